What follows belongs to an exercise in optimizing a design on an open flow for small area, a short achievable clock period and few clock cycles; a production flow would make more cautious choices.
At most, simulation tests tie the RTL to the original design; equivalence was not proved.
The runs stand in the order in which they began. Some may have run side by side, so a run need not build on the results above it, and the first need not be the original design.
Some runs may be left out. An edit can pass the tests and still lose a function that they never use.
The RTL of runs 7, 11 and 13 was laid out without a check of its function.
Power figures rest on the tool's default switching activity, not on a simulated workload.

==> flow/design.v <==
module pcpi_spi (
    input  wire        clk,
    input  wire        rst,
    input  wire        start,
    input  wire [9:0]  prog_len,
    input  wire        spi_9bit,
    input  wire [2:0]  dsi_lanes,
    input  wire [15:0] hdisplay,
    input  wire [15:0] hsync_start,
    input  wire [15:0] hsync_end,
    input  wire [15:0] htotal,
    input  wire [15:0] vdisplay,
    input  wire [15:0] vsync_start,
    input  wire [15:0] vsync_end,
    input  wire [15:0] vtotal,
    output wire        busy,
    output wire        done,
    output wire [1:0]  result,
    output wire [9:0]  prog_addr,
    input  wire [7:0]  prog_data,
    output reg         ev_valid,
    input  wire        ev_ready,
    output reg         ev_sleep,
    output reg  [7:0]  ev_data,
    output reg         ev_last
);
    localparam [1:0] RES_OK     = 2'd0;
    localparam [1:0] RES_EINVAL = 2'd1;
    localparam [1:0] RES_UNSPEC = 2'd2;
    localparam [3:0] ST_IDLE   = 4'd0;
    localparam [3:0] ST_OP     = 4'd1;
    localparam [3:0] ST_LEN    = 4'd2;
    localparam [3:0] ST_BUFLEN = 4'd3;
    localparam [3:0] ST_ARG    = 4'd4;
    localparam [3:0] ST_FIELD  = 4'd5;
    localparam [3:0] ST_CMDW   = 4'd6;
    localparam [3:0] ST_PREP   = 4'd7;
    localparam [3:0] ST_DATA   = 4'd8;
    localparam [3:0] ST_FLUSH  = 4'd9;
    localparam [3:0] ST_SLEEP  = 4'd10;
    localparam [3:0] ST_DONE   = 4'd11;
    reg [3:0]   state;
    reg [3:0]   ret_state;
    reg         rd;           
    reg [9:0]   pc;
    reg [9:0]   len;
    reg         skip;
    reg         mode9;
    reg [2:0]   lanes;
    reg [1:0]   res;
    reg [6:0]   op7;          
    reg [7:0]   dlen;         
    reg [7:0]   di;           
    reg         from_cmd;     
    reg [2:0]   argi;
    reg [2:0]   nargs;
    reg [7:0]   arg [0:5];
    reg [511:0] tx;           
    reg [9:0]   cursor;
    reg [5:0]   fi;           
    reg [255:0] cmd;          
    assign busy      = (state != ST_IDLE);
    assign done      = (state == ST_DONE);
    assign result    = res;
    assign prog_addr = pc;
    wire [6:0] in_op7 = prog_data[6:0];
    wire       in_g   = prog_data[7];
    wire c_unknown = (in_op7 == 7'h00) || (in_op7 > 7'h54);
    wire c_inline  = (in_op7 >= 7'h01) && (in_op7 <= 7'h3B);
    wire c_lane    = (in_op7 >= 7'h48) && (in_op7 <= 7'h4B);
    wire c_read    = (in_op7 >= 7'h40) && (in_op7 <= 7'h47);
    wire c_const   = (in_op7 == 7'h4C);
    wire c_timing  = (in_op7 >= 7'h4D) && (in_op7 <= 7'h54);
    reg [7:0] body_len;
    always @* begin
        if (c_inline)              body_len = {1'b0, in_op7};
        else if (c_read)           body_len = 8'd2 + {7'd0, in_g} + {5'd0, in_op7[2:0]};
        else if (c_const)          body_len = 8'd6;
        else if (c_timing)         body_len = 8'd3;
        else if (c_lane)           body_len = 8'd0;
        else                       body_len = 8'd1;    
    end
    wire [10:0] pc_next   = {1'b0, pc} + 11'd1;
    wire        op_trunc  = ({3'b0, body_len} + pc_next) > {1'b0, len};
    wire        len_trunc = ({3'b0, prog_data} + pc_next) > {1'b0, len};
    wire [31:0] t_hsync   = {16'd0, hsync_end}   - {16'd0, hsync_start};
    wire [31:0] t_hbp     = {16'd0, htotal}      - {16'd0, hsync_end};
    wire [31:0] t_hactive = {16'd0, hdisplay};
    wire [31:0] t_hfp     = {16'd0, hsync_start} - {16'd0, hdisplay};
    wire [31:0] t_vsync   = {16'd0, vsync_end}   - {16'd0, vsync_start};
    wire [31:0] t_vbp     = {16'd0, vtotal}      - {16'd0, vsync_end};
    wire [31:0] t_vactive = {16'd0, vdisplay};
    wire [31:0] t_vfp     = {16'd0, vsync_start} - {16'd0, vdisplay};
    reg [31:0] sub_val;
    reg [7:0]  sub_ss;
    always @* begin
        sub_ss = arg[2];
        case (op7)
            7'h4C: begin sub_val = {arg[5], arg[4], arg[3], arg[2]}; sub_ss = 8'd0; end
            7'h4D: sub_val = t_hsync;
            7'h4E: sub_val = t_hbp;
            7'h4F: sub_val = t_hactive;
            7'h50: sub_val = t_hfp;
            7'h51: sub_val = t_vsync;
            7'h52: sub_val = t_vbp;
            7'h53: sub_val = t_vactive;
            default: sub_val = t_vfp;
        endcase
    end
    wire [7:0]   sub_ds    = arg[0];
    wire [7:0]   sub_dl    = arg[1];
    wire [8:0]   sub_room  = 9'd256 - {1'b0, sub_ds};
    wire [8:0]   sub_len   = ({1'b0, sub_dl} < sub_room) ? {1'b0, sub_dl} : sub_room;
    wire [255:0] sub_field = {224'd0, sub_val} >> sub_ss;
    wire [255:0] sub_fmask = (256'd1 << sub_len) - 256'd1;
    wire [255:0] sub_mask  = sub_fmask << sub_ds;
    wire [255:0] sub_bits  = (sub_field & sub_fmask) << sub_ds;
    wire [7:0]  cmd_byte  = cmd[{di[4:0], 3'b000} +: 8];
    wire [7:0]  pay_byte  = from_cmd ? cmd_byte : prog_data;
    wire        pay_avail = from_cmd | rd;
    wire        pay_last  = (di == dlen - 8'd1);
    wire        tag       = (di != 8'd0);
    wire [8:0]  word9     = {pay_byte[0], pay_byte[1], pay_byte[2], pay_byte[3],
                             pay_byte[4], pay_byte[5], pay_byte[6], pay_byte[7], tag};
    wire [8:0]  word8     = {1'b0, pay_byte[0], pay_byte[1], pay_byte[2], pay_byte[3],
                             pay_byte[4], pay_byte[5], pay_byte[6], pay_byte[7]};
    wire [3:0]  wbits     = mode9 ? 4'd9 : 4'd8;
    wire [8:0]  wword     = mode9 ? word9 : word8;
    wire [511:0] wmask    = {503'd0, (9'h1FF >> (4'd9 - wbits))} << cursor;
    wire [511:0] wdata    = {503'd0, wword} << cursor;
    wire [11:0] need9     = {4'd0, dlen} * 12'd9;
    wire        no_room9  = ({2'b0, cursor} + need9) > 12'd512;
    wire [9:0]  flush_r    = cursor + 10'd7;
    wire [6:0]  flush_m    = flush_r[9:3];
    wire [7:0]  raw_byte   = tx[{fi, 3'b000} +: 8];
    reg  [7:0]  flush_byte;
    integer j;
    always @* begin
        for (j = 0; j < 8; j = j + 1) begin
            if ({1'b0, fi, 3'b000} + j[9:0] < {1'b0, cursor})
                flush_byte[7 - j] = raw_byte[j];
            else
                flush_byte[7 - j] = 1'b1;
        end
    end
    always @* begin
        ev_valid = 1'b0;
        ev_sleep = 1'b0;
        ev_data  = 8'd0;
        ev_last  = 1'b0;
        if (state == ST_FLUSH && cursor != 10'd0) begin
            ev_valid = 1'b1;
            ev_data  = flush_byte;
            ev_last  = ({1'b0, fi} == flush_m - 7'd1);
        end else if (state == ST_SLEEP) begin
            ev_valid = 1'b1;
            ev_sleep = 1'b1;
            ev_data  = arg[0];
            ev_last  = 1'b1;
        end
    end
    always @(posedge clk) begin
        if (rst) begin
            state <= ST_IDLE;
            pc    <= 10'd0;
            rd    <= 1'b0;
            res   <= RES_OK;
        end else begin
            case (state)
            ST_IDLE: begin
                if (start) begin
                    len    <= prog_len;
                    mode9  <= spi_9bit;
                    lanes  <= dsi_lanes;
                    pc     <= 10'd0;
                    skip   <= 1'b0;
                    cursor <= 10'd0;
                    cmd    <= 256'd0;
                    rd     <= 1'b0;
                    fi     <= 6'd0;
                    state  <= ST_OP;
                end
            end
            ST_OP: begin
                if (pc == len) begin
                    res       <= RES_OK;
                    ret_state <= ST_DONE;
                    state     <= ST_FLUSH;
                end else if (!rd) begin
                    rd <= 1'b1;
                end else begin
                    rd  <= 1'b0;
                    op7 <= in_op7;
                    if (c_unknown) begin
                        res   <= RES_EINVAL;
                        state <= ST_DONE;
                    end else if (c_lane) begin
                        pc <= pc + 10'd1;
                        if ({1'b0, lanes} != {1'b0, in_op7[1:0]} + 4'd1)
                            skip <= 1'b1;
                    end else if (op_trunc) begin
                        res   <= RES_EINVAL;
                        state <= ST_DONE;
                    end else begin
                        pc <= pc + 10'd1;
                        if (in_op7 == 7'h3C) begin
                            state <= ST_LEN;
                        end else if (skip) begin
                            pc   <= pc_next[9:0] + {2'b0, body_len};
                            skip <= 1'b0;
                        end else if (c_inline) begin
                            dlen     <= {1'b0, in_op7};
                            from_cmd <= 1'b0;
                            state    <= ST_PREP;
                        end else if (in_op7 == 7'h3D) begin
                            state <= ST_BUFLEN;
                        end else if (in_op7 == 7'h3E || in_op7 == 7'h3F) begin
                            state <= ST_ARG;
                        end else if (c_read) begin
                            res   <= RES_UNSPEC;
                            state <= ST_DONE;
                        end else begin
                            argi  <= 3'd0;
                            nargs <= c_const ? 3'd6 : 3'd3;
                            state <= ST_FIELD;
                        end
                    end
                end
            end
            ST_LEN: begin
                if (!rd) begin
                    rd <= 1'b1;
                end else begin
                    rd <= 1'b0;
                    pc <= pc + 10'd1;
                    if (len_trunc) begin
                        res   <= RES_EINVAL;
                        state <= ST_DONE;
                    end else if (skip) begin
                        pc    <= pc_next[9:0] + {2'b0, prog_data};
                        skip  <= 1'b0;
                        state <= ST_OP;
                    end else if (prog_data == 8'd0) begin
                        res   <= RES_UNSPEC;
                        state <= ST_DONE;
                    end else begin
                        dlen     <= prog_data;
                        from_cmd <= 1'b0;
                        state    <= ST_PREP;
                    end
                end
            end
            ST_BUFLEN: begin
                if (!rd) begin
                    rd <= 1'b1;
                end else begin
                    rd <= 1'b0;
                    pc <= pc + 10'd1;
                    if (prog_data == 8'd0 || prog_data > 8'd24) begin
                        res   <= RES_UNSPEC;
                        state <= ST_DONE;
                    end else begin
                        dlen     <= prog_data;
                        from_cmd <= 1'b1;
                        state    <= ST_PREP;
                    end
                end
            end
            ST_ARG: begin
                if (!rd) begin
                    rd <= 1'b1;
                end else begin
                    rd     <= 1'b0;
                    pc     <= pc + 10'd1;
                    arg[0] <= prog_data;
                    if (op7 == 7'h3E) begin
                        ret_state <= ST_SLEEP;
                        state     <= ST_FLUSH;
                    end else begin
                        state <= ST_OP;
                    end
                end
            end
            ST_FIELD: begin
                if (!rd) begin
                    rd <= 1'b1;
                end else begin
                    rd        <= 1'b0;
                    pc        <= pc + 10'd1;
                    arg[argi] <= prog_data;
                    argi      <= argi + 3'd1;
                    if (argi == nargs - 3'd1)
                        state <= ST_CMDW;
                end
            end
            ST_CMDW: begin
                cmd   <= (cmd & ~sub_mask) | sub_bits;
                state <= ST_OP;
            end
            ST_PREP: begin
                di <= 8'd0;
                if (mode9 && no_room9 && cursor != 10'd0) begin
                    ret_state <= ST_PREP;
                    state     <= ST_FLUSH;
                end else if (mode9 ? (need9 > 12'd512) : (dlen > 8'd64)) begin
                    res   <= RES_EINVAL;
                    state <= ST_DONE;
                end else begin
                    state <= ST_DATA;
                end
            end
            ST_DATA: begin
                if (!from_cmd && !rd) begin
                    rd <= 1'b1;
                end else if (pay_avail) begin
                    rd     <= 1'b0;
                    if (!from_cmd)
                        pc <= pc + 10'd1;
                    tx     <= (tx & ~wmask) | wdata;
                    cursor <= cursor + {6'd0, wbits};
                    di     <= di + 8'd1;
                    if (pay_last) begin
                        if (mode9) begin
                            state <= ST_OP;
                        end else begin
                            ret_state <= ST_OP;
                            state     <= ST_FLUSH;
                        end
                    end
                end
            end
            ST_FLUSH: begin
                if (cursor == 10'd0) begin
                    state <= ret_state;
                end else if (ev_ready) begin
                    if ({1'b0, fi} == flush_m - 7'd1) begin
                        fi     <= 6'd0;
                        cursor <= 10'd0;
                        state  <= ret_state;
                    end else begin
                        fi <= fi + 6'd1;
                    end
                end
            end
            ST_SLEEP: begin
                if (ev_ready)
                    state <= ST_OP;
            end
            ST_DONE: begin
                state <= ST_IDLE;
            end
            default: state <= ST_IDLE;
            endcase
        end
    end
endmodule
==> flow/run.sh <==
#!/bin/bash
# synth_recipe.tcl (not shown) runs the flow's synth.tcl, then flattens the netlist and writes it again
# the make line also repeats each setting of config.mk as NAME=value (left out here)
make -C /OpenROAD-flow-scripts/flow DESIGN_CONFIG=/design/flow/config.mk WORK_HOME=/design/flow/orfs CLKGATE_MAP_FILE= SYNTH_SCRIPT=/design/flow/synth_recipe.tcl finish
==> flow/config.mk <==
export PLATFORM = sky130hd
export DESIGN_NAME = pcpi_spi
export DESIGN_NICKNAME = pcpi_spi
export VERILOG_FILES = /design/flow/design.v
export SDC_FILE = /design/flow/constraint.sdc
export NUM_CORES = 4
export LEC_CHECK = 0
export CAP_MARGIN = 20
export CORE_MARGIN = 2
export CORE_UTILIZATION = 25
export PLACE_DENSITY = 0.4
export SLEW_MARGIN = 20
==> flow/constraint.sdc <==
create_clock -name core_clock -period 12.0 [get_ports {clk}]
set_input_delay 2.4000 -clock core_clock [delete_from_list [all_inputs] [get_ports {clk}]]
set_output_delay 2.4000 -clock core_clock [all_outputs]
set_load 0.01 [all_outputs]
==> results of run 1 <==
==> per-stage QoR <==
step	cell area (um^2)	util, %	instances
floorplan	100000	-	12260
global placement	112000	28.10	17530
detailed placement	112300	28.18	17550
CTS	116100	29.14	17770
global route	116400	29.20	17800
finish	116500	29.22	17840
==> cells in the final DEF (no fill, tap or decap), types with 315 or more instances in the layout <==
| cell type | synthesis | layout |
|---|---|---|
| o21ai_0 | 1601 | 1585 |
| nand2_1 | 1201 | 1170 |
| nor2_1 | 1049 | 986 |
| buf_4 | 17 | 888 |
| edfxtp_1 | 880 | 880 |
| a21oi_1 | 633 | 617 |
| nand3_1 | 423 | 418 |
| mux2i_1 | 429 | 415 |
| nor3_1 | 384 | 365 |
| mux4_2 | 315 | 315 |
==> where the power goes <==
part           switching, mW  internal (mW)
clock                   1.68           2.11
sequential             0.224           3.81
combinational           3.85           1.56
total                   5.75           7.49
==> sequential cells by signal, indices dropped and copies added, names as in the netlist, 3 cells and up <==
register / count
di: 8
cmd: 256
state: 4
arg: 48
lanes: 3
op7: 7
tx: 512
len: 10
argi: 3
cursor: 10
dlen: 8
ret_state: 4
pc: 10
fi: 6
==> cell families (layout without fill, tap and decap cells) <==
logic type / after synthesis / in the layout
other cells: 1 / 69
xor+xnor: 241 / 241
flops: 897 / 897
compound gates: 4610 / 4610
mux: 949 / 949
simple gates: 4057 / 4057
fa+ha+maj: 196 / 196
buf+inv: 1312 / 1558
==> per-layer routing <==
layer  vias to the layer above  wire length [um]  part of all wire [%]
met5                         -               311                 0.036
met4                        48             83110                   9.7
met3                      2687             93790                    11
met2                      9743            350300                    41
met1                     61730            328400                    38
li1                      48520                 -                     -
==> final cells by class <==
class / instances / area share [%]
clock buffer: 144 / 2.674
antenna: 68 / 0.1461
tap: 5265 / 5.656
clock inverter: 77 / 0.6317
sequential: 897 / 22.98
inverter: 234 / 0.7907
multi-input combinational: 10050 / 59.35
timing repair buffer: 1103 / 7.767
==> worst paths after layout <==
kind	end	startpoint
max	cmd[188]	arg[0][0]
min	di[0]	di[0]
max reg2reg	cmd[188]	arg[0][0]
min reg2reg	di[0]	di[0]
==> results by group, run 1 <==
Finish
  • Share of layout cells above drive strength 1: approximately 16%
  • Final #Nets: approximately 13,000
  • Sequential Area: around 27,000 um^2
  • Fillers: 42,840
  • Area grow syn2layout: 16.53%
  • Multi-input gate area: 69,130 um^2

Worst hold path
  • Hold crit path type: reg -> reg
  • Hold depth: 1

Synthesis
  • Compound-Gate Fraction of Synth Area: 30.33%
  • Leading area contributor after synthesis: edfxtp_1
  • Synthesized flop and latch total: around 900
  • Post-synthesis xor/xnor area fraction: 2.119%
  • FFs w/ async S/R, synth: 0%
  • Area share of the largest cell type after synthesis: between 20% and 30%
  • Ranking of synthesized cells by area: edfxtp_1, o21ai_0, mux4_2
  • Ys Warns: 1
  • Netlist cell types: about 120
  • Cell Area, Synth: 99,950 um^2
  • Register area share after synthesis: between 20 and 30%
  • Synthesized Nets: 12,610
  • Number of synthesized flops with an enable pin: a little under 900
  • Simple-gate share of the synthesized area: 19.32%
  • Largest family of logic cells by synthesized area: compound AO/OA/AOI/OAI gates
  • Adder-cell share of the synthesized area: between 2 and 3%
  • Post-synth top cells: o21ai_0, nand2_1, nor2_1
  • Syn Inst Count: about 12,000
  • Synthesized area per cell: around 8.2 um^2
  • Primary FF master, synth: edfxtp_1
  • Mux cell area share after synthesis: approximately 14%
  • Most frequent cell after synthesis: o21ai_0

Floorplanning
  • Die Y: between 600 and 700 um
  • Initial Util: 25.08%
  • Die footprint: between 400,000 and 500,000 um^2
  • Core Region: between 300,000 and 400,000 um^2
  • Cell Rows: 232
  • Die width: 636.3 um
  • Ports: between 150 and 200

GRT
  • Global Route Usage Sum: 40.49%
  • Largest net degree at the start of global routing: between 100 and 150
  • Grt met1 use: between 40% and 50%
  • M3 GR Usage: between 10% and 20%
  • Grt total ovfl: 0
  • Grt met2 use: about three fifths
  • Initial antenna violation count: 90
  • Top Usage Layer GRT: met2
  • Number of global-route vias before repair: around 110k
  • Global-route wire length before repair: roughly 1100 mm

CTS
  • TritonCTS clock tree: done
  • # resized after CTS: 0
  • Root Buffer Master: clkbuf_16
  • Setup Buffers After CTS: 0
  • CTS HTree Levels: 3
  • Sink Count: 897
  • Reg clk slew, reported paths: roughly 0.070 ns
  • Clk buf depth: 4
  • Clock Latency Late Sink: 1.00 ns
  • Hold Buf Count CTS: 0
  • CTS Buf Count: about 120

Power
  • PD cells: between 100 and 150 nW/um^2
  • Max VDD drop: 0.1329 mV
  • Total design power: around 13 mW
  • Lkg Pwr: 38.79 nW

Placement
  • Setup WS pre-CTS: between 1 and 1.5 ns
  • Placed wire-length estimate: approximately 650 mm
  • I/O Buffers: around 180
  • Gpl congestion: 1.147

STA
  • Tightest Pin Transition: 1.319 ns
  • Setup TNS: 0 ns
  • Final min period: approximately 10 ns
  • Slew HR: 10.35%
  • Final Skew: 0.1127 ns
  • # setup viols final: 0
  • Final WS setup: around 1.7 ns
  • RSZ-0062 raised after global routing: no
  • Final Hold Fails: 0
  • FMAX: 0.09672 GHz
  • Slew Viols, Final: 0
  • Final hold slack: ~0.56 ns
  • Final period util: between 80 and 90%

Setup path
  • CP Launch Type: flip-flop
  • Family with the most delay on the worst path: simple AND/OR/NAND/NOR gates
  • Crit Path Class: reg -> reg
  • Setup crit end kind: flip-flop
  • R2R setup slack: 1.66 ns
  • Slowest-stage cell, CP: nor3b_1
  • Worst Path Required: ~13 ns
  • FF-to-FF path depth: 29
  • Most used cell, CP: buf_4
  • Worst Path Buf+Inv: 7
  • Levels on crit path: 29
  • WP data arrival: ~11 ns
  • Slowest stage delay, CP: ~0.81 ns
  • Crit Path Max Fanout: 35

Outcome
  • Outcome: no timing/DRC/antenna violations

Drt
  • Antenna-violating nets left: 0
  • Total vias in the final route: around 120k
  • Iter 0 DRT Violations: 20,360
  • DR vias/cell: slightly below 7
  • Drt first pass iters: 9
  • Total wire length: ~860 mm
  • Wire per inst: 47.97 um
  • DRC Markers: 0

Run
  • Max-capacitance violation count: 0
Testbench counts, summed over its fixed seeds: cycles 385,385.
==> inputs of run 2 (changes only) <==
==> flow/design.v (replaced) <==
module pcpi_spi (
    input  wire        clk,
    input  wire        rst,
    input  wire        start,
    input  wire [9:0]  prog_len,
    input  wire        spi_9bit,
    input  wire [2:0]  dsi_lanes,
    input  wire [15:0] hdisplay,
    input  wire [15:0] hsync_start,
    input  wire [15:0] hsync_end,
    input  wire [15:0] htotal,
    input  wire [15:0] vdisplay,
    input  wire [15:0] vsync_start,
    input  wire [15:0] vsync_end,
    input  wire [15:0] vtotal,
    output wire        busy,
    output wire        done,
    output wire [1:0]  result,
    output wire [9:0]  prog_addr,
    input  wire [7:0]  prog_data,
    output reg         ev_valid,
    input  wire        ev_ready,
    output reg         ev_sleep,
    output reg  [7:0]  ev_data,
    output reg         ev_last
);
    localparam [1:0] RES_OK     = 2'd0;
    localparam [1:0] RES_EINVAL = 2'd1;
    localparam [1:0] RES_UNSPEC = 2'd2;
    localparam [2:0] S_IDLE   = 3'd0;
    localparam [2:0] S_OP     = 3'd1;
    localparam [2:0] S_LEN    = 3'd2;
    localparam [2:0] S_BUFLEN = 3'd3;
    localparam [2:0] S_ARG    = 3'd4;
    localparam [2:0] S_FARG   = 3'd5;
    localparam [2:0] S_DATA   = 3'd6;
    localparam [2:0] S_FIN    = 3'd7;
    localparam [1:0] E_IDLE  = 2'd0;
    localparam [1:0] E_ALIGN = 2'd1;
    localparam [1:0] E_SKIP  = 2'd2;
    localparam [1:0] E_WRITE = 2'd3;
    reg [9:0]   pa;           
    reg         iss;          
    reg         f1;           
    reg [7:0]   q0, q1, q2;   
    reg [1:0]   qc;
    reg [2:0]   st;
    reg         busy_r, done_r;
    reg [1:0]   res;
    reg         mode9, dry, skip, hasstop, stopen, stophere, isdelay;
    reg [9:0]   pc;           
    reg [9:0]   left;         
    reg [9:0]   stop_pc;
    reg [5:0]   wc;           
    reg [6:0]   dlen, di;
    reg         from_cmd;
    reg [3:0]   eop;          
    reg [2:0]   argi;
    reg [7:0]   ms;
    reg         sl;           
    reg [16:0]  accn;
    reg [4:0]   cnt;
    reg         fl;           
    reg [1:0]   es;
    reg [38:0]  sv;           
    reg [7:0]   eds, edl;
    reg [5:0]   er;
    reg         ezero;
    reg [4:0]   eb, ebend, eb0;
    reg [2:0]   elo, ehi;
    reg [191:0] cmd;          
    assign busy      = busy_r;
    assign done      = done_r;
    assign result    = res;
    assign prog_addr = pa;
    wire       hv = (qc != 2'd0);
    wire [7:0] h  = q0;
    wire [6:0] o   = h[6:0];
    wire       g   = h[7];
    wire d_unknown = (o == 7'h00) || (o > 7'h54);
    wire d_inline  = (o >= 7'h01) && (o <= 7'h3B);
    wire d_lane    = (o[6:2] == 5'b10010);
    wire d_read    = (o[6:3] == 4'b1000);
    wire d_const   = (o == 7'h4C);
    wire d_3c      = (o == 7'h3C);
    wire d_3d      = (o == 7'h3D);
    wire d_3e      = (o == 7'h3E);
    wire d_3f      = (o == 7'h3F);
    reg [6:0] body_len;
    always @* begin
        if (d_inline)      body_len = o;
        else if (d_read)   body_len = 7'd2 + {6'd0, g} + {4'd0, o[2:0]};
        else if (d_const)  body_len = 7'd6;
        else if (d_lane)   body_len = 7'd0;
        else if (o[6])     body_len = 7'd3;     
        else               body_len = 7'd1;     
    end
    wire op_trunc  = ({3'd0, body_len} >= left);
    wire lane_miss = ({1'b0, dsi_lanes} != ({2'b0, o[1:0]} + 4'd1));
    wire at_stop   = stopen && (pc == stop_pc);
    wire [7:0] cmd_byte = cmd[{di[4:0], 3'b000} +: 8];
    wire [7:0] pb       = from_cmd ? cmd_byte : h;
    wire       room     = !fl && !sl && (cnt <= 5'd8);
    wire       eng_idle = (es == E_IDLE);
    reg        cons, jmp, restart, push, set_fl, fin;
    reg [9:0]  jd;
    reg [2:0]  n_st;
    reg [1:0]  n_res;
    reg        n_skip, n_hasstop, n_stopen, n_stophere, n_dry, n_isdelay, n_sl, ld_ms;
    reg [9:0]  n_stop_pc;
    reg [5:0]  n_wc;
    reg [6:0]  n_dlen, n_di;
    reg        n_from_cmd;
    reg        farg_take;
    reg        fp;
    reg [7:0]  dl8;
    reg [8:0]  wsum;
    always @* begin
        cons = 1'b0; jmp = 1'b0; restart = 1'b0; push = 1'b0; set_fl = 1'b0; fin = 1'b0;
        jd = 10'd0;
        n_st = st; n_res = res; n_skip = skip; n_hasstop = hasstop; n_stopen = stopen;
        n_stophere = stophere; n_dry = dry; n_isdelay = isdelay; n_sl = sl; ld_ms = 1'b0;
        n_stop_pc = stop_pc; n_wc = wc; n_dlen = dlen; n_di = di; n_from_cmd = from_cmd;
        farg_take = 1'b0;
        fp = 1'b0;
        dl8 = (st == S_OP) ? {1'b0, o} : h;
        wsum = {3'd0, wc} + {1'b0, dl8};
        case (st)
        S_OP: begin
            if (left == 10'd0) begin
                n_res = RES_OK;
                if (dry) begin
                    restart = 1'b1;
                end else begin
                    set_fl = 1'b1;
                    n_st   = S_FIN;
                end
            end else if (hv) begin
                if (d_unknown) begin
                    n_res = RES_EINVAL;
                    if (dry && hasstop) restart = 1'b1; else n_st = S_FIN;
                end else if (d_lane) begin
                    cons = 1'b1;
                    if (lane_miss) n_skip = 1'b1;
                end else if (op_trunc) begin
                    n_res = RES_EINVAL;
                    if (dry && hasstop) restart = 1'b1; else n_st = S_FIN;
                end else if (d_3c) begin
                    cons = 1'b1;
                    n_st = S_LEN;
                end else if (skip) begin
                    n_skip = 1'b0;
                    jmp    = 1'b1;
                    jd     = {3'd0, body_len} + 10'd1;
                end else if (d_inline) begin
                    fp   = mode9 && (wsum > 9'd56);
                    n_wc = fp ? o[5:0] : wsum[5:0];
                    if (fp) begin
                        if (dry) begin n_hasstop = 1'b1; n_stop_pc = pc; end
                        else set_fl = 1'b1;
                    end
                    if (mode9 && (o > 7'd56)) begin
                        n_res = RES_EINVAL;
                        if (dry) restart = 1'b1; else n_st = S_FIN;
                    end else if (dry) begin
                        jmp = 1'b1;
                        jd  = {3'd0, o} + 10'd1;
                    end else if (fp && at_stop) begin
                        n_st = S_FIN;
                    end else begin
                        cons       = 1'b1;
                        n_dlen     = o;
                        n_di       = 7'd0;
                        n_from_cmd = 1'b0;
                        n_st       = S_DATA;
                    end
                end else if (d_3d) begin
                    cons = 1'b1;
                    n_st = S_BUFLEN;
                end else if (d_3e || d_3f) begin
                    cons      = 1'b1;
                    n_st      = S_ARG;
                    n_isdelay = d_3e;
                    if (d_3e) begin
                        n_wc = 6'd0;
                        if (dry) begin n_hasstop = 1'b1; n_stop_pc = pc; end
                        else begin set_fl = 1'b1; n_stophere = at_stop; end
                    end
                end else if (d_read) begin
                    n_res = RES_UNSPEC;
                    if (dry && hasstop) restart = 1'b1; else n_st = S_FIN;
                end else begin
                    if (dry) begin
                        jmp = 1'b1;
                        jd  = {3'd0, body_len} + 10'd1;
                    end else begin
                        cons = 1'b1;
                        n_st = S_FARG;
                    end
                end
            end
        end
        S_LEN: begin
            if (hv) begin
                if ({2'd0, h} >= left) begin
                    n_res = RES_EINVAL;
                    if (dry && hasstop) restart = 1'b1; else n_st = S_FIN;
                end else if (skip) begin
                    n_skip = 1'b0;
                    jmp    = 1'b1;
                    jd     = {2'd0, h} + 10'd1;
                    n_st   = S_OP;
                end else if (h == 8'd0) begin
                    n_res = RES_UNSPEC;
                    if (dry && hasstop) restart = 1'b1; else n_st = S_FIN;
                end else begin
                    fp   = mode9 && (wsum > 9'd56);
                    n_wc = fp ? h[5:0] : wsum[5:0];
                    if (fp) begin
                        if (dry) begin n_hasstop = 1'b1; n_stop_pc = pc; end
                        else set_fl = 1'b1;
                    end
                    if (mode9 ? (h > 8'd56) : (h > 8'd64)) begin
                        n_res = RES_EINVAL;
                        if (dry) restart = 1'b1; else n_st = S_FIN;
                    end else if (dry) begin
                        jmp  = 1'b1;
                        jd   = {2'd0, h} + 10'd1;
                        n_st = S_OP;
                    end else if (fp && at_stop) begin
                        n_st = S_FIN;
                    end else begin
                        cons       = 1'b1;
                        n_dlen     = h[6:0];
                        n_di       = 7'd0;
                        n_from_cmd = 1'b0;
                        n_st       = S_DATA;
                    end
                end
            end
        end
        S_BUFLEN: begin
            if (hv) begin
                if (h == 8'd0 || h > 8'd24) begin
                    n_res = RES_UNSPEC;
                    if (dry && hasstop) restart = 1'b1; else n_st = S_FIN;
                end else begin
                    fp   = mode9 && (wsum > 9'd56);
                    n_wc = fp ? h[5:0] : wsum[5:0];
                    if (fp) begin
                        if (dry) begin n_hasstop = 1'b1; n_stop_pc = pc; end
                        else set_fl = 1'b1;
                    end
                    cons = 1'b1;
                    if (dry) begin
                        n_st = S_OP;
                    end else if (fp && at_stop) begin
                        n_st = S_FIN;
                    end else begin
                        n_dlen     = h[6:0];
                        n_di       = 7'd0;
                        n_from_cmd = 1'b1;
                        n_st       = S_DATA;
                    end
                end
            end
        end
        S_ARG: begin
            if (hv && !(isdelay && !dry && sl)) begin
                cons = 1'b1;
                if (isdelay && !dry) begin
                    ld_ms = 1'b1;
                    n_sl  = 1'b1;
                end
                n_st = stophere ? S_FIN : S_OP;
            end
        end
        S_FARG: begin
            if (hv && (argi != 3'd0 || eng_idle)) begin
                cons      = 1'b1;
                farg_take = 1'b1;
                if ((eop == 4'hC) ? (argi == 3'd5) : (argi == 3'd2))
                    n_st = S_OP;
            end
        end
        S_DATA: begin
            if ((from_cmd ? eng_idle : hv) && room) begin
                push = 1'b1;
                cons = !from_cmd;
                n_di = di + 7'd1;
                if (di == dlen - 7'd1) begin
                    if (!mode9) set_fl = 1'b1;
                    n_st = S_OP;
                end
            end
        end
        S_FIN: begin
            if (!fl && cnt == 5'd0 && !sl && (!ev_valid || ev_ready)) begin
                fin  = 1'b1;
                n_st = S_IDLE;
            end
        end
        default: ;
        endcase
        if (restart) begin
            n_dry      = 1'b0;
            n_stopen   = (n_res != RES_OK);
            n_skip     = 1'b0;
            n_wc       = 6'd0;
            n_stophere = 1'b0;
            n_st       = S_OP;
        end
    end
    wire        idle_start = (st == S_IDLE) && start;
    wire        fjmp       = jmp || restart;
    wire [9:0]  jt         = restart ? 10'd0 : (pc + jd);
    wire [1:0]  qc_c       = qc - {1'b0, cons};
    wire [1:0]  occ        = qc_c + {1'b0, f1};
    always @(posedge clk) begin
        if (cons) begin
            q0 <= q1;
            q1 <= q2;
        end
        if (f1) begin
            case (qc_c)
                2'd0:    q0 <= prog_data;
                2'd1:    q1 <= prog_data;
                default: q2 <= prog_data;
            endcase
        end
        if (rst || st == S_IDLE) begin
            pa  <= 10'd0;
            iss <= 1'b1;
            f1  <= idle_start;
            qc  <= 2'd0;
            if (idle_start) pa <= 10'd1;
        end else if (fjmp) begin
            pa  <= jt;
            iss <= 1'b1;
            f1  <= 1'b0;
            qc  <= 2'd0;
        end else begin
            pa  <= pa + {9'd0, iss};
            f1  <= iss;
            qc  <= occ;
            iss <= ({1'b0, occ} + {2'd0, iss}) <= 3'd2;
        end
    end
    always @(posedge clk) begin
        if (rst) begin
            st     <= S_IDLE;
            busy_r <= 1'b0;
            done_r <= 1'b0;
            res    <= RES_OK;
            sl     <= 1'b0;
        end else if (st == S_IDLE) begin
            done_r <= 1'b0;
            sl     <= 1'b0;
            if (start) begin
                st       <= S_OP;
                busy_r   <= 1'b1;
                res      <= RES_OK;
                mode9    <= spi_9bit;
                dry      <= spi_9bit;
                skip     <= 1'b0;
                hasstop  <= 1'b0;
                stopen   <= 1'b0;
                stophere <= 1'b0;
                pc       <= 10'd0;
                left     <= prog_len;
                wc       <= 6'd0;
            end
        end else begin
            st       <= n_st;
            res      <= n_res;
            skip     <= n_skip;
            hasstop  <= n_hasstop;
            stopen   <= n_stopen;
            stophere <= n_stophere;
            dry      <= n_dry;
            isdelay  <= n_isdelay;
            stop_pc  <= n_stop_pc;
            wc       <= n_wc;
            dlen     <= n_dlen;
            di       <= n_di;
            from_cmd <= n_from_cmd;
            if (st == S_OP) eop <= o[3:0];
            if (st == S_OP) argi <= 3'd0;
            else if (farg_take) argi <= argi + 3'd1;
            if (ld_ms) ms <= h;
            if (ld_ms) sl <= 1'b1;
            else if (sl && !fl && cnt == 5'd0 && (!ev_valid || ev_ready)) sl <= 1'b0;
            if (restart) begin
                pc   <= 10'd0;
                left <= prog_len;
            end else if (jmp) begin
                pc   <= jt;
                left <= left - jd;
            end else if (cons) begin
                pc   <= pc + 10'd1;
                left <= left - 10'd1;
            end
            if (fin) begin
                done_r <= 1'b1;
                busy_r <= 1'b0;
            end
        end
    end
    wire        tag    = (di != 7'd0);
    wire [8:0]  word   = mode9 ? {tag, pb} : {pb, 1'b1};
    wire [3:0]  wbits  = mode9 ? 4'd9 : 4'd8;
    wire [3:0]  sh     = 4'd8 - cnt[3:0];
    wire [16:0] ins    = push ? ({8'd0, ~word} << sh) : 17'd0;
    wire [16:0] t      = accn | ins;
    wire [4:0]  c1     = cnt + (push ? {1'b0, wbits} : 5'd0);
    wire        ld_ok  = !ev_valid || ev_ready;
    wire        fl_end = fl && (c1 <= 5'd8);
    wire        can_pop = (c1 >= 5'd9) || (fl && c1 != 5'd0);
    wire        pop    = can_pop && ld_ok;
    wire        emit_sl = sl && !fl && cnt == 5'd0 && ld_ok;
    always @(posedge clk) begin
        if (rst) begin
            ev_valid <= 1'b0;
            fl       <= 1'b0;
            cnt      <= 5'd0;
            accn     <= 17'd0;
        end else if (idle_start) begin
            ev_valid <= 1'b0;
            fl       <= 1'b0;
            cnt      <= 5'd0;
            accn     <= 17'd0;
        end else begin
            if (pop) begin
                ev_valid <= 1'b1;
                ev_sleep <= 1'b0;
                ev_data  <= ~t[16:9];
                ev_last  <= fl_end;
                accn     <= {t[8:0], 8'd0};
                cnt      <= fl_end ? 5'd0 : (c1 - 5'd8);
            end else begin
                accn <= t;
                cnt  <= c1;
                if (emit_sl) begin
                    ev_valid <= 1'b1;
                    ev_sleep <= 1'b1;
                    ev_data  <= ms;
                    ev_last  <= 1'b1;
                end else if (ev_ready) begin
                    ev_valid <= 1'b0;
                end
            end
            if (set_fl)
                fl <= 1'b1;
            else if (fl && (c1 == 5'd0 || (pop && fl_end)))
                fl <= 1'b0;
        end
    end
    reg [15:0] op_a, op_b;
    always @* begin
        case (eop)
            4'hD:    begin op_a = hsync_end;   op_b = hsync_start; end
            4'hE:    begin op_a = htotal;      op_b = hsync_end;   end
            4'hF:    begin op_a = hdisplay;    op_b = 16'd0;       end
            4'h0:    begin op_a = hsync_start; op_b = hdisplay;    end
            4'h1:    begin op_a = vsync_end;   op_b = vsync_start; end
            4'h2:    begin op_a = vtotal;      op_b = vsync_end;   end
            4'h3:    begin op_a = vdisplay;    op_b = 16'd0;       end
            default: begin op_a = vsync_start; op_b = vdisplay;    end
        endcase
    end
    wire [16:0] diff  = {1'b0, sv[22:7]} - {1'b0, sv[38:23]};
    wire        is_c  = (eop == 4'hC);
    wire        kick  = farg_take && (is_c ? (argi == 3'd5) : (argi == 3'd2));
    wire [7:0]  ss    = is_c ? 8'd0 : h;
    wire [8:0]  r9    = {1'b0, ss} + 9'd7 - {6'd0, eds[2:0]};
    wire [8:0]  end9  = {1'b0, eds} + {1'b0, edl};
    wire [7:0]  elast = end9[8] ? 8'd255 : (end9[7:0] - 8'd1);
    wire        evalid = (edl != 8'd0) && (eds < 8'd192);
    wire [7:0] emask;
    genvar gq;
    generate
        for (gq = 0; gq < 8; gq = gq + 1) begin : g_mask
            assign emask[gq] = (eb != eb0 || gq >= elo) && (eb != ebend || gq <= ehi);
        end
    endgenerate
    always @(posedge clk) begin
        if (rst || idle_start) begin
            es <= E_IDLE;
        end else begin
            if (farg_take) begin
                case (argi)
                    3'd0: begin
                        eds <= h;
                        if (!is_c) sv[38:7] <= {op_b, op_a};
                    end
                    3'd1: begin
                        edl <= h;
                        if (!is_c) sv[38:7] <= {{16{diff[16]}}, diff[15:0]};
                    end
                    3'd2: if (is_c) sv[14:7] <= h;
                    3'd3: sv[22:15] <= h;
                    3'd4: sv[30:23] <= h;
                    default: sv[38:31] <= h;
                endcase
                if (argi == 3'd0) sv[6:0] <= 7'd0;
            end
            if (kick) begin
                er    <= r9[5:0];
                ezero <= (r9 >= 9'd39);
                eb    <= eds[7:3];
                eb0   <= eds[7:3];
                elo   <= eds[2:0];
                if (elast[7:3] >= 5'd24) begin
                    ebend <= 5'd23;
                    ehi   <= 3'd7;
                end else begin
                    ebend <= elast[7:3];
                    ehi   <= elast[2:0];
                end
                es <= evalid ? E_ALIGN : E_IDLE;
            end
            case (es)
                E_ALIGN: begin
                    sv <= ezero ? 39'd0 : (sv >> er[2:0]);
                    es <= (!ezero && er[5:3] != 3'd0) ? E_SKIP : E_WRITE;
                end
                E_SKIP: begin
                    sv    <= sv >> 8;
                    er    <= er - 6'd8;
                    if (er[5:3] == 3'd1) es <= E_WRITE;
                end
                E_WRITE: begin
                    sv <= sv >> 8;
                    eb <= eb + 5'd1;
                    if (eb == ebend) es <= E_IDLE;
                end
                default: ;
            endcase
        end
    end
    integer bi, bq;
    always @(posedge clk) begin
        for (bi = 0; bi < 24; bi = bi + 1)
            for (bq = 0; bq < 8; bq = bq + 1)
                if (idle_start)
                    cmd[bi*8 + bq] <= 1'b0;
                else if (es == E_WRITE && eb == bi[4:0] && emask[bq])
                    cmd[bi*8 + bq] <= sv[bq];
    end
endmodule
==> run 2 against run 1 <==
First-iteration DRC count decreased by 90%. Worst setup slack improved by 3.3 ns. Largest power group unchanged. Highest routed layer is now met4. Sequential share of layout area rose by 8.1 points. Still clean on timing, DRC and antenna. Synthesized area fell by 72%.
==> results by group, run 2 <==
Drt
  • DRC Markers: 0
  • Total vias in the final route: 25,080
  • Iter 0 DRT Violations: 1,949
  • Wire per inst: roughly 22 um
  • Antenna-violating nets left: 0
  • DR vias/cell: about 5.1
  • Drt first pass iters: 6
  • Total wire length: between 100 and 150 mm

Worst hold path
  • Hold crit path type: reg -> reg
  • Worst Hold End: accn[0]
  • Hold Crit Start: accn[0]
  • Hold depth: 2

Synthesis
  • Number of synthesized flops with an enable pin: about 170
  • Synthesized flop and latch total: 430
  • Syn Inst Count: about 3,300
  • Area share of the largest cell type after synthesis: between 10% and 20%
  • Ys Warns: 1
  • FFs w/ async S/R, synth: 0%
  • Netlist cell types: just under 100
  • Cell Area, Synth: about 28,000 um^2
  • Most frequent cell after synthesis: nor2_1
  • Primary FF master, synth: dfxtp_1
  • Register area share after synthesis: between 30% and 40%
  • Leading area contributor after synthesis: edfxtp_1
  • Synthesized area per cell: roughly 8.6 um^2
  • Ranking of synthesized cells by area: edfxtp_1, dfxtp_1, mux2i_1
  • Post-synth top cells: nor2_1, a21oi_1, nand2_1
  • Synthesized Nets: between 3,000 and 4,000

Setup path
  • Slowest-stage cell, CP: o31ai_1
  • FF-to-FF End: left[9]
  • Slowest stage delay, CP: ~0.55 ns
  • R2R Path Start: q0[1]
  • Setup crit end kind: flip-flop
  • FF-to-FF path depth: 29
  • Crit Path Max Fanout: 21
  • Worst Path Required: about 12 ns
  • R2R setup slack: 4.96 ns
  • WP data arrival: 7.52 ns
  • Crit Path Class: reg -> reg
  • CP Launch Type: flip-flop

CTS
  • # resized after CTS: 0
  • Root Buffer Master: clkbuf_16
  • Setup Buffers After CTS: 0
  • Sink Count: 430
  • CTS Buf Count: between 50 and 60
  • Hold Buf Count CTS: 0
  • TritonCTS clock tree: done
  • Reg clk slew, reported paths: around 0.06 ns
  • CTS HTree Levels: 2
  • Clock Latency Late Sink: approximately 0.65 ns
  • Clk buf depth: 3

Placement
  • I/O Buffers: about 180
  • Area after DPL: 31,520 um^2
  • Setup WS pre-CTS: around 5.0 ns
  • Placed wire-length estimate: 74.12 mm
  • Gpl congestion: roughly 0.86

Floorplanning
  • Die Y: roughly 340 um
  • Die width: around 340 um
  • Initial Util: 25.16%
  • Core Region: 112,300 um^2
  • Cell Rows: 123
  • Die footprint: between 100,000 and 150,000 um^2
  • Ports: around 180

STA
  • Final period util: 58.66%
  • Tightest Pin Transition: about 1.1 ns
  • Final Skew: roughly 0.036 ns
  • RSZ-0062 raised after global routing: no
  • Final hold slack: approximately 0.46 ns
  • FMAX: between 0.1 and 0.15 GHz
  • Final WS setup: approximately 5.0 ns
  • Setup TNS: 0 ns
  • Final min period: between 7 and 8 ns
  • # setup viols final: 0
  • Slew HR: 27.93%
  • Final Hold Fails: 0
  • Slew Viols, Final: 0

GRT
  • Grt total ovfl: 0
  • Number of global-route vias before repair: 24,790
  • Global-route wire length before repair: ~160 mm
  • Initial antenna violation count: 0
  • Largest net degree at the start of global routing: 74
  • Global Route Usage Sum: 17.69%

Run
  • Max-capacitance violation count: 0

Outcome
  • Outcome: no timing/DRC/antenna violations

Finish
  • Commonest non-fill, non-tap cell in the layout: nor2_1
  • Max reg flops: around 190
  • Area grow syn2layout: 17.83%
  • Final Util: between 20% and 30%
  • Reg with most FFs: cmd
  • Share of layout cells above drive strength 1: 8.687%
  • Top Registers: cmd: 192 flops, sv: 39 flops, accn: 17 flops
  • Commonest non-fill, non-tap cells in the layout: nor2_1, nand2_1, a21oi_1, dfxtp_1, o21ai_0
  • Fin area: around 33,000 um^2
  • Final #Nets: approximately 3,600

Power
  • Max VDD drop: 0.1131 mV
  • PD cells: between 150 and 200 nW/um^2
  • Lkg Pwr: 12.25 nW
==> run 2: where the power goes <==
part           switching (mW)  total, mW  internal, mW  leakage [nW]
Sequential              0.146       1.89          1.74          3.65
Clock                   0.694       1.64         0.943         0.865
Combinational            1.63       2.55         0.913          7.73
==> run 2: how the worst max path moves through the flow <==
stage / from / endpoint / slack, ns / depth (start not counted)
3_5_place_dp: q0[1] / left[9] / 5.04 / 29
2_1_floorplan: q0[1] / left[9] / 5.91 / 27
5_1_grt: q0[1] / left[9] / 4.22 / 29
3_3_place_gp: q0[1] / left[9] / 5.09 / 29
4_1_cts: q0[1] / left[9] / 4.96 / 29
6_report: q0[1] / left[9] / 4.96 / 29
==> run 2: routing by layer <==
| metal | vias up | track usage (%) | part of all wire, % |
|---|---|---|---|
| li1 | 12080 | - | - |
| met1 | 12230 | 24.01 | 46 |
| met2 | 620 | 29.90 | 48 |
| met3 | 159 | 1.938 | 3.9 |
| met4 | 0 | 4.497 | 2.4 |
| met5 | - | 0 | 0 |
==> run 2: area by class of cell <==
class	instances	area, um^2
antenna	2	5.005
clock buffer	88	1653
clock inverter	13	110.1
fill	12110	79040
inverter	115	431.7
multi-input combinational	2479	16570
sequential	430	10350
tap	1500	1877
timing repair buffer	248	2310
==> run 2: cells by family after synthesis <==
family	after synthesis	share of synthesized area (%)
xor gates and xnor gates	114	3.581
adders and majority gates	116	5.295
buffers and inverters	366	5.330
DFF	430	36.62
muxes	230	10.56
AOI/OAI and AO/OA	961	21.86
and+or+nand+nor	1057	16.74
other	1	0.01327
==> run 2: per-stage QoR <==
stage / total power [mW] / cells
floorplan: 3.568 / 3275
global placement: 4.481 / 4770
detailed placement: 4.460 / 4772
CTS: 6.132 / 4873
global route: 6.460 / 4873
finish: 6.073 / 4875
==> run 2: worst max-delay path: cells and delay by family, from the launching register on <==
family | cells | cell delay, ns
buffers and inverters | 5 | 0.98
AOI/OAI and AO/OA | 17 | 3.75
DFF | 1 | 0.31
adders and majority gates | 3 | 0.97
and+or+nand+nor | 4 | 0.85
Testbench counts for the RTL of run 2, summed over its fixed seeds: cycles 223,055.
==> inputs of run 3 (changes only) <==
==> flow/design.v (replaced) <==
module pcpi_spi (
    input  wire        clk,
    input  wire        rst,
    input  wire        start,
    input  wire [9:0]  prog_len,
    input  wire        spi_9bit,
    input  wire [2:0]  dsi_lanes,
    input  wire [15:0] hdisplay,
    input  wire [15:0] hsync_start,
    input  wire [15:0] hsync_end,
    input  wire [15:0] htotal,
    input  wire [15:0] vdisplay,
    input  wire [15:0] vsync_start,
    input  wire [15:0] vsync_end,
    input  wire [15:0] vtotal,
    output wire        busy,
    output wire        done,
    output wire [1:0]  result,
    output wire [9:0]  prog_addr,
    input  wire [7:0]  prog_data,
    output reg         ev_valid,
    input  wire        ev_ready,
    output reg         ev_sleep,
    output reg  [7:0]  ev_data,
    output reg         ev_last
);
    localparam [1:0] RES_OK     = 2'd0;
    localparam [1:0] RES_EINVAL = 2'd1;
    localparam [1:0] RES_UNSPEC = 2'd2;
    localparam [3:0] S_IDLE   = 4'd0;
    localparam [3:0] S_OP     = 4'd1;
    localparam [3:0] S_LEN    = 4'd2;
    localparam [3:0] S_BUFLEN = 4'd3;
    localparam [3:0] S_ARG    = 4'd4;
    localparam [3:0] S_FARG   = 4'd5;
    localparam [3:0] S_DATA   = 4'd6;
    localparam [3:0] S_FIN    = 4'd7;
    localparam [3:0] S_SKIPB  = 4'd8;
    localparam [1:0] E_IDLE  = 2'd0;
    localparam [1:0] E_ALIGN = 2'd1;
    localparam [1:0] E_SKIP  = 2'd2;
    localparam [1:0] E_WRITE = 2'd3;
    reg [9:0]   pa;           
    reg         iss;          
    reg         f1;           
    reg [7:0]   q0, q1, q2;   
    reg [1:0]   qc;
    reg [3:0]   st;
    reg         busy_r, done_r;
    reg [1:0]   res;
    reg         mode9, dry, skip, hasstop, stopen, stophere, isdelay;
    reg [9:0]   pc;           
    reg [9:0]   left;         
    reg [9:0]   stop_pc;
    reg [5:0]   wroom;        
    reg [6:0]   dcnt;         
    reg [4:0]   di;           
    reg         dfirst;       
    reg         from_cmd;
    reg [3:0]   eop;          
    reg [2:0]   argi;
    reg [7:0]   ms;
    reg         sl;           
    reg [7:0]   cbuf;         
    reg         eidle_d;
    reg         clr;          
    reg [16:0]  accn;
    reg [4:0]   cnt;
    reg         fl;           
    reg [1:0]   es;
    reg [38:0]  sv;           
    reg         sbrw;         
    reg [7:0]   eds, edl;
    reg [8:0]   eend;         
    reg [5:0]   er;
    reg         ezero;
    reg [4:0]   eb, ebend;
    reg         efirst;
    reg [2:0]   elo, ehi;
    reg [191:0] cmd;          
    assign busy      = busy_r;
    assign done      = done_r;
    assign result    = res;
    assign prog_addr = pa;
    wire       emit_sl;
    wire       hv       = (qc != 2'd0);
    wire [7:0] h        = q0;
    wire       eng_idle = (es == E_IDLE);
    wire       room     = !fl && !sl && (cnt <= 5'd8);
    wire       ld_ok    = !ev_valid || ev_ready;
    wire       idle_start = (st == S_IDLE) && start;
    wire [6:0] o   = h[6:0];
    wire       g   = h[7];
    wire d_unknown = (o == 7'h00) || (o > 7'h54);
    wire d_inline  = (o >= 7'h01) && (o <= 7'h3B);
    wire d_lane    = (o[6:2] == 5'b10010);
    wire d_read    = (o[6:3] == 4'b1000);
    wire d_const   = (o == 7'h4C);
    wire d_3c      = (o == 7'h3C);
    wire d_3d      = (o == 7'h3D);
    wire d_3e      = (o == 7'h3E);
    wire d_3f      = (o == 7'h3F);
    reg [6:0] body_len;
    always @* begin
        if (d_inline)      body_len = o;
        else if (d_read)   body_len = {4'd0, 3'd2 + {2'd0, g}} + {4'd0, o[2:0]};
        else if (d_const)  body_len = 7'd6;
        else if (d_lane)   body_len = 7'd0;
        else if (o[6])     body_len = 7'd3;     
        else               body_len = 7'd1;     
    end
    wire lane_miss = ({1'b0, dsi_lanes} != ({2'b0, o[1:0]} + 4'd1));
    wire [7:0] fplen  = (st == S_OP) ? {1'b0, o} : h;
    wire [9:0] jt_v;                 
    wire [9:0] lj_v;                 
    pcpi_add #(10) u_jt (.a(pc),   .b({2'b00, fplen}),  .ci(1'b1), .s(jt_v), .co());
    pcpi_add #(10) u_lj (.a(left), .b(~{2'b00, fplen}), .ci(1'b0), .s(lj_v), .co());
    wire [9:0] jt_2 = pc + 10'd2,  lj_2 = left - 10'd2;
    wire [9:0] jt_4 = pc + 10'd4,  lj_4 = left - 10'd4;
    wire [9:0] jt_7 = pc + 10'd7,  lj_7 = left - 10'd7;
    wire       j_var  = (st != S_OP) || d_inline;
    wire       j_c    = d_const;
    wire       j_t    = o[6];
    wire [9:0] jt_a   = j_var ? jt_v : j_c ? jt_7 : j_t ? jt_4 : jt_2;
    wire [9:0] left_j = j_var ? lj_v : j_c ? lj_7 : j_t ? lj_4 : lj_2;
    wire       cmp_o, cmp_h;         
    pcpi_add #(10) u_co (.a({3'b000, o}), .b(~left), .ci(1'b1), .s(), .co(cmp_o));
    pcpi_add #(10) u_ch (.a({2'b00, h}),  .b(~left), .ci(1'b1), .s(), .co(cmp_h));
    wire       l_small  = (left[9:4] == 6'd0);
    wire [3:0] rd_body  = {2'b00, 1'b1, g} + {1'b0, o[2:0]};    
    wire       cmp_rd   = l_small && ({1'b0, rd_body} >= left[4:0]);
    reg        trunc_op;
    always @* begin
        if (d_inline)      trunc_op = cmp_o;
        else if (d_read)   trunc_op = cmp_rd;
        else if (d_const)  trunc_op = l_small && (left[3:0] <= 4'd6);
        else if (d_lane)   trunc_op = 1'b0;
        else if (o[6])     trunc_op = l_small && (left[3:0] <= 4'd3);
        else               trunc_op = l_small && (left[3:0] <= 4'd1);
    end
    wire       trunc    = (st == S_OP) ? trunc_op : cmp_h;
    wire [9:0] pc_inc   = inc10(pc);
    wire [9:0] left_dec = ~inc10(~left);
    wire [9:0] pa_inc   = inc10(pa);
    function [9:0] inc10;
        input [9:0] a;
        integer k;
        begin
            for (k = 0; k < 10; k = k + 1)
                inc10[k] = a[k] ^ ((a & ((10'd1 << k) - 10'd1)) == ((10'd1 << k) - 10'd1));
        end
    endfunction
    wire       over   = (fplen[7:6] != 2'b00) || (fplen[5:0] > wroom);
    wire       fp     = mode9 && over;                        
    wire [5:0] wr_fp  = 6'd56 - fplen[5:0];
    wire [5:0] wr_nf  = wroom - fplen[5:0];
    wire       big9   = (fplen > 8'd56);
    wire       big8   = (fplen > 8'd64);
    wire       at_stop = stopen && (pc == stop_pc);
    wire       buf_ok = (h != 8'd0) && (h <= 8'd24);
    wire       wupd = hv && ((st == S_OP && d_inline && !skip && left != 10'd0 && !trunc) ||
                             (st == S_LEN && !skip && !trunc && h != 8'd0) ||
                             (st == S_BUFLEN && buf_ok));
    wire       wclr = hv && st == S_OP && d_3e && !skip && left != 10'd0 && !trunc;
    wire       rec_stop = dry && ((wupd && fp) || wclr);
    reg        cons, jmp, restart, push, set_fl, fin, farg_take, ld_ms, start_data;
    reg [3:0]  n_st;
    reg [1:0]  n_res;
    reg        n_skip, n_hasstop, n_stopen, n_stophere, n_dry, n_isdelay;
    reg [6:0]  n_dcnt;
    reg        n_from_cmd;
    always @* begin
        cons = 1'b0; jmp = 1'b0; restart = 1'b0; push = 1'b0; set_fl = 1'b0; fin = 1'b0;
        farg_take = 1'b0; ld_ms = 1'b0; start_data = 1'b0;
        n_st = st; n_res = res; n_skip = skip; n_hasstop = hasstop; n_stopen = stopen;
        n_stophere = stophere; n_dry = dry; n_isdelay = isdelay;
        n_dcnt = dcnt; n_from_cmd = from_cmd;
        case (st)
        S_OP: begin
            if (left == 10'd0) begin
                n_res = RES_OK;
                if (dry) begin
                    restart = 1'b1;
                end else begin
                    set_fl = 1'b1;
                    n_st   = S_FIN;
                end
            end else if (hv) begin
                if (d_unknown) begin
                    n_res = RES_EINVAL;
                    if (dry && hasstop) restart = 1'b1; else n_st = S_FIN;
                end else if (d_lane) begin
                    cons = 1'b1;
                    if (lane_miss) n_skip = 1'b1;
                end else if (trunc) begin
                    n_res = RES_EINVAL;
                    if (dry && hasstop) restart = 1'b1; else n_st = S_FIN;
                end else if (d_3c) begin
                    cons = 1'b1;
                    n_st = S_LEN;
                end else if (skip) begin
                    n_skip = 1'b0;
                    if (d_read) begin
                        cons   = 1'b1;
                        n_dcnt = body_len;
                        n_st   = S_SKIPB;
                    end else begin
                        jmp    = 1'b1;
                    end
                end else if (d_inline) begin
                                        if (fp) begin
                        if (!dry) set_fl = 1'b1;
                    end
                    if (mode9 && big9) begin
                        n_res = RES_EINVAL;
                        if (dry) restart = 1'b1; else n_st = S_FIN;
                    end else if (dry) begin
                        jmp = 1'b1;
                    end else if (fp && at_stop) begin
                        n_st = S_FIN;
                    end else begin
                        cons       = 1'b1;
                        n_dcnt     = o;
                        n_from_cmd = 1'b0;
                        start_data = 1'b1;
                        n_st       = S_DATA;
                    end
                end else if (d_3d) begin
                    cons = 1'b1;
                    n_st = S_BUFLEN;
                end else if (d_3e || d_3f) begin
                    cons      = 1'b1;
                    n_st      = S_ARG;
                    n_isdelay = d_3e;
                    if (d_3e) begin
                        if (!dry) begin set_fl = 1'b1; n_stophere = at_stop; end
                    end
                end else if (d_read) begin
                    n_res = RES_UNSPEC;
                    if (dry && hasstop) restart = 1'b1; else n_st = S_FIN;
                end else begin
                    if (dry) begin
                        jmp = 1'b1;
                    end else begin
                        cons = 1'b1;
                        n_st = S_FARG;
                    end
                end
            end
        end
        S_LEN: begin
            if (hv) begin
                if (trunc) begin
                    n_res = RES_EINVAL;
                    if (dry && hasstop) restart = 1'b1; else n_st = S_FIN;
                end else if (skip) begin
                    n_skip = 1'b0;
                    jmp    = 1'b1;
                    n_st   = S_OP;
                end else if (h == 8'd0) begin
                    n_res = RES_UNSPEC;
                    if (dry && hasstop) restart = 1'b1; else n_st = S_FIN;
                end else begin
                                        if (fp) begin
                        if (!dry) set_fl = 1'b1;
                    end
                    if (mode9 ? big9 : big8) begin
                        n_res = RES_EINVAL;
                        if (dry) restart = 1'b1; else n_st = S_FIN;
                    end else if (dry) begin
                        jmp  = 1'b1;
                        n_st = S_OP;
                    end else if (fp && at_stop) begin
                        n_st = S_FIN;
                    end else begin
                        cons       = 1'b1;
                        n_dcnt     = h[6:0];
                        n_from_cmd = 1'b0;
                        start_data = 1'b1;
                        n_st       = S_DATA;
                    end
                end
            end
        end
        S_BUFLEN: begin
            if (hv) begin
                if (h == 8'd0 || h > 8'd24) begin
                    n_res = RES_UNSPEC;
                    if (dry && hasstop) restart = 1'b1; else n_st = S_FIN;
                end else begin
                                        if (fp) begin
                        if (!dry) set_fl = 1'b1;
                    end
                    cons = 1'b1;
                    if (dry) begin
                        n_st = S_OP;
                    end else if (fp && at_stop) begin
                        n_st = S_FIN;
                    end else begin
                        n_dcnt     = h[6:0];
                        n_from_cmd = 1'b1;
                        start_data = 1'b1;
                        n_st       = S_DATA;
                    end
                end
            end
        end
        S_ARG: begin
            if (hv && !(isdelay && !dry && sl)) begin
                cons  = 1'b1;
                ld_ms = isdelay && !dry;
                n_st  = stophere ? S_FIN : S_OP;
            end
        end
        S_FARG: begin
            if (hv && (argi != 3'd0 || eng_idle)) begin
                cons      = 1'b1;
                farg_take = 1'b1;
                if ((eop == 4'hC) ? (argi == 3'd5) : (argi == 3'd2))
                    n_st = S_OP;
            end
        end
        S_DATA: begin
            if ((from_cmd ? (eng_idle && eidle_d) : hv) && room) begin
                push   = 1'b1;
                cons   = !from_cmd;
                n_dcnt = dcnt - 7'd1;
                if (dcnt == 7'd1) begin
                    if (!mode9) set_fl = 1'b1;
                    n_st = S_OP;
                end
            end
        end
        S_SKIPB: begin
            if (hv) begin
                cons   = 1'b1;
                n_dcnt = dcnt - 7'd1;
                if (dcnt == 7'd1) n_st = S_OP;
            end
        end
        S_FIN: begin
            if (!fl && cnt == 5'd0 && !sl && !ev_valid) begin
                fin  = 1'b1;
                n_st = S_IDLE;
            end
        end
        default: ;
        endcase
        if (rec_stop) n_hasstop = 1'b1;
        if (restart) begin
            n_dry      = 1'b0;
            n_stopen   = (n_res != RES_OK);
            n_skip     = 1'b0;
            n_stophere = 1'b0;
            n_st       = S_OP;
        end
    end
    wire        fjmp  = jmp || restart;
    wire [1:0]  qc_n  = qc + {1'b0, f1};                  
    wire [1:0]  qc_y  = qc + {1'b0, f1} - 2'd1;           
    wire        iss_n = ({1'b0, qc_n} + {2'd0, iss}) <= 3'd2;
    wire        iss_y = ({1'b0, qc_n} + {2'd0, iss}) <= 3'd3;
    always @(posedge clk) begin
        if (cons) begin
            q0 <= (f1 && qc == 2'd1) ? prog_data : q1;
            q1 <= (f1 && qc == 2'd2) ? prog_data : q2;
            if (f1 && qc == 2'd3) q2 <= prog_data;
        end else if (f1) begin
            if (qc == 2'd0) q0 <= prog_data;
            if (qc == 2'd1) q1 <= prog_data;
            if (qc == 2'd2) q2 <= prog_data;
        end
        if (rst || st == S_IDLE) begin
            pa  <= idle_start ? 10'd1 : 10'd0;
            iss <= 1'b1;
            f1  <= idle_start;
            qc  <= 2'd0;
        end else if (fjmp) begin
            pa  <= restart ? 10'd0 : jt_a;
            iss <= 1'b1;
            f1  <= 1'b0;
            qc  <= 2'd0;
        end else begin
            if (iss) pa <= pa_inc;
            f1  <= iss;
            qc  <= cons ? qc_y : qc_n;
            iss <= cons ? iss_y : iss_n;
        end
    end
    wire [4:0] di_inc = di + 5'd1;
    wire [4:0] cb_idx = start_data ? 5'd0 : (push ? di_inc : di);
    wire idle = (st == S_IDLE);
    always @(posedge clk) begin
        if (rst) begin
            st     <= S_IDLE;
            busy_r <= 1'b0;
            done_r <= 1'b0;
            sl     <= 1'b0;
        end else if (idle) begin
            done_r <= 1'b0;
            sl     <= 1'b0;
            if (start) begin
                st     <= S_OP;
                busy_r <= 1'b1;
            end
        end else begin
            st <= n_st;
            if (ld_ms) sl <= 1'b1;
            else if (emit_sl) sl <= 1'b0;
            if (fin) begin
                done_r <= 1'b1;
                busy_r <= 1'b0;
            end
        end
    end
    always @(posedge clk) begin
        cbuf    <= cmd[{cb_idx, 3'b000} +: 8];
        eidle_d <= eng_idle;
        clr     <= idle_start;
        if (idle) begin
            res      <= RES_OK;
            mode9    <= spi_9bit;
            dry      <= spi_9bit;
            skip     <= 1'b0;
            hasstop  <= 1'b0;
            stopen   <= 1'b0;
            stophere <= 1'b0;
            pc       <= 10'd0;
            left     <= prog_len;
            wroom    <= 6'd56;
        end else begin
            res      <= n_res;
            skip     <= n_skip;
            hasstop  <= n_hasstop;
            stopen   <= n_stopen;
            stophere <= n_stophere;
            dry      <= n_dry;
            if (restart)   wroom <= 6'd56;
            else if (wupd) wroom <= fp ? wr_fp : wr_nf;
            else if (wclr) wroom <= 6'd56;
            if (rec_stop) stop_pc <= pc;
            if (restart) begin
                pc   <= 10'd0;
                left <= prog_len;
            end else if (jmp) begin
                pc   <= jt_a;
                left <= left_j;
            end else if (cons) begin
                pc   <= pc_inc;
                left <= left_dec;
            end
        end
        isdelay  <= n_isdelay;
        dcnt     <= n_dcnt;
        from_cmd <= n_from_cmd;
        if (start_data) begin
            di     <= 5'd0;
            dfirst <= 1'b1;
        end else if (push) begin
            di     <= di_inc;
            dfirst <= 1'b0;
        end
        if (st == S_OP) eop <= o[3:0];
        if (st == S_OP) argi <= 3'd0;
        else if (farg_take) argi <= argi + 3'd1;
        if (ld_ms) ms <= h;
    end
    wire [7:0]  pb      = from_cmd ? cbuf : h;
    wire [8:0]  word    = mode9 ? {!dfirst, pb} : {pb, 1'b1};
    wire [3:0]  sh      = 4'd8 - cnt[3:0];
    wire [16:0] ins     = push ? ({8'd0, ~word} << sh) : 17'd0;
    wire [16:0] t       = accn | ins;
    wire [4:0]  c1      = cnt + (push ? (mode9 ? 5'd9 : 5'd8) : 5'd0);
    wire        fl_end  = fl && (cnt <= 5'd8);
    wire        can_pop = (cnt >= 5'd9) || (push && (mode9 || cnt[3])) || (fl && cnt != 5'd0);
    wire        pop     = can_pop && ld_ok;
    assign      emit_sl = sl && !fl && cnt == 5'd0 && ld_ok;
    always @(posedge clk) begin
        if (rst || idle) begin
            ev_valid <= 1'b0;
            fl       <= 1'b0;
            cnt      <= 5'd0;
            accn     <= 17'd0;
        end else begin
            if (pop) begin
                ev_valid <= 1'b1;
                ev_sleep <= 1'b0;
                ev_data  <= ~t[16:9];
                ev_last  <= fl_end;
                accn     <= {t[8:0], 8'd0};
                cnt      <= fl_end ? 5'd0 : (c1 - 5'd8);
            end else begin
                accn <= t;
                cnt  <= c1;
                if (emit_sl) begin
                    ev_valid <= 1'b1;
                    ev_sleep <= 1'b1;
                    ev_data  <= ms;
                    ev_last  <= 1'b1;
                end else if (ev_ready) begin
                    ev_valid <= 1'b0;
                end
            end
            if (set_fl)
                fl <= 1'b1;
            else if (fl && (cnt == 5'd0 || (pop && fl_end)))
                fl <= 1'b0;
        end
    end
    reg [15:0] op_a, op_b;
    always @* begin
        case (eop)
            4'hD:    begin op_a = hsync_end;   op_b = hsync_start; end
            4'hE:    begin op_a = htotal;      op_b = hsync_end;   end
            4'hF:    begin op_a = hdisplay;    op_b = 16'd0;       end
            4'h0:    begin op_a = hsync_start; op_b = hdisplay;    end
            4'h1:    begin op_a = vsync_end;   op_b = vsync_start; end
            4'h2:    begin op_a = vtotal;      op_b = vsync_end;   end
            4'h3:    begin op_a = vdisplay;    op_b = 16'd0;       end
            default: begin op_a = vsync_start; op_b = vdisplay;    end
        endcase
    end
    wire [8:0]  dlo   = {1'b0, sv[14:7]}  - {1'b0, sv[30:23]};
    wire [8:0]  dhi   = {1'b0, sv[22:15]} - {1'b0, sv[38:31]} - {8'd0, sbrw};
    wire        is_c  = (eop == 4'hC);
    wire        kick  = farg_take && (is_c ? (argi == 3'd5) : (argi == 3'd2));
    wire [7:0]  ss    = is_c ? 8'd0 : h;
    wire [8:0]  r9    = {1'b0, ss} + 9'd7 - {6'd0, eds[2:0]};
    wire        evalid = (edl != 8'd0) && (eds < 8'd192);
    wire [8:0]  elast = eend - 9'd1;
    wire        elastb = (eb == ebend);
    wire [7:0] emask;
    genvar gq;
    generate
        for (gq = 0; gq < 8; gq = gq + 1) begin : g_mask
            assign emask[gq] = (!efirst || gq[2:0] >= elo) && (!elastb || gq[2:0] <= ehi);
        end
    endgenerate
    always @(posedge clk) begin
        if (rst || idle) begin
            es <= E_IDLE;
        end else begin
            if (kick)
                es <= evalid ? E_ALIGN : E_IDLE;
            case (es)
                E_ALIGN: es <= (!ezero && er[5:3] != 3'd0) ? E_SKIP : E_WRITE;
                E_SKIP:  if (er[5:3] == 3'd1) es <= E_WRITE;
                E_WRITE: if (elastb) es <= E_IDLE;
                default: ;
            endcase
        end
    end
    always @(posedge clk) begin
        begin
            if (farg_take) begin
                case (argi)
                    3'd0: begin
                        eds <= h;
                        if (!is_c) sv[38:7] <= {op_b, op_a};
                    end
                    3'd1: begin
                        edl <= h;
                        if (!is_c) begin
                            sv[14:7] <= dlo[7:0];
                            sbrw     <= dlo[8];
                        end
                    end
                    3'd2: begin
                        if (is_c) sv[14:7] <= h;
                        else      sv[38:15] <= {{16{dhi[8]}}, dhi[7:0]};
                    end
                    3'd3: sv[22:15] <= h;
                    3'd4: sv[30:23] <= h;
                    default: sv[38:31] <= h;
                endcase
                if (argi == 3'd0) sv[6:0] <= 7'd0;
                if (argi == 3'd1) eend <= {1'b0, eds} + {1'b0, h};
            end
            if (kick) begin
                er     <= r9[5:0];
                ezero  <= (r9 >= 9'd39);
                eb     <= eds[7:3];
                efirst <= 1'b1;
                elo    <= eds[2:0];
            end
            case (es)
                E_ALIGN: begin
                    sv <= ezero ? 39'd0 : (sv >> er[2:0]);
                    if (eend[8] || elast[7:3] >= 5'd24) begin
                        ebend <= 5'd23;
                        ehi   <= 3'd7;
                    end else begin
                        ebend <= elast[7:3];
                        ehi   <= elast[2:0];
                    end
                end
                E_SKIP: begin
                    sv <= sv >> 8;
                    er <= er - 6'd8;
                end
                E_WRITE: begin
                    sv     <= sv >> 8;
                    eb     <= eb + 5'd1;
                    efirst <= 1'b0;
                end
                default: ;
            endcase
        end
    end
    wire ewr = (es == E_WRITE);
    integer bi, bq;
    always @(posedge clk) begin
        for (bi = 0; bi < 24; bi = bi + 1)
            for (bq = 0; bq < 8; bq = bq + 1)
                if (clr)
                    cmd[bi*8 + bq] <= 1'b0;
                else if (ewr && eb == bi[4:0] && emask[bq])
                    cmd[bi*8 + bq] <= sv[bq];
    end
endmodule
module pcpi_add #(parameter integer N = 10, parameter integer L = 4) (
    input  wire [N-1:0] a,
    input  wire [N-1:0] b,
    input  wire         ci,
    output wire [N-1:0] s,
    output wire         co
);
    wire [N-1:0]       x = a ^ b;
    wire [N*(L+1)-1:0] gg, pp;
    assign gg[N-1:0] = (a & b) | {{(N-1){1'b0}}, x[0] & ci};
    assign pp[N-1:0] = x;
    genvar k, i;
    generate
        for (k = 0; k < L; k = k + 1) begin : g_lv
            for (i = 0; i < N; i = i + 1) begin : g_bit
                if ((i >> k) & 1) begin : g_op
                    localparam integer J = ((i >> k) << k) - 1;
                    assign gg[(k+1)*N + i] = gg[k*N + i] | (pp[k*N + i] & gg[k*N + J]);
                    assign pp[(k+1)*N + i] = pp[k*N + i] & pp[k*N + J];
                end else begin : g_pass
                    assign gg[(k+1)*N + i] = gg[k*N + i];
                    assign pp[(k+1)*N + i] = pp[k*N + i];
                end
            end
        end
    endgenerate
    assign s  = x ^ {gg[L*N + N - 2 : L*N], ci};
    assign co = gg[L*N + N - 1];
endmodule
==> run 3 against run 2 <==
Utilization about the same. Global-route usage up 1.6 points. Synthesized area up 5.1%. Register-to-register slack gained 1.8 ns. Clock skew grew 0.0068 ns. Critical endpoint is now left[5]. Maximum frequency is 34% higher. Largest power group unchanged. Still clean on timing, DRC and antenna. Worst setup slack gained 1.8 ns. Power barely moved. Design area is 5.0% higher.
==> results by group, run 3 <==
Floorplanning
  • Core Region: approximately 120,000 um^2
  • Die Y: between 300 and 400 um
  • Die footprint: 121,600 um^2
  • Cell Rows: approximately 130
  • Die width: about 350 um
  • Initial Util: approximately a quarter
  • Ports: around 180

GRT
  • M3 GR Usage: under 10%
  • Number of global-route vias before repair: approximately 27,000
  • Grt met1 use: about 27%
  • Largest net degree at the start of global routing: 89
  • Global Route Usage Sum: 19.27%
  • Grt total ovfl: 0
  • Initial antenna violation count: 3
  • Top Usage Layer GRT: met2
  • Grt met2 use: 31.70%
  • Global-route wire length before repair: 181.7 mm

CTS
  • Clock Latency Late Sink: between 0.6 and 0.7 ns
  • CTS HTree Levels: 2
  • Setup Buffers After CTS: 0
  • TritonCTS clock tree: done
  • Clk buf depth: 3
  • Hold Buf Count CTS: 0
  • # resized after CTS: 0
  • Root Buffer Master: clkbuf_16
  • CTS Buf Count: 54
  • Sink Count: around 450
  • Reg clk slew, reported paths: 0.06 ns

Setup path
  • Slowest-stage cell, CP: o221ai_2
  • Worst Path Required: around 12 ns
  • Worst Path Buf+Inv: 4
  • Slowest stage delay, CP: a little under 0.7 ns
  • Crit Path Class: reg -> reg
  • R2R setup slack: roughly 6.7 ns
  • WP data arrival: between 5 and 6 ns
  • Setup crit end kind: flip-flop
  • Family with the most delay on the worst path: compound AO/OA/AOI/OAI gates
  • Crit Path Max Fanout: 34
  • CP Launch Type: flip-flop
  • Crit-path cells: buf_4, inv_1, ha_1, nand2_1, nor2_4, a21oi_1, a2111o_1, o221ai_2, a22oi_1, nand3_2, buf_4, nor3_1, inv_1

Finish
  • Reg with most FFs: cmd
  • Final Util: roughly 30%
  • Final Non-Filler Cells: approximately 5,100
  • Antenna Cells: 0
  • Commonest non-fill, non-tap cell in the layout: a21oi_1
  • Max reg flops: between 150 and 200
  • Final #Nets: ~3,800
  • Share of layout cells above drive strength 1: about 8.8%
  • Top Registers: cmd: 192 flops, sv: 39 flops, accn: 17 flops
  • Commonest non-fill, non-tap cells in the layout: a21oi_1, o21ai_0, nand2_1, dfxtp_1, nor2_1
  • Area grow syn2layout: 17.66%

Synthesis
  • Ranking of synthesized cells by area: dfxtp_1, edfxtp_1, a21oi_1
  • Ys Warns: 1
  • Syn Inst Count: between 3,000 and 4,000
  • Netlist cell types: between 90 and 100
  • Number of synthesized flops with an enable pin: 175
  • Post-synth top cells: a21oi_1, o21ai_0, nand2_1
  • Primary FF master, synth: dfxtp_1
  • Area share of the largest cell type after synthesis: between 15 and 20%
  • Leading area contributor after synthesis: dfxtp_1
  • Cell Area, Synth: between 20,000 and 30,000 um^2
  • Synthesized Nets: 3,825
  • FFs w/ async S/R, synth: 0%
  • Synthesized area per cell: approximately 8.4 um^2
  • Most frequent cell after synthesis: a21oi_1
  • Register area share after synthesis: between 30% and 40%
  • Synthesized flop and latch total: ~450

STA
  • FMAX: between 0.15 and 0.2 GHz
  • Slew Viols, Final: 0
  • Final hold slack: between 0.4 and 0.5 ns
  • Final Skew: between 0.04 and 0.05 ns
  • Final Hold Fails: 0
  • RSZ-0062 raised after global routing: no
  • Final min period: between 5 and 6 ns
  • Slew HR: 21.39%
  • # setup viols final: 0
  • Final period util: 43.76%
  • Setup TNS: 0 ns
  • Tightest Pin Transition: about 1.2 ns

Worst hold path
  • Hold crit path type: reg -> reg

Placement
  • Cells after DPL: between 5,000 and 6,000
  • I/O Buffers: about 180
  • Placed wire-length estimate: ~84 mm
  • Gpl congestion: between 0.8 and 0.9

Drt
  • Total vias in the final route: roughly 28,000
  • Drt first pass iters: 8
  • DR vias/cell: 5.407
  • Total wire length: approximately 120 mm
  • DRC Markers: 0
  • Iter 0 DRT Violations: 2,604
  • Wire per inst: 23.35 um
  • Antenna-violating nets left: 0

Run
  • Max-capacitance violation count: 0

Power
  • PD cells: 173.7 nW/um^2
  • Max VDD drop: between 0.1 and 0.15 mV
  • Total design power: between 6 and 7 mW
  • Lkg Pwr: approximately 12 nW

Outcome
  • Outcome: no timing/DRC/antenna violations
## run 3: worst min-delay path, stage by stage (launching register included)
cell	delay (ns)
dfxtp_1	0.31
inv_1	0.05
a21oi_1	0.05
## run 3: metal layers
layer,vias up,routed length (um)
met5,-,25
met4,4,2567
met3,148,5477
met2,777,55830
met1,13670,55990
li1,13150,-
## run 3: worst paths after layout
kind          start       to  depth (start not counted)
min          done_r   done_r                          2
max           q0[1]  left[5]                         13
min reg2reg  done_r   done_r                          2
max reg2reg   q0[1]  left[5]                         13
## run 3: cell type report
class	count	area, um^2
fillers	12650	82970
multi-input cells	2652	17570
flip-flops and latches	446	10680
repair buffers	259	2397
well taps	1536	1922
clock buffers	66	1468
inverters	142	533.0
clock inverters	33	380.4
## run 3: kinds of logic (layout without fill, tap and decap cells)
logic type,after synthesis,in the layout,synth area share [%]
multiplexers,163,163,6.806
flip-flops,446,446,35.95
buffers and inverters,434,500,5.626
AO/OA/AOI/OAI,1209,1209,25.85
AND/OR/NAND/NOR,1032,1032,16.40
adder cells (fa/ha/maj),139,139,6.157
XOR/XNOR,109,109,3.213
## run 3: stage by stage
stage	area (um^2)	setup WS, ns
CTS	34940	6.777
detailed placement	33100	6.792
global placement	33070	6.920
finish	34960	6.749
floorplan	29710	7.692
global route	34960	6.315
## run 3: where the power goes
group / internal, mW / leakage [nW] / switching, mW
clock network: 1.02 / 0.917 / 0.738
registers: 1.73 / 3.81 / 0.144
logic: 0.876 / 7.57 / 1.56
total: 3.63 / 12.3 / 2.44
Testbench counts for the RTL of run 3, summed over its fixed seeds: cycles 224,219.
==> inputs of run 4 (changes only) <==
--- a/flow/design.v
+++ b/flow/design.v
@@ -70,5 +70,4 @@
     reg [1:0]   es;
     reg [38:0]  sv;           
-    reg         sbrw;         
     reg [7:0]   eds, edl;
     reg [8:0]   eend;         
@@ -84,4 +83,5 @@
     assign prog_addr = pa;
     wire       emit_sl;
+    wire [7:0] cmd_rd;
     wire       hv       = (qc != 2'd0);
     wire [7:0] h        = q0;
@@ -415,5 +415,5 @@
     end
     always @(posedge clk) begin
-        cbuf    <= cmd[{cb_idx, 3'b000} +: 8];
+        cbuf    <= cmd_rd;
         eidle_d <= eng_idle;
         clr     <= idle_start;
@@ -508,19 +508,33 @@
         end
     end
-    reg [15:0] op_a, op_b;
+    reg  [1:0]  t_ia;
     always @* begin
-        case (eop)
-            4'hD:    begin op_a = hsync_end;   op_b = hsync_start; end
-            4'hE:    begin op_a = htotal;      op_b = hsync_end;   end
-            4'hF:    begin op_a = hdisplay;    op_b = 16'd0;       end
-            4'h0:    begin op_a = hsync_start; op_b = hdisplay;    end
-            4'h1:    begin op_a = vsync_end;   op_b = vsync_start; end
-            4'h2:    begin op_a = vtotal;      op_b = vsync_end;   end
-            4'h3:    begin op_a = vdisplay;    op_b = 16'd0;       end
-            default: begin op_a = vsync_start; op_b = vdisplay;    end
+        case (eop[2:0])
+            3'd5, 3'd1: t_ia = 2'd2;     
+            3'd6, 3'd2: t_ia = 2'd3;     
+            3'd7, 3'd3: t_ia = 2'd0;     
+            default:    t_ia = 2'd1;     
         endcase
     end
-    wire [8:0]  dlo   = {1'b0, sv[14:7]}  - {1'b0, sv[30:23]};
-    wire [8:0]  dhi   = {1'b0, sv[22:15]} - {1'b0, sv[38:31]} - {8'd0, sbrw};
+    wire        t_v   = !eop[3] && (eop[2:0] != 3'd0);      
+    wire [1:0]  t_i   = (argi == 3'd0) ? t_ia : (t_ia - 2'd1);
+    wire        t_z   = (argi != 3'd0) && (t_ia == 2'd0);
+    reg  [15:0] t_x;
+    always @* begin
+        case ({t_v, t_i})
+            3'd0:    t_x = hdisplay;
+            3'd1:    t_x = hsync_start;
+            3'd2:    t_x = hsync_end;
+            3'd3:    t_x = htotal;
+            3'd4:    t_x = vdisplay;
+            3'd5:    t_x = vsync_start;
+            3'd6:    t_x = vsync_end;
+            default: t_x = vtotal;
+        endcase
+    end
+    wire [15:0] t_op  = t_z ? 16'd0 : t_x;
+    wire [15:0] t_d;
+    wire        t_co;
+    pcpi_add #(16, 4) u_td (.a(sv[22:7]), .b(~sv[38:23]), .ci(1'b1), .s(t_d), .co(t_co));
     wire        is_c  = (eop == 4'hC);
     wire        kick  = farg_take && (is_c ? (argi == 3'd5) : (argi == 3'd2));
@@ -557,16 +571,13 @@
                     3'd0: begin
                         eds <= h;
-                        if (!is_c) sv[38:7] <= {op_b, op_a};
+                        if (!is_c) sv[22:7] <= t_op;
                     end
                     3'd1: begin
                         edl <= h;
-                        if (!is_c) begin
-                            sv[14:7] <= dlo[7:0];
-                            sbrw     <= dlo[8];
-                        end
+                        if (!is_c) sv[38:23] <= t_op;
                     end
                     3'd2: begin
                         if (is_c) sv[14:7] <= h;
-                        else      sv[38:15] <= {{16{dhi[8]}}, dhi[7:0]};
+                        else      sv[38:7] <= {{16{!t_co}}, t_d};
                     end
                     3'd3: sv[22:15] <= h;
@@ -609,12 +620,14 @@
     end
     wire ewr = (es == E_WRITE);
-    integer bi, bq;
+    reg  [7:0] eold;
+    wire [4:0] rd_idx  = ewr ? (eb + 5'd1) : (es != E_IDLE) ? eb : cb_idx;
+    assign     cmd_rd  = cmd[{rd_idx, 3'b000} +: 8];
+    wire [7:0] wbyte   = clr ? 8'd0 : ((emask & sv[7:0]) | (~emask & eold));
+    always @(posedge clk) eold <= cmd_rd;
+    integer bi;
     always @(posedge clk) begin
         for (bi = 0; bi < 24; bi = bi + 1)
-            for (bq = 0; bq < 8; bq = bq + 1)
-                if (clr)
-                    cmd[bi*8 + bq] <= 1'b0;
-                else if (ewr && eb == bi[4:0] && emask[bq])
-                    cmd[bi*8 + bq] <= sv[bq];
+            if (clr || (ewr && eb == bi[4:0]))
+                cmd[bi*8 +: 8] <= wbyte;
     end
 endmodule
--- a/flow/config.mk
+++ b/flow/config.mk
@@ -8,5 +8,5 @@
 export CAP_MARGIN = 20
 export CORE_MARGIN = 2
-export CORE_UTILIZATION = 25
-export PLACE_DENSITY = 0.4
+export CORE_UTILIZATION = 55
+export PLACE_DENSITY = 0.65
 export SLEW_MARGIN = 20
==> run 4 against run 3 <==
Clock skew is 0.0047 ns lower. Via count is 20% lower. Global-route usage is 13 points higher. Largest power group unchanged. Clock power is 9% lower. Synthesized area is 7.9% lower. Power is 15% higher. Still clean.
==> results by group, run 4 <==
Setup path
  • Worst Path Required: roughly 12 ns
  • WP data arrival: 6.18 ns
  • Crit Path Max Fanout: 36
  • Crit Path Class: reg -> reg
  • Setup crit end kind: flip-flop
  • CP Launch Type: flip-flop

Finish
  • Fin area: between 30,000 and 40,000 um^2
  • Final Non-Filler Cells: about 3,500
  • Commonest non-fill, non-tap cell in the layout: edfxtp_1
  • Top Registers: cmd: 192 flops, sv: 39 flops, accn: 17 flops
  • Share of layout cells above drive strength 1: about a tenth
  • Commonest non-fill, non-tap cells in the layout: edfxtp_1, nand2_1, nor2_1, clkdlybuf4s50_1, o21ai_0
  • Reg with most FFs: cmd
  • Area grow syn2layout: 15.26%
  • Final Util: about 64%
  • Fillers: ~4,000
  • Max reg flops: 192
  • Final #Nets: just over 3,000

Placement
  • Gpl congestion: 0.9588
  • Placed wire-length estimate: 59.77 mm
  • I/O Buffers: about 180
  • Setup WS pre-CTS: 6.218 ns
  • Cells after DPL: approximately 3,400
  • Area after DPL: about 30,000 um^2

GRT
  • Number of global-route vias before repair: 21,390
  • Global-route wire length before repair: between 100 and 150 mm
  • Largest net degree at the start of global routing: 80
  • Initial antenna violation count: 1
  • Grt total ovfl: 0
  • Global Route Usage Sum: roughly a third

STA
  • # setup viols final: 0
  • Final min period: a little under 6 ns
  • Tightest Pin Transition: 1.140 ns
  • FMAX: 0.1699 GHz
  • Final WS setup: between 6 and 7 ns
  • RSZ-0062 raised after global routing: no
  • Final hold slack: roughly 0.46 ns
  • Slew HR: roughly a quarter
  • Final Skew: around 0.038 ns
  • Slew Viols, Final: 0
  • Final Hold Fails: 0
  • Final period util: between 40% and 50%
  • Setup TNS: 0 ns

Floorplanning
  • Initial Util: ~56%
  • Core Region: 49,050 um^2
  • Die footprint: 51,540 um^2
  • Die Y: between 200 and 250 um
  • Die width: 227.0 um
  • Ports: roughly 180
  • Cell Rows: between 80 and 90

Power
  • Lkg Pwr: about 12 nW
  • Max VDD drop: about 0.24 mV
  • Total design power: 7.005 mW
  • PD cells: between 200 and 250 nW/um^2

Synthesis
  • Cell Area, Synth: between 20,000 and 30,000 um^2
  • Area share of the largest cell type after synthesis: approximately 40%
  • Number of synthesized flops with an enable pin: between 300 and 400
  • Synthesized Nets: around 3,000
  • Leading area contributor after synthesis: edfxtp_1
  • Netlist cell types: 101
  • Register area share after synthesis: 45.96%
  • Ranking of synthesized cells by area: edfxtp_1, dfxtp_1, ha_1
  • Ys Warns: 1
  • FFs w/ async S/R, synth: 0%
  • Most frequent cell after synthesis: edfxtp_1
  • Primary FF master, synth: edfxtp_1
  • Synthesized flop and latch total: approximately 450
  • Synthesized area per cell: 10.35 um^2
  • Syn Inst Count: approximately 2,600
  • Post-synth top cells: edfxtp_1, nand2_1, nor2_1

CTS
  • Sink Count: 445
  • Setup Buffers After CTS: 0
  • Root Buffer Master: clkbuf_16
  • Reg clk slew, reported paths: roughly 0.06 ns
  • Clk buf depth: 3
  • CTS HTree Levels: 2
  • # resized after CTS: 0
  • Clock Latency Late Sink: between 0.6 and 0.7 ns
  • CTS Buf Count: 48
  • TritonCTS clock tree: done
  • Hold Buf Count CTS: 0

Drt
  • Iter 0 DRT Violations: between 2,000 and 3,000
  • Total wire length: approximately 84 mm
  • Antenna-violating nets left: 0
  • DRC Markers: 0
  • Wire per inst: about 24 um
  • Drt first pass iters: 8
  • Total vias in the final route: between 20,000 and 25,000
  • DR vias/cell: between 6 and 7

Outcome
  • Outcome: no timing/DRC/antenna violations

Worst hold path
  • Hold crit path type: reg -> reg

Run
  • Max-capacitance violation count: 0
run 4: changes by cell type after synthesis, sizes merged, moves of 28 or more:
cell / delta
clkbuf: -131
edfxtp: +191
nand3: -65
nand2: -38
a21oi: -253
dfxtp: -192
nand4: -28
o21ai: -144
mux2i: +50
nor2: -49
run 4: area by class of cell:
class	count	area (um^2)	share of cell area, %
repair buffers	231	2181	6.917
clock inverters	28	431.7	1.369
well taps	664	830.8	2.635
inverters	118	450.4	1.429
diodes	1	2.502	0.007937
flip-flops and latches	445	12570	39.87
clock buffers	62	1325	4.203
multi-input cells	1923	13740	43.57
run 4: routing by layer:
metal | track usage [%] | vias up | wire length [um]
li1 | - | 10210 | -
met1 | 44.10 | 10780 | 35310
met2 | 51.06 | 1013 | 38820
met3 | 6.337 | 196 | 6669
met4 | 11.09 | 0 | 3104
met5 | 0 | - | 0
run 4: critical path: stages (launching register included):
cell and delay [ns]:
edfxtp_1 0.37, buf_4 0.23, inv_1 0.43, ha_1 0.31, and3_1 0.19, nand3_1 0.55, a31oi_2 0.50, a2111oi_4 0.13
a211oi_4 0.53, nand2_2 0.22, o32ai_1 0.31, a21oi_1 0.14, o21ai_4 0.61, nor2_4 0.15, inv_4 0.40, nor3_1 0.15
inv_1 0.31
run 4: final timing paths:
| kind | from | to | slack (ns) | cells past startpoint |
|---|---|---|---|---|
| worst max register to register | q0[1] | left[9] | 6.11 | 16 |
| worst min-delay path | accn[1] | accn[1] | 0.46 | 2 |
| worst min register to register | accn[1] | accn[1] | 0.46 | 2 |
| worst max-delay path | q0[1] | left[9] | 6.11 | 16 |
run 4: power by group:
part           switching (mW)  internal [mW]  leakage, nW
registers               0.229           2.25         4.14
logic                    1.91           1.00         6.79
clock network           0.665          0.948        0.830
run 4: kinds of logic (layout without fill, tap and decap cells):
group / after synthesis / after routing / synth area share (%)
xor+xnor: 114 / 114 / 3.650
simple gates: 785 / 785 / 13.31
compound gates: 687 / 687 / 17.18
other cells: 0 / 1 / 0
fa+ha+maj: 136 / 136 / 6.568
buf+inv: 276 / 439 / 4.203
flops: 445 / 445 / 45.96
mux: 201 / 201 / 9.139
Testbench counts for the RTL of run 4, summed over its fixed seeds: cycles 224,219.
==> inputs of run 5 (changes only) <==
--- a/flow/design.v
+++ b/flow/design.v
@@ -92,13 +92,32 @@
     wire [6:0] o   = h[6:0];
     wire       g   = h[7];
-    wire d_unknown = (o == 7'h00) || (o > 7'h54);
-    wire d_inline  = (o >= 7'h01) && (o <= 7'h3B);
-    wire d_lane    = (o[6:2] == 5'b10010);
-    wire d_read    = (o[6:3] == 4'b1000);
-    wire d_const   = (o == 7'h4C);
-    wire d_3c      = (o == 7'h3C);
-    wire d_3d      = (o == 7'h3D);
-    wire d_3e      = (o == 7'h3E);
-    wire d_3f      = (o == 7'h3F);
+    function [9:0] f_dec;
+        input [7:0] b;
+        reg [6:0] x;
+        begin
+            x = b[6:0];
+            f_dec[0] = (x == 7'h00) || (x > 7'h54);          
+            f_dec[1] = (x >= 7'h01) && (x <= 7'h3B);         
+            f_dec[2] = (x[6:2] == 5'b10010);                 
+            f_dec[3] = (x[6:3] == 4'b1000);                  
+            f_dec[4] = (x == 7'h4C);                         
+            f_dec[5] = (x == 7'h3C);
+            f_dec[6] = (x == 7'h3D);
+            f_dec[7] = (x == 7'h3E);
+            f_dec[8] = (x == 7'h3F);
+            f_dec[9] = x[6];                                 
+        end
+    endfunction
+    reg  [9:0] hd;
+    wire d_unknown = hd[0];
+    wire d_inline  = hd[1];
+    wire d_lane    = hd[2];
+    wire d_read    = hd[3];
+    wire d_const   = hd[4];
+    wire d_3c      = hd[5];
+    wire d_3d      = hd[6];
+    wire d_3e      = hd[7];
+    wire d_3f      = hd[8];
+    wire d_hi      = hd[9];
     reg [6:0] body_len;
     always @* begin
@@ -107,8 +126,9 @@
         else if (d_const)  body_len = 7'd6;
         else if (d_lane)   body_len = 7'd0;
-        else if (o[6])     body_len = 7'd3;     
+        else if (d_hi)     body_len = 7'd3;     
         else               body_len = 7'd1;     
     end
-    wire lane_miss = ({1'b0, dsi_lanes} != ({2'b0, o[1:0]} + 4'd1));
+    reg  [2:0] lanes_m1;              
+    wire lane_miss = (lanes_m1 != {1'b0, o[1:0]});
     wire [7:0] fplen  = (st == S_OP) ? {1'b0, o} : h;
     wire [9:0] jt_v;                 
@@ -121,5 +141,5 @@
     wire       j_var  = (st != S_OP) || d_inline;
     wire       j_c    = d_const;
-    wire       j_t    = o[6];
+    wire       j_t    = d_hi;
     wire [9:0] jt_a   = j_var ? jt_v : j_c ? jt_7 : j_t ? jt_4 : jt_2;
     wire [9:0] left_j = j_var ? lj_v : j_c ? lj_7 : j_t ? lj_4 : lj_2;
@@ -136,5 +156,5 @@
         else if (d_const)  trunc_op = l_small && (left[3:0] <= 4'd6);
         else if (d_lane)   trunc_op = 1'b0;
-        else if (o[6])     trunc_op = l_small && (left[3:0] <= 4'd3);
+        else if (d_hi)     trunc_op = l_small && (left[3:0] <= 4'd3);
         else               trunc_op = l_small && (left[3:0] <= 4'd1);
     end
@@ -362,4 +382,8 @@
     wire        iss_y = ({1'b0, qc_n} + {2'd0, iss}) <= 3'd3;
     always @(posedge clk) begin
+        if (cons)
+            hd <= (f1 && qc == 2'd1) ? f_dec(prog_data) : f_dec(q1);
+        else if (f1 && qc == 2'd0)
+            hd <= f_dec(prog_data);
         if (cons) begin
             q0 <= (f1 && qc == 2'd1) ? prog_data : q1;
@@ -421,4 +445,5 @@
             res      <= RES_OK;
             mode9    <= spi_9bit;
+            lanes_m1 <= dsi_lanes - 3'd1;
             dry      <= spi_9bit;
             skip     <= 1'b0;
==> flow/flow/run.sh (new file) <==
#!/bin/bash
# The standard layout (standard.sh: ORFS synthesis through finish),
# with repair_timing asked for 8 ns of setup slack at the 12 ns clock, so the
# resizer sizes and buffers the critical paths of this small design.  The
# flow's full output goes to standard.log; ORFS keeps its per-step logs.
set -o pipefail
bash standard.sh SETUP_SLACK_MARGIN=8.0 finish > standard.log 2>&1
==> flow/standard.sh (new file) <==
#!/bin/bash
# synth_recipe.tcl (not shown) runs the flow's synth.tcl, then flattens the netlist and writes it again
# the make line also repeats each setting of config.mk as NAME=value (left out here)
make -C /OpenROAD-flow-scripts/flow DESIGN_CONFIG=/design/flow/config.mk WORK_HOME=/design/flow/orfs CLKGATE_MAP_FILE= SYNTH_SCRIPT=/design/flow/synth_recipe.tcl "${@:-finish}"
removed: flow/run.sh
==> run 5 against run 4 <==
Power increased by 4.8%. Via count increased by 2.6%. Worst hold slack got worse by 0.0024 ns. Design area increased by 5.9%. Critical endpoint is now eold[6]. Largest cell class unchanged. Highest routed layer is now met5.
==> results by group, run 5 <==
Setup path
  • Worst Path Buf+Inv: 4
  • Worst Path Required: about 12 ns
  • Crit-path cells: clkinvlp_4, ha_4, xnor2_2, ha_1, nand2_1, o21ai_2, a31o_2, nand4_1, a32oi_2, nor2_4, o31ai_4, buf_6, buf_12, buf_16, mux4_2, mux2i_2, o211ai_1
  • Family with the most delay on the worst path: compound AO/OA/AOI/OAI gates
  • R2R Path Start: q0[1]
  • Crit Path Class: reg -> reg
  • Slowest stage delay, CP: approximately 0.52 ns
  • FF-to-FF path depth: 17
  • WP data arrival: ~4.6 ns
  • CP Launch Type: flip-flop
  • Levels on crit path: 17
  • Setup crit end kind: flip-flop
  • FF-to-FF End: eold[6]
  • End point of the critical path: eold[6]
  • Crit Path Max Fanout: 5
  • Critical Path Start: q0[1]
  • Slowest-stage cell, CP: mux4_2
  • R2R setup slack: roughly 8 ns

Finish
  • Antenna Cells: 0
  • Area grow syn2layout: 20.77%
  • Commonest non-fill, non-tap cells in the layout: edfxtp_1, nand2_1, clkdlybuf4s50_1, nor2_1, a21oi_1
  • Max reg flops: approximately 190
  • Fin area: 33,390 um^2
  • Commonest non-fill, non-tap cell in the layout: edfxtp_1
  • Final #Nets: approximately 3,100
  • Top Registers: cmd: 192 flops, sv: 39 flops, accn: 17 flops
  • Reg with most FFs: cmd
  • Share of layout cells above drive strength 1: 16.00%

Drt
  • DRC Markers: 0
  • Drt first pass iters: 10
  • Total vias in the final route: 22,780
  • Total wire length: roughly 87 mm
  • Antenna-violating nets left: 0
  • Wire per inst: about 25 um
  • Iter 0 DRT Violations: roughly 2,600
  • DR vias/cell: 6.502

Floorplanning
  • Core Region: 49,860 um^2
  • Cell Rows: 82
  • Die Y: 228.2 um
  • Die width: ~230 um
  • Initial Util: 55.45%
  • Ports: 179
  • Die footprint: between 50,000 and 60,000 um^2

GRT
  • Global-route wire length before repair: 132.9 mm
  • Grt total ovfl: 0
  • Global Route Usage Sum: between 30% and 40%
  • Initial antenna violation count: 2
  • Largest net degree at the start of global routing: 42
  • Number of global-route vias before repair: roughly 22,000

STA
  • FMAX: roughly 0.24 GHz
  • Slew Viols, Final: 0
  • Final Hold Fails: 0
  • Setup TNS: 0 ns
  • Final period util: 34.10%
  • Slew HR: 17.10%
  • Final hold slack: 0.4547 ns
  • Final min period: 4.092 ns
  • Final Skew: approximately 0.024 ns
  • # setup viols final: 0
  • Tightest Pin Transition: about 1.2 ns
  • RSZ-0062 raised after global routing: yes

Placement
  • Placed wire-length estimate: between 50 and 60 mm
  • I/O Buffers: approximately 180
  • Area after DPL: 30,000 um^2
  • Gpl congestion: 0.9584

Synthesis
  • FFs w/ async S/R, synth: 0%
  • Syn Inst Count: about 2,600
  • Cell Area, Synth: around 28,000 um^2
  • Synthesized Nets: between 2,000 and 3,000
  • Synthesized flop and latch total: 458
  • Synthesized area per cell: between 10 and 15 um^2
  • Ranking of synthesized cells by area: edfxtp_1, dfxtp_1, ha_1
  • Register area share after synthesis: between 40% and 50%
  • Post-synth top cells: edfxtp_1, nand2_1, nor2_1
  • Most frequent cell after synthesis: edfxtp_1
  • Leading area contributor after synthesis: edfxtp_1
  • Area share of the largest cell type after synthesis: between 40% and 50%
  • Number of synthesized flops with an enable pin: 379
  • Ys Warns: 1
  • Netlist cell types: 90
  • Primary FF master, synth: edfxtp_1

CTS
  • Hold Buf Count CTS: 0
  • Clock Latency Late Sink: around 0.6 ns
  • Reg clk slew, reported paths: around 0.060 ns
  • CTS Buf Count: between 40 and 50
  • CTS HTree Levels: 2
  • Root Buffer Master: clkbuf_16
  • TritonCTS clock tree: done
  • Sink Count: between 400 and 500
  • Clk buf depth: 3

Power
  • Total design power: approximately 7.3 mW
  • Lkg Pwr: between 10 and 15 nW
  • Max VDD drop: roughly 0.18 mV
  • PD cells: 219.9 nW/um^2

Outcome
  • Outcome: no timing/DRC/antenna violations

Worst hold path
  • Hold crit path type: reg -> reg
  • Hold depth: 2

Run
  • Max-capacitance violation count: 0
run 5: changes by cell type in the layout (fill, tap and decap cells not counted), sizes merged, moves of 17 or more:
| cell | before | now |
|---|---|---|
| buf | 52 | 133 |
| nand2 | 264 | 235 |
| a21oi | 149 | 175 |
| mux4 | 36 | 73 |
| mux2i | 135 | 77 |
| a222oi | 33 | 16 |
| nor2 | 226 | 186 |
run 5: cells by family after synthesis:
family / after synthesis / share of synthesized area [%]
compound gates: 719 / 17.22
xor+xnor: 108 / 3.421
fa+ha+maj: 134 / 6.417
buf+inv: 269 / 4.069
flops: 458 / 46.89
mux: 179 / 10.02
simple gates: 707 / 11.96
run 5: power breakdown:
group	switching (mW)	internal, mW	total (mW)	leakage, nW
Combinational	1.94	1.30	3.23	7.30
Clock	0.651	0.867	1.52	0.787
Sequential	0.312	2.28	2.59	4.25
run 5: metal layers:
| layer | track usage (%) | vias up | wire, um |
|---|---|---|---|
| met3 | 5.225 | 215 | 6685 |
| li1 | - | 10230 | - |
| met1 | 44.42 | 11230 | 35790 |
| met2 | 53.63 | 1099 | 41370 |
| met4 | 11.91 | 2 | 3454 |
| met5 | 0 | - | 23 |
run 5: stage by stage:
stage	std cells	util, %	worst slack [ns]
2_1_floorplan	2574	-	8.007
3_3_place_gp	3318	60.17	6.513
3_5_place_dp	3318	60.17	6.359
4_1_cts	3468	65.71	7.931
5_1_grt	3503	66.96	7.810
6_report	3503	66.96	7.908
run 5: area by class of cell:
type                            instances  area, um^2
Clock inverter                         26       275.3
Clock buffer                           64        1323
Sequential cell                       458       12970
Timing Repair Buffer                  316        3343
Multi-Input combinational cell       1849       14150
Tap cell                              672       840.8
Fill cell                            3869       16470
Timing Repair inverter                  2       17.52
Inverter                              116       467.9
run 5: repair_timing:
| action | 4_1_cts | 5_1_grt |
|---|---|---|
| setup buffers | 45 | 32 |
| cloned | 15 | 3 |
| resized for setup | 108 | 73 |
| pin swaps | 32 | 36 |
| endpoints found under the setup margin | 181 | 153 |
run 5: how the worst min path moves through the flow:
stage	from	endpoint	slack, ns
after floorplan	accn[2]	accn[2]	0.42
after global placement	accn[4]	accn[4]	0.44
after detailed placement	accn[2]	accn[2]	0.44
after CTS	accn[1]	accn[1]	0.45
after global routing	accn[7]	accn[7]	0.49
final	accn[2]	accn[2]	0.45
run 5: worst register-to-register path: stages, from the launching register on:
cell and delay, ns:
edfxtp_1 0.44, clkinvlp_4 0.25, ha_4 0.25, xnor2_2 0.13, ha_1 0.32, nand2_1 0.07, o21ai_2 0.12, a31o_2 0.20
nand4_1 0.18, a32oi_2 0.42, nor2_4 0.10, o31ai_4 0.19, buf_6 0.17, buf_12 0.12, buf_16 0.13, mux4_2 0.52
mux2i_2 0.23, o211ai_1 0.12
Testbench counts for the RTL of run 5, summed over its fixed seeds: cycles 224,219.
==> inputs of run 6 (changes only) <==
==> flow/flow/run.sh (replaced) <==
#!/bin/bash
# The standard layout (standard.sh: ORFS synthesis through finish),
# with repair_timing asked for 8.6 ns of setup slack at the 12 ns clock, so the
# resizer sizes and buffers the critical paths of this small design.  The
# flow's full output goes to standard.log; ORFS keeps its per-step logs.
set -o pipefail
bash standard.sh SETUP_SLACK_MARGIN=8.6 finish > standard.log 2>&1
==> run 6 against run 5 <==
First-iteration DRC count up 0.82%. Wire length up 2.9%. Clock skew up 0.026 ns. Sequential share of layout area down 2.0 points. Via count up 2.4%. Synthesized cell count unchanged. Combinational power up 15%. Power up 7.5%. Sequential cell count unchanged. Critical endpoint is now eold[0]. Worst hold slack better by 0.0013 ns. Maximum frequency up 1.8%. Highest routed layer is now met4. Utilization up 3.7 points.
==> results by group, run 6 <==
Floorplanning
  • Ports: about 180
  • Core Region: about 50,000 um^2
  • Die Y: approximately 230 um
  • Cell Rows: slightly above 80
  • Die width: between 200 and 250 um
  • Die footprint: about 52,000 um^2
  • Initial Util: between 50 and 60%

Synthesis
  • Netlist cell types: 90
  • Ys Warns: 1
  • Syn Inst Count: between 2,000 and 3,000
  • Most frequent cell after synthesis: edfxtp_1
  • Register area share after synthesis: 46.89%
  • Cell Area, Synth: 27,650 um^2
  • Synthesized Nets: 2,862
  • Area share of the largest cell type after synthesis: 41.17%
  • Post-synth top cells: edfxtp_1, nand2_1, nor2_1
  • Leading area contributor after synthesis: edfxtp_1
  • Primary FF master, synth: edfxtp_1
  • Synthesized flop and latch total: around 460
  • Ranking of synthesized cells by area: edfxtp_1, dfxtp_1, ha_1
  • Synthesized area per cell: roughly 11 um^2
  • Number of synthesized flops with an enable pin: roughly 380
  • FFs w/ async S/R, synth: 0%

Setup path
  • WP data arrival: between 4 and 5 ns
  • Most used cell, CP: buf_12
  • FF-to-FF End: eold[0]
  • Setup crit end kind: flip-flop
  • Crit-path cells: buf_12, clkinvlp_4, buf_6, ha_4, fa_2, nor2b_4, o31ai_4, a21oi_2, a22oi_2, a32oi_4, nor2_4, o31ai_4, buf_12, buf_12, mux4_2, mux2_4, nand2_4, nand3_2
  • Slowest stage delay, CP: between 0.4 and 0.5 ns
  • Slowest-stage cell, CP: mux4_2
  • Crit Path Max Fanout: 5
  • Crit Path Class: reg -> reg
  • R2R Path Start: q0[0]
  • CP Launch Type: flip-flop
  • Worst Path Required: around 13 ns
  • R2R setup slack: 7.98 ns
  • FF-to-FF path depth: 18

Drt
  • Total wire length: around 90 mm
  • DR vias/cell: between 6 and 7
  • Drt first pass iters: 7
  • Wire per inst: about 25 um
  • DRC Markers: 0
  • Total vias in the final route: roughly 23,000
  • Iter 0 DRT Violations: 2,586
  • Antenna-violating nets left: 0

STA
  • Final min period: 4.022 ns
  • Slew Viols, Final: 0
  • Slew HR: about a fifth
  • Final hold slack: approximately 0.46 ns
  • Setup TNS: 0 ns
  • Final WS setup: between 7 and 8 ns
  • # setup viols final: 0
  • Final Hold Fails: 0
  • Tightest Pin Transition: ~1.2 ns
  • Final Skew: around 0.05 ns
  • FMAX: ~0.25 GHz
  • RSZ-0062 raised after global routing: yes
  • Final period util: about a third

CTS
  • Root Buffer Master: clkbuf_16
  • Reg clk slew, reported paths: 0.06 ns
  • CTS HTree Levels: 2
  • Clk buf depth: 3
  • Clock Latency Late Sink: around 0.63 ns
  • Sink Count: 458
  • CTS Buf Count: 50
  • TritonCTS clock tree: done

Finish
  • Max reg flops: 192
  • Antenna Cells: 0
  • Fillers: 3,605
  • Commonest non-fill, non-tap cells in the layout: edfxtp_1, nand2_1, nor2_1, a21oi_1, buf_4
  • Final #Nets: around 3,200
  • Final Non-Filler Cells: between 3,000 and 4,000
  • Share of layout cells above drive strength 1: roughly a quarter
  • Commonest non-fill, non-tap cell in the layout: edfxtp_1
  • Fin area: 35,230 um^2
  • Area grow syn2layout: 27.43%
  • Top Registers: cmd: 192 flops, sv: 39 flops, accn: 17 flops
  • Final Util: a little over two thirds
  • Reg with most FFs: cmd

Placement
  • Cells after DPL: ~3,300
  • Area after DPL: between 30,000 and 40,000 um^2
  • Gpl congestion: 0.9509
  • Placed wire-length estimate: approximately 57 mm
  • I/O Buffers: 178
  • Setup WS pre-CTS: a little over 6 ns

GRT
  • Global-route wire length before repair: between 100 and 150 mm
  • Global Route Usage Sum: roughly a third
  • Initial antenna violation count: 0
  • Grt total ovfl: 0
  • Number of global-route vias before repair: 23,280
  • Largest net degree at the start of global routing: 42

Power
  • Total design power: just under 8 mW
  • Max VDD drop: 0.1393 mV
  • PD cells: 224.1 nW/um^2
  • Lkg Pwr: between 10 and 15 nW

Worst hold path
  • Hold depth: 2
  • Hold Crit Start: accn[0]
  • Worst Hold End: accn[0]
  • Hold crit path type: reg -> reg

Outcome
  • Outcome: no timing/DRC/antenna violations

Run
  • Max-capacitance violation count: 0
==> run 6: cell count changes in the layout (fill, tap and decap cells not counted), sizes merged, moves of 4 or more <==
cell,change
dlygate4sd2,+6
clkdlybuf4s50,-73
buf,+117
clkinvlp,+4
dlymetal6s2s,+13
clkdlybuf4s15,+9
==> run 6: worst max-delay path, delay by kind of cell, from the launching register on <==
kind	cells	cell delay, ns
compound gates	5	1.06
mux	2	0.79
buf+inv	5	0.77
fa+ha+maj	2	0.52
simple gates	4	0.38
flops	1	0.37
==> run 6: how the worst max path moves through the flow <==
stage / endpoint / cells after the start / slack (ns) / from
6_report: eold[0] / 18 / 7.98 / q0[0]
4_1_cts: eold[4] / 17 / 8.04 / q0[0]
2_1_floorplan: eold[1] / 15 / 8.20 / q0[1]
3_5_place_dp: hd[9] / 11 / 6.20 / st[0]
3_3_place_gp: hd[9] / 11 / 6.30 / st[0]
5_1_grt: eold[6] / 17 / 7.87 / q0[0]
==> run 6: logic make-up after synthesis <==
kind of cell / after synthesis / share of synthesized area (%)
compound gates: 719 / 17.22
simple gates: 707 / 11.96
flops: 458 / 46.89
buf+inv: 269 / 4.069
mux: 179 / 10.02
fa+ha+maj: 134 / 6.417
xor+xnor: 108 / 3.421
==> run 6: layout make-up <==
type / instances / area [um^2] / area share, %
Tap cell: 672 / 840.8 / 2.387
Clock inverter: 34 / 410.4 / 1.165
Timing Repair Buffer: 393 / 3956 / 11.23
Timing Repair inverter: 4 / 56.30 / 0.1598
Multi-Input combinational cell: 1853 / 15210 / 43.18
Inverter: 116 / 467.9 / 1.328
Clock buffer: 58 / 1301 / 3.694
Sequential cell: 458 / 12980 / 36.86
==> run 6: metal layers <==
metal	wire, um	share of wire (%)	global-route usage [%]
met1	35660	40	43.87
met2	43180	48	56.01
met3	7191	8.0	6.325
met4	3801	4.2	13.21
met5	0	0	0
==> run 6: timing repair <==
item | CTS | global route
cloned | 21 | 2
endpoints found under the setup margin | 274 | 261
hold buffers | 0 | 0
setup buffers | 104 | 48
resized for setup | 477 | 168
pin swaps | 126 | 107
==> run 6: power by group <==
part	switching, mW	internal [mW]	total [mW]
Combinational	2.17	1.55	3.72
Clock	0.674	0.917	1.59
Sequential	0.305	2.28	2.58
==> inputs of run 7 (changes only) <==
--- a/flow/design.v
+++ b/flow/design.v
@@ -73,5 +73,4 @@
     reg [8:0]   eend;         
     reg [5:0]   er;
-    reg         ezero;
     reg [4:0]   eb, ebend;
     reg         efirst;
@@ -132,19 +131,12 @@
     wire lane_miss = (lanes_m1 != {1'b0, o[1:0]});
     wire [7:0] fplen  = (st == S_OP) ? {1'b0, o} : h;
-    wire [9:0] jt_v;                 
-    wire [9:0] lj_v;                 
-    pcpi_add #(10) u_jt (.a(pc),   .b({2'b00, fplen}),  .ci(1'b1), .s(jt_v), .co());
-    pcpi_add #(10) u_lj (.a(left), .b(~{2'b00, fplen}), .ci(1'b0), .s(lj_v), .co());
-    wire [9:0] jt_2 = pc + 10'd2,  lj_2 = left - 10'd2;
-    wire [9:0] jt_4 = pc + 10'd4,  lj_4 = left - 10'd4;
-    wire [9:0] jt_7 = pc + 10'd7,  lj_7 = left - 10'd7;
     wire       j_var  = (st != S_OP) || d_inline;
-    wire       j_c    = d_const;
-    wire       j_t    = d_hi;
-    wire [9:0] jt_a   = j_var ? jt_v : j_c ? jt_7 : j_t ? jt_4 : jt_2;
-    wire [9:0] left_j = j_var ? lj_v : j_c ? lj_7 : j_t ? lj_4 : lj_2;
-    wire       cmp_o, cmp_h;         
-    pcpi_add #(10) u_co (.a({3'b000, o}), .b(~left), .ci(1'b1), .s(), .co(cmp_o));
-    pcpi_add #(10) u_ch (.a({2'b00, h}),  .b(~left), .ci(1'b1), .s(), .co(cmp_h));
+    wire [7:0] jlen   = j_var ? fplen : d_const ? 8'd6 : d_hi ? 8'd3 : 8'd1;
+    wire [9:0] jt_a;                 
+    wire [9:0] left_j;               
+    pcpi_add #(10) u_jt (.a(pc),   .b({2'b00, jlen}),  .ci(1'b1), .s(jt_a),   .co());
+    pcpi_add #(10) u_lj (.a(left), .b(~{2'b00, jlen}), .ci(1'b0), .s(left_j), .co());
+    wire       cmp_f;                
+    pcpi_add #(10) u_cf (.a({2'b00, fplen}), .b(~left), .ci(1'b1), .s(), .co(cmp_f));
     wire       l_small  = (left[9:4] == 6'd0);
     wire [3:0] rd_body  = {2'b00, 1'b1, g} + {1'b0, o[2:0]};    
@@ -152,5 +144,5 @@
     reg        trunc_op;
     always @* begin
-        if (d_inline)      trunc_op = cmp_o;
+        if (d_inline)      trunc_op = cmp_f;
         else if (d_read)   trunc_op = cmp_rd;
         else if (d_const)  trunc_op = l_small && (left[3:0] <= 4'd6);
@@ -159,5 +151,5 @@
         else               trunc_op = l_small && (left[3:0] <= 4'd1);
     end
-    wire       trunc    = (st == S_OP) ? trunc_op : cmp_h;
+    wire       trunc    = (st == S_OP) ? trunc_op : cmp_f;
     wire [9:0] pc_inc   = inc10(pc);
     wire [9:0] left_dec = ~inc10(~left);
@@ -337,5 +329,5 @@
                 cons      = 1'b1;
                 farg_take = 1'b1;
-                if ((eop == 4'hC) ? (argi == 3'd5) : (argi == 3'd2))
+                if (is_c ? (argi == 3'd5) : (argi == 3'd2))
                     n_st = S_OP;
             end
@@ -487,4 +479,5 @@
         end
         if (st == S_OP) eop <= o[3:0];
+        if (st == S_OP) is_c <= d_const;
         if (st == S_OP) argi <= 3'd0;
         else if (farg_take) argi <= argi + 3'd1;
@@ -562,5 +555,5 @@
     wire        t_co;
     pcpi_add #(16, 4) u_td (.a(sv[22:7]), .b(~sv[38:23]), .ci(1'b1), .s(t_d), .co(t_co));
-    wire        is_c  = (eop == 4'hC);
+    reg         is_c;             
     wire        kick  = farg_take && (is_c ? (argi == 3'd5) : (argi == 3'd2));
     wire [7:0]  ss    = is_c ? 8'd0 : h;
@@ -569,4 +562,6 @@
     wire [8:0]  elast = eend - 9'd1;
     wire        elastb = (eb == ebend);
+    wire        kzero = (r9 >= 9'd39);
+    wire [38:0] kval  = is_c ? {h, sv[30:7], 7'd0} : {{16{!t_co}}, t_d, 7'd0};
     wire [7:0] emask;
     genvar gq;
@@ -581,7 +576,6 @@
         end else begin
             if (kick)
-                es <= evalid ? E_ALIGN : E_IDLE;
+                es <= !evalid ? E_IDLE : (!kzero && r9[5:3] != 3'd0) ? E_SKIP : E_WRITE;
             case (es)
-                E_ALIGN: es <= (!ezero && er[5:3] != 3'd0) ? E_SKIP : E_WRITE;
                 E_SKIP:  if (er[5:3] == 3'd1) es <= E_WRITE;
                 E_WRITE: if (elastb) es <= E_IDLE;
@@ -614,21 +608,18 @@
             end
             if (kick) begin
+                sv     <= kzero ? 39'd0 : (kval >> r9[2:0]);
                 er     <= r9[5:0];
-                ezero  <= (r9 >= 9'd39);
                 eb     <= eds[7:3];
                 efirst <= 1'b1;
                 elo    <= eds[2:0];
+                if (eend[8] || elast[7:3] >= 5'd24) begin
+                    ebend <= 5'd23;
+                    ehi   <= 3'd7;
+                end else begin
+                    ebend <= elast[7:3];
+                    ehi   <= elast[2:0];
+                end
             end
             case (es)
-                E_ALIGN: begin
-                    sv <= ezero ? 39'd0 : (sv >> er[2:0]);
-                    if (eend[8] || elast[7:3] >= 5'd24) begin
-                        ebend <= 5'd23;
-                        ehi   <= 3'd7;
-                    end else begin
-                        ebend <= elast[7:3];
-                        ehi   <= elast[2:0];
-                    end
-                end
                 E_SKIP: begin
                     sv <= sv >> 8;
@@ -646,5 +637,5 @@
     wire ewr = (es == E_WRITE);
     reg  [7:0] eold;
-    wire [4:0] rd_idx  = ewr ? (eb + 5'd1) : (es != E_IDLE) ? eb : cb_idx;
+    wire [4:0] rd_idx  = ewr ? (eb + 5'd1) : (es != E_IDLE) ? eb : (st == S_FARG) ? eds[7:3] : cb_idx;
     assign     cmd_rd  = cmd[{rd_idx, 3'b000} +: 8];
     wire [7:0] wbyte   = clr ? 8'd0 : ((emask & sv[7:0]) | (~emask & eold));
==> flow/flow/run.sh (replaced) <==
#!/bin/bash
# The standard layout (standard.sh: ORFS synthesis through finish),
# with repair_timing asked for 8 ns of setup slack at the 12 ns clock, so the
# resizer sizes and buffers the critical paths of this small design.  The
# flow's full output goes to standard.log; ORFS keeps its per-step logs.
set -o pipefail
bash standard.sh SETUP_SLACK_MARGIN=8.0 finish > standard.log 2>&1
==> run 7 against run 6 <==
Still clean on timing, DRC and antenna. Maximum frequency shrank 4.6%. First-iteration DRC count grew 39%. Register-to-register slack lost 0.19 ns. Utilization grew 0.81 points. Synthesized cell count grew 12%. Worst setup slack lost 0.19 ns. Design area grew 2.2%. Wire length grew 14%. Sequential share of layout area shrank 1.3 points. Critical path type unchanged. Critical endpoint is now sv[10]. Largest cell class unchanged. Highest routed layer is now met5.
==> results by group, run 7 <==
Synthesis
  • Netlist cell types: 90
  • Ys Warns: 1
  • Number of synthesized flops with an enable pin: about 370
  • Cell Area, Synth: around 28,000 um^2
  • Synthesized area per cell: between 9 and 10 um^2
  • Post-synth top cells: edfxtp_1, nand2_1, nor2_1
  • Synthesized flop and latch total: 455
  • FFs w/ async S/R, synth: 0%
  • Syn Inst Count: between 2,000 and 3,000
  • Primary FF master, synth: edfxtp_1
  • Ranking of synthesized cells by area: edfxtp_1, dfxtp_1, ha_1
  • Most frequent cell after synthesis: edfxtp_1
  • Synthesized Nets: roughly 3,200
  • Area share of the largest cell type after synthesis: approximately 39%
  • Leading area contributor after synthesis: edfxtp_1
  • Register area share after synthesis: ~45%

CTS
  • Root Buffer Master: clkbuf_16
  • Hold Buf Count CTS: 0
  • CTS HTree Levels: 2
  • CTS Buf Count: 48
  • Sink Count: 455
  • Clock Latency Late Sink: 0.62 ns
  • Clk buf depth: 3
  • TritonCTS clock tree: done
  • Reg clk slew, reported paths: ~0.07 ns

Finish
  • Reg with most FFs: cmd
  • Commonest non-fill, non-tap cells in the layout: edfxtp_1, nand2_1, nor2_1, clkdlybuf4s50_1, a21oi_1
  • Commonest non-fill, non-tap cell in the layout: edfxtp_1
  • Max reg flops: around 190
  • Share of layout cells above drive strength 1: a little under 20%
  • Area grow syn2layout: 27.76%
  • Final Non-Filler Cells: roughly 3,900
  • Top Registers: cmd: 192 flops, sv: 39 flops, accn: 17 flops
  • Final #Nets: about 3,400
  • Antenna Cells: 0

Run
  • Max-capacitance violation count: 0

GRT
  • Largest net degree at the start of global routing: 84
  • Initial antenna violation count: 2
  • Global-route wire length before repair: approximately 150 mm
  • Number of global-route vias before repair: approximately 25,000
  • Global Route Usage Sum: around 37%
  • Grt total ovfl: 0

Setup path
  • Most used cell, CP: a21o_1
  • Crit-path cells: inv_2, ha_4, inv_2, fa_2, a21o_1, a21o_1, a2111oi_4, nor2_2, a21o_1, fa_2, xor2_4, buf_6, o211ai_1, o21ai_2, a21oi_2, mux2i_1, a222oi_1, inv_1
  • Crit Path Class: reg -> reg
  • Slowest-stage cell, CP: a222oi_1
  • FF-to-FF path depth: 18
  • Setup crit end kind: flip-flop
  • Worst Path Required: approximately 12 ns
  • Crit Path Max Fanout: 3
  • Slowest stage delay, CP: approximately 0.48 ns
  • WP data arrival: between 4 and 5 ns
  • CP Launch Type: flip-flop

Power
  • PD cells: approximately 250 nW/um^2
  • Lkg Pwr: 13.86 nW
  • Max VDD drop: 0.1591 mV

STA
  • Tightest Pin Transition: ~1.2 ns
  • Final Hold Fails: 0
  • FMAX: 0.2372 GHz
  • Slew Viols, Final: 0
  • # setup viols final: 0
  • Slew HR: 17.36%
  • Final min period: roughly 4.2 ns
  • RSZ-0062 raised after global routing: yes
  • Final period util: 35.14%
  • Setup TNS: 0 ns
  • Final Skew: 0.03056 ns

Drt
  • Iter 0 DRT Violations: roughly 3,600
  • Drt first pass iters: 10
  • DR vias/cell: around 6.7
  • Total wire length: a little over 100 mm
  • Antenna-violating nets left: 0
  • Total vias in the final route: between 20,000 and 30,000
  • Wire per inst: 26.44 um
  • DRC Markers: 0

Worst hold path
  • Hold depth: 2
  • Hold crit path type: reg -> reg

Placement
  • Gpl congestion: between 1 and 1.5
  • Cells after DPL: around 3,600
  • Placed wire-length estimate: 65.46 mm
  • I/O Buffers: between 150 and 200

Floorplanning
  • Ports: roughly 180
  • Core Region: about 50,000 um^2
  • Cell Rows: approximately 80
  • Initial Util: between 50 and 60%
  • Die Y: 230.3 um
  • Die footprint: roughly 53,000 um^2
  • Die width: 230.3 um

Outcome
  • Outcome: no timing/DRC/antenna violations
[run 7: worst paths after layout]
path | startpoint | end | slack (ns)
setup / recovery | sv[7] | sv[10] | 7.78
hold / removal | accn[4] | accn[4] | 0.45
setup reg to reg | sv[7] | sv[10] | 7.78
hold reg to reg | accn[4] | accn[4] | 0.45
[run 7: per-stage QoR]
step	setup WS (ns)	utilization [%]	power [mW]	hold WS, ns	cell area, um^2
floorplan	7.832	-	4.846	0.4231	28340
global route	7.663	71.46	9.198	0.4711	36000
detailed placement	6.629	60.51	5.945	0.4398	30480
finish	7.784	71.46	8.850	0.4522	36000
CTS	7.734	68.41	8.206	0.4563	34460
global placement	6.719	60.48	5.894	0.4333	30470
[run 7: report_power, final]
part / switching, mW / internal, mW / leakage [nW]
combinational: 2.73 / 1.82 / 8.71
clock: 0.680 / 1.02 / 0.874
sequential: 0.309 / 2.29 / 4.27
[run 7: critical path: cells and delay by family (launching register included)]
| kind | cells | cell delay [ns] |
|---|---|---|
| AO/OA/AOI/OAI | 8 | 2.01 |
| XOR/XNOR | 1 | 0.17 |
| adder cells (fa/ha/maj) | 3 | 0.88 |
| buffers and inverters | 4 | 0.33 |
| flip-flops | 1 | 0.41 |
| multiplexers | 1 | 0.09 |
| AND/OR/NAND/NOR | 1 | 0.08 |
[run 7: area by class of cell]
class / count / area, um^2
Fill cell: 3648 / 14380
Timing Repair Buffer: 406 / 4400
Multi-Input combinational cell: 2125 / 15610
Sequential cell: 455 / 12810
Tap cell: 672 / 840.8
Inverter: 131 / 529.3
Clock buffer: 58 / 1309
Clock inverter: 31 / 493.0
[run 7: logic make-up after synthesis]
kind of cell	after synthesis	synth area share (%)
AO/OA/AOI/OAI	817	19.65
XOR/XNOR	95	2.953
adder cells (fa/ha/maj)	122	5.764
buffers and inverters	311	4.561
flip-flops	455	45.40
multiplexers	160	6.559
AND/OR/NAND/NOR	926	15.11
[run 7: per-layer routing]
layer / share of wire, % / vias up / track usage [%]
met5: 0.030 / - / 0
met4: 4.8 / 4 / 14.33
met3: 11 / 349 / 8.152
met2: 46 / 1699 / 58.08
met1: 38 / 12410 / 48.89
li1: - / 11390 / -
[run 7: what timing repair did]
action	in CTS	in global routing
gates cloned	18	11
endpoints found under the setup margin	223	195
resized for setup	198	186
pin swaps	63	109
setup buffers	97	60
==> inputs of run 8 (changes only) <==
--- a/flow/design.v
+++ b/flow/design.v
@@ -73,4 +73,5 @@
     reg [8:0]   eend;         
     reg [5:0]   er;
+    reg         ezero;
     reg [4:0]   eb, ebend;
     reg         efirst;
@@ -329,5 +330,5 @@
                 cons      = 1'b1;
                 farg_take = 1'b1;
-                if (is_c ? (argi == 3'd5) : (argi == 3'd2))
+                if ((eop == 4'hC) ? (argi == 3'd5) : (argi == 3'd2))
                     n_st = S_OP;
             end
@@ -479,5 +480,4 @@
         end
         if (st == S_OP) eop <= o[3:0];
-        if (st == S_OP) is_c <= d_const;
         if (st == S_OP) argi <= 3'd0;
         else if (farg_take) argi <= argi + 3'd1;
@@ -555,5 +555,5 @@
     wire        t_co;
     pcpi_add #(16, 4) u_td (.a(sv[22:7]), .b(~sv[38:23]), .ci(1'b1), .s(t_d), .co(t_co));
-    reg         is_c;             
+    wire        is_c  = (eop == 4'hC);
     wire        kick  = farg_take && (is_c ? (argi == 3'd5) : (argi == 3'd2));
     wire [7:0]  ss    = is_c ? 8'd0 : h;
@@ -562,6 +562,4 @@
     wire [8:0]  elast = eend - 9'd1;
     wire        elastb = (eb == ebend);
-    wire        kzero = (r9 >= 9'd39);
-    wire [38:0] kval  = is_c ? {h, sv[30:7], 7'd0} : {{16{!t_co}}, t_d, 7'd0};
     wire [7:0] emask;
     genvar gq;
@@ -576,6 +574,7 @@
         end else begin
             if (kick)
-                es <= !evalid ? E_IDLE : (!kzero && r9[5:3] != 3'd0) ? E_SKIP : E_WRITE;
+                es <= evalid ? E_ALIGN : E_IDLE;
             case (es)
+                E_ALIGN: es <= (!ezero && er[5:3] != 3'd0) ? E_SKIP : E_WRITE;
                 E_SKIP:  if (er[5:3] == 3'd1) es <= E_WRITE;
                 E_WRITE: if (elastb) es <= E_IDLE;
@@ -608,18 +607,21 @@
             end
             if (kick) begin
-                sv     <= kzero ? 39'd0 : (kval >> r9[2:0]);
                 er     <= r9[5:0];
+                ezero  <= (r9 >= 9'd39);
                 eb     <= eds[7:3];
                 efirst <= 1'b1;
                 elo    <= eds[2:0];
-                if (eend[8] || elast[7:3] >= 5'd24) begin
-                    ebend <= 5'd23;
-                    ehi   <= 3'd7;
-                end else begin
-                    ebend <= elast[7:3];
-                    ehi   <= elast[2:0];
-                end
             end
             case (es)
+                E_ALIGN: begin
+                    sv <= ezero ? 39'd0 : (sv >> er[2:0]);
+                    if (eend[8] || elast[7:3] >= 5'd24) begin
+                        ebend <= 5'd23;
+                        ehi   <= 3'd7;
+                    end else begin
+                        ebend <= elast[7:3];
+                        ehi   <= elast[2:0];
+                    end
+                end
                 E_SKIP: begin
                     sv <= sv >> 8;
@@ -637,5 +639,5 @@
     wire ewr = (es == E_WRITE);
     reg  [7:0] eold;
-    wire [4:0] rd_idx  = ewr ? (eb + 5'd1) : (es != E_IDLE) ? eb : (st == S_FARG) ? eds[7:3] : cb_idx;
+    wire [4:0] rd_idx  = ewr ? (eb + 5'd1) : (es != E_IDLE) ? eb : cb_idx;
     assign     cmd_rd  = cmd[{rd_idx, 3'b000} +: 8];
     wire [7:0] wbyte   = clr ? 8'd0 : ((emask & sv[7:0]) | (~emask & eold));
--- a/flow/config.mk
+++ b/flow/config.mk
@@ -9,4 +9,6 @@
 export CORE_MARGIN = 2
 export CORE_UTILIZATION = 55
+export CTS_BUF_LIST = sky130_fd_sc_hd__clkbuf_4 sky130_fd_sc_hd__clkbuf_8
+export CTS_CLUSTER_SIZE = 20
 export PLACE_DENSITY = 0.65
 export SLEW_MARGIN = 20
==> run 8 against run 7 <==
Still clean on timing, DRC and antenna. Power is 18% lower. Utilization is 3.9 points lower. Combinational power is 29% lower. Final cell count is 5.7% lower. Register-to-register slack better by 0.21 ns. Die area is 2.3% lower. Synthesized cell count is 7.0% lower. Via count is 8.1% lower. Critical endpoint is now sv[32]. Highest routed layer is now met4.
==> results by group, run 8 <==
Setup path
  • CP Launch Type: input pin
  • FF-to-FF End: eold[0]
  • Crit Path Class: in -> reg
  • Most used cell, CP: a222oi_1
  • Slowest stage delay, CP: between 0.4 and 0.5 ns
  • Setup crit end kind: flip-flop
  • Crit-path cells: clkdlybuf4s50_1, a222oi_1, nand3_1, o221ai_1, o21ai_0, a222oi_1, nand2_1
  • Crit Path Max Fanout: 2
  • Worst Path Required: around 12 ns
  • FF-to-FF path depth: 18
  • WP data arrival: ~4.5 ns
  • R2R setup slack: around 8.0 ns
  • R2R Path Start: st[3]
  • Worst Path Buf+Inv: 1
  • Slowest-stage cell, CP: o221ai_1
  • Family with the most delay on the worst path: compound AO/OA/AOI/OAI gates

Worst hold path
  • Hold Crit Start: accn[4]
  • Hold crit path type: reg -> reg
  • Hold depth: 2
  • Worst Hold End: accn[4]

Synthesis
  • Syn Inst Count: about 2,700
  • Post-synth top cells: edfxtp_1, nand2_1, nor2_1
  • Most frequent cell after synthesis: edfxtp_1
  • Primary FF master, synth: edfxtp_1
  • Netlist cell types: 99
  • FFs w/ async S/R, synth: 0%
  • Synthesized flop and latch total: around 460
  • Synthesized area per cell: around 10 um^2
  • Leading area contributor after synthesis: edfxtp_1
  • Cell Area, Synth: roughly 28,000 um^2
  • Ys Warns: 1
  • Ranking of synthesized cells by area: edfxtp_1, dfxtp_1, ha_1
  • Register area share after synthesis: roughly 47%
  • Number of synthesized flops with an enable pin: 379
  • Area share of the largest cell type after synthesis: 41.38%
  • Synthesized Nets: a little under 3,000

STA
  • Slew Viols, Final: 0
  • Final WS setup: 7.984 ns
  • Final hold slack: around 0.46 ns
  • Final period util: 33.46%
  • # setup viols final: 0
  • RSZ-0062 raised after global routing: yes
  • Final Hold Fails: 0
  • FMAX: approximately 0.25 GHz
  • Tightest Pin Transition: 1.211 ns
  • Final Skew: approximately 0.066 ns
  • Setup TNS: 0 ns
  • Slew HR: 19.15%
  • Final min period: 4.016 ns

Run
  • Max-capacitance violation count: 0

Drt
  • Wire per inst: 24.05 um
  • DR vias/cell: 6.496
  • Iter 0 DRT Violations: 3,059
  • Drt first pass iters: 6
  • Antenna-violating nets left: 0
  • Total wire length: a little under 90 mm
  • DRC Markers: 0
  • Total vias in the final route: 23,760

GRT
  • Largest net degree at the start of global routing: between 70 and 80
  • Number of global-route vias before repair: ~22,000
  • Grt total ovfl: 0
  • Global-route wire length before repair: about 130 mm
  • Global Route Usage Sum: between 30% and 40%
  • Initial antenna violation count: 1

Outcome
  • Outcome: no timing/DRC/antenna violations

Finish
  • Final #Nets: roughly 3,200
  • Reg with most FFs: cmd
  • Max reg flops: 192
  • Final Non-Filler Cells: approximately 3,700
  • Share of layout cells above drive strength 1: 16.14%
  • Top Registers: cmd: 192 flops, sv: 39 flops, accn: 17 flops
  • Commonest non-fill, non-tap cells in the layout: edfxtp_1, nand2_1, nor2_1, a21oi_1, clkdlybuf4s50_1
  • Area grow syn2layout: 20.81%
  • Commonest non-fill, non-tap cell in the layout: edfxtp_1

CTS
  • Clk buf depth: 3
  • Clock Latency Late Sink: approximately 0.70 ns
  • TritonCTS clock tree: done
  • Reg clk slew, reported paths: 0.06 ns
  • CTS HTree Levels: 3
  • Root Buffer Master: clkbuf_8
  • CTS Buf Count: 80
  • Sink Count: 458

Placement
  • Cells after DPL: roughly 3,400
  • I/O Buffers: around 180
  • Placed wire-length estimate: a little under 60 mm
  • Setup WS pre-CTS: roughly 6.7 ns
  • Gpl congestion: ~1.0

Floorplanning
  • Die Y: 227.6 um
  • Die footprint: between 50,000 and 60,000 um^2
  • Initial Util: 55.95%
  • Core Region: approximately 50,000 um^2
  • Die width: about 230 um
  • Ports: 179
  • Cell Rows: 81

Power
  • Lkg Pwr: 12.63 nW
  • Total design power: 7.273 mW
  • PD cells: about 220 nW/um^2
  • Max VDD drop: about 0.15 mV
run 8: cell count changes after synthesis, sizes merged, moves of 11 or more:
cell    previous run  this run
a31oi             46        35
o221ai             6        20
o31ai             25        13
nand3             91        55
mux4              16        35
clkbuf           137       104
a22oi             54        42
mux2i            107        86
nor2b             34        19
nor2             249       207
o21ai            173       149
edfxtp           368       379
o211ai            19        33
a221oi            32        15
run 8: cell type report:
class | count | area, um^2
fillers | 3792 | 15930
multi-input cells | 1949 | 14140
flip-flops and latches | 458 | 12970
repair buffers | 313 | 3144
clock buffers | 108 | 1336
well taps | 664 | 830.8
inverters | 127 | 494.2
clock inverters | 37 | 299.0
repair inverters | 1 | 5.005
diodes | 1 | 2.502
run 8: metrics by stage:
stage	cell area, um^2	utilization (%)
finish	33220	67.59
global route	33220	67.59
CTS	32260	65.63
detailed placement	29890	60.81
global placement	29880	60.80
floorplan	27520	-
run 8: worst max path at each step:
stage                   start    endpoint  slack (ns)  depth (start not counted)
2_1_floorplan           st[1]       pa[6]        8.03                         17
3_3_place_gp         ev_ready  ev_data[0]        6.88                          5
3_5_place_dp         ev_ready  ev_data[4]        6.70                          5
4_1_cts                 q0[7]       pa[1]        8.00                         18
5_1_grt                 st[2]     eold[0]        7.89                         18
6_report       hsync_start[9]      sv[32]        7.98                          7
run 8: worst register-to-register path, delay by kind of cell (launching register included):
family,cells,cell delay [ns]
AOI/OAI and AO/OA,9,1.78
adders and majority gates,1,0.22
buffers and inverters,5,0.68
DFF,1,0.38
and+or+nand+nor,3,0.86
run 8: repair_timing:
item / 4_1_cts / 5_1_grt
endpoints found under the setup margin: 206 / 171
hold buffers: 0 / 0
hold endpoints to repair: 0 / 0
resized for setup: 106 / 93
cloned: 7 / 7
setup buffers: 31 / 48
pin swaps: 18 / 51
run 8: power breakdown:
group | switching, mW | internal [mW] | total [mW]
clock | 0.681 | 0.800 | 1.48
combinational | 2.00 | 1.22 | 3.22
sequential | 0.258 | 2.32 | 2.57
run 8: kinds of logic (layout without fill, tap and decap cells):
logic type | Yosys count | after routing | share of synthesized area [%]
AO/OA/AOI/OAI | 748 | 749 | 18.68
XOR/XNOR | 98 | 98 | 3.121
adder cells (fa/ha/maj) | 123 | 123 | 5.951
buffers and inverters | 279 | 586 | 4.076
flip-flops | 458 | 458 | 47.13
multiplexers | 154 | 154 | 7.348
other | 0 | 1 | 0
AND/OR/NAND/NOR | 823 | 825 | 13.69
run 8: layer usage:
layer | up-vias | part of all wire, % | GRT usage, %
met5 | - | 0 | 0
met4 | 0 | 3.8 | 11.30
met3 | 251 | 8.8 | 6.145
met2 | 1361 | 47 | 53.30
met1 | 11530 | 40 | 44.20
li1 | 10620 | - | -
Testbench counts for the RTL of run 8, summed over its fixed seeds: cycles 224,219.
==> inputs of run 9 (changes only) <==
--- a/flow/config.mk
+++ b/flow/config.mk
@@ -6,9 +6,8 @@
 export NUM_CORES = 4
 export LEC_CHECK = 0
+export ABC_AREA = 1
 export CAP_MARGIN = 20
 export CORE_MARGIN = 2
 export CORE_UTILIZATION = 55
-export CTS_BUF_LIST = sky130_fd_sc_hd__clkbuf_4 sky130_fd_sc_hd__clkbuf_8
-export CTS_CLUSTER_SIZE = 20
 export PLACE_DENSITY = 0.65
 export SLEW_MARGIN = 20
==> run 9 against run 8 <==
First-iteration DRC count up 11%. Still clean on timing, DRC and antenna. Critical endpoint is now done. Utilization down 1.2 points. Register-to-register slack improved by 0.09 ns.
==> results by group, run 9 <==
Outcome
  • Outcome: no timing/DRC/antenna violations

Drt
  • DR vias/cell: approximately 6
  • Total vias in the final route: 26,440
  • DRC Markers: 0
  • Iter 0 DRT Violations: between 3,000 and 4,000
  • Antenna-violating nets left: 0
  • Total wire length: between 90 and 100 mm
  • Wire per inst: ~22 um
  • Drt first pass iters: 9

Synthesis
  • Synthesized area per cell: roughly 8.2 um^2
  • Synthesized Nets: ~3,700
  • Netlist cell types: 64
  • Number of synthesized flops with an enable pin: 379
  • Register area share after synthesis: 46.41%
  • Ranking of synthesized cells by area: edfxtp_1, nand2_1, dfxtp_1
  • Synthesized flop and latch total: 458
  • Cell Area, Synth: between 20,000 and 30,000 um^2
  • Post-synth top cells: nand2_1, inv_1, edfxtp_1
  • FFs w/ async S/R, synth: 0%
  • Primary FF master, synth: edfxtp_1
  • Syn Inst Count: around 3,400
  • Leading area contributor after synthesis: edfxtp_1
  • Area share of the largest cell type after synthesis: about two fifths
  • Ys Warns: 1
  • Most frequent cell after synthesis: nand2_1

CTS
  • Clock Latency Late Sink: 0.62 ns
  • Sink Count: approximately 460
  • Root Buffer Master: clkbuf_16
  • CTS HTree Levels: 2
  • Clk buf depth: 3
  • Reg clk slew, reported paths: 0.07 ns
  • CTS Buf Count: 50
  • TritonCTS clock tree: done

STA
  • FMAX: roughly 0.25 GHz
  • Tightest Pin Transition: approximately 1.1 ns
  • Final WS setup: 8.008 ns
  • RSZ-0062 raised after global routing: yes
  • Setup TNS: 0 ns
  • Final period util: roughly 33%
  • Final min period: between 3 and 4 ns
  • Slew Viols, Final: 0
  • # setup viols final: 0
  • Final Hold Fails: 0
  • Slew HR: ~28%
  • Final Skew: ~0.02 ns

Finish
  • Commonest non-fill, non-tap cells in the layout: nand2_1, inv_1, edfxtp_1, nor2_1, nand3_1
  • Reg with most FFs: cmd
  • Commonest non-fill, non-tap cell in the layout: nand2_1
  • Top Registers: cmd: 192 flops, sv: 39 flops, accn: 17 flops
  • Antenna Cells: 0
  • Final Non-Filler Cells: between 4,000 and 5,000
  • Area grow syn2layout: 19.35%
  • Max reg flops: ~190
  • Final Util: approximately 66%
  • Share of layout cells above drive strength 1: 8.409%
  • Final #Nets: 3,875

Floorplanning
  • Die Y: 229.3 um
  • Ports: approximately 180
  • Cell Rows: 82
  • Die width: 229.3 um
  • Die footprint: about 53,000 um^2
  • Core Region: around 50,000 um^2
  • Initial Util: between 50% and 60%

Placement
  • Cells after DPL: 4,155
  • I/O Buffers: 178
  • Gpl congestion: approximately 1
  • Setup WS pre-CTS: 6.252 ns
  • Placed wire-length estimate: between 60 and 70 mm

Setup path
  • Slowest stage delay, CP: 0.58 ns
  • Crit Path Max Fanout: 2
  • Slowest-stage cell, CP: clkdlybuf4s50_1
  • Crit Path Class: reg -> out
  • Worst Path Required: roughly 9.6 ns
  • Worst Path Buf+Inv: 1
  • Family with the most delay on the worst path: buffers and inverters
  • CP Launch Type: flip-flop
  • Setup crit end kind: primary output
  • Crit-path cells: clkdlybuf4s50_1
  • WP data arrival: roughly 1.6 ns

GRT
  • Number of global-route vias before repair: 25,240
  • Global Route Usage Sum: between 30% and 40%
  • Initial antenna violation count: 1
  • Grt total ovfl: 0
  • Largest net degree at the start of global routing: 67
  • Global-route wire length before repair: around 140 mm

Power
  • Total design power: about 8.4 mW
  • PD cells: roughly 250 nW/um^2
  • Lkg Pwr: between 10 and 15 nW
  • Max VDD drop: about 0.16 mV

Worst hold path
  • Hold crit path type: reg -> reg

Run
  • Max-capacitance violation count: 0
-- run 9: changes by cell type after synthesis, sizes merged, moves of 40 or more --
cell   previous run  this run
nand2           334       700
inv             126       427
nand3            55       300
o21ai           149       300
nor2            207       346
mux2i            86        13
a22oi            42         1
xnor2            64        24
-- run 9: cell families (layout without fill, tap and decap cells) --
logic type,after synthesis,in the layout,synth area share (%)
and+or+nand+nor,1495,1501,23.05
AOI/OAI and AO/OA,658,659,13.90
buffers and inverters,580,818,8.199
DFF,458,458,46.41
adders and majority gates,123,123,5.860
xor gates and xnor gates,66,66,2.070
muxes,14,14,0.5062
-- run 9: repair_timing --
item,CTS,global route
pin swaps,3,12
cloned,6,14
endpoints found under the setup margin,173,106
resized for setup,50,64
hold buffers,0,0
setup buffers,19,23
-- run 9: per-stage QoR --
step,hold WS (ns),cell area (um^2)
6_report,0.4575,33330
5_1_grt,0.4740,33330
4_1_cts,0.4601,32640
3_5_place_dp,0.4409,30360
3_3_place_gp,0.4444,30340
2_1_floorplan,0.4074,27930
-- run 9: layer usage --
metal / vias up / GRT usage [%] / share of wire, %
met4: 2 / 12.91 / 4.0
met2: 1562 / 56.92 / 46
met5: - / 0 / 0.011
li1: 12040 / - / -
met1: 12560 / 47.14 / 40
met3: 278 / 5.179 / 9.2
-- run 9: worst paths after layout --
path                              start       to  slack (ns)  cells past startpoint
worst max register to register    q0[7]  eold[1]        8.08                     27
worst max-delay path             done_r     done        8.01                      1
worst min-delay path            hasstop  hasstop        0.46                      2
worst min register to register  hasstop  hasstop        0.46                      2
-- run 9: layout make-up --
cell class              count  area [um^2]
clock buffers              69         1404
clock inverters            24        381.6
fillers                  4063        16840
inverters                 444         1730
multi-input cells        2363        13130
flip-flops and latches    458        12960
well taps                 672        840.8
repair buffers            279         2874
repair inverters            2        12.51
-- run 9: power breakdown --
group	switching, mW	internal, mW
Clock	0.671	1.02
Sequential	0.281	2.32
Combinational	2.70	1.36
==> inputs of run 10 (changes only) <==
--- a/flow/config.mk
+++ b/flow/config.mk
@@ -6,5 +6,4 @@
 export NUM_CORES = 4
 export LEC_CHECK = 0
-export ABC_AREA = 1
 export CAP_MARGIN = 20
 export CORE_MARGIN = 2
==> run 10 against run 9 <==
Still clean on timing, DRC and antenna. Final cell count is 16% lower. Clock power is 5% lower. Utilization is 1.6 points higher. Non-clock buffer count is 33 higher. Combinational power is 18% lower. Critical path type is now reg -> reg.
==> results by group, run 10 <==
Outcome
  • Outcome: no timing/DRC/antenna violations

Synthesis
  • Synthesized area per cell: roughly 10 um^2
  • Cell Area, Synth: between 20,000 and 30,000 um^2
  • Number of synthesized flops with an enable pin: between 300 and 400
  • Area share of the largest cell type after synthesis: 41.38%
  • Most frequent cell after synthesis: edfxtp_1
  • Leading area contributor after synthesis: edfxtp_1
  • Synthesized Nets: ~3,000
  • Register area share after synthesis: ~47%
  • Ys Warns: 1
  • Synthesized flop and latch total: approximately 460
  • Primary FF master, synth: edfxtp_1
  • Syn Inst Count: between 2,000 and 3,000
  • Post-synth top cells: edfxtp_1, nand2_1, nor2_1
  • Netlist cell types: a little under 100
  • Ranking of synthesized cells by area: edfxtp_1, dfxtp_1, ha_1
  • FFs w/ async S/R, synth: 0%

Drt
  • DR vias/cell: around 6.6
  • Antenna-violating nets left: 0
  • Total vias in the final route: about 24,000
  • Iter 0 DRT Violations: 2,913
  • Drt first pass iters: 6
  • Wire per inst: between 20 and 25 um
  • Total wire length: approximately 89 mm
  • DRC Markers: 0

Setup path
  • WP data arrival: between 4 and 5 ns
  • Slowest-stage cell, CP: or4b_4
  • R2R Path Start: st[3]
  • Crit-path cells: or4b_4, nand2_4, inv_2, ha_4, a211oi_2, o21ai_1, a41o_1, o2111a_2, o32ai_4, buf_12, buf_8, a31oi_4, clkbuf_16, a21oi_1, nand2_1, a32oi_2, o211ai_1
  • CP Launch Type: flip-flop
  • Critical Path Start: st[3]
  • Setup crit end kind: flip-flop
  • Worst Path Required: approximately 13 ns
  • Crit Path Max Fanout: 11
  • Slowest stage delay, CP: between 0.6 and 0.7 ns
  • Crit Path Class: reg -> reg

Power
  • Combinational Power Share: roughly 44%
  • Clock power share: a little over a fifth
  • Internal power: around 4.5 mW
  • PD cells: between 200 and 250 nW/um^2
  • Psw: between 2 and 3 mW
  • Total design power: approximately 7.5 mW
  • Net Sw Frac: 39.90%
  • Part of the power in registers: 34.4%
  • Max VDD drop: around 0.17 mV
  • Lkg Pwr: around 13 nW

CTS
  • Reg clk slew, reported paths: ~0.060 ns
  • CTS HTree Levels: 2
  • TritonCTS clock tree: done
  • CTS Buf Count: approximately 50
  • Clk buf depth: 3
  • Root Buffer Master: clkbuf_16
  • Sink Count: ~460
  • Clock Latency Late Sink: slightly above 0.6 ns
  • Hold Buf Count CTS: 0

GRT
  • Grt total ovfl: 0
  • Number of global-route vias before repair: between 20,000 and 25,000
  • Largest net degree at the start of global routing: 73
  • Initial antenna violation count: 1
  • Global-route wire length before repair: roughly 130 mm
  • Global Route Usage Sum: 32.66%

Finish
  • Share of layout cells above drive strength 1: between 10% and 20%
  • Fin area: around 33,000 um^2
  • Max reg flops: approximately 190
  • Commonest non-fill, non-tap cell in the layout: edfxtp_1
  • Top Registers: cmd: 192 flops, sv: 39 flops, accn: 17 flops
  • Reg with most FFs: cmd
  • Final #Nets: approximately 3,200
  • Commonest non-fill, non-tap cells in the layout: edfxtp_1, nand2_1, nor2_1, clkdlybuf4s50_1, a21oi_1
  • Area grow syn2layout: 21.68%

STA
  • Slew Viols, Final: 0
  • Setup TNS: 0 ns
  • RSZ-0062 raised after global routing: yes
  • Final Hold Fails: 0
  • Tightest Pin Transition: between 1 and 1.5 ns
  • Final hold slack: between 0.4 and 0.5 ns
  • Slew HR: between 15 and 20%
  • # setup viols final: 0
  • FMAX: roughly 0.25 GHz
  • Final min period: between 4 and 5 ns
  • Final WS setup: ~8.0 ns
  • Final Skew: around 0.033 ns
  • Final period util: between 30% and 40%

Placement
  • Gpl congestion: approximately 1.0
  • Area after DPL: between 20,000 and 30,000 um^2
  • Setup WS pre-CTS: around 6.7 ns
  • I/O Buffers: 178
  • Placed wire-length estimate: a little under 60 mm

Run
  • Max-capacitance violation count: 0

Floorplanning
  • Initial Util: 55.95%
  • Die width: 227.6 um
  • Die Y: between 200 and 250 um
  • Ports: roughly 180
  • Die footprint: just over 50,000 um^2
  • Cell Rows: 81
  • Core Region: a little under 50,000 um^2

Worst hold path
  • Hold crit path type: reg -> reg
  • Hold Crit Start: accn[4]
==> run 10: cell types whose count changed after synthesis, sizes merged, moves of 41 or more <==
cell	delta
o21ai	-151
nand2	-366
nor2	-139
nand3	-245
a22oi	+41
mux2i	+73
inv	-301
==> run 10: area by class of cell <==
type / count / area (um^2)
clock buffer: 65 / 1454
antenna: 1 / 2.502
timing repair inverter: 1 / 5.005
multi-input combinational: 1950 / 14300
inverter: 127 / 515.5
tap: 664 / 830.8
sequential: 458 / 12970
clock inverter: 30 / 299.0
timing repair buffer: 312 / 3085
fill: 3708 / 15690
==> run 10: kinds of logic (layout without fill, tap and decap cells) <==
group / Yosys count / in the layout / share of synthesized area, %
fa+ha+maj: 123 / 123 / 5.951
buf+inv: 279 / 535 / 4.076
xor+xnor: 98 / 98 / 3.121
mux: 154 / 154 / 7.348
flops: 458 / 458 / 47.13
other cells: 0 / 1 / 0
compound gates: 748 / 749 / 18.68
simple gates: 823 / 826 / 13.69
==> run 10: metal layers <==
layer	part of all wire (%)	track usage (%)
met5	0	0
met4	4.0	11.76
met3	8.7	5.399
met2	47	53.08
met1	40	44.35
==> run 10: timing repair <==
action                     in CTS  in global routing
gates resized for setup        99                119
cloned                          5                 11
setup endpoints to repair     200                191
setup buffers                  30                 47
pin swaps                      16                 45
==> run 10: per-stage QoR <==
stage	std cells	util [%]
after floorplan	2683	-
after global placement	3419	60.80
after detailed placement	3419	60.81
after CTS	3549	65.79
after global routing	3607	68.08
final	3608	68.08
==> run 10: critical path: cells and delay by family, from the launching register on <==
| family | cells | cell delay [ns] |
|---|---|---|
| AO/OA/AOI/OAI | 9 | 1.79 |
| adder cells (fa/ha/maj) | 1 | 0.21 |
| buffers and inverters | 4 | 0.58 |
| flip-flops | 1 | 0.38 |
| AND/OR/NAND/NOR | 3 | 0.90 |
==> run 10: path summary, 6_finish.rpt <==
check             endpoint  slack, ns  depth (start not counted)
setup reg to reg   eold[3]       7.99                         17
hold reg to reg    accn[4]       0.47                          2
setup / recovery   eold[3]       7.99                         17
hold / removal     accn[4]       0.47                          2
==> run 10: power by group through the flow <==
stage               registers, mW  logic, mW  clock network, mW
finish                       2.58       3.31               1.60
global route                 2.61       3.56               1.67
CTS                          2.57       2.91               1.61
detailed placement           2.59       2.73                  0
global placement             2.58       2.68                  0
floorplan                    2.48       1.87                  0
==> inputs of run 11 (changes only) <==
--- a/flow/design.v
+++ b/flow/design.v
@@ -60,6 +60,4 @@
     reg [3:0]   eop;          
     reg [2:0]   argi;
-    reg [7:0]   ms;
-    reg         sl;           
     reg [7:0]   cbuf;         
     reg         eidle_d;
@@ -71,5 +69,4 @@
     reg [38:0]  sv;           
     reg [7:0]   eds, edl;
-    reg [8:0]   eend;         
     reg [5:0]   er;
     reg         ezero;
@@ -82,10 +79,9 @@
     assign result    = res;
     assign prog_addr = pa;
-    wire       emit_sl;
     wire [7:0] cmd_rd;
     wire       hv       = (qc != 2'd0);
     wire [7:0] h        = q0;
     wire       eng_idle = (es == E_IDLE);
-    wire       room     = !fl && !sl && (cnt <= 5'd8);
+    wire       room     = !fl && (cnt <= 5'd8);
     wire       ld_ok    = !ev_valid || ev_ready;
     wire       idle_start = (st == S_IDLE) && start;
@@ -320,5 +316,5 @@
         end
         S_ARG: begin
-            if (hv && !(isdelay && !dry && sl)) begin
+            if (hv && !(isdelay && !dry && (fl || cnt != 5'd0 || ev_valid))) begin
                 cons  = 1'b1;
                 ld_ms = isdelay && !dry;
@@ -353,5 +349,5 @@
         end
         S_FIN: begin
-            if (!fl && cnt == 5'd0 && !sl && !ev_valid) begin
+            if (!fl && cnt == 5'd0 && !ev_valid) begin
                 fin  = 1'b1;
                 n_st = S_IDLE;
@@ -413,8 +409,6 @@
             busy_r <= 1'b0;
             done_r <= 1'b0;
-            sl     <= 1'b0;
         end else if (idle) begin
             done_r <= 1'b0;
-            sl     <= 1'b0;
             if (start) begin
                 st     <= S_OP;
@@ -423,6 +417,4 @@
         end else begin
             st <= n_st;
-            if (ld_ms) sl <= 1'b1;
-            else if (emit_sl) sl <= 1'b0;
             if (fin) begin
                 done_r <= 1'b1;
@@ -482,5 +474,4 @@
         if (st == S_OP) argi <= 3'd0;
         else if (farg_take) argi <= argi + 3'd1;
-        if (ld_ms) ms <= h;
     end
     wire [7:0]  pb      = from_cmd ? cbuf : h;
@@ -493,5 +484,4 @@
     wire        can_pop = (cnt >= 5'd9) || (push && (mode9 || cnt[3])) || (fl && cnt != 5'd0);
     wire        pop     = can_pop && ld_ok;
-    assign      emit_sl = sl && !fl && cnt == 5'd0 && ld_ok;
     always @(posedge clk) begin
         if (rst || idle) begin
@@ -511,8 +501,8 @@
                 accn <= t;
                 cnt  <= c1;
-                if (emit_sl) begin
+                if (ld_ms) begin
                     ev_valid <= 1'b1;
                     ev_sleep <= 1'b1;
-                    ev_data  <= ms;
+                    ev_data  <= h;
                     ev_last  <= 1'b1;
                 end else if (ev_ready) begin
@@ -560,4 +550,5 @@
     wire [8:0]  r9    = {1'b0, ss} + 9'd7 - {6'd0, eds[2:0]};
     wire        evalid = (edl != 8'd0) && (eds < 8'd192);
+    wire [8:0]  eend  = {1'b0, eds} + {1'b0, edl};
     wire [8:0]  elast = eend - 9'd1;
     wire        elastb = (eb == ebend);
@@ -604,5 +595,4 @@
                 endcase
                 if (argi == 3'd0) sv[6:0] <= 7'd0;
-                if (argi == 3'd1) eend <= {1'b0, eds} + {1'b0, h};
             end
             if (kick) begin
--- a/flow/config.mk
+++ b/flow/config.mk
@@ -6,7 +6,10 @@
 export NUM_CORES = 4
 export LEC_CHECK = 0
+export ABC_AREA = 1
 export CAP_MARGIN = 20
 export CORE_MARGIN = 2
 export CORE_UTILIZATION = 55
+export CTS_BUF_LIST = sky130_fd_sc_hd__clkbuf_4 sky130_fd_sc_hd__clkbuf_8
+export CTS_CLUSTER_SIZE = 20
 export PLACE_DENSITY = 0.65
 export SLEW_MARGIN = 20
==> run 11 against run 10 <==
Global-route usage grew 2.6 points. Worst setup slack gained 0.058 ns. Register-to-register slack gained 0.08 ns. Utilization shrank 1.5 points. Clock-buffer cell count grew 46. Via count grew 9.2%. Sequential cell count shrank 18. Critical endpoint is now ev_data[2]. Critical path type is now reg -> out. Design area shrank 2.4%. Wire length grew 4.9%. Synthesized area shrank 0.26%. Highest routed layer is now met5. Clock power shrank 7%. Die area shrank 0.25%. Largest power group unchanged.
==> results by group, run 11 <==
Outcome
  • Outcome: no timing/DRC/antenna violations

Drt
  • Total wire length: ~93 mm
  • DRC Markers: 0
  • Iter 0 DRT Violations: between 3,000 and 4,000
  • Drt first pass iters: 12
  • DR vias/cell: ~6.0
  • Total vias in the final route: approximately 26,000
  • Wire per inst: roughly 22 um
  • Antenna-violating nets left: 0

GRT
  • Global-route wire length before repair: around 140 mm
  • Number of global-route vias before repair: ~24,000
  • Largest net degree at the start of global routing: 66
  • Grt total ovfl: 0
  • Global Route Usage Sum: 35.29%
  • Initial antenna violation count: 3

Run
  • Max-capacitance violation count: 0

Synthesis
  • Most frequent cell after synthesis: nand2_1
  • Area share of the largest cell type after synthesis: between 30% and 40%
  • Synthesized flop and latch total: 440
  • Cell Area, Synth: around 27,000 um^2
  • FFs w/ async S/R, synth: 0%
  • Syn Inst Count: 3,343
  • Primary FF master, synth: edfxtp_1
  • Netlist cell types: between 70 and 80
  • Ys Warns: 1
  • Number of synthesized flops with an enable pin: roughly 360
  • Ranking of synthesized cells by area: edfxtp_1, nand2_1, dfxtp_1
  • Register area share after synthesis: 45.32%
  • Synthesized Nets: around 3,600
  • Leading area contributor after synthesis: edfxtp_1
  • Post-synth top cells: nand2_1, inv_1, edfxtp_1
  • Synthesized area per cell: 8.205 um^2

Setup path
  • Setup crit end kind: primary output
  • R2R setup slack: just over 8 ns
  • FF-to-FF path depth: 24
  • Slowest stage delay, CP: roughly 0.56 ns
  • Crit-path cells: clkdlybuf4s50_1
  • CP Launch Type: flip-flop
  • Crit Path Max Fanout: 1
  • Slowest-stage cell, CP: clkdlybuf4s50_1
  • Family with the most delay on the worst path: buffers and inverters
  • WP data arrival: between 1.5 and 2 ns
  • Worst Path Buf+Inv: 1
  • Crit Path Class: reg -> out
  • R2R Path Start: q0[0]
  • FF-to-FF End: eold[3]
  • Worst Path Required: ~9.6 ns

STA
  • Final min period: 3.951 ns
  • Slew Viols, Final: 0
  • Final Skew: 0.04961 ns
  • Slew HR: a little over a quarter
  • FMAX: 0.2531 GHz
  • Tightest Pin Transition: ~1.1 ns
  • RSZ-0062 raised after global routing: no
  • Final WS setup: 8.049 ns
  • Final period util: around a third
  • Setup TNS: 0 ns
  • # setup viols final: 0
  • Final Hold Fails: 0

Worst hold path
  • Hold depth: 2
  • Hold crit path type: reg -> reg
  • Hold Crit Start: stopen
  • Worst Hold End: stopen

Floorplanning
  • Die footprint: between 50,000 and 60,000 um^2
  • Initial Util: around 56%
  • Core Region: roughly 49,000 um^2
  • Die width: ~230 um
  • Die Y: ~230 um
  • Cell Rows: 81
  • Ports: between 150 and 200

CTS
  • TritonCTS clock tree: done
  • Reg clk slew, reported paths: 0.06 ns
  • Sink Count: 440
  • CTS HTree Levels: 3
  • Clk buf depth: 3
  • Root Buffer Master: clkbuf_8
  • CTS Buf Count: between 70 and 80
  • Clock Latency Late Sink: 0.70 ns

Placement
  • I/O Buffers: roughly 180
  • Placed wire-length estimate: about 65 mm
  • Setup WS pre-CTS: between 6 and 7 ns
  • Gpl congestion: 0.9844

Finish
  • Top Registers: cmd: 192 flops, sv: 39 flops, accn: 17 flops
  • Final #Nets: slightly below 4,000
  • Commonest non-fill, non-tap cells in the layout: nand2_1, inv_1, edfxtp_1, nor2_1, nand3_1
  • Share of layout cells above drive strength 1: 10.45%
  • Max reg flops: around 190
  • Reg with most FFs: cmd
  • Commonest non-fill, non-tap cell in the layout: nand2_1
  • Area grow syn2layout: 19.03%

Power
  • Lkg Pwr: between 10 and 15 nW
  • PD cells: 240.9 nW/um^2
  • Max VDD drop: 0.1476 mV
[run 11: cell types whose count changed after synthesis, sizes merged, moves of 35 or more]
cell   change
xnor2     -44
nand3    +222
mux2i     -68
o21ai    +141
inv      +311
mux4      -35
a22oi     -38
nand2    +380
nor2     +128
[run 11: worst max path at each step]
stage,start,endpoint,slack [ns],depth (start not counted)
global placement,q0[1],eold[3],6.77,25
finish,ev_data[2],ev_data[2],8.05,1
CTS,q0[0],pa[1],8.01,25
floorplan,q0[1],q2[0],8.20,15
detailed placement,q0[1],eold[5],6.54,25
global route,q0[0],eold[3],7.91,28
[run 11: tightest hold or removal path: stages (launching register included)]
cell     delay, ns
dfxtp_1       0.31
nand2_1       0.06
nand2_1       0.04
[run 11: cell families (layout without fill, tap and decap cells)]
| logic type | count (synthesis) | in the layout | synth area share [%] |
|---|---|---|---|
| adder cells (fa/ha/maj) | 123 | 123 | 5.966 |
| AO/OA/AOI/OAI | 664 | 665 | 14.56 |
| multiplexers | 19 | 19 | 0.6979 |
| buffers and inverters | 575 | 874 | 8.439 |
| AND/OR/NAND/NOR | 1459 | 1461 | 23.01 |
| other | 0 | 1 | 0 |
| XOR/XNOR | 63 | 63 | 2.012 |
| flip-flops | 440 | 440 | 45.32 |
[run 11: cell type report]
cell class	count	area (um^2)
fillers	4186	16400
inverters	447	1755
repair buffers	283	2929
repair inverters	1	7.507
flip-flops and latches	440	12440
clock inverters	32	271.5
clock buffers	111	1365
multi-input cells	2331	13050
well taps	664	830.8
diodes	1	2.502
[run 11: per-stage QoR]
stage / instances / cell area (um^2) / util [%] / power [mW] / hold slack [ns]
2_1_floorplan: 3343 / 27430 / - / 4.678 / 0.4197
3_3_place_gp: 4099 / 29760 / 60.68 / 5.764 / 0.4429
3_5_place_dp: 4100 / 29770 / 60.69 / 5.844 / 0.4436
4_1_cts: 4273 / 31930 / 65.10 / 7.520 / 0.4570
5_1_grt: 4310 / 32650 / 66.56 / 8.285 / 0.4783
6_report: 4310 / 32650 / 66.56 / 7.864 / 0.4500
[run 11: what timing repair did]
action	4_1_cts	5_1_grt
pin swaps	7	12
setup buffers	21	29
endpoints found under the setup margin	212	206
resized for setup	62	84
hold buffers	0	0
cloned	9	7
[run 11: routing by layer]
layer,wire length (um),GRT usage (%),share of wire (%)
met2,41460,53.23,45
met1,37640,49.03,41
met4,3663,14.48,3.9
met3,10040,8.260,11
met5,26,0,0.028
[run 11: report_power, final]
group          leakage [nW]  internal (mW)  total [mW]  switching [mW]
Clock                 0.866          0.825        1.49           0.662
Sequential             4.07           2.27        2.54           0.270
Combinational          8.81           1.29        3.84            2.55
==> inputs of run 12 (changes only) <==
==> flow/design.v: back to that of run 8 <==
==> run 12 against run 11 <==
Utilization down 0.88 points. Largest power group unchanged. Global-route usage is 0.49 points lower. Worst setup slack improved by 0.032 ns. Clock skew is 0.0024 ns lower. Sequential share of layout area increased by 1.2 points.
==> results by group, run 12 <==
Outcome
  • Outcome: no timing/DRC/antenna violations

Placement
  • Gpl congestion: around 1.0
  • I/O Buffers: between 150 and 200
  • Setup WS pre-CTS: approximately 6.3 ns
  • Area after DPL: 30,360 um^2
  • Placed wire-length estimate: roughly 66 mm
  • Cells after DPL: a little over 4,000

Floorplanning
  • Cell Rows: about 80
  • Core Region: roughly 50,000 um^2
  • Die width: 229.3 um
  • Ports: 179
  • Die Y: 229.3 um
  • Initial Util: a little under three fifths
  • Die footprint: about 53,000 um^2

Synthesis
  • Cell Area, Synth: about 28,000 um^2
  • Synthesized area per cell: slightly above 8 um^2
  • Post-synthesis xor/xnor area fraction: 2.070%
  • Netlist cell types: 64
  • FFs w/ async S/R, synth: 0%
  • Number of synthesized flops with an enable pin: 379
  • Leading area contributor after synthesis: edfxtp_1
  • Simple-gate share of the synthesized area: 23.05%
  • Synthesized flop and latch total: around 460
  • Post-synth top cells: nand2_1, inv_1, edfxtp_1
  • Most frequent cell after synthesis: nand2_1
  • Register area share after synthesis: 46.41%
  • Adder-cell share of the synthesized area: approximately 5.9%
  • Syn Inst Count: between 3,000 and 4,000
  • Primary FF master, synth: edfxtp_1
  • Ys Warns: 1
  • Area share of the largest cell type after synthesis: between 40% and 50%
  • Mux cell area share after synthesis: 0.5062%
  • Compound-Gate Fraction of Synth Area: about 14%
  • Ranking of synthesized cells by area: edfxtp_1, nand2_1, dfxtp_1
  • Largest family of logic cells by synthesized area: simple AND/OR/NAND/NOR gates
  • Synthesized Nets: between 3,000 and 4,000

STA
  • Tightest Pin Transition: 1.093 ns
  • Final Hold Fails: 0
  • Final Skew: between 0.04 and 0.05 ns
  • FMAX: between 0.2 and 0.3 GHz
  • Final min period: 3.919 ns
  • Slew Viols, Final: 0
  • Final period util: 32.66%
  • # setup viols final: 0
  • Final hold slack: approximately 0.46 ns
  • Setup TNS: 0 ns
  • Final WS setup: about 8.1 ns
  • RSZ-0062 raised after global routing: no
  • Slew HR: about a quarter

Setup path
  • WP data arrival: ~1.5 ns
  • R2R setup slack: between 8 and 9 ns
  • Crit-path cells: clkdlybuf4s50_1
  • Slowest-stage cell, CP: clkdlybuf4s50_1
  • Family with the most delay on the worst path: buffers and inverters
  • R2R Path Start: q0[7]
  • Worst Path Required: 9.60 ns
  • FF-to-FF path depth: 20
  • CP Launch Type: flip-flop
  • Setup crit end kind: primary output
  • Crit Path Max Fanout: 2
  • FF-to-FF End: stop_pc[8]
  • Crit Path Class: reg -> out
  • Worst Path Buf+Inv: 1
  • Slowest stage delay, CP: between 0.5 and 0.6 ns

Worst hold path
  • Hold crit path type: reg -> reg
  • Hold depth: 2
  • Worst Hold End: hasstop
  • Hold Crit Start: hasstop

Drt
  • Total vias in the final route: approximately 26,000
  • DRC Markers: 0
  • DR vias/cell: about 6.1
  • Drt first pass iters: 9
  • Iter 0 DRT Violations: 3,410
  • Antenna-violating nets left: 0
  • Total wire length: 93.64 mm
  • Wire per inst: about 22 um

CTS
  • Clock Latency Late Sink: around 0.67 ns
  • CTS HTree Levels: 3
  • TritonCTS clock tree: done
  • Reg clk slew, reported paths: ~0.06 ns
  • Hold Buf Count CTS: 0
  • Sink Count: ~460
  • Root Buffer Master: clkbuf_8
  • CTS Buf Count: 81
  • Clk buf depth: 3

Finish
  • Top Registers: cmd: 192 flops, sv: 39 flops, accn: 17 flops
  • Reg with most FFs: cmd
  • Final #Nets: around 3,900
  • Max reg flops: ~190
  • Fillers: 4,161
  • Fin area: 32,950 um^2
  • Commonest non-fill, non-tap cells in the layout: nand2_1, inv_1, edfxtp_1, nor2_1, nand3_1
  • Antenna Cells: 0
  • Final Non-Filler Cells: ~4,300
  • Area grow syn2layout: 17.99%
  • Share of layout cells above drive strength 1: under 10%
  • Commonest non-fill, non-tap cell in the layout: nand2_1

Power
  • Lkg Pwr: between 10 and 15 nW
  • Max VDD drop: around 0.15 mV
  • PD cells: 246.1 nW/um^2

GRT
  • Global-route wire length before repair: ~140 mm
  • Largest net degree at the start of global routing: 67
  • Global Route Usage Sum: 34.80%
  • Grt total ovfl: 0
  • Number of global-route vias before repair: approximately 25,000
  • Initial antenna violation count: 1

Run
  • Max-capacitance violation count: 0
## run 12: per-stage QoR
stage	utilization (%)	power [mW]
after floorplan	-	4.915
after global placement	60.48	6.098
after detailed placement	60.51	6.157
after CTS	64.92	7.880
after global routing	65.68	8.574
final	65.68	8.110
## run 12: timing repair
item / CTS / global route
cloned: 6 / 6
resized for setup: 68 / 47
pin swaps: 4 / 9
setup buffers: 22 / 12
setup endpoints to repair: 185 / 94
## run 12: cell type report
class | count | area (um^2) | share of cell area, %
inverters | 444 | 1742 | 5.285
well taps | 672 | 840.8 | 2.552
repair buffers | 265 | 2638 | 8.004
multi-input cells | 2361 | 13080 | 39.70
flip-flops and latches | 458 | 12960 | 39.34
clock inverters | 29 | 280.3 | 0.8505
repair inverters | 1 | 5.005 | 0.01519
clock buffers | 114 | 1400 | 4.249
## run 12: logic make-up after synthesis
group | count (synthesis)
compound gates | 658
fa+ha+maj | 123
mux | 14
simple gates | 1495
xor+xnor | 66
buf+inv | 580
flops | 458
## run 12: where the power goes
part	internal, mW	switching (mW)
logic	1.31	2.67
registers	2.32	0.276
clock network	0.861	0.674
total	4.49	3.62
## run 12: worst max path at each step
| stage | from | endpoint | slack, ns | depth (start not counted) |
|---|---|---|---|---|
| after CTS | q0[4] | eold[4] | 7.96 | 21 |
| final | busy_r | busy | 8.08 | 1 |
| after floorplan | ev_ready | ev_data[0] | 8.05 | 5 |
| after global placement | q0[0] | eold[4] | 6.51 | 21 |
| after detailed placement | q0[0] | eold[4] | 6.25 | 21 |
| after global routing | q0[7] | eold[2] | 7.94 | 27 |
## run 12: metal layers
metal | vias to the layer above | track usage (%) | share of wire [%]
li1 | 12080 | - | -
met1 | 12400 | 47.04 | 40
met2 | 1539 | 56.14 | 46
met3 | 266 | 6.300 | 9.4
met4 | 2 | 12.82 | 3.9
met5 | - | 0 | 0.014
## run 12: worst reg2reg max path, cell delays in order, from the launching register on
cell	delay (ns)
edfxtp_1	0.41
buf_12	0.17
ha_1	0.20
inv_1	0.08
ha_1	0.16
xor2_1	0.16
inv_1	0.10
ha_4	0.23
a21oi_1	0.17
nor2_1	0.07
a21oi_1	0.15
nand4_1	0.13
nand2_2	0.15
nand2_8	0.11
nor2_2	0.23
nand2_1	0.08
nand2_1	0.25
nor2_4	0.11
inv_1	0.16
nand3_1	0.22
clkinvlp_4	0.29
Testbench counts for the RTL of run 12, summed over its fixed seeds: cycles 224,219.
==> inputs of run 13 (changes only) <==
==> flow/design.v: back to that of run 11 <==
==> flow/flow/run.sh (replaced) <==
#!/bin/bash
# The standard layout (standard.sh: ORFS synthesis through finish),
# with repair_timing asked for 8.3 ns of setup slack at the 12 ns clock, so the
# resizer sizes and buffers the critical paths of this small design.  The
# flow's full output goes to standard.log; ORFS keeps its per-step logs.
set -o pipefail
bash standard.sh SETUP_SLACK_MARGIN=8.3 finish > standard.log 2>&1
==> run 13 against run 12 <==
Die area is 1.8% lower. Largest power group unchanged. Synthesized cell count down 1.5%. Design area increased by 5.5%. Synthesized area decreased by 1.8%.
==> results by group, run 13 <==
Outcome
  • Outcome: no timing/DRC/antenna violations

Synthesis
  • Post-synth top cells: nand2_1, inv_1, edfxtp_1
  • Syn Inst Count: about 3,300
  • Primary FF master, synth: edfxtp_1
  • Ranking of synthesized cells by area: edfxtp_1, nand2_1, dfxtp_1
  • Leading area contributor after synthesis: edfxtp_1
  • Number of synthesized flops with an enable pin: ~360
  • Synthesized area per cell: 8.205 um^2
  • Synthesized Nets: around 3,600
  • Most frequent cell after synthesis: nand2_1
  • Synthesized flop and latch total: 440
  • Register area share after synthesis: between 40% and 50%
  • Area share of the largest cell type after synthesis: 39.63%
  • Ys Warns: 1
  • Netlist cell types: between 70 and 80
  • FFs w/ async S/R, synth: 0%
  • Cell Area, Synth: between 20,000 and 30,000 um^2

Setup path
  • Setup crit end kind: flip-flop
  • CP Launch Type: flip-flop
  • Slowest stage delay, CP: about 0.46 ns
  • R2R Path Start: q0[0]
  • Crit Path Class: reg -> reg
  • Slowest-stage cell, CP: edfxtp_1
  • FF-to-FF path depth: 29
  • FF-to-FF End: eold[6]
  • WP data arrival: between 4 and 5 ns
  • Crit Path Max Fanout: 6
  • R2R setup slack: around 8.1 ns
  • Worst Path Required: 12.62 ns

Run
  • Max-capacitance violation count: 0

Worst hold path
  • Hold Crit Start: hasstop
  • Hold crit path type: reg -> reg
  • Worst Hold End: hasstop
  • Hold depth: 2

Power
  • Max VDD drop: between 0.15 and 0.2 mV
  • Lkg Pwr: about 15 nW
  • PD cells: about 250 nW/um^2

Finish
  • Reg with most FFs: cmd
  • Max reg flops: between 150 and 200
  • Final Util: a little under three quarters
  • Top Registers: cmd: 192 flops, sv: 39 flops, accn: 17 flops
  • Commonest non-fill, non-tap cell in the layout: nand2_1
  • Fillers: about 3,900
  • Final #Nets: between 3,000 and 4,000
  • Commonest non-fill, non-tap cells in the layout: nand2_1, inv_1, edfxtp_1, nor2_1, o21ai_0
  • Share of layout cells above drive strength 1: between 10% and 20%
  • Area grow syn2layout: 26.70%

CTS
  • Clock Latency Late Sink: around 0.7 ns
  • Reg clk slew, reported paths: 0.06 ns
  • Sink Count: 440
  • TritonCTS clock tree: done
  • CTS Buf Count: 76
  • CTS HTree Levels: 3
  • Root Buffer Master: clkbuf_8
  • Clk buf depth: 3

STA
  • Slew Viols, Final: 0
  • FMAX: 0.2579 GHz
  • RSZ-0062 raised after global routing: yes
  • Final min period: roughly 3.9 ns
  • Final period util: between 30% and 40%
  • Tightest Pin Transition: ~1.1 ns
  • # setup viols final: 0
  • Final WS setup: between 8 and 9 ns
  • Final Hold Fails: 0
  • Slew HR: a little over a quarter
  • Final Skew: between 0.05 and 0.06 ns
  • Setup TNS: 0 ns

GRT
  • Number of global-route vias before repair: 25,330
  • Global Route Usage Sum: a little under two fifths
  • Largest net degree at the start of global routing: 66
  • Global-route wire length before repair: 146.2 mm
  • Grt total ovfl: 0
  • Initial antenna violation count: 3

Drt
  • Total vias in the final route: roughly 27,000
  • Total wire length: ~100 mm
  • Antenna-violating nets left: 0
  • DR vias/cell: 6.114
  • Wire per inst: around 23 um
  • Drt first pass iters: 9
  • Iter 0 DRT Violations: about 3,500
  • DRC Markers: 0

Placement
  • Placed wire-length estimate: 64.60 mm
  • Gpl congestion: around 0.96
  • Setup WS pre-CTS: 6.531 ns
  • I/O Buffers: about 180

Floorplanning
  • Core Region: roughly 50,000 um^2
  • Initial Util: between 50% and 60%
  • Cell Rows: 81
  • Die Y: between 200 and 250 um
  • Die width: between 200 and 250 um
  • Ports: between 150 and 200
  • Die footprint: 51,670 um^2
## run 13: changes by cell type after synthesis, moves of 8 or more
cell,delta
nand2_1,+10
buf_2,-8
nor2_1,-16
o21ai_0,-14
inv_2,+13
o22ai_1,+9
nand3_1,-24
edfxtp_1,-17
a31oi_1,-9
buf_6,+8
## run 13: metal layers
layer | GRT usage (%) | share of wire [%] | up-vias
met5 | 0 | 0.056 | -
met4 | 16.99 | 5.6 | 5
met3 | 9.009 | 11 | 406
met2 | 57.27 | 44 | 1744
met1 | 49.37 | 39 | 12680
li1 | - | - | 12190
## run 13: worst max-delay path: cells and delay by family (launching register included)
| kind | cells | cell delay [ns] |
|---|---|---|
| DFF | 1 | 0.46 |
| xor gates and xnor gates | 1 | 0.15 |
| buffers and inverters | 8 | 1.03 |
| and+or+nand+nor | 17 | 1.60 |
| adders and majority gates | 3 | 0.56 |
## run 13: where the power goes
group	leakage [nW]	internal, mW	switching [mW]
Combinational	9.69	1.70	2.88
Sequential	4.07	2.27	0.289
Clock	0.830	0.758	0.679
## run 13: worst max-delay path by stage
| stage | start | to | slack (ns) |
|---|---|---|---|
| global route | q0[0] | eold[6] | 8.00 |
| floorplan | rst | pa[0] | 8.39 |
| global placement | q0[1] | eold[6] | 6.84 |
| CTS | eop[1] | ezero | 8.17 |
| finish | q0[0] | eold[6] | 8.12 |
| detailed placement | q0[1] | eold[4] | 6.53 |
## run 13: metrics by stage
stage | area [um^2] | hold WS (ns) | power (mW) | std cells
floorplan | 27440 | 0.4197 | 4.679 | 3343
global placement | 29770 | 0.4416 | 5.763 | 4099
detailed placement | 29780 | 0.4469 | 5.835 | 4099
CTS | 33240 | 0.4591 | 7.875 | 4339
global route | 34750 | 0.4817 | 8.976 | 4419
finish | 34750 | 0.4606 | 8.577 | 4420
## run 13: repair_timing
action / in CTS / in global routing
gates cloned: 20 / 13
setup endpoints to repair: 255 / 196
setup buffers: 78 / 67
gates resized for setup: 300 / 190
hold buffers: 0 / 0
endpoints found under the hold margin: 0 / 0
pin swaps: 67 / 60
## run 13: cell type report
class	instances	area, um^2	share of cell area, %
Antenna cell	1	2.502	0.007200
Tap cell	664	830.8	2.390
Timing Repair inverter	5	51.30	0.1476
Clock buffer	110	1358	3.906
Inverter	447	1819	5.235
Multi-Input combinational cell	2334	13930	40.08
Clock inverter	32	205.2	0.5904
Timing Repair Buffer	387	4110	11.83
Sequential cell	440	12450	35.82
## run 13: cells by family after synthesis
| group | after synthesis | share of synthesized area, % |
|---|---|---|
| multiplexers | 19 | 0.6979 |
| AO/OA/AOI/OAI | 664 | 14.56 |
| AND/OR/NAND/NOR | 1459 | 23.01 |
| XOR/XNOR | 63 | 2.012 |
| adder cells (fa/ha/maj) | 123 | 5.966 |
| buffers and inverters | 575 | 8.439 |
| flip-flops | 440 | 45.32 |
==> inputs of run 14 (changes only) <==
==> flow/design.v: back to that of run 8 <==
==> flow/flow/run.sh (replaced) <==
#!/bin/bash
# The standard layout (standard.sh: ORFS synthesis through finish),
# with repair_timing asked for 7.8 ns of setup slack at the 12 ns clock, so the
# resizer sizes and buffers the critical paths of this small design.  The
# flow's full output goes to standard.log; ORFS keeps its per-step logs.
set -o pipefail
bash standard.sh SETUP_SLACK_MARGIN=7.8 finish > standard.log 2>&1
==> run 14 against run 13 <==
Global-route usage decreased by 2.8 points. Largest cell class is now flip-flops and latches. Highest routed layer is now met4. Critical path depth down 28. Clock power grew 3%. Register-to-register slack worse by 0.19 ns. Power is 7.3% lower. Die area grew 1.8%. Sequential share of layout area up 3.9 points. Largest power group unchanged. Clock-buffer cell count shrank 1. Worst setup slack worse by 0.20 ns.
==> results by group, run 14 <==
CTS
  • CTS Buf Count: 81
  • CTS HTree Levels: 3
  • TritonCTS clock tree: done
  • Clk buf depth: 3
  • Clock Latency Late Sink: 0.69 ns
  • Reg clk slew, reported paths: approximately 0.060 ns
  • Root Buffer Master: clkbuf_8
  • Hold Buf Count CTS: 0
  • Sink Count: roughly 460

Floorplanning
  • Die Y: approximately 230 um
  • Cell Rows: 82
  • Ports: ~180
  • Initial Util: a little under three fifths
  • Core Region: about 50,000 um^2
  • Die footprint: between 50,000 and 60,000 um^2
  • Die width: ~230 um

Drt
  • Routed length on met2: 42.10 mm
  • Antenna-violating nets left: 0
  • Wire per inst: about 21 um
  • Met1 wire length: ~37 mm
  • Total vias in the final route: 25,770
  • Drt first pass iters: 7
  • Met3 WL: about 9.0 mm
  • DR vias/cell: between 5 and 6
  • Total wire length: a little over 90 mm
  • DRC Markers: 0
  • Top Layer Used: met4
  • Iter 0 DRT Violations: about 3,100

Synthesis
  • Syn Inst Count: 3,394
  • Cell Area, Synth: 27,930 um^2
  • Area share of the largest cell type after synthesis: between 40% and 50%
  • Ys Warns: 1
  • Most frequent cell after synthesis: nand2_1
  • Synthesized Nets: 3,671
  • Register area share after synthesis: a little under half
  • FFs w/ async S/R, synth: 0%
  • Netlist cell types: 64
  • Synthesized flop and latch total: between 400 and 500
  • Post-synth top cells: nand2_1, inv_1, edfxtp_1
  • Primary FF master, synth: edfxtp_1
  • Leading area contributor after synthesis: edfxtp_1
  • Synthesized area per cell: approximately 8 um^2
  • Ranking of synthesized cells by area: edfxtp_1, nand2_1, dfxtp_1
  • Number of synthesized flops with an enable pin: about 380

Outcome
  • Outcome: no timing/DRC/antenna violations

GRT
  • Grt total ovfl: 0
  • Global-route wire length before repair: between 100 and 150 mm
  • Global Route Usage Sum: 34.25%
  • Largest net degree at the start of global routing: 66
  • Initial antenna violation count: 2
  • Number of global-route vias before repair: ~25,000

Setup path
  • CP Launch Type: flip-flop
  • Crit-path cells: clkdlybuf4s50_1
  • Slowest-stage cell, CP: clkdlybuf4s50_1
  • Setup crit end kind: primary output
  • FF-to-FF End: q0[7]
  • FF-to-FF path depth: 18
  • Family with the most delay on the worst path: buffers and inverters
  • Worst Path Buf+Inv: 1
  • R2R setup slack: just under 8 ns
  • Crit Path Max Fanout: 5
  • R2R Path Start: q0[0]
  • WP data arrival: roughly 1.7 ns
  • Worst Path Required: around 9.6 ns
  • Crit Path Class: reg -> out
  • Slowest stage delay, CP: 0.58 ns

STA
  • Slew Viols, Final: 0
  • # setup viols final: 0
  • Final Skew: ~0.050 ns
  • Final Hold Fails: 0
  • Setup TNS: 0 ns
  • Final period util: between 30 and 40%
  • RSZ-0062 raised after global routing: yes
  • Slew HR: about 30%
  • Final min period: about 4.1 ns
  • FMAX: 0.2454 GHz
  • Tightest Pin Transition: around 1.0 ns

Power
  • Max VDD drop: approximately 0.16 mV
  • Lkg Pwr: approximately 14 nW
  • PD cells: 243.6 nW/um^2
  • Total design power: just under 8 mW

Placement
  • I/O Buffers: 178
  • Gpl congestion: 0.9837
  • Placed wire-length estimate: 64.95 mm

Worst hold path
  • Hold crit path type: reg -> reg
  • Hold Crit Start: dfirst
  • Hold depth: 2
  • Worst Hold End: dfirst

Finish
  • Commonest non-fill, non-tap cell in the layout: nand2_1
  • Final #Nets: slightly below 4,000
  • Reg with most FFs: cmd
  • Commonest non-fill, non-tap cells in the layout: nand2_1, inv_1, edfxtp_1, nor2_1, nand3_1
  • Area grow syn2layout: 16.91%
  • Max reg flops: about 190
  • Fillers: 4,259
  • Top Registers: cmd: 192 flops, sv: 39 flops, accn: 17 flops
  • Multi-input gate area: approximately 13,000 um^2
  • Sequential Area: roughly 13,000 um^2
  • Share of layout cells above drive strength 1: about 8.5%

Run
  • Max-capacitance violation count: 0
==> run 14: cell count changes after synthesis, moves of 10 or more <==
cell | previous run | this run
edfxtp_1 | 362 | 379
inv_2 | 23 | 10
nand2_1 | 705 | 695
nand3_1 | 274 | 298
nor2_1 | 323 | 339
o21ai_0 | 270 | 284
==> run 14: kinds of logic after synthesis <==
family | share of synthesized area (%)
AO/OA/AOI/OAI | 13.90
XOR/XNOR | 2.070
multiplexers | 0.5062
AND/OR/NAND/NOR | 23.05
adder cells (fa/ha/maj) | 5.860
buffers and inverters | 8.199
flip-flops | 46.41
==> run 14: worst max-delay path by stage <==
stage,depth (start not counted),slack (ns),endpoint,startpoint
after floorplan,16,7.97,dcnt[0],q0[1]
after global placement,23,6.70,eold[3],q0[3]
after detailed placement,23,6.57,eold[3],q0[3]
after CTS,17,7.80,q2[6],q0[7]
after global routing,24,7.76,eold[3],q0[0]
final,1,7.92,result[0],res[0]
==> run 14: per-layer routing <==
| metal | up-vias | track usage [%] |
|---|---|---|
| li1 | 12060 | - |
| met3 | 265 | 6.449 |
| met1 | 12040 | 45.27 |
| met2 | 1398 | 54.83 |
| met4 | 0 | 15.67 |
| met5 | - | 0 |
==> run 14: power by group <==
group,internal (mW),switching [mW],leakage [nW]
sequential,2.32,0.276,4.19
combinational,1.27,2.60,8.45
clock,0.802,0.687,0.873
==> run 14: timing repair <==
action | in CTS | in global routing
cloned | 4 | 7
endpoints found under the setup margin | 153 | 143
pin swaps | 1 | 3
setup buffers | 9 | 12
resized for setup | 31 | 36
==> run 14: final cells by class <==
type                    count  share of cell area, %
multi-input cells        2357                  39.54
flip-flops and latches    458                  39.70
diodes                      3                0.02299
well taps                 672                  2.575
repair inverters            2                0.03832
clock buffers             109                  4.116
inverters                 444                  5.242
repair buffers            254                  7.840
clock inverters            41                 0.9273
==> run 14: through the flow <==
step / setup WS (ns) / utilization [%] / std cells / hold slack, ns / instance area, um^2
global route: 7.764 / 65.07 / 4337 / 0.4722 / 32640
CTS: 7.796 / 64.33 / 4317 / 0.4609 / 32270
floorplan: 7.971 / - / 3394 / 0.4074 / 27930
global placement: 6.704 / 60.48 / 4154 / 0.4424 / 30340
finish: 7.925 / 65.08 / 4340 / 0.4572 / 32650
detailed placement: 6.569 / 60.49 / 4154 / 0.4518 / 30350
Testbench counts for the RTL of run 14, summed over its fixed seeds: cycles 224,219.
==> inputs of run 15 (changes only) <==
==> flow/flow/run.sh (replaced) <==
#!/bin/bash
# The standard layout (standard.sh: ORFS synthesis through finish),
# with repair_timing asked for 8 ns of setup slack at the 12 ns clock, so the
# resizer sizes and buffers the critical paths of this small design.  The
# flow's full output goes to standard.log; ORFS keeps its per-step logs.
set -o pipefail
bash standard.sh SETUP_SLACK_MARGIN=8.0 finish > standard.log 2>&1
--- a/flow/config.mk
+++ b/flow/config.mk
@@ -9,7 +9,7 @@
 export CAP_MARGIN = 20
 export CORE_MARGIN = 2
-export CORE_UTILIZATION = 55
+export CORE_UTILIZATION = 45
 export CTS_BUF_LIST = sky130_fd_sc_hd__clkbuf_4 sky130_fd_sc_hd__clkbuf_8
 export CTS_CLUSTER_SIZE = 20
-export PLACE_DENSITY = 0.65
+export PLACE_DENSITY = 0.55
 export SLEW_MARGIN = 20
==> run 15 against run 14 <==
Non-clock buffer count rose by 54. Combinational power increased by 12%. Clock power grew 11%. Design area rose by 5.3%. Die area up 22%. Synthesized cell count unchanged. Global-route usage shrank 4.0 points. Via count grew 0.34%. Synthesized area unchanged. Utilization is 9.2 points lower. Wire length grew 7.6%. Largest power group unchanged. Still clean on timing, DRC and antenna.
==> results by group, run 15 <==
STA
  • Slew Viols, Final: 0
  • Final hold slack: 0.4553 ns
  • Slew HR: 29.73%
  • # setup viols final: 0
  • Final Skew: 0.05590 ns
  • Final Hold Fails: 0
  • FMAX: about 0.25 GHz
  • Final WS setup: 7.951 ns
  • Final period util: around 34%
  • Setup TNS: 0 ns
  • Final min period: just over 4 ns
  • RSZ-0062 raised after global routing: yes
  • Tightest Pin Transition: between 1 and 1.5 ns

Floorplanning
  • Die Y: between 200 and 300 um
  • Die footprint: between 60,000 and 70,000 um^2
  • Core Region: about 60,000 um^2
  • Die width: ~250 um
  • Initial Util: ~45%
  • Ports: 179
  • Cell Rows: between 90 and 100

Setup path
  • Setup crit end kind: flip-flop
  • WP data arrival: approximately 4.5 ns
  • Crit Path Max Fanout: 2
  • Crit Path Class: in -> reg
  • Worst Path Required: about 12 ns
  • FF-to-FF path depth: 24
  • CP Launch Type: input pin

Drt
  • Total vias in the final route: around 26,000
  • Wire per inst: approximately 22 um
  • Met1 wire length: approximately 42 mm
  • Drt first pass iters: 6
  • Total wire length: approximately 99 mm
  • Iter 0 DRT Violations: around 2,200
  • Top Layer Used: met5
  • DRC Markers: 0
  • Met3 WL: ~6.3 mm
  • Routed length on met2: 46.67 mm
  • DR vias/cell: roughly 5.7
  • Antenna-violating nets left: 0

GRT
  • Largest net degree at the start of global routing: 67
  • Global-route wire length before repair: 148.7 mm
  • Global Route Usage Sum: between 30% and 40%
  • Number of global-route vias before repair: 25,320
  • Grt total ovfl: 0
  • Initial antenna violation count: 3

Worst hold path
  • Hold depth: 2
  • Hold crit path type: reg -> reg

Synthesis
  • Ranking of synthesized cells by area: edfxtp_1, nand2_1, dfxtp_1
  • Area share of the largest cell type after synthesis: 40.75%
  • Synthesized area per cell: 8.229 um^2
  • Netlist cell types: 64
  • Register area share after synthesis: around 46%
  • Synthesized Nets: ~3,700
  • Primary FF master, synth: edfxtp_1
  • Syn Inst Count: 3,394
  • Leading area contributor after synthesis: edfxtp_1
  • Post-synth top cells: nand2_1, inv_1, edfxtp_1
  • Synthesized flop and latch total: around 460
  • Number of synthesized flops with an enable pin: around 380
  • Most frequent cell after synthesis: nand2_1
  • FFs w/ async S/R, synth: 0%
  • Ys Warns: 1
  • Cell Area, Synth: between 20,000 and 30,000 um^2

Placement
  • Setup WS pre-CTS: approximately 6 ns
  • Placed wire-length estimate: between 60 and 70 mm
  • Area after DPL: about 31,000 um^2
  • Gpl congestion: about 0.96
  • I/O Buffers: roughly 180

CTS
  • Clk buf depth: 3
  • TritonCTS clock tree: done
  • CTS HTree Levels: 3
  • Clock Latency Late Sink: ~0.7 ns
  • CTS Buf Count: between 80 and 90
  • Root Buffer Master: clkbuf_8
  • Sink Count: approximately 460
  • Reg clk slew, reported paths: approximately 0.060 ns

Finish
  • Fin area: ~34,000 um^2
  • Max reg flops: between 150 and 200
  • Reg with most FFs: cmd
  • Final #Nets: just under 4,000
  • Area grow syn2layout: 23.06%
  • Fillers: 5,658
  • Share of layout cells above drive strength 1: between 10% and 20%
  • Commonest non-fill, non-tap cells in the layout: nand2_1, inv_1, edfxtp_1, nor2_1, o21ai_0
  • Top Registers: cmd: 192 flops, sv: 39 flops, accn: 17 flops
  • Commonest non-fill, non-tap cell in the layout: nand2_1
  • Sequential Area: between 10,000 and 15,000 um^2
  • Multi-input gate area: roughly 14,000 um^2

Power
  • Max VDD drop: ~0.16 mV
  • Lkg Pwr: between 10 and 15 nW
  • PD cells: between 200 and 250 nW/um^2

Run
  • Max-capacitance violation count: 0

Outcome
  • Outcome: no timing/DRC/antenna violations
## run 15: cell counts after synthesis
Identical to the previous run, type by type.
## run 15: where the power goes
group	total [mW]	internal (mW)	leakage [nW]	switching [mW]
Clock	1.66	0.944	0.983	0.715
Combinational	4.34	1.51	9.13	2.82
Sequential	2.60	2.32	4.19	0.277
Total	8.59	4.78	14.3	3.81
## run 15: critical path, cell delays in order
cell	delay, ns
clkdlybuf4s50_1	0.40
a22o_1	0.23
a221oi_1	0.41
a21oi_1	0.25
nand2_1	0.10
o21ai_0	0.12
o21ai_0	0.37
o211ai_1	0.17
## run 15: cell families after synthesis
group | synth area share [%]
adders and majority gates | 5.860
muxes | 0.5062
and+or+nand+nor | 23.05
xor gates and xnor gates | 2.070
buffers and inverters | 8.199
AOI/OAI and AO/OA | 13.90
DFF | 46.41
## run 15: final cells by class
cell class | count | area share, %
multi-input combinational | 2359 | 39.31
sequential | 458 | 37.73
timing repair buffer | 308 | 9.367
inverter | 444 | 5.148
clock buffer | 116 | 4.208
tap | 790 | 2.876
clock inverter | 44 | 1.241
timing repair inverter | 4 | 0.1019
antenna | 3 | 0.02184
## run 15: what timing repair did
| action | 4_1_cts | 5_1_grt |
|---|---|---|
| hold buffers | 0 | 0 |
| pin swaps | 12 | 59 |
| cloned | 11 | 8 |
| resized for setup | 103 | 167 |
| setup endpoints to repair | 234 | 177 |
| setup buffers | 48 | 20 |
## run 15: metal layers
layer	global-route usage (%)	vias to the layer above
met5	0	-
met4	11.85	2
met3	4.482	235
met2	49.53	1054
met1	40.28	12390
li1	-	12180
## run 15: final timing paths
| kind | startpoint | endpoint | slack, ns |
|---|---|---|---|
| max reg2reg | q0[7] | dcnt[2] | 8.09 |
| min | dfirst | dfirst | 0.46 |
| max | vdisplay[7] | sv[30] | 7.95 |
| min reg2reg | dfirst | dfirst | 0.46 |
## run 15: through the flow
stage | util (%) | instances | power (mW)
6_report | 55.90 | 4526 | 8.591
3_3_place_gp | 49.67 | 4273 | 6.190
2_1_floorplan | - | 3394 | 4.915
3_5_place_dp | 49.69 | 4275 | 6.237
4_1_cts | 54.39 | 4494 | 8.244
5_1_grt | 55.90 | 4526 | 9.116

==> afterwards: timing with drivers on the ports <==
The results above use ideal ports. As a check the final layouts listed here were re-extracted and re-timed, cells and wires unchanged. Step 1 (the two cells are an assumption about what drives the block):
set clk [get_ports {clk}]
set_driving_cell -lib_cell sky130_fd_sc_hd__clkbuf_16 $clk
set_driving_cell -lib_cell sky130_fd_sc_hd__buf_2 [delete_from_list [all_inputs] $clk]
Step 2 times the ports against the registers' clock, not the clock port: input delays grow and output delays shrink by t, the midpoint of the rising clock arrivals with the driver on. Three values: no drivers, after step 1, after step 2; two values: the first two.
run	t (ns)	setup slack, ns	worst setup path after step 2	worst register clock-pin slew, ns	worst data-port slew with drivers (ns)
run 1	1.062	1.661 / 1.661 / 0.835	input to register	0.07 / 0.07	0.19
run 2	0.705	4.960 / 4.960 / 4.960	register to register	0.07 / 0.07	0.10
run 3	0.706	6.749 / 6.749 / 6.749	register to register	0.07 / 0.07	0.07
run 4	0.675	6.113 / 6.113 / 6.113	register to register	0.07 / 0.07	0.06
run 5	0.658	7.908 / 7.908 / 7.473	input to register	0.06 / 0.06	0.06
run 6	0.668	7.978 / 7.978 / 7.825	input to register	0.07 / 0.07	0.07
run 7	0.661	7.784 / 7.784 / 7.276	input to register	0.07 / 0.07	0.06
run 8	0.728	7.984 / 7.993 / 7.277	input to register	0.07 / 0.07	0.06
run 9	0.665	8.007 / 7.944 / 7.465	input to register	0.07 / 0.07	0.07
run 10	0.667	7.991 / 7.990 / 7.414	input to register	0.07 / 0.07	0.06
run 11	0.728	8.049 / 7.995 / 7.447	input to register	0.07 / 0.07	0.06
run 12	0.699	8.081 / 8.026 / 7.479	input to register	0.07 / 0.07	0.07
run 13	0.730	8.123 / 8.123 / 7.484	input to register	0.08 / 0.08	0.07
run 14	0.722	7.925 / 7.866 / 7.520	input to register	0.07 / 0.07	0.07
run 15	0.729	7.951 / 7.973 / 7.244	input to register	0.07 / 0.07	0.07
After both steps setup and hold are still met in every run listed. For run 1, which loses most, drivers alone change the setup slack by 0.000 ns; drivers and shift together by -0.826 ns.
